Context: an optimization exercise on an open-source flow, tuned for small area. The choices shown serve that exercise and are no tape-out recipe. At most, simulation tests tie the RTL to the original design; equivalence was not proved. The runs stand in the order in which they began. Some may have run side by side, so a run need not build on the results above it, and the first need not be the original design. Not every run is shown, and edits may drop behaviour that the tests do not exercise. For runs 4 and 5, only the layout was checked, not whether the RTL still works. Power figures rest on the tool's default switching activity, not on a simulated workload. The clock port is modelled as an ideal driver; clocking choices that lean on that would not hold on a real chip.

===== design/flow/run.sh =====
#!/bin/bash
# synth_recipe.tcl (not shown) runs the flow's synth.tcl, then flattens the netlist and writes it again
# the make line also repeats each setting of config.mk as NAME=value (left out here)
make -C /OpenROAD-flow-scripts/flow DESIGN_CONFIG=/design/flow/config.mk WORK_HOME=/design/flow/orfs CLKGATE_MAP_FILE= SYNTH_SCRIPT=/design/flow/synth_recipe.tcl finish

===== design/flow/config.mk =====
export PLATFORM = sky130hd
export DESIGN_NAME = ow_slave
export DESIGN_NICKNAME = ow_slave
export VERILOG_FILES = /design/flow/design.v
export SDC_FILE = /design/flow/constraint.sdc
export NUM_CORES = 4
export LEC_CHECK = 0
export CAP_MARGIN = 20
export CORE_MARGIN = 2
export CORE_UTILIZATION = 40
export PLACE_DENSITY = 0.6
export SLEW_MARGIN = 20

===== design/flow/constraint.sdc =====
create_clock -name core_clock -period 12.0 [get_ports {clk}]
set_input_delay 2.4000 -clock core_clock [delete_from_list [all_inputs] [get_ports {clk}]]
set_output_delay 2.4000 -clock core_clock [all_outputs]
set_load 0.01 [all_outputs]

===== design/flow/design.v =====
module ow_slave #(
    parameter CNT_W      = 16,
    parameter MEM_SIZE   = 128,
    parameter PAGE_SHIFT = 5,
    parameter PAGE_COUNT = 4,
    parameter RESET_TIMEOUT = 2000,
    parameter IDLE_TIMEOUT  = 4000,
    parameter HIGH_TIMEOUT  = 500,
    parameter SETTLE_MIN    = 10,
    parameter RESET_MIN_N      = 480,
    parameter PRESENCE_DELAY_N = 30,
    parameter PRESENCE_MIN_N   = 120,
    parameter PRESENCE_MAX_N   = 240,
    parameter SLOT_MAX_N       = 60,
    parameter WRITE_ZERO_N     = 30,
    parameter READ_MIN_N       = 15,
    parameter READ_MAX_N       = 45,
    parameter RESET_MIN_O      = 48,
    parameter PRESENCE_DELAY_O = 4,
    parameter PRESENCE_MIN_O   = 12,
    parameter PRESENCE_MAX_O   = 24,
    parameter SLOT_MAX_O       = 8,
    parameter WRITE_ZERO_O     = 4,
    parameter READ_MIN_O       = 2,
    parameter READ_MAX_O       = 6
) (
    input  wire       clk,
    input  wire       rst,
    input  wire       ow_in,
    output wire       ow_oe,
    input  wire       h_valid,
    input  wire [3:0] h_op,
    input  wire [7:0] h_a,
    input  wire [7:0] h_b,
    output reg        h_ack,
    output reg        h_ok,
    output reg  [7:0] h_rdata,
    output wire       busy,
    output wire       crit,
    output wire [2:0] err,
    output wire [7:0] err_cmd,
    output wire       od,
    output wire       attached,
    output wire       dispatched,
    output wire [3:0] phase,
    output wire [2:0] bt
);
    localparam [3:0] PH_IDLE         = 4'd0,
                     PH_WAIT_RESET   = 4'd1,
                     PH_CONFIRM_RESET= 4'd2,
                     PH_PRES_DELAY   = 4'd3,
                     PH_PRES_DRIVE   = 4'd4,
                     PH_PRES_RELEASE = 4'd5,
                     PH_RX_CMD       = 4'd6,
                     PH_D_RX_CMD     = 4'd7,
                     PH_D_RX_TA1     = 4'd8,
                     PH_D_RX_TA2     = 4'd9,
                     PH_D_TX_CRC1    = 4'd10,
                     PH_D_TX_DATA    = 4'd11,
                     PH_D_TX_CRC2    = 4'd12;
    localparam [2:0] BT_WAIT_HIGH = 3'd0,
                     BT_WAIT_FALL = 3'd1,
                     BT_SAMPLE    = 3'd2,
                     BT_DRIVE     = 3'd3,
                     BT_HOLD      = 3'd4;
    localparam [2:0] E_NONE          = 3'd0,
                     E_VERY_LONG_RST = 3'd2,
                     E_PRESENCE_LOW  = 3'd3,
                     E_SLOT_TIMEOUT  = 3'd4,
                     E_FIRST_BIT_TO  = 3'd5,
                     E_BAD_CMD       = 3'd6;
    localparam [3:0] OP_NOP        = 4'd0,
                     OP_POLL       = 4'd1,
                     OP_CLEAR_ERR  = 4'd2,
                     OP_ATTACH     = 4'd3,
                     OP_DETACH     = 4'd4,
                     OP_SET_OD     = 4'd5,
                     OP_MEM_WRITE  = 4'd6,
                     OP_MEM_READ   = 4'd7,
                     OP_SET_USED   = 4'd8,
                     OP_SET_REDIR  = 4'd9,
                     OP_GET_REDIR  = 4'd10,
                     OP_CLR_STATUS = 4'd11,
                     OP_STATUS_RD  = 4'd12,
                     OP_TRANSLATE  = 4'd13;
    localparam HI_W = $clog2(SETTLE_MIN + 1);
    localparam TA_W = 8 + PAGE_SHIFT;    
    reg [3:0]       phase_r;
    reg [2:0]       bt_r;
    reg [CNT_W-1:0] cnt;
    reg [HI_W-1:0]  hi;
    reg [CNT_W-1:0] low;
    reg             oe;
    reg [2:0]       err_r;
    reg [7:0]       err_cmd_r;
    reg             od_r;
    reg             attached_r;
    reg             dispatched_r;
    reg [7:0]       byte_r;
    reg [2:0]       bit_r;
    reg [7:0]       dcmd;
    reg [7:0]       ta1;
    reg [7:0]       ta2;
    reg [8:0]       addr;
    reg [7:0]       crc8;
    reg [7:0]       status [0:7];
    reg [7:0]       mem    [0:MEM_SIZE-1];
    assign ow_oe      = oe;
    assign busy       = (phase_r != PH_IDLE);
    assign crit       = (phase_r >= PH_RX_CMD);
    assign err        = err_r;
    assign err_cmd    = err_cmd_r;
    assign od         = od_r;
    assign attached   = attached_r;
    assign dispatched = dispatched_r;
    assign phase      = phase_r;
    assign bt         = bt_r;
    function [7:0] crc8_upd(input [7:0] c, input [7:0] v);
        integer i;
        reg [7:0] r;
        reg       mix;
        begin
            r = c;
            for (i = 0; i < 8; i = i + 1) begin
                mix = r[0] ^ v[i];
                r = r >> 1;
                if (mix) r = r ^ 8'h8C;
            end
            crc8_upd = r;
        end
    endfunction
    function [TA_W-1:0] translate(input [7:0] a);
        reg [7:0] p;
        reg [7:0] r;
        reg [7:0] dst;
        begin
            p = a >> PAGE_SHIFT;
            if (p > 3) begin
                translate = {{PAGE_SHIFT{1'b0}}, a};
            end else begin
                r = status[1 + p[1:0]];
                if (r == 8'hFF) begin
                    translate = {{PAGE_SHIFT{1'b0}}, a};
                end else begin
                    dst = ~r;
                    translate = ({{PAGE_SHIFT{1'b0}}, a} & ((1 << PAGE_SHIFT) - 1))
                              | ({{PAGE_SHIFT{1'b0}}, dst} << PAGE_SHIFT);
                end
            end
        end
    endfunction
    wire             sp = od_r;
    wire [CNT_W-1:0] P_SLOT_MAX   = sp ? SLOT_MAX_O   : SLOT_MAX_N;
    wire [CNT_W-1:0] P_WRITE_ZERO = sp ? WRITE_ZERO_O : WRITE_ZERO_N;
    wire [CNT_W-1:0] P_READ_MIN   = sp ? READ_MIN_O   : READ_MIN_N;
    wire [CNT_W-1:0] P_READ_MAX   = sp ? READ_MAX_O   : READ_MAX_N;
    wire [CNT_W-1:0] P_RESET_MIN  = sp ? RESET_MIN_O  : RESET_MIN_N;
    wire [CNT_W-1:0] P_PRES_MIN   = sp ? PRESENCE_MIN_O : PRESENCE_MIN_N;
    wire [CNT_W-1:0] P_PRES_WIN   = sp ? (PRESENCE_MAX_O - PRESENCE_MIN_O)
                                       : (PRESENCE_MAX_N - PRESENCE_MIN_N);
    wire send_phase = (phase_r == PH_D_TX_CRC1) || (phase_r == PH_D_TX_DATA) ||
                      (phase_r == PH_D_TX_CRC2);
    wire cnt_last   = (cnt == 1);
    reg  [7:0] rx_byte;
    always @* begin
        rx_byte = byte_r;
        rx_byte[bit_r] = ow_in;
    end
    wire slot_done = ((bt_r == BT_SAMPLE) && (ow_in || cnt_last)) ||
                     (((bt_r == BT_DRIVE) || (bt_r == BT_HOLD)) && cnt_last);
    wire [8:0]      next_addr  = addr + 9'd1;
    wire [7:0]      fetch_addr = (phase_r == PH_D_TX_CRC1) ? ta1 : next_addr[7:0];
    wire [TA_W-1:0] fetch_phys = translate(fetch_addr);
    wire [7:0]      fetch_data = (fetch_phys < MEM_SIZE) ? mem[fetch_phys] : 8'hFF;
    wire [7:0] crc_next = crc8_upd(crc8, send_phase ? byte_r : rx_byte);
    wire accept = h_valid && !rst && (phase_r == PH_IDLE);
    always @* begin
        h_ack   = 1'b0;
        h_ok    = 1'b0;
        h_rdata = 8'h00;
        if (accept) begin
            h_ack = 1'b1;
            case (h_op)
                OP_NOP:        h_ok = 1'b1;
                OP_POLL:       h_ok = attached_r;
                OP_CLEAR_ERR:  h_ok = 1'b1;
                OP_ATTACH:     h_ok = !attached_r;
                OP_DETACH:     h_ok = attached_r;
                OP_SET_OD:     h_ok = 1'b1;
                OP_MEM_WRITE:  h_ok = (h_a < MEM_SIZE);
                OP_MEM_READ: begin
                    if (h_a < MEM_SIZE) begin
                        h_ok    = 1'b1;
                        h_rdata = mem[h_a];
                    end else begin
                        h_rdata = 8'hFF;
                    end
                end
                OP_SET_USED:   h_ok = 1'b1;
                OP_SET_REDIR:  h_ok = (h_a < PAGE_COUNT) && (h_b < PAGE_COUNT);
                OP_GET_REDIR: begin
                    h_ok = 1'b1;
                    if (h_a < PAGE_COUNT) h_rdata = ~status[1 + h_a[1:0]];
                end
                OP_CLR_STATUS: h_ok = 1'b1;
                OP_STATUS_RD: begin
                    if (h_a <= 7) begin
                        h_ok    = 1'b1;
                        h_rdata = status[h_a[2:0]];
                    end
                end
                OP_TRANSLATE: begin
                    h_ok    = 1'b1;
                    h_rdata = translate(h_a);
                end
                default: ;
            endcase
        end
    end
    integer k;
    always @(posedge clk) begin
        if (rst) begin
            phase_r      <= PH_IDLE;
            bt_r         <= BT_WAIT_HIGH;
            cnt          <= 0;
            hi           <= 0;
            low          <= 0;
            oe           <= 1'b0;
            err_r        <= E_NONE;
            err_cmd_r    <= 8'h00;
            od_r         <= 1'b0;
            attached_r   <= 1'b0;
            dispatched_r <= 1'b0;
            byte_r       <= 8'h00;
            bit_r        <= 3'd0;
            dcmd         <= 8'h00;
            ta1          <= 8'h00;
            ta2          <= 8'h00;
            addr         <= 9'd0;
            crc8         <= 8'h00;
            for (k = 0; k < 7; k = k + 1) status[k] <= 8'hFF;
            status[7] <= 8'h00;
            for (k = 0; k < MEM_SIZE; k = k + 1) mem[k] <= 8'hFF;
        end else if (phase_r == PH_IDLE) begin
            if (h_valid) begin
                case (h_op)
                    OP_POLL: begin
                        err_r        <= E_NONE;
                        dispatched_r <= 1'b0;
                        if (attached_r) begin
                            phase_r <= PH_WAIT_RESET;
                            hi      <= 0;
                            cnt     <= IDLE_TIMEOUT;
                        end
                    end
                    OP_CLEAR_ERR: err_r <= E_NONE;
                    OP_ATTACH:    attached_r <= 1'b1;
                    OP_DETACH:    attached_r <= 1'b0;
                    OP_SET_OD:    od_r <= h_a[0];
                    OP_MEM_WRITE: if (h_a < MEM_SIZE) mem[h_a] <= h_b;
                    OP_SET_USED:  if (h_a < PAGE_COUNT) status[0][h_a[1:0] + 4] <= 1'b0;
                    OP_SET_REDIR: begin
                        if ((h_a < PAGE_COUNT) && (h_b < PAGE_COUNT))
                            status[1 + h_a[1:0]] <= (h_a == h_b) ? 8'hFF : ~h_b;
                    end
                    OP_CLR_STATUS: begin
                        for (k = 0; k < 7; k = k + 1) status[k] <= 8'hFF;
                        status[7] <= 8'h00;
                    end
                    default: ;
                endcase
            end
        end else begin
            case (phase_r)
                PH_WAIT_RESET: begin
                    if (!ow_in && (hi >= SETTLE_MIN)) begin
                        phase_r <= PH_CONFIRM_RESET;
                        low     <= 1;
                    end else begin
                        if (ow_in)
                            hi <= (hi >= SETTLE_MIN) ? SETTLE_MIN[HI_W-1:0] : hi + 1'b1;
                        else
                            hi <= 0;
                        cnt <= cnt - 1'b1;
                        if (cnt_last) begin
                            dispatched_r <= 1'b0;
                            phase_r      <= PH_IDLE;
                            bt_r         <= BT_WAIT_HIGH;
                            cnt          <= 0;
                            bit_r        <= 3'd0;
                            oe           <= 1'b0;
                        end
                    end
                end
                PH_CONFIRM_RESET: begin
                    if (!ow_in) begin
                        low <= low + 1'b1;
                        if (low + 1'b1 >= RESET_TIMEOUT) begin
                            err_r        <= E_VERY_LONG_RST;
                            dispatched_r <= 1'b0;
                            phase_r      <= PH_IDLE;
                            bt_r         <= BT_WAIT_HIGH;
                            cnt          <= 0;
                            bit_r        <= 3'd0;
                            oe           <= 1'b0;
                        end
                    end else if (low < P_RESET_MIN) begin
                        phase_r <= PH_WAIT_RESET;
                        hi      <= 1;
                        cnt     <= IDLE_TIMEOUT;
                    end else if (od_r && (low >= RESET_MIN_N)) begin
                        od_r    <= 1'b0;
                        phase_r <= PH_PRES_DELAY;
                        cnt     <= PRESENCE_DELAY_N;
                    end else begin
                        phase_r <= PH_PRES_DELAY;
                        cnt     <= od_r ? PRESENCE_DELAY_O : PRESENCE_DELAY_N;
                    end
                end
                PH_PRES_DELAY: begin
                    cnt <= cnt - 1'b1;
                    if (cnt_last) begin
                        oe      <= 1'b1;
                        phase_r <= PH_PRES_DRIVE;
                        cnt     <= P_PRES_MIN;
                    end
                end
                PH_PRES_DRIVE: begin
                    cnt <= cnt - 1'b1;
                    if (cnt_last) begin
                        oe      <= 1'b0;
                        phase_r <= PH_PRES_RELEASE;
                        cnt     <= P_PRES_WIN;
                    end
                end
                PH_PRES_RELEASE: begin
                    if (ow_in) begin
                        phase_r <= PH_RX_CMD;
                        bit_r   <= 3'd0;
                        byte_r  <= 8'h00;
                        bt_r    <= BT_WAIT_HIGH;
                        cnt     <= P_SLOT_MAX;
                    end else begin
                        cnt <= cnt - 1'b1;
                        if (cnt_last) begin
                            err_r        <= E_PRESENCE_LOW;
                            dispatched_r <= 1'b0;
                            phase_r      <= PH_IDLE;
                            bt_r         <= BT_WAIT_HIGH;
                            cnt          <= 0;
                            bit_r        <= 3'd0;
                            oe           <= 1'b0;
                        end
                    end
                end
                default: begin
                    case (bt_r)
                        BT_WAIT_HIGH: begin
                            if (ow_in) begin
                                bt_r <= BT_WAIT_FALL;
                                cnt  <= HIGH_TIMEOUT;
                            end else begin
                                cnt <= cnt - 1'b1;
                                if (cnt_last) begin
                                    phase_r <= PH_CONFIRM_RESET;
                                    low     <= P_SLOT_MAX + P_READ_MAX;
                                    bt_r    <= BT_WAIT_HIGH;
                                    bit_r   <= 3'd0;
                                end
                            end
                        end
                        BT_WAIT_FALL: begin
                            if (!ow_in) begin
                                if (send_phase) begin
                                    if (!byte_r[bit_r]) begin
                                        bt_r <= BT_DRIVE;
                                        oe   <= 1'b1;
                                        cnt  <= P_WRITE_ZERO;
                                    end else begin
                                        bt_r <= BT_HOLD;
                                        cnt  <= P_READ_MAX;
                                    end
                                end else begin
                                    bt_r <= BT_SAMPLE;
                                    cnt  <= P_READ_MIN;
                                end
                            end else begin
                                cnt <= cnt - 1'b1;
                                if (cnt_last) begin
                                    err_r        <= (bit_r == 3'd0) ? E_FIRST_BIT_TO : E_SLOT_TIMEOUT;
                                    dispatched_r <= 1'b0;
                                    phase_r      <= PH_IDLE;
                                    bt_r         <= BT_WAIT_HIGH;
                                    cnt          <= 0;
                                    bit_r        <= 3'd0;
                                    oe           <= 1'b0;
                                end
                            end
                        end
                        default: begin
                            if (!slot_done) begin
                                cnt <= cnt - 1'b1;
                            end else begin
                                oe <= 1'b0;
                                if (!send_phase) byte_r[bit_r] <= ow_in;
                                if (bit_r != 3'd7) begin
                                    bit_r <= bit_r + 1'b1;
                                    bt_r  <= BT_WAIT_HIGH;
                                    cnt   <= P_SLOT_MAX;
                                end else begin
                                    bit_r <= 3'd0;
                                    bt_r  <= BT_WAIT_HIGH;
                                    cnt   <= P_SLOT_MAX;
                                    case (phase_r)
                                        PH_RX_CMD: begin
                                            if (rx_byte == 8'hCC) begin
                                                crc8    <= 8'h00;
                                                phase_r <= PH_D_RX_CMD;
                                                byte_r  <= 8'h00;
                                            end else begin
                                                err_cmd_r    <= rx_byte;
                                                err_r        <= E_BAD_CMD;
                                                dispatched_r <= 1'b0;
                                                phase_r      <= PH_IDLE;
                                                cnt          <= 0;
                                            end
                                        end
                                        PH_D_RX_CMD: begin
                                            dcmd    <= rx_byte;
                                            crc8    <= crc_next;
                                            phase_r <= PH_D_RX_TA1;
                                            byte_r  <= 8'h00;
                                        end
                                        PH_D_RX_TA1: begin
                                            ta1     <= rx_byte;
                                            crc8    <= crc_next;
                                            phase_r <= PH_D_RX_TA2;
                                            byte_r  <= 8'h00;
                                        end
                                        PH_D_RX_TA2: begin
                                            ta2  <= rx_byte;
                                            crc8 <= crc_next;
                                            if (rx_byte == 8'h00 && dcmd == 8'hF0) begin
                                                phase_r <= PH_D_TX_CRC1;
                                                byte_r  <= crc_next;
                                            end else begin
                                                dispatched_r <= 1'b1;
                                                phase_r      <= PH_IDLE;
                                                cnt          <= 0;
                                            end
                                        end
                                        PH_D_TX_CRC1: begin
                                            crc8 <= 8'h00;
                                            addr <= {1'b0, ta1};
                                            if (ta1 < MEM_SIZE) begin
                                                phase_r <= PH_D_TX_DATA;
                                                byte_r  <= fetch_data;
                                            end else begin
                                                phase_r <= PH_D_TX_CRC2;
                                                byte_r  <= 8'h00;
                                            end
                                        end
                                        PH_D_TX_DATA: begin
                                            crc8 <= crc_next;
                                            addr <= next_addr;
                                            if (next_addr < MEM_SIZE) begin
                                                phase_r <= PH_D_TX_DATA;
                                                byte_r  <= fetch_data;
                                            end else begin
                                                phase_r <= PH_D_TX_CRC2;
                                                byte_r  <= crc_next;
                                            end
                                        end
                                        default: begin
                                            dispatched_r <= 1'b1;
                                            phase_r      <= PH_IDLE;
                                            cnt          <= 0;
                                        end
                                    endcase
                                end
                            end
                        end
                    endcase
                end
            endcase
        end
    end
endmodule

==> results.py, run 1 <==
metrics = {
    "setup_path": {
        "crit_path_frequent_cell": "o21ai_0",
        "cp_slowest_stage_delay_ns": 0.85,
        "end_kind": "output pin",
        "worstPathCellList": "buf_2, inv_1, nor2_4, buf_12, buf_12, a22oi_1, nand4_1, o21ai_0, mux4_2, o21ai_0, o21ai_0, a31oi_1, clkdlybuf4s50_1",
        "critPathSlowestCell": "nor2_4",
        "critPathArrivalTime_ns": 7.75,
        "path_buf_inv": 5,
        "critPathMaxFanout": 33,
        "critPathLaunchType": "primary input",
        "worst_path_dominant_cell_family": "buffers and inverters",
        "path_class": "primary input to output pin",
        "critPathRequiredTime_ns": 9.60,
    },
    "floorplan": {
        "io-pin-count": 58,
        "die_area_sq_mm": 0.170,
        "dieHeight_microns": 412,
        "rows": 149,
        "initial_core_util": 0.403,
        "core-area_sq_mm": 0.165,
        "die_w_microns": 412,
    },
    "drt": {
        "drt-vias-per-instance": 6.90,
        "firstDrtPassIters": 9,
        "vias": 52500,
        "drc": 0,
        "drtIter0Drc": 8087,
        "routed_wirelength_microns": 243000,
        "ant_nets": 0,
        "wire_per_inst_microns": 32.0,
    },
    "global_routing": {
        "overflow": 0,
        "grt_max_degree": 107,
        "grt_use_total": 0.280,
        "antenna_found_initial": 10,
        "grt_pass1_vias": 50300,
        "grt_pass1_wl_microns": 353000,
    },
    "synthesis": {
        "synth_area_leaders": "edfxtp_1, or3_1, mux4_2, a22oi_1, clkbuf_1",
        "syn_avg_cell_area_sq_um": 11.8,
        "yosysWarnings": 1,
        "synth-main-ff-cell": "edfxtp_1",
        "ys_seq_area_frac": 0.521,
        "synth-async-reset-ratio": 0,
        "yosysTopAreaCellShare": 0.490,
        "synthesis.area_sq_mm": 0.0666,
        "synth_area_leader_cell": "edfxtp_1",
        "netlist_instances": 5641,
        "synthTopCellsByCount": "edfxtp_1, or3_1, clkbuf_1",
        "synth_cell_type_count": 92,
        "ys_ff_latch": 1190,
        "synth_edf_count": 1088,
        "yosysMostFrequentCell": "edfxtp_1",
    },
    "timing": {
        "tightest_slew_ns": 1.28,
        "max_freq_mhz": 98.5,
        "setup_viol": 0,
        "hold_viol": 0,
        "slew_headroom": 0.143,
        "finalCriticalPeriod_ns": 10.15,
        "fin_skew_ns": 0.0266,
        "final_max_slew_viol_count": 0,
        "rsz0062_at_grt": "no",
        "finalSetupTns_ns": 0,
        "fin_ws_ns": 1.85,
        "post-route-period-util": 0.846,
    },
    "run": {
        "drv_cap": 0,
    },
    "clock_tree": {
        "cts_tree": "done",
        "path_clk_slew_ns": 0.06,
        "clkLatencyLatePin_ns": 0.79,
        "cts_buffers": 134,
        "root_buffer": "clkbuf_16",
        "post_cts_buffers": 0,
        "htree_levels": 4,
        "cts_resized": 0,
        "clock-sinks": 1190,
        "ctsHoldBuffers": 0,
        "clk_path_buf_depth": 3,
    },
    "placement": {
        "routabilityCongestion": 0.948,
        "dp_slack_ns": 2.30,
        "portBuffers": 57,
        "dpl.hpwl_microns": 144000,
    },
    "hold_path": {
        "hp-class": "register to register",
    },
    "final_layout": {
        "fin_nets": 5369,
        "drive_gt1_frac": 0.136,
        "area_growth_pct": 9.54,
    },
    "power": {
        "power.density_mw_per_mm2": 129,
        "fin_total_pwr_mw": 9.43,
        "power.leakage_nw": 18.8,
        "ir_worst_vdd_uv": 128,
    },
    "status": {
        "status": "timing/DRC/antenna clean",
    },
}
[worst min-delay path, cell delays in order (launching register included)]
cell	delay, ns
dfxtp_1	0.31
nand2_1	0.05
a21oi_1	0.05
[power breakdown]
group | internal (mW) | switching, mW | total [mW]
registers | 4.53 | 0.0241 | 4.55
clock network | 2.21 | 1.74 | 3.95
logic | 0.263 | 0.657 | 0.919
[placed cells by master, fill, tap and decap left out, drive strengths merged, types with 86 or more instances in the layout]
| cell | count |
|---|---|
| edfxtp | 1088 |
| or3 | 1047 |
| a22oi | 375 |
| mux4 | 282 |
| nand2 | 231 |
| nor2 | 175 |
| clkbuf | 173 |
| o21ai | 153 |
| a21oi | 151 |
| buf | 149 |
| o21bai | 131 |
| mux2i | 129 |
| nand4 | 110 |
| dfxtp | 102 |
| a221oi | 87 |
| a211oi | 86 |
[cell families after synthesis]
family	Yosys count	share of synthesized area
other	1	0.0000563
buffers and inverters	743	0.0444
XOR/XNOR	42	0.00638
adder cells (fa/ha/maj)	28	0.00526
AND/OR/NAND/NOR	1864	0.159
AO/OA/AOI/OAI	1324	0.143
flip-flops	1190	0.521
multiplexers	449	0.121
[routing by layer]
layer / track usage / vias up / wire [microns]
li1: - / 21800 / -
met1: 0.375 / 26200 / 92900
met4: 0.125 / 10 / 11800
met3: 0.0740 / 743 / 30600
met2: 0.425 / 3712 / 108000
met5: 0 / - / 69
[through the flow]
| step | hold slack [ns] | instances | instance area, sq um | utilization |
|---|---|---|---|---|
| 6_report | 0.453 | 7608 | 73000 | 0.442 |
| 5_1_grt | 0.473 | 7607 | 73000 | 0.442 |
| 4_1_cts | 0.455 | 7600 | 72900 | 0.441 |
| 3_5_place_dp | 0.447 | 7365 | 68800 | 0.417 |
| 3_3_place_gp | 0.436 | 7364 | 68700 | 0.416 |
| 2_1_floorplan | 0.426 | 5678 | 66800 | - |
[worst paths after layout]
| check | from | end | slack, ns | cells after the start |
|---|---|---|---|---|
| max | h_a[1] | h_rdata[1] | 1.85 | 13 |
| min | dcmd[6]$_SDFFE_PP0P_ | dcmd[6]$_SDFFE_PP0P_ | 0.45 | 2 |
| max reg2reg | phase_r[3]$_SDFFE_PP0P_ | mem[1][3]$_SDFFCE_PN1P_ | 5.22 | 10 |
| min reg2reg | dcmd[6]$_SDFFE_PP0P_ | dcmd[6]$_SDFFE_PP0P_ | 0.45 | 2 |
[flip-flops by register name (all words and copies together) (netlist names)]
signal / count
ta1: 8
low: 16
bit_r: 3
phase_r: 4
crc8: 8
mem: 1024
dcmd: 8
err_r: 3
od_r: 1
oe: 1
dispatched_r: 1
cnt: 16
status: 64
err_cmd_r: 8
byte_r: 8
addr: 9
hi: 4
attached_r: 1
bt_r: 3
[layout make-up]
class / instances / area (sq um)
repair buffers: 194 / 1820
well taps: 2189 / 2740
clock inverters: 64 / 462
diodes: 3 / 7.51
multi-input cells: 3745 / 29400
flip-flops and latches: 1190 / 34700
fillers: 15000 / 92200
clock buffers: 171 / 3610
inverters: 52 / 195
==> inputs of run 2 (changes only) <==
==> design/flow/design.v (replaced) <==
module ow_slave (
    input  wire       clk,
    input  wire       rst,
    input  wire       ow_in,
    output wire       ow_oe,
    input  wire       h_valid,
    input  wire [3:0] h_op,
    input  wire [7:0] h_a,
    input  wire [7:0] h_b,
    output reg        h_ack,
    output reg        h_ok,
    output reg  [7:0] h_rdata,
    output wire       busy,
    output wire       crit,
    output wire [2:0] err,
    output wire [7:0] err_cmd,
    output wire       od,
    output wire       attached,
    output wire       dispatched,
    output wire [3:0] phase,
    output wire [2:0] bt
);
    localparam [3:0] PH_IDLE         = 4'd0,
                     PH_WAIT_RESET   = 4'd1,
                     PH_CONFIRM_RESET= 4'd2,
                     PH_PRES_DELAY   = 4'd3,
                     PH_PRES_DRIVE   = 4'd4,
                     PH_PRES_RELEASE = 4'd5,
                     PH_RX_CMD       = 4'd6,
                     PH_D_RX_CMD     = 4'd7,
                     PH_D_RX_TA1     = 4'd8,
                     PH_D_RX_TA2     = 4'd9,
                     PH_D_TX_CRC1    = 4'd10,
                     PH_D_TX_DATA    = 4'd11,
                     PH_D_TX_CRC2    = 4'd12;
    localparam [2:0] BT_WAIT_HIGH = 3'd0,
                     BT_WAIT_FALL = 3'd1,
                     BT_SAMPLE    = 3'd2,
                     BT_DRIVE     = 3'd3,
                     BT_HOLD      = 3'd4;
    localparam [2:0] E_NONE          = 3'd0,
                     E_VERY_LONG_RST = 3'd2,
                     E_PRESENCE_LOW  = 3'd3,
                     E_SLOT_TIMEOUT  = 3'd4,
                     E_FIRST_BIT_TO  = 3'd5,
                     E_BAD_CMD       = 3'd6;
    localparam [3:0] OP_NOP        = 4'd0,
                     OP_POLL       = 4'd1,
                     OP_CLEAR_ERR  = 4'd2,
                     OP_ATTACH     = 4'd3,
                     OP_DETACH     = 4'd4,
                     OP_SET_OD     = 4'd5,
                     OP_MEM_WRITE  = 4'd6,
                     OP_MEM_READ   = 4'd7,
                     OP_SET_USED   = 4'd8,
                     OP_SET_REDIR  = 4'd9,
                     OP_GET_REDIR  = 4'd10,
                     OP_CLR_STATUS = 4'd11,
                     OP_STATUS_RD  = 4'd12,
                     OP_TRANSLATE  = 4'd13;
    localparam [11:0] C_IDLE     = 12'd4000,
                      C_HIGH     = 12'd500,
                      C_LOW1     = 12'd1999;       
    reg [3:0]  phase_r;
    reg [2:0]  bt_r;
    reg [11:0] cnt;
    reg [3:0]  hi;
    reg [2:0]  err_r;
    reg [7:0]  err_cmd_r;
    reg        od_r;
    reg        attached_r;
    reg        dispatched_r;
    reg [2:0]  bit_r;
    reg [7:0]  sh;         
    reg        rd_ok;      
    reg [7:0]  crc8;
    reg [3:0]  used;       
    reg [1:0]  redir [0:3];   
    reg [7:0]  mem   [0:127];
    wire idle = (phase_r == PH_IDLE);
    assign ow_oe      = (phase_r == PH_PRES_DRIVE) || (bt_r == BT_DRIVE);
    assign busy       = !idle;
    assign crit       = (phase_r >= PH_RX_CMD);
    assign err        = err_r;
    assign err_cmd    = err_cmd_r;
    assign od         = od_r;
    assign attached   = attached_r;
    assign dispatched = dispatched_r;
    assign phase      = phase_r;
    assign bt         = bt_r;
    wire [7:0] xa     = idle ? h_a : sh;
    wire [1:0] xr     = redir[xa[6:5]];
    wire       xredir = !xa[7] && (xr != 2'd0);
    wire [7:0] xtr    = xredir ? {1'b0, xr, xa[4:0]} : xa;
    wire [6:0] raddr  = idle ? h_a[6:0] : xtr[6:0];
    wire        mem_we = h_valid && idle && (h_op == OP_MEM_WRITE) && !h_a[7];
    wire [15:0] nA;
    wire [7:0]  nB, nBw;
    wire [127:0] dec, en;
    genvar g, b;
    generate
        for (g = 0; g < 16; g = g + 1) begin : g_pa
            assign nA[g] = ~((raddr[6:3] == g) | rst);
        end
        for (g = 0; g < 8; g = g + 1) begin : g_pb
            assign nB[g]  = ~((raddr[2:0] == g) | rst);
            assign nBw[g] = ~(((raddr[2:0] == g) & mem_we) | rst);
        end
        for (g = 0; g < 128; g = g + 1) begin : g_dec
            ow_nor2 u_d (.a(nA[g >> 3]), .b(nB[g & 7]),  .y(dec[g]));
            ow_nor2 u_e (.a(nA[g >> 3]), .b(nBw[g & 7]), .y(en[g]));
        end
    endgenerate
    wire [7:0] rd;
    generate
        for (b = 0; b < 8; b = b + 1) begin : g_rd
            wire [42:0] l1;
            wire [10:0] l2;
            wire [2:0]  l3;
            for (g = 0; g < 42; g = g + 1) begin : g_l1
                ow_a222oi u (.a1(dec[3*g]),   .a2(mem[3*g][b]),
                             .b1(dec[3*g+1]), .b2(mem[3*g+1][b]),
                             .c1(dec[3*g+2]), .c2(mem[3*g+2][b]), .y(l1[g]));
            end
            ow_a22oi u_l1e (.a1(dec[126]), .a2(mem[126][b]), .b1(dec[127]), .b2(mem[127][b]), .y(l1[42]));
            for (g = 0; g < 10; g = g + 1) begin : g_l2
                ow_nand4 u (.a(l1[4*g]), .b(l1[4*g+1]), .c(l1[4*g+2]), .d(l1[4*g+3]), .y(l2[g]));
            end
            ow_nand3 u_l2e (.a(l1[40]), .b(l1[41]), .c(l1[42]), .y(l2[10]));
            ow_nor4 u_l3a (.a(l2[0]), .b(l2[1]), .c(l2[2]), .d(l2[3]), .y(l3[0]));
            ow_nor4 u_l3b (.a(l2[4]), .b(l2[5]), .c(l2[6]), .d(l2[7]), .y(l3[1]));
            ow_nor3 u_l3c (.a(l2[8]), .b(l2[9]), .c(l2[10]), .y(l3[2]));
            ow_nand3 u_l4 (.a(l3[0]), .b(l3[1]), .c(l3[2]), .y(rd[b]));
        end
    endgenerate
    wire accept = h_valid && !rst && idle;
    always @* begin
        h_ack   = 1'b0;
        h_ok    = 1'b0;
        h_rdata = 8'h00;
        if (accept) begin
            h_ack = 1'b1;
            case (h_op)
                OP_NOP:        h_ok = 1'b1;
                OP_POLL:       h_ok = attached_r;
                OP_CLEAR_ERR:  h_ok = 1'b1;
                OP_ATTACH:     h_ok = !attached_r;
                OP_DETACH:     h_ok = attached_r;
                OP_SET_OD:     h_ok = 1'b1;
                OP_MEM_WRITE:  h_ok = !h_a[7];
                OP_MEM_READ: begin
                    h_ok    = !h_a[7];
                    h_rdata = h_a[7] ? 8'hFF : rd;
                end
                OP_SET_USED:   h_ok = 1'b1;
                OP_SET_REDIR:  h_ok = (h_a[7:2] == 6'd0) && (h_b[7:2] == 6'd0);
                OP_GET_REDIR: begin
                    h_ok = 1'b1;
                    if (h_a[7:2] == 6'd0) h_rdata = {6'd0, redir[h_a[1:0]]};
                end
                OP_CLR_STATUS: h_ok = 1'b1;
                OP_STATUS_RD: begin
                    if (h_a[7:3] == 5'd0) begin
                        h_ok = 1'b1;
                        case (h_a[2:0])
                            3'd0:    h_rdata = {used, 4'hF};
                            3'd5,
                            3'd6:    h_rdata = 8'hFF;
                            3'd7:    h_rdata = 8'h00;
                            default: h_rdata = {6'h3F, ~redir[h_a[1:0] - 2'd1]};
                        endcase
                    end
                end
                OP_TRANSLATE: begin
                    h_ok    = 1'b1;
                    h_rdata = xtr;
                end
                default: ;
            endcase
        end
    end
    wire [7:0] mem_d = h_b | {8{rst}};
    generate
        for (g = 0; g < 128; g = g + 1) begin : g_mem
            always @(posedge clk)
                if (en[g]) mem[g] <= mem_d;
        end
    endgenerate
    wire cnt_last = (cnt == 12'd1);
    wire [11:0] cnt_dec = cnt - 12'd1;
    wire send_phase = (phase_r == PH_D_TX_CRC1) || (phase_r == PH_D_TX_DATA) ||
                      (phase_r == PH_D_TX_CRC2);
    wire data_phase = (phase_r == PH_D_TX_DATA);
    wire tx_bit   = data_phase ? rd[bit_r] : crc8[0];
    wire slot_bit = send_phase ? tx_bit : ow_in;
    wire crc_mix  = crc8[0] ^ slot_bit;
    wire [7:0] crc_fold = {1'b0, crc8[7:1]} ^ (crc_mix ? 8'h8C : 8'h00);
    wire [7:0] rx_byte  = {ow_in, sh[7:1]};
    wire slot_done = ((bt_r == BT_SAMPLE) && (ow_in || cnt_last)) ||
                     (((bt_r == BT_DRIVE) || (bt_r == BT_HOLD)) && cnt_last);
    wire [11:0] p_slot_max = od_r ? 12'd8  : 12'd60;
    wire [11:0] p_write0   = od_r ? 12'd4  : 12'd30;
    wire [11:0] p_read_min = od_r ? 12'd2  : 12'd15;
    wire [11:0] p_read_max = od_r ? 12'd6  : 12'd45;
    wire [11:0] p_pres     = od_r ? 12'd12 : 12'd120;    
    wire [11:0] p_low_pre  = od_r ? (12'd2000 - 12'd14) : (12'd2000 - 12'd105);
    wire        low_short  = od_r ? (cnt > 12'd1952) : (cnt > 12'd1520);
    wire        low_normal = (cnt <= 12'd1520);           
    wire [8:0] next_addr = {1'b0, sh} + 9'd1;
    always @(posedge clk) begin
        if (rst) begin
            phase_r      <= PH_IDLE;
            bt_r         <= BT_WAIT_HIGH;
            err_r        <= E_NONE;
            err_cmd_r    <= 8'h00;
            od_r         <= 1'b0;
            attached_r   <= 1'b0;
            dispatched_r <= 1'b0;
            used         <= 4'hF;
            redir[0]     <= 2'd0;
            redir[1]     <= 2'd0;
            redir[2]     <= 2'd0;
            redir[3]     <= 2'd0;
        end else if (idle) begin
            if (h_valid) begin
                case (h_op)
                    OP_POLL: begin
                        err_r        <= E_NONE;
                        dispatched_r <= 1'b0;
                        if (attached_r) begin
                            phase_r <= PH_WAIT_RESET;
                            hi      <= 4'd0;
                            cnt     <= C_IDLE;
                        end
                    end
                    OP_CLEAR_ERR: err_r <= E_NONE;
                    OP_ATTACH:    attached_r <= 1'b1;
                    OP_DETACH:    attached_r <= 1'b0;
                    OP_SET_OD:    od_r <= h_a[0];
                    OP_SET_USED:  if (h_a[7:2] == 6'd0) used[h_a[1:0]] <= 1'b0;
                    OP_SET_REDIR: begin
                        if ((h_a[7:2] == 6'd0) && (h_b[7:2] == 6'd0))
                            redir[h_a[1:0]] <= (h_a[1:0] == h_b[1:0]) ? 2'd0 : h_b[1:0];
                    end
                    OP_CLR_STATUS: begin
                        used     <= 4'hF;
                        redir[0] <= 2'd0;
                        redir[1] <= 2'd0;
                        redir[2] <= 2'd0;
                        redir[3] <= 2'd0;
                    end
                    default: ;
                endcase
            end
        end else begin
            case (phase_r)
                PH_WAIT_RESET: begin
                    if (!ow_in && (hi == 4'd10)) begin
                        phase_r <= PH_CONFIRM_RESET;
                        cnt     <= C_LOW1;
                    end else begin
                        if (ow_in)
                            hi <= (hi == 4'd10) ? 4'd10 : hi + 4'd1;
                        else
                            hi <= 4'd0;
                        cnt <= cnt_dec;
                        if (cnt_last) begin
                            dispatched_r <= 1'b0;
                            phase_r      <= PH_IDLE;
                        end
                    end
                end
                PH_CONFIRM_RESET: begin
                    if (!ow_in) begin
                        cnt <= cnt_dec;
                        if (cnt_last) begin
                            err_r        <= E_VERY_LONG_RST;
                            dispatched_r <= 1'b0;
                            phase_r      <= PH_IDLE;
                        end
                    end else if (low_short) begin
                        phase_r <= PH_WAIT_RESET;
                        hi      <= 4'd1;
                        cnt     <= C_IDLE;
                    end else begin
                        phase_r <= PH_PRES_DELAY;
                        if (od_r && low_normal) begin
                            od_r <= 1'b0;
                            cnt  <= 12'd30;
                        end else begin
                            cnt  <= od_r ? 12'd4 : 12'd30;
                        end
                    end
                end
                PH_PRES_DELAY: begin
                    cnt <= cnt_dec;
                    if (cnt_last) begin
                        phase_r <= PH_PRES_DRIVE;
                        cnt     <= p_pres;
                    end
                end
                PH_PRES_DRIVE: begin
                    cnt <= cnt_dec;
                    if (cnt_last) begin
                        phase_r <= PH_PRES_RELEASE;
                        cnt     <= p_pres;
                    end
                end
                PH_PRES_RELEASE: begin
                    if (ow_in) begin
                        phase_r <= PH_RX_CMD;
                        bit_r   <= 3'd0;
                        bt_r    <= BT_WAIT_HIGH;
                        cnt     <= p_slot_max;
                    end else begin
                        cnt <= cnt_dec;
                        if (cnt_last) begin
                            err_r        <= E_PRESENCE_LOW;
                            dispatched_r <= 1'b0;
                            phase_r      <= PH_IDLE;
                        end
                    end
                end
                default: begin
                    case (bt_r)
                        BT_WAIT_HIGH: begin
                            if (ow_in) begin
                                bt_r <= BT_WAIT_FALL;
                                cnt  <= C_HIGH;
                            end else begin
                                cnt <= cnt_dec;
                                if (cnt_last) begin
                                    phase_r <= PH_CONFIRM_RESET;
                                    cnt     <= p_low_pre;
                                end
                            end
                        end
                        BT_WAIT_FALL: begin
                            if (!ow_in) begin
                                if (send_phase) begin
                                    if (!tx_bit) begin
                                        bt_r <= BT_DRIVE;
                                        cnt  <= p_write0;
                                    end else begin
                                        bt_r <= BT_HOLD;
                                        cnt  <= p_read_max;
                                    end
                                end else begin
                                    bt_r <= BT_SAMPLE;
                                    cnt  <= p_read_min;
                                end
                            end else begin
                                cnt <= cnt_dec;
                                if (cnt_last) begin
                                    err_r        <= (bit_r == 3'd0) ? E_FIRST_BIT_TO : E_SLOT_TIMEOUT;
                                    dispatched_r <= 1'b0;
                                    phase_r      <= PH_IDLE;
                                    bt_r         <= BT_WAIT_HIGH;
                                end
                            end
                        end
                        default: begin
                            if (!slot_done) begin
                                cnt <= cnt_dec;
                            end else begin
                                bit_r <= bit_r + 3'd1;
                                bt_r  <= BT_WAIT_HIGH;
                                cnt   <= p_slot_max;
                                if (phase_r <= PH_D_RX_TA1) sh <= rx_byte;
                                if (phase_r == PH_D_RX_TA2 && ow_in) rd_ok <= 1'b0;
                                if (data_phase || !send_phase)
                                    crc8 <= crc_fold;
                                else
                                    crc8 <= {1'b0, crc8[7:1]};
                                if (bit_r == 3'd7) begin
                                    case (phase_r)
                                        PH_RX_CMD: begin
                                            if (rx_byte == 8'hCC) begin
                                                crc8    <= 8'h00;
                                                phase_r <= PH_D_RX_CMD;
                                            end else begin
                                                err_cmd_r    <= rx_byte;
                                                err_r        <= E_BAD_CMD;
                                                dispatched_r <= 1'b0;
                                                phase_r      <= PH_IDLE;
                                            end
                                        end
                                        PH_D_RX_CMD: begin
                                            rd_ok   <= (rx_byte == 8'hF0);
                                            phase_r <= PH_D_RX_TA1;
                                        end
                                        PH_D_RX_TA1: begin
                                            phase_r <= PH_D_RX_TA2;
                                        end
                                        PH_D_RX_TA2: begin
                                            if (rd_ok && !ow_in) begin
                                                phase_r <= PH_D_TX_CRC1;
                                            end else begin
                                                dispatched_r <= 1'b1;
                                                phase_r      <= PH_IDLE;
                                            end
                                        end
                                        PH_D_TX_CRC1: begin
                                            phase_r <= sh[7] ? PH_D_TX_CRC2 : PH_D_TX_DATA;
                                        end
                                        PH_D_TX_DATA: begin
                                            sh      <= next_addr[7:0];
                                            phase_r <= next_addr[7] ? PH_D_TX_CRC2 : PH_D_TX_DATA;
                                        end
                                        default: begin
                                            dispatched_r <= 1'b1;
                                            phase_r      <= PH_IDLE;
                                        end
                                    endcase
                                end
                            end
                        end
                    endcase
                end
            endcase
        end
    end
endmodule
module ow_nor2(input a, b, output y); assign y = ~(a | b); endmodule
module ow_nand3(input a, b, c, output y); assign y = ~(a & b & c); endmodule
module ow_nand4(input a, b, c, d, output y); assign y = ~(a & b & c & d); endmodule
module ow_nor3(input a, b, c, output y); assign y = ~(a | b | c); endmodule
module ow_nor4(input a, b, c, d, output y); assign y = ~(a | b | c | d); endmodule
module ow_a22oi(input a1, a2, b1, b2, output y); assign y = ~((a1 & a2) | (b1 & b2)); endmodule
module ow_a222oi(input a1, a2, b1, b2, c1, c2, output y);
    assign y = ~((a1 & a2) | (b1 & b2) | (c1 & c2));
endmodule
--- a/design/flow/config.mk
+++ b/design/flow/config.mk
@@ -11,2 +11,3 @@
 export PLACE_DENSITY = 0.6
 export SLEW_MARGIN = 20
+export SYNTH_HIERARCHICAL = 1
==> run 2 against run 1 <==
Worst hold slack gained 0.019 ns. Combinational power is 34% lower. Cell area is 33% lower. Final cell count is 44% lower. Register-to-register slack worse by 1.3 ns. Clock-buffer cell count decreased by 39. Clock skew is 0.0071 ns higher. Sequential cell count down 97. Routed wire length fell by 51%. Sequential share of layout area grew 19 points. Clock power down 15%. Worst setup slack got worse by 0.46 ns. Critical endpoint unchanged.
==> results.py, run 2 <==
metrics = {
    "status": {
        "status": "timing/DRC/antenna clean",
    },
    "final_layout": {
        "layout_common_cells": "edfxtp_1, nor2_1, a222oi_1",
        "fin_nets": 2792,
        "fin_area_sq_mm": 0.0488,
        "top_register": "mem",
        "fillers": 8916,
        "drive_gt1_frac": 0.109,
        "area_growth_pct": 14.1,
        "largestRegisters": "mem: 1024 flops, cnt: 12 flops",
        "largest_register_ffs": 1024,
        "final_common_cell": "edfxtp_1",
    },
    "drt": {
        "drt-vias-per-instance": 6.39,
        "drtIter0Drc": 4768,
        "firstDrtPassIters": 8,
        "wire_per_inst_microns": 28.4,
        "drc": 0,
        "vias": 27000,
        "routed_wirelength_microns": 120000,
        "ant_nets": 0,
    },
    "synthesis": {
        "synth_edf_count": 1068,
        "ys_ff_latch": 1093,
        "synthesis.area_sq_mm": 0.0427,
        "synth_area_leaders": "edfxtp_1, a222oi_1, nor2_1, nand4_1, dfxtp_1",
        "ys_seq_area_frac": 0.762,
        "yosysWarnings": 9,
        "synth_cell_type_count": 85,
        "synth-async-reset-ratio": 0,
        "yosysTopAreaCellShare": 0.751,
        "netlist_instances": 2598,
        "synth_area_leader_cell": "edfxtp_1",
        "synth-main-ff-cell": "edfxtp_1",
        "yosysMostFrequentCell": "edfxtp_1",
        "syn_avg_cell_area_sq_um": 16.4,
        "synthTopCellsByCount": "edfxtp_1, nor2_1, a222oi_1",
    },
    "global_routing": {
        "grt_pass1_wl_microns": 174000,
        "grt_pass1_vias": 26000,
        "grt_max_degree": 88,
        "grt_use_total": 0.215,
        "antenna_found_initial": 4,
        "overflow": 0,
    },
    "power": {
        "power.density_mw_per_mm2": 172,
        "power.leakage_nw": 14.9,
        "ir_worst_vdd_uv": 129,
    },
    "setup_path": {
        "r2r.worst_path.cells": 21,
        "end_kind": "output pin",
        "critPathLaunchType": "primary input",
        "critPathRequiredTime_ns": 9.60,
        "critPathArrivalTime_ns": 8.21,
        "reg2reg_from": "phase_r[0]$_SDFFE_PP0P_",
        "rrSetupSlack_ns": 3.95,
        "critPathMaxFanout": 10,
        "r2r-end": "cnt[0]$_SDFFCE_PN0P_",
        "path_class": "primary input to output pin",
    },
    "timing": {
        "fin_skew_ns": 0.0337,
        "final_max_slew_viol_count": 0,
        "setup_viol": 0,
        "finalCriticalPeriod_ns": 10.61,
        "hold_viol": 0,
        "slew_headroom": 0.187,
        "max_freq_mhz": 94.3,
        "post-route-period-util": 0.884,
        "rsz0062_at_grt": "no",
        "fin_ws_ns": 1.39,
        "tightest_slew_ns": 1.22,
        "finalSetupTns_ns": 0,
    },
    "placement": {
        "dpl.hpwl_microns": 76000,
        "routabilityCongestion": 0.958,
        "dpl_cell_area_sq_mm": 0.0452,
        "portBuffers": 57,
        "dp_slack_ns": 1.62,
    },
    "hold_path": {
        "holdPathStages": 1,
        "min_from": "used[3]$_SDFFE_PP1P_",
        "hp-class": "register to register",
        "hold_path_end": "used[3]$_SDFFE_PP1P_",
    },
    "clock_tree": {
        "htree_levels": 3,
        "path_clk_slew_ns": 0.05,
        "cts_tree": "done",
        "clkLatencyLatePin_ns": 0.69,
        "clk_path_buf_depth": 3,
        "cts_resized": 0,
        "post_cts_buffers": 0,
        "root_buffer": "clkbuf_16",
        "cts_buffers": 109,
        "clock-sinks": 1093,
        "ctsHoldBuffers": 0,
    },
    "floorplan": {
        "die_area_sq_mm": 0.109,
        "rows": 119,
        "dieHeight_microns": 331,
        "core-area_sq_mm": 0.106,
        "initial_core_util": 0.405,
        "die_w_microns": 331,
        "io-pin-count": 58,
    },
    "run": {
        "drv_cap": 0,
    },
}
==> run 2: cell families (layout without fill, tap and decap cells) <==
| group | after synthesis | in the layout | share of synthesized area |
|---|---|---|---|
| buffers and inverters | 84 | 324 | 0.00835 |
| multiplexers | 31 | 31 | 0.00940 |
| XOR/XNOR | 18 | 18 | 0.00369 |
| other | 0 | 2 | 0 |
| flip-flops | 1093 | 1093 | 0.762 |
| adder cells (fa/ha/maj) | 19 | 19 | 0.00556 |
| AO/OA/AOI/OAI | 621 | 621 | 0.124 |
| AND/OR/NAND/NOR | 732 | 732 | 0.0869 |
==> run 2: per-layer routing <==
layer / wire length [microns] / vias up / track usage
met1: 47200 / 13700 / 0.294
li1: - / 11500 / -
met5: 28 / - / 0
met3: 12600 / 231 / 0.0458
met2: 56200 / 1619 / 0.344
met4: 3980 / 4 / 0.0706
==> run 2: worst max-delay path: stages <==
cell             delay (ns)
clkdlybuf4s50_1        0.73
mux2_2                 0.39
nand3_1                0.09
a21oi_1                0.10
o21bai_4               0.21
or2_1                  0.33
a31oi_2                0.73
nor2_1                 0.31
a222oi_1               0.56
nand4_1                0.31
nor4_2                 0.55
nand3_1                0.31
o21ai_0                0.25
o221ai_1               0.14
a21oi_1                0.18
nor2_1                 0.09
clkdlybuf4s50_1        0.49
==> run 2: layout make-up <==
class	instances	area [sq um]	area share
inverter	20	75.1	0.00154
antenna	2	5.00	0.000103
timing repair buffer	104	918	0.0188
multi-input combinational	1421	9880	0.203
tap	1391	1740	0.0357
clock buffer	132	2880	0.0590
clock inverter	68	686	0.0141
sequential	1093	32600	0.668
==> run 2: worst max-delay path by stage <==
stage,from,endpoint,slack [ns],cells past startpoint
3_3_place_gp,h_a[5],h_rdata[1],1.65,18
5_1_grt,h_a[5],h_rdata[1],1.29,17
4_1_cts,h_a[5],h_rdata[1],1.59,17
6_report,h_a[5],h_rdata[1],1.39,17
3_5_place_dp,h_a[5],h_rdata[1],1.62,17
2_1_floorplan,h_a[5],h_rdata[1],3.69,17
==> run 2: metrics by stage <==
step                      utilization  total power, mW  hold WS [ns]  std cells
after floorplan                     -             4.81         0.421       2598
after global placement          0.428             5.07         0.457       4029
after detailed placement        0.428             5.09         0.463       4029
after CTS                       0.462             8.41         0.476       4229
after global routing            0.462             8.62         0.496       4229
final                           0.462             8.36         0.473       4231
==> run 2: Yosys stat by module (local to each module, per instance), excerpt <==
module     flops+latches  area (sq um)  copies in the design  cells inside
ow_a222oi              0          10.0                   336             1
ow_a22oi               0          12.5                     8             1
ow_nand3               0          5.00                    16             1
ow_nand4               0          6.26                    80             1
ow_nor2                0          3.75                   256             1
ow_nor3                0          10.0                     8             1
ow_slave            1093         37400                     1          1878
==> run 2: where the power goes <==
group | switching [mW] | internal, mW | total (mW)
sequential | 0.0436 | 4.37 | 4.41
combinational | 0.458 | 0.149 | 0.607
clock | 1.42 | 1.93 | 3.35
==> inputs of run 3 (changes only) <==
--- a/design/flow/config.mk
+++ b/design/flow/config.mk
@@ -9,4 +9,6 @@
 export CORE_MARGIN = 2
 export CORE_UTILIZATION = 40
+export CTS_BUF_LIST = sky130_fd_sc_hd__clkbuf_8
+export CTS_CLUSTER_SIZE = 30
 export PLACE_DENSITY = 0.6
 export SLEW_MARGIN = 20
==> run 3 against run 2 <==
Still clean. Sequential share of layout area grew 0.42 points. Clock skew grew 0.025 ns. Critical path depth shrank 4. Final cell count grew 2.7%. Synthesized cell count is the same. Global-route usage grew 0.24 points. Register-to-register slack lost 0.10 ns. Sequential cell count is the same. Largest cell class unchanged. Largest power group unchanged.
==> results.py, run 3 <==
metrics = {
    "floorplan": {
        "core-area_sq_mm": 0.106,
        "die_area_sq_mm": 0.109,
        "dieHeight_microns": 331,
        "die_w_microns": 331,
        "initial_core_util": 0.405,
        "io-pin-count": 58,
        "rows": 119,
    },
    "synthesis": {
        "synth-async-reset-ratio": 0,
        "netlist_instances": 2598,
        "synth_cell_type_count": 85,
        "synth_area_leader_cell": "edfxtp_1",
        "yosysMostFrequentCell": "edfxtp_1",
        "ys_seq_area_frac": 0.762,
        "yosysWarnings": 9,
        "synthTopCellsByCount": "edfxtp_1, nor2_1, a222oi_1",
        "synth-main-ff-cell": "edfxtp_1",
        "synth_edf_count": 1068,
        "ys_ff_latch": 1093,
        "yosysTopAreaCellShare": 0.751,
        "synth_area_leaders": "edfxtp_1, a222oi_1, nor2_1, nand4_1, dfxtp_1",
        "synthesis.area_sq_mm": 0.0427,
        "syn_avg_cell_area_sq_um": 16.4,
    },
    "clock_tree": {
        "clk_path_buf_depth": 3,
        "post_cts_buffers": 0,
        "path_clk_slew_ns": 0.06,
        "root_buffer": "clkbuf_8",
        "cts_buffers": 174,
        "htree_levels": 4,
        "clock-sinks": 1093,
        "ctsHoldBuffers": 0,
        "cts_tree": "done",
        "clkLatencyLatePin_ns": 0.85,
        "cts_resized": 0,
    },
    "drt": {
        "firstDrtPassIters": 7,
        "routed_wirelength_microns": 121000,
        "wire_per_inst_microns": 27.9,
        "drtIter0Drc": 4812,
        "drt-vias-per-instance": 6.31,
        "drc": 0,
        "vias": 27400,
        "ant_nets": 0,
    },
    "timing": {
        "max_freq_mhz": 94.3,
        "setup_viol": 0,
        "tightest_slew_ns": 1.20,
        "finalSetupTns_ns": 0,
        "rsz0062_at_grt": "no",
        "post-route-period-util": 0.883,
        "fin_skew_ns": 0.0589,
        "final_max_slew_viol_count": 0,
        "hold_slack_ns": 0.474,
        "hold_viol": 0,
        "slew_headroom": 0.197,
        "finalCriticalPeriod_ns": 10.60,
    },
    "global_routing": {
        "grt_use_total": 0.218,
        "antenna_found_initial": 5,
        "overflow": 0,
        "grt_pass1_vias": 26600,
        "grt_pass1_wl_microns": 176000,
        "grt_max_degree": 88,
    },
    "power": {
        "p_sw_mw": 1.95,
        "seq_power_share": 0.552,
        "intPower_mw": 6.04,
        "pwr-share-clk": 0.372,
        "power.leakage_nw": 15.1,
        "power.density_mw_per_mm2": 165,
        "ir_worst_vdd_uv": 90.3,
        "switching_share": 0.244,
        "combPwrFrac": 0.076,
    },
    "setup_path": {
        "end_kind": "output pin",
        "critPathLaunchType": "primary input",
        "reg2reg_from": "phase_r[0]$_SDFFE_PP0P_",
        "r2r-end": "cnt[0]$_SDFFCE_PN0P_",
        "cp_slowest_stage_delay_ns": 1.03,
        "r2r.worst_path.cells": 21,
        "worstPathCellList": "clkdlybuf4s50_1, inv_1, nor2_1, a21oi_1, a31oi_4, nor2_1, a222oi_1, nand4_1, nor4_2, nand3_1, o21ai_0, a21oi_1, clkdlybuf4s50_1",
        "path_class": "primary input to output pin",
        "critPathSlowestCell": "a31oi_4",
        "rrSetupSlack_ns": 3.85,
        "critPathArrivalTime_ns": 8.20,
        "critPathMaxFanout": 17,
        "critPathRequiredTime_ns": 9.60,
    },
    "hold_path": {
        "hp-class": "register to register",
        "holdPathStages": 1,
        "min_from": "used[3]$_SDFFE_PP1P_",
        "hold_path_end": "used[3]$_SDFFE_PP1P_",
    },
    "status": {
        "status": "timing/DRC/antenna clean",
    },
    "final_layout": {
        "fin_cells": 4347,
        "fin_nets": 2857,
        "area_growth_pct": 13.4,
        "fillers": 9009,
        "largest_register_ffs": 1024,
        "largestRegisters": "mem: 1024 flops, cnt: 12 flops",
        "layout_common_cells": "edfxtp_1, nor2_1, a222oi_1",
        "final_common_cell": "edfxtp_1",
        "top_register": "mem",
        "drive_gt1_frac": 0.126,
    },
    "placement": {
        "portBuffers": 57,
        "routabilityCongestion": 0.958,
        "dpl.cell_count": 4029,
        "dpl.hpwl_microns": 76000,
    },
    "run": {
        "drv_cap": 0,
    },
}
==> run 3: worst max-delay path, delay by kind of cell <==
| family | cells | cell delay [ns] |
|---|---|---|
| AOI/OAI and AO/OA | 5 | 2.27 |
| and+or+nand+nor | 5 | 1.95 |
| buffers and inverters | 3 | 1.55 |
==> run 3: cell families after synthesis <==
logic type,after synthesis,share of synthesized area
DFF,1093,0.762
and+or+nand+nor,732,0.0869
AOI/OAI and AO/OA,621,0.124
buffers and inverters,84,0.00835
muxes,31,0.00940
adders and majority gates,19,0.00556
xor gates and xnor gates,18,0.00369
==> run 3: layout make-up <==
type | instances | area [sq um] | share of cell area
antenna | 3 | 7.51 | 0.000155
clock buffer | 178 | 2450 | 0.0506
inverter | 20 | 75.1 | 0.00155
multi-input combinational | 1421 | 9880 | 0.204
clock inverter | 137 | 806 | 0.0166
sequential | 1093 | 32600 | 0.672
tap | 1391 | 1740 | 0.0359
timing repair buffer | 104 | 918 | 0.0190
==> run 3: how the worst max path moves through the flow <==
stage	slack, ns	to	cells past startpoint	from
after floorplan	3.69	h_rdata[1]	17	h_a[5]
after global placement	1.65	h_rdata[1]	18	h_a[5]
after detailed placement	1.62	h_rdata[1]	17	h_a[5]
after CTS	1.59	h_rdata[1]	17	h_a[5]
after global routing	1.28	h_rdata[1]	17	h_a[5]
final	1.40	h_rdata[3]	13	h_a[0]
==> run 3: per-module statistics from Yosys (local to each module, per instance) <==
module     cells inside  cell area (sq um)  flops+latches  copies in the design
ow_slave           1878              37400           1093                     1
ow_a22oi              1               12.5              0                     8
ow_nor4               1               12.5              0                    16
ow_a222oi             1               10.0              0                   336
ow_nor3               1               10.0              0                     8
ow_nand4              1               6.26              0                    80
ow_nand3              1               5.00              0                    16
ow_nor2               1               3.75              0                   256
==> run 3: metal layers <==
layer / global-route usage / routed length (microns) / share of wire / up-vias
met5: 0 / 28 / 0.00023 / -
met4: 0.0799 / 3830 / 0.032 / 4
met3: 0.0540 / 13100 / 0.11 / 267
met2: 0.346 / 56600 / 0.47 / 1729
met1: 0.290 / 47600 / 0.39 / 13800
li1: - / - / - / 11700
==> run 3: power by group through the flow <==
stage / registers, mW / clock network (mW) / logic, mW
global route: 4.42 / 3.20 / 0.640
finish: 4.41 / 2.97 / 0.608
global placement: 4.48 / 0 / 0.582
floorplan: 4.47 / 0 / 0.344
CTS: 4.41 / 3.03 / 0.598
detailed placement: 4.49 / 0 / 0.597
==> run 3: metrics by stage <==
| step | util | setup slack, ns | instance area, sq um | power, mW |
|---|---|---|---|---|
| after floorplan | - | 3.69 | 42700 | 4.81 |
| after global placement | 0.428 | 1.65 | 45200 | 5.07 |
| after detailed placement | 0.428 | 1.62 | 45200 | 5.09 |
| after CTS | 0.459 | 1.59 | 48400 | 8.04 |
| after global routing | 0.459 | 1.28 | 48400 | 8.26 |
| final | 0.459 | 1.40 | 48500 | 7.99 |
==> inputs of run 4 (changes only) <==
--- a/design/flow/design.v
+++ b/design/flow/design.v
@@ -65,5 +65,4 @@
     reg [2:0]  bt_r;
     reg [11:0] cnt;
-    reg [3:0]  hi;
     reg [2:0]  err_r;
     reg [7:0]  err_cmd_r;
@@ -116,6 +115,4 @@
         for (b = 0; b < 8; b = b + 1) begin : g_rd
             wire [42:0] l1;
-            wire [10:0] l2;
-            wire [2:0]  l3;
             for (g = 0; g < 42; g = g + 1) begin : g_l1
                 ow_a222oi u (.a1(dec[3*g]),   .a2(mem[3*g][b]),
@@ -123,13 +120,7 @@
                              .c1(dec[3*g+2]), .c2(mem[3*g+2][b]), .y(l1[g]));
             end
-            ow_a22oi u_l1e (.a1(dec[126]), .a2(mem[126][b]), .b1(dec[127]), .b2(mem[127][b]), .y(l1[42]));
-            for (g = 0; g < 10; g = g + 1) begin : g_l2
-                ow_nand4 u (.a(l1[4*g]), .b(l1[4*g+1]), .c(l1[4*g+2]), .d(l1[4*g+3]), .y(l2[g]));
-            end
-            ow_nand3 u_l2e (.a(l1[40]), .b(l1[41]), .c(l1[42]), .y(l2[10]));
-            ow_nor4 u_l3a (.a(l2[0]), .b(l2[1]), .c(l2[2]), .d(l2[3]), .y(l3[0]));
-            ow_nor4 u_l3b (.a(l2[4]), .b(l2[5]), .c(l2[6]), .d(l2[7]), .y(l3[1]));
-            ow_nor3 u_l3c (.a(l2[8]), .b(l2[9]), .c(l2[10]), .y(l3[2]));
-            ow_nand3 u_l4 (.a(l3[0]), .b(l3[1]), .c(l3[2]), .y(rd[b]));
+            ow_a222oi u_l1e (.a1(dec[126]), .a2(mem[126][b]), .b1(dec[127]), .b2(mem[127][b]),
+                             .c1(1'b0), .c2(1'b0), .y(l1[42]));
+            ow_nand43 u_l2 (.a(l1), .y(rd[b]));
         end
     endgenerate
@@ -189,7 +180,17 @@
     wire cnt_last = (cnt == 12'd1);
     wire [11:0] cnt_dec = cnt - 12'd1;
+    wire ph_wait    = (phase_r == PH_WAIT_RESET);
+    wire ph_confirm = (phase_r == PH_CONFIRM_RESET);
+    wire ph_delay   = (phase_r == PH_PRES_DELAY);
+    wire ph_drive   = (phase_r == PH_PRES_DRIVE);
+    wire ph_release = (phase_r == PH_PRES_RELEASE);
+    wire byte_phase = crit;
     wire send_phase = (phase_r == PH_D_TX_CRC1) || (phase_r == PH_D_TX_DATA) ||
                       (phase_r == PH_D_TX_CRC2);
     wire data_phase = (phase_r == PH_D_TX_DATA);
+    wire bt0 = (bt_r == BT_WAIT_HIGH);
+    wire bt1 = (bt_r == BT_WAIT_FALL);
+    wire [3:0] hi = crc8[3:0];
+    wire hi_ok = (hi == 4'd10);       
     wire tx_bit   = data_phase ? rd[bit_r] : crc8[0];
     wire slot_bit = send_phase ? tx_bit : ow_in;
@@ -199,13 +200,81 @@
     wire slot_done = ((bt_r == BT_SAMPLE) && (ow_in || cnt_last)) ||
                      (((bt_r == BT_DRIVE) || (bt_r == BT_HOLD)) && cnt_last);
+    wire byte_done = slot_done && (bit_r == 3'd7);
     wire [11:0] p_slot_max = od_r ? 12'd8  : 12'd60;
-    wire [11:0] p_write0   = od_r ? 12'd4  : 12'd30;
-    wire [11:0] p_read_min = od_r ? 12'd2  : 12'd15;
-    wire [11:0] p_read_max = od_r ? 12'd6  : 12'd45;
     wire [11:0] p_pres     = od_r ? 12'd12 : 12'd120;    
     wire [11:0] p_low_pre  = od_r ? (12'd2000 - 12'd14) : (12'd2000 - 12'd105);
     wire        low_short  = od_r ? (cnt > 12'd1952) : (cnt > 12'd1520);
     wire        low_normal = (cnt <= 12'd1520);           
-    wire [8:0] next_addr = {1'b0, sh} + 9'd1;
+    reg [11:0] cnt_val;
+    reg        cnt_load;
+    always @* begin
+        cnt_load = 1'b0;
+        cnt_val  = p_slot_max;
+        case (phase_r)
+            PH_WAIT_RESET: begin
+                cnt_load = !ow_in && hi_ok;
+                cnt_val  = C_LOW1;
+            end
+            PH_CONFIRM_RESET: begin
+                cnt_load = ow_in;
+                cnt_val  = low_short ? C_IDLE :
+                           (od_r && !low_normal) ? 12'd4 : 12'd30;
+            end
+            PH_PRES_DELAY, PH_PRES_DRIVE: begin
+                cnt_load = cnt_last;
+                cnt_val  = p_pres;
+            end
+            PH_PRES_RELEASE: begin
+                cnt_load = ow_in;
+                cnt_val  = p_slot_max;
+            end
+            default: begin
+                if (bt0) begin
+                    cnt_load = ow_in || cnt_last;
+                    cnt_val  = ow_in ? C_HIGH : p_low_pre;
+                end else if (bt1) begin
+                    cnt_load = !ow_in;
+                    if (send_phase) begin
+                        if (tx_bit) cnt_val = od_r ? 12'd6 : 12'd45;    
+                        else        cnt_val = od_r ? 12'd4 : 12'd30;    
+                    end else begin
+                        cnt_val = od_r ? 12'd2 : 12'd15;                
+                    end
+                end else begin
+                    cnt_load = slot_done;
+                    cnt_val  = p_slot_max;
+                end
+            end
+        endcase
+    end
+    always @(posedge clk) begin
+        if (idle)          cnt <= C_IDLE;
+        else if (cnt_load) cnt <= cnt_val;
+        else               cnt <= cnt_dec;
+    end
+    always @(posedge clk) begin
+        if (!byte_phase)    bit_r <= 3'd0;
+        else if (slot_done) bit_r <= bit_r + 3'd1;
+    end
+    wire [7:0] next_addr = sh + 8'd1;
+    always @(posedge clk) begin
+        if (slot_done && (phase_r <= PH_D_RX_TA1)) sh <= rx_byte;
+        else if (byte_done && data_phase)        sh <= next_addr;
+    end
+    always @(posedge clk) begin
+        if (ph_wait)
+            crc8 <= {4'd0, !ow_in ? 4'd0 : hi_ok ? 4'd10 : hi + 4'd1};
+        else if (phase_r <= PH_RX_CMD)
+            crc8 <= {7'd0, ph_confirm};
+        else if (slot_done)
+            crc8 <= (send_phase && !data_phase) ? {1'b0, crc8[7:1]} : crc_fold;
+    end
+    always @(posedge clk) begin
+        if (phase_r == PH_RX_CMD)
+            rd_ok <= 1'b1;
+        else if (slot_done && (((phase_r == PH_D_RX_CMD) && (ow_in != bit_r[2])) ||
+                               ((phase_r == PH_D_RX_TA2) && ow_in)))
+            rd_ok <= 1'b0;
+    end
     always @(posedge clk) begin
         if (rst) begin
@@ -228,9 +297,5 @@
                         err_r        <= E_NONE;
                         dispatched_r <= 1'b0;
-                        if (attached_r) begin
-                            phase_r <= PH_WAIT_RESET;
-                            hi      <= 4'd0;
-                            cnt     <= C_IDLE;
-                        end
+                        if (attached_r) phase_r <= PH_WAIT_RESET;
                     end
                     OP_CLEAR_ERR: err_r <= E_NONE;
@@ -256,22 +321,13 @@
             case (phase_r)
                 PH_WAIT_RESET: begin
-                    if (!ow_in && (hi == 4'd10)) begin
+                    if (!ow_in && hi_ok) begin
                         phase_r <= PH_CONFIRM_RESET;
-                        cnt     <= C_LOW1;
-                    end else begin
-                        if (ow_in)
-                            hi <= (hi == 4'd10) ? 4'd10 : hi + 4'd1;
-                        else
-                            hi <= 4'd0;
-                        cnt <= cnt_dec;
-                        if (cnt_last) begin
-                            dispatched_r <= 1'b0;
-                            phase_r      <= PH_IDLE;
-                        end
+                    end else if (cnt_last) begin
+                        dispatched_r <= 1'b0;
+                        phase_r      <= PH_IDLE;
                     end
                 end
                 PH_CONFIRM_RESET: begin
                     if (!ow_in) begin
-                        cnt <= cnt_dec;
                         if (cnt_last) begin
                             err_r        <= E_VERY_LONG_RST;
@@ -281,43 +337,19 @@
                     end else if (low_short) begin
                         phase_r <= PH_WAIT_RESET;
-                        hi      <= 4'd1;
-                        cnt     <= C_IDLE;
                     end else begin
                         phase_r <= PH_PRES_DELAY;
-                        if (od_r && low_normal) begin
-                            od_r <= 1'b0;
-                            cnt  <= 12'd30;
-                        end else begin
-                            cnt  <= od_r ? 12'd4 : 12'd30;
-                        end
-                    end
-                end
-                PH_PRES_DELAY: begin
-                    cnt <= cnt_dec;
-                    if (cnt_last) begin
-                        phase_r <= PH_PRES_DRIVE;
-                        cnt     <= p_pres;
-                    end
-                end
-                PH_PRES_DRIVE: begin
-                    cnt <= cnt_dec;
-                    if (cnt_last) begin
-                        phase_r <= PH_PRES_RELEASE;
-                        cnt     <= p_pres;
+                        if (low_normal) od_r <= 1'b0;
                     end
                 end
+                PH_PRES_DELAY: if (cnt_last) phase_r <= PH_PRES_DRIVE;
+                PH_PRES_DRIVE: if (cnt_last) phase_r <= PH_PRES_RELEASE;
                 PH_PRES_RELEASE: begin
                     if (ow_in) begin
                         phase_r <= PH_RX_CMD;
-                        bit_r   <= 3'd0;
                         bt_r    <= BT_WAIT_HIGH;
-                        cnt     <= p_slot_max;
-                    end else begin
-                        cnt <= cnt_dec;
-                        if (cnt_last) begin
-                            err_r        <= E_PRESENCE_LOW;
-                            dispatched_r <= 1'b0;
-                            phase_r      <= PH_IDLE;
-                        end
+                    end else if (cnt_last) begin
+                        err_r        <= E_PRESENCE_LOW;
+                        dispatched_r <= 1'b0;
+                        phase_r      <= PH_IDLE;
                     end
                 end
@@ -325,57 +357,29 @@
                     case (bt_r)
                         BT_WAIT_HIGH: begin
-                            if (ow_in) begin
+                            if (ow_in)
                                 bt_r <= BT_WAIT_FALL;
-                                cnt  <= C_HIGH;
-                            end else begin
-                                cnt <= cnt_dec;
-                                if (cnt_last) begin
-                                    phase_r <= PH_CONFIRM_RESET;
-                                    cnt     <= p_low_pre;
-                                end
-                            end
+                            else if (cnt_last)
+                                phase_r <= PH_CONFIRM_RESET;
                         end
                         BT_WAIT_FALL: begin
                             if (!ow_in) begin
-                                if (send_phase) begin
-                                    if (!tx_bit) begin
-                                        bt_r <= BT_DRIVE;
-                                        cnt  <= p_write0;
-                                    end else begin
-                                        bt_r <= BT_HOLD;
-                                        cnt  <= p_read_max;
-                                    end
-                                end else begin
+                                if (send_phase)
+                                    bt_r <= tx_bit ? BT_HOLD : BT_DRIVE;
+                                else
                                     bt_r <= BT_SAMPLE;
-                                    cnt  <= p_read_min;
-                                end
-                            end else begin
-                                cnt <= cnt_dec;
-                                if (cnt_last) begin
-                                    err_r        <= (bit_r == 3'd0) ? E_FIRST_BIT_TO : E_SLOT_TIMEOUT;
-                                    dispatched_r <= 1'b0;
-                                    phase_r      <= PH_IDLE;
-                                    bt_r         <= BT_WAIT_HIGH;
-                                end
+                            end else if (cnt_last) begin
+                                err_r        <= (bit_r == 3'd0) ? E_FIRST_BIT_TO : E_SLOT_TIMEOUT;
+                                dispatched_r <= 1'b0;
+                                phase_r      <= PH_IDLE;
+                                bt_r         <= BT_WAIT_HIGH;
                             end
                         end
                         default: begin
-                            if (!slot_done) begin
-                                cnt <= cnt_dec;
-                            end else begin
-                                bit_r <= bit_r + 3'd1;
-                                bt_r  <= BT_WAIT_HIGH;
-                                cnt   <= p_slot_max;
-                                if (phase_r <= PH_D_RX_TA1) sh <= rx_byte;
-                                if (phase_r == PH_D_RX_TA2 && ow_in) rd_ok <= 1'b0;
-                                if (data_phase || !send_phase)
-                                    crc8 <= crc_fold;
-                                else
-                                    crc8 <= {1'b0, crc8[7:1]};
+                            if (slot_done) begin
+                                bt_r <= BT_WAIT_HIGH;
                                 if (bit_r == 3'd7) begin
                                     case (phase_r)
                                         PH_RX_CMD: begin
                                             if (rx_byte == 8'hCC) begin
-                                                crc8    <= 8'h00;
                                                 phase_r <= PH_D_RX_CMD;
                                             end else begin
@@ -386,11 +390,6 @@
                                             end
                                         end
-                                        PH_D_RX_CMD: begin
-                                            rd_ok   <= (rx_byte == 8'hF0);
-                                            phase_r <= PH_D_RX_TA1;
-                                        end
-                                        PH_D_RX_TA1: begin
-                                            phase_r <= PH_D_RX_TA2;
-                                        end
+                                        PH_D_RX_CMD: phase_r <= PH_D_RX_TA1;
+                                        PH_D_RX_TA1: phase_r <= PH_D_RX_TA2;
                                         PH_D_RX_TA2: begin
                                             if (rd_ok && !ow_in) begin
@@ -405,5 +404,4 @@
                                         end
                                         PH_D_TX_DATA: begin
-                                            sh      <= next_addr[7:0];
                                             phase_r <= next_addr[7] ? PH_D_TX_CRC2 : PH_D_TX_DATA;
                                         end
@@ -423,10 +421,6 @@
 endmodule
 module ow_nor2(input a, b, output y); assign y = ~(a | b); endmodule
-module ow_nand3(input a, b, c, output y); assign y = ~(a & b & c); endmodule
-module ow_nand4(input a, b, c, d, output y); assign y = ~(a & b & c & d); endmodule
-module ow_nor3(input a, b, c, output y); assign y = ~(a | b | c); endmodule
-module ow_nor4(input a, b, c, d, output y); assign y = ~(a | b | c | d); endmodule
-module ow_a22oi(input a1, a2, b1, b2, output y); assign y = ~((a1 & a2) | (b1 & b2)); endmodule
 module ow_a222oi(input a1, a2, b1, b2, c1, c2, output y);
     assign y = ~((a1 & a2) | (b1 & b2) | (c1 & c2));
 endmodule
+module ow_nand43(input [42:0] a, output y); assign y = ~&a; endmodule
==> design/flow/config.mk (replaced) <==
export PLATFORM = sky130hd
export DESIGN_NAME = ow_slave
export DESIGN_NICKNAME = ow_slave
export VERILOG_FILES = /design/flow/design.v
export SDC_FILE = /design/flow/constraint.sdc
export NUM_CORES = 4
export LEC_CHECK = 0
export CAP_MARGIN = 0
export CORE_MARGIN = 2
export CORE_UTILIZATION = 40
export CTS_BUF_LIST = sky130_fd_sc_hd__clkbuf_16
export CTS_CLUSTER_DIAMETER = 120
export CTS_CLUSTER_SIZE = 20
export PLACE_DENSITY = 0.6
export SLEW_MARGIN = 0
export SYNTH_HIERARCHICAL = 1
==> run 4 against run 3 <==
Final cell count down 7.5%. Clock power decreased by 31%. Power is 7.2% lower. Worst setup slack got worse by 0.43 ns. Global-route usage is 1.3 points lower. Die area down 2.3%. Sequential power barely moved. Sequential share of layout area rose by 3.0 points. Critical endpoint unchanged. Largest power group unchanged.
==> results.py, run 4 <==
metrics = {
    "floorplan": {
        "rows": 118,
        "core-area_sq_mm": 0.103,
        "die_w_microns": 327,
        "initial_core_util": 0.403,
        "io-pin-count": 58,
        "dieHeight_microns": 327,
        "die_area_sq_mm": 0.107,
    },
    "final_layout": {
        "final_common_cell": "edfxtp_1",
        "fin_nets": 2669,
        "top_register": "mem",
        "drive_gt1_frac": 0.0640,
        "final_util": 0.444,
        "largestRegisters": "mem: 1024 flops, cnt: 12 flops",
        "insertedDiodeCount": 0,
        "layout_common_cells": "edfxtp_1, a222oi_1, nor2_1",
        "largest_register_ffs": 1024,
        "fillers": 8888,
        "area_growth_pct": 10.1,
    },
    "drt": {
        "routed_wirelength_microns": 113000,
        "drc": 0,
        "drtIter0Drc": 4872,
        "wire_per_inst_microns": 28.1,
        "firstDrtPassIters": 8,
        "vias": 25700,
        "drt-vias-per-instance": 6.40,
        "ant_nets": 0,
    },
    "clock_tree": {
        "clk_path_buf_depth": 3,
        "post_cts_buffers": 0,
        "htree_levels": 2,
        "ctsHoldBuffers": 0,
        "cts_tree": "done",
        "clkLatencyLatePin_ns": 0.70,
        "clock-sinks": 1089,
        "path_clk_slew_ns": 0.10,
        "cts_resized": 0,
        "cts_buffers": 60,
        "root_buffer": "clkbuf_16",
    },
    "setup_path": {
        "end_kind": "output pin",
        "critPathRequiredTime_ns": 9.60,
        "critPathMaxFanout": 13,
        "r2r-end": "cnt[5]$_SDFF_PN1_",
        "critPathLaunchType": "primary input",
        "r2r.worst_path.cells": 25,
        "cp-endpoint": "h_rdata[3]",
        "path_class": "primary input to output pin",
        "critPathLaunch": "h_a[7]",
        "critPathArrivalTime_ns": 8.63,
        "rrSetupSlack_ns": 4.14,
        "reg2reg_from": "phase_r[3]$_SDFFE_PP0P_",
    },
    "global_routing": {
        "overflow": 0,
        "grt_pass1_vias": 24800,
        "grt_pass1_wl_microns": 165000,
        "grt_use_total": 0.205,
        "antenna_found_initial": 0,
        "grt_max_degree": 99,
    },
    "status": {
        "status": "timing/DRC/antenna clean",
    },
    "timing": {
        "finalCriticalPeriod_ns": 11.03,
        "tightest_slew_ns": 1.27,
        "post-route-period-util": 0.919,
        "slew_headroom": 0.149,
        "hold_viol": 0,
        "max_freq_mhz": 90.7,
        "fin_skew_ns": 0.0543,
        "finalSetupTns_ns": 0,
        "final_max_slew_viol_count": 0,
        "setup_viol": 0,
        "fin_ws_ns": 0.970,
        "rsz0062_at_grt": "no",
    },
    "synthesis": {
        "synth-main-ff-cell": "edfxtp_1",
        "yosysWarnings": 9,
        "netlist_instances": 2501,
        "synth_cell_type_count": 77,
        "synth-async-reset-ratio": 0,
        "yosysMostFrequentCell": "edfxtp_1",
        "yosysTopAreaCellShare": 0.751,
        "synth_area_leaders": "edfxtp_1, a222oi_1, nor2_1, dfxtp_1, nand4_1",
        "syn_avg_cell_area_sq_um": 16.7,
        "ys_seq_area_frac": 0.773,
        "synth_area_leader_cell": "edfxtp_1",
        "synth_edf_count": 1044,
        "synthesis.area_sq_mm": 0.0417,
        "synthTopCellsByCount": "edfxtp_1, a222oi_1, nor2_1",
        "ys_ff_latch": 1089,
    },
    "placement": {
        "dpl.hpwl_microns": 72200,
        "dp_slack_ns": 1.28,
        "portBuffers": 57,
        "routabilityCongestion": 0.951,
    },
    "run": {
        "drv_cap": 0,
    },
    "power": {
        "ir_worst_vdd_uv": 128,
        "seq_power_share": 0.599,
        "power.leakage_nw": 13.7,
        "pwr-share-clk": 0.278,
        "combPwrFrac": 0.123,
        "p_sw_mw": 1.88,
        "switching_share": 0.253,
        "power.density_mw_per_mm2": 161,
        "intPower_mw": 5.54,
    },
    "hold_path": {
        "hp-class": "register to register",
    },
}
==> run 4: cells by family (layout without fill, tap and decap cells) <==
group                    after synthesis  count (layout)  share of synthesized area
flip-flops                          1089            1089                      0.773
AO/OA/AOI/OAI                        568             568                      0.117
AND/OR/NAND/NOR                      681             681                     0.0799
buffers and inverters                 79             203                    0.00774
multiplexers                          40              40                     0.0115
adder cells (fa/ha/maj)               19              19                    0.00570
XOR/XNOR                              24              24                    0.00504
other                                  1              16                  0.0000899
==> run 4: worst min path at each step <==
stage | start | to | slack [ns] | cells past startpoint
floorplan | used[0]$_SDFFE_PP1P_ | used[0]$_SDFFE_PP1P_ | 0.42 | 1
global placement | used[0]$_SDFFE_PP1P_ | used[0]$_SDFFE_PP1P_ | 0.44 | 1
detailed placement | used[2]$_SDFFE_PP1P_ | used[2]$_SDFFE_PP1P_ | 0.44 | 1
CTS | used[2]$_SDFFE_PP1P_ | used[2]$_SDFFE_PP1P_ | 0.47 | 1
global route | used[2]$_SDFFE_PP1P_ | used[2]$_SDFFE_PP1P_ | 0.48 | 1
finish | used[2]$_SDFFE_PP1P_ | used[2]$_SDFFE_PP1P_ | 0.47 | 1
==> run 4: metrics by stage <==
stage	hold slack (ns)	total power, mW	instances	cell area, sq um
floorplan	0.421	5.03	2516	41800
global placement	0.443	5.40	3944	44300
detailed placement	0.440	5.42	3944	44300
CTS	0.466	7.44	4020	45900
global route	0.484	7.65	4020	45900
finish	0.469	7.41	4020	45900
==> run 4: layer usage <==
layer / up-vias / wire, microns / track usage
met5: - / 0 / 0
met4: 0 / 3720 / 0.0629
met3: 218 / 12100 / 0.0510
met2: 1553 / 52500 / 0.327
met1: 13000 / 44400 / 0.279
li1: 11000 / - / -
==> run 4: worst max-delay path, cell delays in order <==
cell and delay (ns):
clkdlybuf4s50_1 0.68, mux2_2 0.49, o2111a_1 0.32, nor2_1 0.17, nor2_1 0.11, a21oi_1 0.73, buf_4 0.29, nor2_1 0.14
a222oi_1 0.59, nand4_1 0.23, nor4_1 0.82, nand3_1 0.34, o21a_1 0.27, nor3_1 0.42, nor2_1 0.11, clkdlybuf4s50_1 0.50
==> run 4: Yosys stat by module, one instance, submodules excluded <==
| module | cell area (sq um) | flip-flops and latches |
|---|---|---|
| ow_a222oi | 10.0 | 0 |
| ow_nand43 | 90.1 | 0 |
| ow_nor2 | 3.75 | 0 |
| ow_slave | 36600 | 1089 |
==> run 4: area by class of cell <==
cell class	instances	area, sq um	area share
sequential	1089	32300	0.702
clock buffer	61	1530	0.0332
multi-input combinational	1348	9290	0.202
clock inverter	15	103	0.00223
timing repair buffer	104	931	0.0203
inverter	23	86.3	0.00188
tap	1380	1730	0.0376
==> run 4: power groups by stage <==
| stage | combinational [mW] | sequential, mW | clock, mW |
|---|---|---|---|
| floorplan | 0.534 | 4.50 | 0 |
| global placement | 0.879 | 4.52 | 0 |
| detailed placement | 0.896 | 4.53 | 0 |
| CTS | 0.898 | 4.44 | 2.10 |
| global route | 0.970 | 4.45 | 2.23 |
| finish | 0.914 | 4.44 | 2.06 |
==> inputs of run 5 (changes only) <==
==> design/flow/config.mk (replaced) <==
export PLATFORM = sky130hd
export DESIGN_NAME = ow_slave
export DESIGN_NICKNAME = ow_slave
export VERILOG_FILES = /design/flow/design.v
export SDC_FILE = /design/flow/constraint.sdc
export NUM_CORES = 4
export LEC_CHECK = 0
export CAP_MARGIN = 20
export CORE_MARGIN = 2
export CORE_UTILIZATION = 40
export CTS_BUF_LIST = sky130_fd_sc_hd__clkbuf_16
export CTS_CLUSTER_DIAMETER = 100
export CTS_CLUSTER_SIZE = 25
export PLACE_DENSITY = 0.6
export SLEW_MARGIN = 20
export SYNTH_HIERARCHICAL = 1
==> run 5 against run 4 <==
Area after synthesis is the same. Fmax is essentially flat. Power shrank 1.8%. Clock power shrank 7%. Non-clock buffer count is the same. Clock skew shrank 0.027 ns. Largest cell class unchanged. Largest power group unchanged.
==> results.py, run 5 <==
metrics = {
    "synthesis": {
        "synth-main-ff-cell": "edfxtp_1",
        "synth-xor-area-share": 0.00504,
        "yosysWarnings": 9,
        "ys_seq_area_frac": 0.773,
        "synthTopCellsByCount": "edfxtp_1, a222oi_1, nor2_1",
        "synth_edf_count": 1044,
        "synthesis.area_sq_mm": 0.0417,
        "yosysTopAreaCellShare": 0.751,
        "synth-adder-area-share": 0.00570,
        "synth_comb_area_leader": "compound AO/OA/AOI/OAI gates",
        "synth_area_leader_cell": "edfxtp_1",
        "yosysMostFrequentCell": "edfxtp_1",
        "synth-async-reset-ratio": 0,
        "yosys.area_share.simple": 0.0799,
        "synth-compound-area-share": 0.117,
        "muxShareOfSynthArea": 0.0115,
        "synth_area_leaders": "edfxtp_1, a222oi_1, nor2_1, dfxtp_1, nand4_1",
        "synth_cell_type_count": 77,
        "syn_avg_cell_area_sq_um": 16.7,
        "netlist_instances": 2501,
        "ys_ff_latch": 1089,
    },
    "status": {
        "status": "timing/DRC/antenna clean",
    },
    "global_routing": {
        "grt_pass1_wl_microns": 164000,
        "grt_pass1_vias": 24700,
        "grt_use_total": 0.205,
        "grt_max_degree": 99,
        "overflow": 0,
        "antenna_found_initial": 0,
    },
    "timing": {
        "finalCriticalPeriod_ns": 11.03,
        "final_max_slew_viol_count": 0,
        "post-route-period-util": 0.919,
        "tightest_slew_ns": 1.09,
        "hold_viol": 0,
        "setup_viol": 0,
        "hold_slack_ns": 0.468,
        "finalSetupTns_ns": 0,
        "fin_skew_ns": 0.0276,
        "fin_ws_ns": 0.967,
        "max_freq_mhz": 90.6,
        "rsz0062_at_grt": "no",
        "slew_headroom": 0.276,
    },
    "final_layout": {
        "fin_nets": 2660,
        "top_register": "mem",
        "multi_input_area_sq_mm": 0.00930,
        "final_common_cell": "edfxtp_1",
        "largestRegisters": "mem: 1024 flops, cnt: 12 flops",
        "drive_gt1_frac": 0.0631,
        "insertedDiodeCount": 0,
        "fillers": 8915,
        "area_growth_pct": 9.57,
        "seqCellArea_sq_mm": 0.0323,
        "fin_cells": 4009,
        "largest_register_ffs": 1024,
        "layout_common_cells": "edfxtp_1, a222oi_1, nor2_1",
    },
    "setup_path": {
        "path_buf_inv": 3,
        "critPathLaunchType": "primary input",
        "end_kind": "output pin",
        "critPathSlowestCell": "nor4_1",
        "critPathArrivalTime_ns": 8.63,
        "cp_slowest_stage_delay_ns": 0.85,
        "critPathMaxFanout": 13,
        "path_class": "primary input to output pin",
        "worstPathCellList": "clkdlybuf4s50_1, mux2_2, o2111a_1, nor2_1, nor2_1, a21oi_1, buf_4, nor2_1, a222oi_1, nand4_1, nor4_1, nand3_1, o21a_1, nor3_1, nor2_1, clkdlybuf4s50_1",
        "crit_path_frequent_cell": "nor2_1",
        "worst_path_dominant_cell_family": "simple AND/OR/NAND/NOR gates",
        "critPathRequiredTime_ns": 9.60,
    },
    "power": {
        "power.density_mw_per_mm2": 159,
        "ir_worst_vdd_uv": 114,
        "power.leakage_nw": 13.6,
    },
    "clock_tree": {
        "clk_path_buf_depth": 3,
        "root_buffer": "clkbuf_16",
        "cts_buffers": 51,
        "cts_resized": 0,
        "htree_levels": 2,
        "clkLatencyLatePin_ns": 0.66,
        "post_cts_buffers": 0,
        "clock-sinks": 1089,
        "ctsHoldBuffers": 0,
        "path_clk_slew_ns": 0.11,
        "cts_tree": "done",
    },
    "placement": {
        "dpl.hpwl_microns": 72200,
        "portBuffers": 57,
        "dp_slack_ns": 1.31,
        "routabilityCongestion": 0.951,
        "dpl.cell_count": 3944,
    },
    "run": {
        "drv_cap": 0,
    },
    "drt": {
        "routed_wirelength_microns": 113000,
        "wire_per_inst_microns": 28.1,
        "vias": 25600,
        "ant_nets": 0,
        "drc": 0,
        "firstDrtPassIters": 10,
        "drtIter0Drc": 5256,
        "drt-vias-per-instance": 6.38,
    },
    "floorplan": {
        "core-area_sq_mm": 0.103,
        "io-pin-count": 58,
        "die_area_sq_mm": 0.107,
        "initial_core_util": 0.403,
        "die_w_microns": 327,
        "dieHeight_microns": 327,
        "rows": 118,
    },
    "hold_path": {
        "hp-class": "register to register",
    },
}
[run 5: cell counts after synthesis]
No cell type changed its count.
[run 5: worst register-to-register path, cell delays in order (launching register included)]
cell and delay [ns]:
dfxtp_1 0.32, buf_4 0.33, nor4_4 0.07, buf_4 0.26
inv_2 0.51, o31ai_1 0.20, o22ai_1 0.22, o31a_1 0.22
nor2_1 0.10, a21oi_1 0.71, buf_4 0.29, nor2_1 0.14
a222oi_1 0.58, nand4_1 0.23, nor4_1 0.85, nand3_1 0.35
mux4_2 0.60, mux2i_1 0.32, nor2_1 0.07, a21oi_1 0.26
inv_1 0.17, ha_1 0.23, a21oi_1 0.20, o41ai_1 0.09
a211oi_1 0.31, o21ai_1 0.11
[run 5: final timing paths]
path	startpoint	end	slack, ns	depth (start not counted)
worst max register to register	phase_r[3]$_SDFFE_PP0P_	cnt[5]$_SDFF_PN1_	4.11	25
worst min-delay path	used[2]$_SDFFE_PP1P_	used[2]$_SDFFE_PP1P_	0.47	1
worst max-delay path	h_a[7]	h_rdata[3]	0.97	16
worst min register to register	used[2]$_SDFFE_PP1P_	used[2]$_SDFFE_PP1P_	0.47	1
[run 5: stage by stage]
step / util / cell area, sq um / power [mW]
floorplan: - / 41800 / 5.03
CTS: 0.442 / 45700 / 7.30
finish: 0.442 / 45700 / 7.28
global route: 0.442 / 45700 / 7.52
global placement: 0.428 / 44300 / 5.40
detailed placement: 0.428 / 44300 / 5.42
[run 5: report_power, final]
part | internal [mW] | total [mW] | switching [mW]
Sequential | 4.38 | 4.44 | 0.0574
Combinational | 0.242 | 0.915 | 0.673
Clock | 0.794 | 1.92 | 1.13
[run 5: layer usage]
metal / track usage / vias to the layer above / routed length, microns
li1: - / 10900 / -
met1: 0.282 / 12900 / 44400
met2: 0.324 / 1585 / 52300
met3: 0.0458 / 196 / 12200
met4: 0.0660 / 0 / 3750
met5: 0.00133 / - / 0
[run 5: modules after synthesis (local to each module, per instance)]
module     cell area [sq um]  cells inside  flip-flops and latches
ow_slave               36600          1781                    1089
ow_nor2                 3.75             1                       0
ow_nand43               90.1            15                       0
ow_a222oi               10.0             1                       0
[run 5: final cells by class]
cell class                 instances  area share
sequential                      1089       0.705
multi-input combinational       1348       0.203
tap                             1380      0.0378
inverter                          23     0.00189
clock inverter                    13     0.00252
timing repair buffer             104      0.0204
clock buffer                      52      0.0285
[run 5: logic make-up (layout without fill, tap and decap cells)]
group | Yosys count | in the layout
flops | 1089 | 1089
other cells | 1 | 16
mux | 40 | 40
simple gates | 681 | 681
xor+xnor | 24 | 24
compound gates | 568 | 568
fa+ha+maj | 19 | 19
buf+inv | 79 | 192
==> inputs of run 6 (changes only) <==
--- a/design/flow/design.v
+++ b/design/flow/design.v
@@ -114,5 +114,5 @@
     generate
         for (b = 0; b < 8; b = b + 1) begin : g_rd
-            wire [42:0] l1;
+            wire [41:0] l1;
             for (g = 0; g < 42; g = g + 1) begin : g_l1
                 ow_a222oi u (.a1(dec[3*g]),   .a2(mem[3*g][b]),
@@ -120,7 +120,6 @@
                              .c1(dec[3*g+2]), .c2(mem[3*g+2][b]), .y(l1[g]));
             end
-            ow_a222oi u_l1e (.a1(dec[126]), .a2(mem[126][b]), .b1(dec[127]), .b2(mem[127][b]),
-                             .c1(1'b0), .c2(1'b0), .y(l1[42]));
-            ow_nand43 u_l2 (.a(l1), .y(rd[b]));
+            ow_rdtail u_l2 (.a(l1[41:0]), .d0(dec[126]), .q0(mem[126][b]),
+                            .d1(dec[127]), .q1(mem[127][b]), .y(rd[b]));
         end
     endgenerate
@@ -424,3 +423,5 @@
     assign y = ~((a1 & a2) | (b1 & b2) | (c1 & c2));
 endmodule
-module ow_nand43(input [42:0] a, output y); assign y = ~&a; endmodule
+module ow_rdtail(input [41:0] a, input d0, q0, d1, q1, output y);
+    assign y = ~(&a) | (d0 & q0) | (d1 & q1);
+endmodule
==> run 6 against run 5 <==
Cell area down 0.25%. Fmax up 1.7%. Clock power about the same. Combinational power up 0.7%. Worst setup slack better by 0.19 ns. Global-route usage up 0.30 points. Sequential share of layout area up 0.18 points. Sequential cell count unchanged. Final cell count down 0.27%. Synthesized cell count about the same. Largest power group unchanged. Highest routed layer unchanged.
==> results.py, run 6 <==
metrics = {
    "global_routing": {
        "grt_use_total": 0.208,
        "grt_pass1_vias": 24800,
        "grt_pass1_wl_microns": 167000,
        "overflow": 0,
        "grt_max_degree": 101,
        "antenna_found_initial": 1,
    },
    "final_layout": {
        "top_register": "mem",
        "seqCellArea_sq_mm": 0.0323,
        "fillers": 8919,
        "multi_input_area_sq_mm": 0.00922,
        "largestRegisters": "mem: 1024 flops, cnt: 12 flops",
        "fin_nets": 2638,
        "area_growth_pct": 9.35,
        "layout_common_cells": "edfxtp_1, a222oi_1, nor2_1",
        "drive_gt1_frac": 0.0600,
        "fin_area_sq_mm": 0.0456,
        "largest_register_ffs": 1024,
        "final_common_cell": "edfxtp_1",
        "final_util": 0.441,
    },
    "clock_tree": {
        "cts_resized": 0,
        "post_cts_buffers": 0,
        "ctsHoldBuffers": 0,
        "path_clk_slew_ns": 0.10,
        "clock-sinks": 1089,
        "clk_path_buf_depth": 3,
        "root_buffer": "clkbuf_16",
        "cts_tree": "done",
        "clkLatencyLatePin_ns": 0.65,
        "cts_buffers": 50,
        "htree_levels": 2,
    },
    "hold_path": {
        "min_from": "used[2]$_SDFFE_PP1P_",
        "hp-class": "register to register",
        "hold_path_end": "used[2]$_SDFFE_PP1P_",
        "holdPathStages": 1,
    },
    "placement": {
        "portBuffers": 57,
        "routabilityCongestion": 0.884,
        "dpl.hpwl_microns": 71700,
        "dpl_cell_area_sq_mm": 0.0442,
    },
    "synthesis": {
        "yosys.area_share.simple": 0.0797,
        "yosysMostFrequentCell": "edfxtp_1",
        "synthesis.area_sq_mm": 0.0417,
        "ys_ff_latch": 1089,
        "synth_area_leaders": "edfxtp_1, a222oi_1, nor2_1, dfxtp_1, nand4_1",
        "synth_edf_count": 1044,
        "yosysWarnings": 9,
        "synth_comb_area_leader": "compound AO/OA/AOI/OAI gates",
        "muxShareOfSynthArea": 0.0116,
        "synthTopCellsByCount": "edfxtp_1, a222oi_1, nor2_1",
        "synth-adder-area-share": 0.00570,
        "synth-xor-area-share": 0.00504,
        "synth-main-ff-cell": "edfxtp_1",
        "yosysTopAreaCellShare": 0.752,
        "synth_cell_type_count": 76,
        "ys_seq_area_frac": 0.773,
        "synth-async-reset-ratio": 0,
        "netlist_instances": 2500,
        "syn_avg_cell_area_sq_um": 16.7,
        "synth_area_leader_cell": "edfxtp_1",
        "synth-compound-area-share": 0.117,
    },
    "timing": {
        "post-route-period-util": 0.904,
        "setup_viol": 0,
        "finalSetupTns_ns": 0,
        "final_max_slew_viol_count": 0,
        "slew_headroom": 0.282,
        "rsz0062_at_grt": "no",
        "tightest_slew_ns": 1.08,
        "hold_viol": 0,
        "fin_skew_ns": 0.0260,
        "max_freq_mhz": 92.2,
        "finalCriticalPeriod_ns": 10.84,
    },
    "setup_path": {
        "r2r.worst_path.cells": 24,
        "critPathRequiredTime_ns": 9.60,
        "r2r-end": "cnt[5]$_SDFF_PN1_",
        "path_class": "primary input to output pin",
        "rrSetupSlack_ns": 4.04,
        "critPathMaxFanout": 12,
        "critPathLaunchType": "primary input",
        "critPathArrivalTime_ns": 8.44,
        "reg2reg_from": "phase_r[1]$_SDFFE_PP0P_",
        "end_kind": "output pin",
    },
    "power": {
        "power.leakage_nw": 13.6,
        "pwr-share-clk": 0.263,
        "p_sw_mw": 1.86,
        "fin_total_pwr_mw": 7.27,
        "ir_worst_vdd_uv": 108,
        "switching_share": 0.255,
        "seq_power_share": 0.611,
        "power.density_mw_per_mm2": 159,
        "intPower_mw": 5.41,
        "combPwrFrac": 0.127,
    },
    "floorplan": {
        "die_area_sq_mm": 0.107,
        "initial_core_util": 0.403,
        "die_w_microns": 327,
        "core-area_sq_mm": 0.103,
        "dieHeight_microns": 327,
        "rows": 118,
        "io-pin-count": 58,
    },
    "drt": {
        "drt-vias-per-instance": 6.43,
        "ant_nets": 0,
        "drc": 0,
        "routed_wirelength_microns": 114000,
        "firstDrtPassIters": 9,
        "wire_per_inst_microns": 28.5,
        "drtIter0Drc": 4419,
        "vias": 25700,
    },
    "run": {
        "drv_cap": 0,
    },
    "status": {
        "status": "timing/DRC/antenna clean",
    },
}
==> run 6: cell count changes after synthesis, sizes merged <==
cell | before | now
conb | 1 | 0
a221oi | 4 | 12
nand4 | 82 | 90
a222oi | 345 | 337
nand2 | 66 | 74
nor3 | 35 | 27
nand3 | 39 | 23
nor2 | 323 | 331
==> run 6: how the worst max path moves through the flow <==
stage           start         end  slack, ns  cells past startpoint
2_1_floorplan  h_a[7]  h_rdata[2]       4.10                     13
3_3_place_gp   h_a[1]  h_rdata[3]       1.36                     14
3_5_place_dp   h_a[1]  h_rdata[1]       1.25                     15
4_1_cts        h_a[1]  h_rdata[1]       1.22                     15
5_1_grt        h_a[1]  h_rdata[3]       0.94                     14
6_report       h_a[1]  h_rdata[3]       1.16                     14
==> run 6: cell families after synthesis <==
| group | count (synthesis) |
|---|---|
| adders and majority gates | 19 |
| DFF | 1089 |
| buffers and inverters | 79 |
| AOI/OAI and AO/OA | 568 |
| muxes | 40 |
| xor gates and xnor gates | 24 |
| and+or+nand+nor | 681 |
==> run 6: layout make-up <==
type / count / share of cell area
Sequential cell: 1089 / 0.707
Multi-Input combinational cell: 1332 / 0.202
Tap cell: 1380 / 0.0379
Clock buffer: 50 / 0.0274
Timing Repair Buffer: 99 / 0.0198
Clock inverter: 24 / 0.00359
Inverter: 23 / 0.00189
Antenna cell: 1 / 0.0000549
==> run 6: critical path: stages <==
cell and delay, ns:
clkdlybuf4s50_1 0.68, mux2i_1 0.94, nor2_1 0.20, a21oi_2 0.66
buf_12 0.26, nor2_1 0.16, a222oi_1 0.58, nand4_1 0.27
nor4_1 0.73, nand4_1 0.42, o21a_1 0.30, nor3_1 0.19
nor2_1 0.12, clkdlybuf4s50_1 0.50
==> run 6: Yosys stat by module, one instance, submodules excluded <==
module	cells	copies in the design	cell area, sq um	flops+latches
ow_slave	1780	1	36600	1089
ow_rdtail	16	8	97.6	0
ow_a222oi	1	336	10.0	0
ow_nor2	1	256	3.75	0
==> run 6: stage by stage <==
stage	hold WS (ns)	setup slack [ns]	std cells
6_report	0.465	1.16	3998
5_1_grt	0.486	0.943	3997
4_1_cts	0.468	1.22	3997
3_5_place_dp	0.446	1.25	3923
3_3_place_gp	0.434	1.36	3922
2_1_floorplan	0.421	4.10	2500
==> run 6: metal layers <==
| layer | global-route usage | wire, microns | part of all wire | vias up |
|---|---|---|---|---|
| li1 | - | - | - | 10900 |
| met1 | 0.293 | 46200 | 0.41 | 13100 |
| met2 | 0.336 | 54000 | 0.47 | 1459 |
| met3 | 0.0310 | 10200 | 0.090 | 196 |
| met4 | 0.0591 | 3380 | 0.030 | 0 |
| met5 | 0 | 0 | 0 | - |
==> run 6: power groups by stage <==
stage	clock network (mW)	logic, mW	registers (mW)
after detailed placement	0	0.908	4.52
after floorplan	0	0.534	4.50
final	1.91	0.921	4.44
after global placement	0	0.888	4.52
after global routing	2.08	0.977	4.45
after CTS	1.95	0.909	4.44
==> inputs of run 7 (changes only) <==
==> design/flow/flow/run.sh (new file) <==
#!/bin/bash
# The standard layout (standard.sh), with the port buffers made of the
# smallest buffer cell instead of the default choice. ORFS's output goes to
# standard.log in this folder.
set -euo pipefail
bash standard.sh "BUFFER_PORTS_ARGS=-buffer_cell sky130_fd_sc_hd__buf_1" finish > standard.log 2>&1
==> design/flow/standard.sh (new file) <==
#!/bin/bash
# synth_recipe.tcl (not shown) runs the flow's synth.tcl, then flattens the netlist and writes it again
# the make line also repeats each setting of config.mk as NAME=value (left out here)
make -C /OpenROAD-flow-scripts/flow DESIGN_CONFIG=/design/flow/config.mk WORK_HOME=/design/flow/orfs CLKGATE_MAP_FILE= SYNTH_SCRIPT=/design/flow/synth_recipe.tcl "${@:-finish}"
removed: design/flow/run.sh
==> run 7 against run 6 <==
Still clean. Worst hold slack hardly changed. Critical path depth is 1 lower. Die area stayed put. Fmax is 8.6% higher. Sequential cell count stayed put. Combinational power is 1% lower. Register-to-register slack better by 0.47 ns. Sequential power hardly changed. Sequential share of layout area is 0.50 points higher. Largest cell class unchanged. Largest power group unchanged.
==> results.py, run 7 <==
metrics = {
    "timing": {
        "post-route-period-util": 0.833,
        "slew_headroom": 0.276,
        "finalCriticalPeriod_ns": 9.99,
        "setup_viol": 0,
        "hold_viol": 0,
        "finalSetupTns_ns": 0,
        "final_max_slew_viol_count": 0,
        "tightest_slew_ns": 1.09,
        "fin_skew_ns": 0.0335,
        "rsz0062_at_grt": "no",
        "max_freq_mhz": 100,
    },
    "setup_path": {
        "reg2reg_from": "phase_r[0]$_SDFFE_PP0P_",
        "r2r.worst_path.cells": 22,
        "r2r-end": "cnt[5]$_SDFF_PN1_",
        "critPathLaunchType": "primary input",
        "path_class": "primary input to output pin",
        "critPathRequiredTime_ns": 9.60,
        "cp_slowest_stage_delay_ns": 0.78,
        "critPathArrivalTime_ns": 7.59,
        "rrSetupSlack_ns": 4.51,
        "end_kind": "output pin",
        "worstPathCellList": "buf_1, mux2i_1, a31oi_4, buf_4, nor2_1, a222oi_1, nand4_1, nor4_1, nand4_1, o21a_1, nor3_1, nor2_1, buf_1",
        "critPathSlowestCell": "a31oi_4",
        "critPathMaxFanout": 13,
    },
    "clock_tree": {
        "cts_resized": 0,
        "htree_levels": 2,
        "clkLatencyLatePin_ns": 0.66,
        "clock-sinks": 1089,
        "cts_tree": "done",
        "clk_path_buf_depth": 3,
        "post_cts_buffers": 0,
        "ctsHoldBuffers": 0,
        "path_clk_slew_ns": 0.10,
        "root_buffer": "clkbuf_16",
        "cts_buffers": 51,
    },
    "run": {
        "drv_cap": 0,
    },
    "synthesis": {
        "yosysWarnings": 9,
        "yosysMostFrequentCell": "edfxtp_1",
        "synth_edf_count": 1044,
        "syn_avg_cell_area_sq_um": 16.7,
        "synth_area_leaders": "edfxtp_1, a222oi_1, nor2_1, dfxtp_1, nand4_1",
        "ys_seq_area_frac": 0.773,
        "synth-main-ff-cell": "edfxtp_1",
        "synthTopCellsByCount": "edfxtp_1, a222oi_1, nor2_1",
        "yosysTopAreaCellShare": 0.752,
        "netlist_instances": 2500,
        "ys_ff_latch": 1089,
        "synth_cell_type_count": 76,
        "synth_area_leader_cell": "edfxtp_1",
        "synth-async-reset-ratio": 0,
        "synthesis.area_sq_mm": 0.0417,
    },
    "status": {
        "status": "timing/DRC/antenna clean",
    },
    "global_routing": {
        "grt_max_degree": 87,
        "antenna_found_initial": 5,
        "grt_pass1_vias": 24800,
        "grt_pass1_wl_microns": 166000,
        "overflow": 0,
        "grt_use_total": 0.206,
    },
    "floorplan": {
        "io-pin-count": 58,
        "rows": 118,
        "core-area_sq_mm": 0.103,
        "dieHeight_microns": 327,
        "initial_core_util": 0.403,
        "die_area_sq_mm": 0.107,
        "die_w_microns": 327,
    },
    "drt": {
        "drc": 0,
        "drtIter0Drc": 5023,
        "vias": 25700,
        "ant_nets": 0,
        "firstDrtPassIters": 10,
        "wire_per_inst_microns": 28.3,
        "drt-vias-per-instance": 6.43,
        "routed_wirelength_microns": 113000,
    },
    "final_layout": {
        "layout_common_cells": "edfxtp_1, a222oi_1, nor2_1",
        "fin_nets": 2642,
        "largest_register_ffs": 1024,
        "final_util": 0.437,
        "final_common_cell": "edfxtp_1",
        "top_register": "mem",
        "area_growth_pct": 8.59,
        "drive_gt1_frac": 0.0631,
        "largestRegisters": "mem: 1024 flops, cnt: 12 flops",
    },
    "power": {
        "ir_worst_vdd_uv": 109,
        "power.density_mw_per_mm2": 161,
        "power.leakage_nw": 13.4,
    },
    "placement": {
        "dpl.hpwl_microns": 72400,
        "routabilityCongestion": 0.916,
        "portBuffers": 57,
    },
    "hold_path": {
        "hold_path_end": "used[2]$_SDFFE_PP1P_",
        "min_from": "used[2]$_SDFFE_PP1P_",
        "hp-class": "register to register",
        "holdPathStages": 1,
    },
}
run 7: cells by family (layout without fill, tap and decap cells):
kind of cell	count (synthesis)	count (layout)	share of synthesized area
compound gates	568	568	0.117
mux	40	40	0.0116
xor+xnor	24	24	0.00504
simple gates	681	681	0.0797
other cells	0	1	0
fa+ha+maj	19	19	0.00570
flops	1089	1089	0.773
buf+inv	79	195	0.00774
run 7: final cells by class:
class	count	area, sq um
Antenna cell	1	2.50
Clock buffer	52	1300
Clock inverter	18	134
Fill cell	8941	58200
Inverter	23	86.3
Multi-Input combinational cell	1332	9220
Sequential cell	1089	32300
Tap cell	1380	1730
Timing Repair Buffer	102	553
run 7: worst max path at each step:
| stage | depth (start not counted) | from | endpoint |
|---|---|---|---|
| final | 13 | h_a[0] | h_rdata[3] |
| after global routing | 13 | h_a[0] | h_rdata[2] |
| after CTS | 13 | h_a[0] | h_rdata[2] |
| after detailed placement | 13 | h_a[0] | h_rdata[2] |
| after global placement | 13 | h_a[0] | h_rdata[2] |
| after floorplan | 13 | h_a[7] | h_rdata[2] |
run 7: critical path, delay by kind of cell:
| family | cells | cell delay, ns |
|---|---|---|
| buffers and inverters | 3 | 1.08 |
| and+or+nand+nor | 6 | 1.92 |
| AOI/OAI and AO/OA | 3 | 1.64 |
| muxes | 1 | 0.51 |
run 7: per-layer routing:
metal,vias up,part of all wire,global-route usage
met5,-,0,0
met4,0,0.029,0.0605
met2,1519,0.48,0.336
met3,208,0.096,0.0376
li1,10900,-,-
met1,13100,0.40,0.283
run 7: power by group:
group | internal [mW] | switching, mW
Clock | 0.794 | 1.14
Combinational | 0.232 | 0.678
Sequential | 4.38 | 0.0555
Total | 5.41 | 1.87
run 7: per-stage QoR:
stage               hold WS (ns)  setup WS [ns]  area, sq um  total power, mW  instances
finish                     0.465           2.01        45300             7.28       3997
global route               0.483           1.80        45300             7.51       3997
CTS                        0.457           2.20        45300             7.31       3996
detailed placement         0.435           2.23        43800             5.42       3926
global placement           0.433           2.24        43800             5.40       3926
floorplan                  0.421           4.10        41700             5.03       2500
run 7: per-module statistics from Yosys, one instance, submodules excluded:
module     cells  flops+latches  copies in the design
ow_nor2        1              0                   256
ow_slave    1780           1089                     1
ow_rdtail     16              0                     8
ow_a222oi      1              0                   336
==> inputs of run 8 (changes only) <==
--- a/design/flow/design.v
+++ b/design/flow/design.v
@@ -94,19 +94,17 @@
     wire [6:0] raddr  = idle ? h_a[6:0] : xtr[6:0];
     wire        mem_we = h_valid && idle && (h_op == OP_MEM_WRITE) && !h_a[7];
-    wire [15:0] nA;
-    wire [7:0]  nB, nBw;
-    wire [127:0] dec, en;
+    wire [15:0] pA;
+    wire [7:0]  pB;
+    wire [127:0] dec;
     genvar g, b;
     generate
         for (g = 0; g < 16; g = g + 1) begin : g_pa
-            assign nA[g] = ~((raddr[6:3] == g) | rst);
+            assign pA[g] = (raddr[6:3] == g) | rst;
         end
         for (g = 0; g < 8; g = g + 1) begin : g_pb
-            assign nB[g]  = ~((raddr[2:0] == g) | rst);
-            assign nBw[g] = ~(((raddr[2:0] == g) & mem_we) | rst);
+            assign pB[g] = (raddr[2:0] == g) | rst;
         end
         for (g = 0; g < 128; g = g + 1) begin : g_dec
-            ow_nor2 u_d (.a(nA[g >> 3]), .b(nB[g & 7]),  .y(dec[g]));
-            ow_nor2 u_e (.a(nA[g >> 3]), .b(nBw[g & 7]), .y(en[g]));
+            ow_and2 u_d (.a(pA[g >> 3]), .b(pB[g & 7]), .y(dec[g]));
         end
     endgenerate
@@ -170,9 +168,9 @@
         end
     end
-    wire [7:0] mem_d = h_b | {8{rst}};
+    wire [7:0] mem_d = rst ? 8'hFF : mem_we ? h_b : rd;
     generate
         for (g = 0; g < 128; g = g + 1) begin : g_mem
             always @(posedge clk)
-                if (en[g]) mem[g] <= mem_d;
+                if (dec[g]) mem[g] <= mem_d;
         end
     endgenerate
@@ -419,5 +417,5 @@
     end
 endmodule
-module ow_nor2(input a, b, output y); assign y = ~(a | b); endmodule
+module ow_and2(input a, b, output y); assign y = a & b; endmodule
 module ow_a222oi(input a1, a2, b1, b2, c1, c2, output y);
     assign y = ~((a1 & a2) | (b1 & b2) | (c1 & c2));
==> design/flow/run.sh (new file) <==
#!/bin/bash
# synth_recipe.tcl (not shown) runs the flow's synth.tcl, then flattens the netlist and writes it again
# the make line also repeats each setting of config.mk as NAME=value (left out here)
make -C /OpenROAD-flow-scripts/flow DESIGN_CONFIG=/design/flow/config.mk WORK_HOME=/design/flow/orfs CLKGATE_MAP_FILE= SYNTH_SCRIPT=/design/flow/synth_recipe.tcl finish
--- a/design/flow/config.mk
+++ b/design/flow/config.mk
@@ -11,5 +11,5 @@
 export CTS_BUF_LIST = sky130_fd_sc_hd__clkbuf_16
 export CTS_CLUSTER_DIAMETER = 100
-export CTS_CLUSTER_SIZE = 25
+export CTS_CLUSTER_SIZE = 30
 export PLACE_DENSITY = 0.6
 export SLEW_MARGIN = 20
removed: design/flow/flow/run.sh
removed: design/flow/standard.sh
==> run 8 against run 7 <==
Still clean. Fmax is 9.3% lower. Via count is 6.6% lower. Die area is 0.35% lower. Sequential share of layout area hardly changed. Critical path depth is 4 higher. Register-to-register slack worse by 1.8 ns. Critical path type unchanged. Critical endpoint is now h_rdata[1].
==> results.py, run 8 <==
metrics = {
    "hold_path": {
        "hp-class": "register to register",
        "min_from": "used[0]$_SDFFE_PP1P_",
    },
    "global_routing": {
        "grt_pass1_vias": 22700,
        "overflow": 0,
        "grt_use_total": 0.180,
        "antenna_found_initial": 5,
        "grt_pass1_wl_microns": 148000,
        "grt_max_degree": 105,
    },
    "final_layout": {
        "seqCellArea_sq_mm": 0.0323,
        "area_growth_pct": 8.94,
        "largest_register_ffs": 1024,
        "drive_gt1_frac": 0.0565,
        "top_register": "mem",
        "layout_common_cells": "edfxtp_1, a222oi_1, and2_1",
        "multi_input_area_sq_mm": 0.00897,
        "final_common_cell": "edfxtp_1",
        "final_util": 0.439,
        "largestRegisters": "mem: 1024 flops, cnt: 12 flops",
        "fin_nets": 2491,
        "fillers": 8853,
    },
    "power": {
        "power.leakage_nw": 10.8,
        "ir_worst_vdd_uv": 96.2,
        "power.density_mw_per_mm2": 163,
    },
    "synthesis": {
        "yosysWarnings": 9,
        "ys_seq_area_frac": 0.776,
        "ys_ff_latch": 1089,
        "synth_area_leader_cell": "edfxtp_1",
        "yosysMostFrequentCell": "edfxtp_1",
        "syn_avg_cell_area_sq_um": 17.6,
        "synth_edf_count": 1044,
        "synthTopCellsByCount": "edfxtp_1, a222oi_1, and2_1",
        "synth_area_leaders": "edfxtp_1, a222oi_1, dfxtp_1, and2_1, nand4_1",
        "synth_cell_type_count": 89,
        "yosysTopAreaCellShare": 0.755,
        "synth-async-reset-ratio": 0,
        "synth-main-ff-cell": "edfxtp_1",
        "netlist_instances": 2364,
        "synthesis.area_sq_mm": 0.0415,
    },
    "clock_tree": {
        "path_clk_slew_ns": 0.11,
        "cts_tree": "done",
        "ctsHoldBuffers": 0,
        "post_cts_buffers": 0,
        "clkLatencyLatePin_ns": 0.64,
        "cts_buffers": 46,
        "cts_resized": 0,
        "clock-sinks": 1089,
        "htree_levels": 2,
        "root_buffer": "clkbuf_16",
        "clk_path_buf_depth": 3,
    },
    "setup_path": {
        "critPathLaunch": "h_a[6]",
        "critPathArrivalTime_ns": 8.62,
        "critPathMaxFanout": 16,
        "cp_slowest_stage_delay_ns": 0.85,
        "crit_path_frequent_cell": "o21ai_0",
        "critPathLaunchType": "primary input",
        "critPathRequiredTime_ns": 9.60,
        "path_class": "primary input to output pin",
        "worstPathCellList": "clkdlybuf4s50_1, mux2i_1, mux2_2, o2bb2ai_1, o22ai_1, nand2_1, o21ai_0, and2_1, a222oi_1, nand4_1, nor4_1, nand4_1, o21ai_0, o21ai_0, a21oi_1, a21oi_1, clkdlybuf4s50_1",
        "critPathSlowestCell": "o21ai_0",
        "end_kind": "output pin",
        "reg2reg_from": "phase_r[1]$_SDFFE_PP0P_",
    },
    "run": {
        "drv_cap": 0,
    },
    "floorplan": {
        "core-area_sq_mm": 0.103,
        "die_w_microns": 326,
        "initial_core_util": 0.403,
        "die_area_sq_mm": 0.106,
        "io-pin-count": 58,
        "dieHeight_microns": 326,
        "rows": 118,
    },
    "timing": {
        "finalCriticalPeriod_ns": 11.02,
        "finalSetupTns_ns": 0,
        "slew_headroom": 0.220,
        "post-route-period-util": 0.918,
        "final_max_slew_viol_count": 0,
        "rsz0062_at_grt": "no",
        "setup_viol": 0,
        "max_freq_mhz": 90.7,
        "hold_viol": 0,
        "fin_skew_ns": 0.0305,
        "tightest_slew_ns": 1.17,
    },
    "placement": {
        "dpl.hpwl_microns": 61500,
        "routabilityCongestion": 0.897,
        "portBuffers": 57,
    },
    "drt": {
        "ant_nets": 0,
        "vias": 24000,
        "routed_wirelength_microns": 99300,
        "drt-vias-per-instance": 6.25,
        "drtIter0Drc": 4030,
        "wire_per_inst_microns": 25.8,
        "drc": 0,
        "firstDrtPassIters": 6,
    },
    "status": {
        "status": "timing/DRC/antenna clean",
    },
}
## run 8: cell count changes after synthesis, moves of 16 or more
cell	before	now
nor2_1	330	84
or2_2	23	5
and2_1	10	138
a21oi_1	68	50
nand2_1	74	90
## run 8: worst max-delay path: cells and delay by family
kind,cells,cell delay (ns)
simple gates,5,1.65
mux,2,0.97
compound gates,8,2.47
buf+inv,2,1.11
## run 8: through the flow
stage	hold slack (ns)	power (mW)	cells	instance area, sq um	worst slack (ns)
detailed placement	0.436	5.55	3780	43800	1.01
CTS	0.463	7.45	3842	45200	0.998
finish	0.465	7.40	3843	45300	0.980
global route	0.488	7.68	3843	45300	0.600
floorplan	0.421	5.14	2364	41500	4.05
global placement	0.434	5.52	3780	43800	1.02
## run 8: cells by family after synthesis
group,Yosys count,synth area share
flip-flops,1089,0.776
AO/OA/AOI/OAI,572,0.119
AND/OR/NAND/NOR,537,0.0713
buffers and inverters,77,0.0101
multiplexers,46,0.0130
XOR/XNOR,24,0.00506
adder cells (fa/ha/maj),19,0.00572
## run 8: final cells by class
cell class                 count  share of cell area
sequential                  1089               0.712
multi-input combinational   1198               0.198
tap                         1380              0.0381
clock buffer                  49              0.0271
timing repair buffer          88              0.0179
clock inverter                13             0.00409
inverter                      25             0.00207
antenna                        1           0.0000553
## run 8: Yosys stat by module (local to each module, per instance)
| module | cells | flip-flops and latches |
|---|---|---|
| ow_rdtail | 16 | 0 |
| ow_slave | 1772 | 1089 |
| ow_a222oi | 1 | 0 |
| ow_and2 | 1 | 0 |
## run 8: path summary, 6_finish.rpt
check / endpoint / depth (start not counted) / slack (ns)
setup / recovery: h_rdata[1] / 17 / 0.98
hold / removal: used[0]$_SDFFE_PP1P_ / 1 / 0.46
setup reg to reg: cnt[3]$_SDFF_PN0_ / 25 / 2.71
hold reg to reg: used[0]$_SDFFE_PP1P_ / 1 / 0.46
## run 8: power by group
| part | internal [mW] | total (mW) | switching [mW] |
|---|---|---|---|
| combinational | 0.339 | 1.18 | 0.839 |
| clock | 0.789 | 1.93 | 1.14 |
| sequential | 4.27 | 4.29 | 0.0241 |
## run 8: per-layer routing
metal / GRT usage / wire length [microns]
met2: 0.294 / 47500
met3: 0.0223 / 7050
met4: 0.0350 / 1630
met1: 0.262 / 43000
met5: 0 / 0
==> inputs of run 9 (changes only) <==
==> design/flow/flow/run.sh (new file) <==
#!/bin/bash
# The standard layout (standard.sh), with the port buffers made of the
# smallest buffer cell instead of the default choice. ORFS's output goes to
# standard.log in this folder.
set -euo pipefail
bash standard.sh "BUFFER_PORTS_ARGS=-buffer_cell sky130_fd_sc_hd__buf_1" finish > standard.log 2>&1
==> design/flow/standard.sh (new file) <==
#!/bin/bash
# synth_recipe.tcl (not shown) runs the flow's synth.tcl, then flattens the netlist and writes it again
# the make line also repeats each setting of config.mk as NAME=value (left out here)
make -C /OpenROAD-flow-scripts/flow DESIGN_CONFIG=/design/flow/config.mk WORK_HOME=/design/flow/orfs CLKGATE_MAP_FILE= SYNTH_SCRIPT=/design/flow/synth_recipe.tcl "${@:-finish}"
removed: design/flow/run.sh
==> run 9 against run 8 <==
Worst hold slack improved by 0.011 ns. Die area is the same. Cell area shrank 0.99%. Fmax increased by 5.8%. Combinational power barely moved. Synthesized cell count stayed put. Clock power down 4%. Register-to-register slack improved by 0.19 ns. Power decreased by 1.1%. First-iteration DRC count is essentially flat. Utilization down 0.43 points. Sequential power about the same.
==> results.py, run 9 <==
metrics = {
    "final_layout": {
        "final_util": 0.434,
        "layout_common_cells": "edfxtp_1, a222oi_1, and2_1",
        "multi_input_area_sq_mm": 0.00897,
        "fillers": 8910,
        "fin_area_sq_mm": 0.0448,
        "largest_register_ffs": 1024,
        "largestRegisters": "mem: 1024 flops, cnt: 12 flops",
        "drive_gt1_frac": 0.0537,
        "fin_nets": 2485,
        "area_growth_pct": 7.87,
        "final_common_cell": "edfxtp_1",
        "top_register": "mem",
        "seqCellArea_sq_mm": 0.0323,
    },
    "timing": {
        "hold_viol": 0,
        "finalSetupTns_ns": 0,
        "setup_viol": 0,
        "post-route-period-util": 0.868,
        "max_freq_mhz": 96.0,
        "finalCriticalPeriod_ns": 10.42,
        "fin_ws_ns": 1.58,
        "tightest_slew_ns": 1.12,
        "final_max_slew_viol_count": 0,
        "slew_headroom": 0.249,
        "rsz0062_at_grt": "no",
        "hold_slack_ns": 0.476,
        "fin_skew_ns": 0.0248,
    },
    "clock_tree": {
        "cts_buffers": 44,
        "clock-sinks": 1089,
        "clk_path_buf_depth": 3,
        "htree_levels": 2,
        "ctsHoldBuffers": 0,
        "path_clk_slew_ns": 0.09,
        "post_cts_buffers": 0,
        "cts_resized": 0,
        "root_buffer": "clkbuf_16",
        "clkLatencyLatePin_ns": 0.64,
        "cts_tree": "done",
    },
    "setup_path": {
        "end_kind": "output pin",
        "critPathLaunchType": "primary input",
        "critPathMaxFanout": 16,
        "critPathRequiredTime_ns": 9.60,
        "critPathArrivalTime_ns": 8.02,
        "path_class": "primary input to output pin",
    },
    "synthesis": {
        "ys_ff_latch": 1089,
        "netlist_instances": 2364,
        "syn_avg_cell_area_sq_um": 17.6,
        "ys_seq_area_frac": 0.776,
        "synth_area_leaders": "edfxtp_1, a222oi_1, dfxtp_1, and2_1, nand4_1",
        "synth_cell_type_count": 89,
        "synth-async-reset-ratio": 0,
        "yosysWarnings": 9,
        "yosysMostFrequentCell": "edfxtp_1",
        "synth_edf_count": 1044,
        "synth-main-ff-cell": "edfxtp_1",
        "synth_area_leader_cell": "edfxtp_1",
        "synthesis.area_sq_mm": 0.0415,
        "synthTopCellsByCount": "edfxtp_1, a222oi_1, and2_1",
        "yosysTopAreaCellShare": 0.755,
    },
    "global_routing": {
        "grt_pass1_wl_microns": 148000,
        "grt_pass1_vias": 22800,
        "grt_max_degree": 102,
        "overflow": 0,
        "grt_use_total": 0.179,
        "antenna_found_initial": 7,
    },
    "power": {
        "power.leakage_nw": 10.6,
        "power.density_mw_per_mm2": 163,
        "ir_worst_vdd_uv": 133,
    },
    "drt": {
        "drc": 0,
        "drtIter0Drc": 4033,
        "wire_per_inst_microns": 25.7,
        "drt-vias-per-instance": 6.23,
        "vias": 23900,
        "routed_wirelength_microns": 98600,
        "ant_nets": 0,
        "firstDrtPassIters": 7,
    },
    "placement": {
        "routabilityCongestion": 0.895,
        "dpl_cell_area_sq_mm": 0.0435,
        "dpl.hpwl_microns": 60800,
        "dp_slack_ns": 1.70,
        "portBuffers": 57,
    },
    "floorplan": {
        "dieHeight_microns": 326,
        "rows": 118,
        "die_area_sq_mm": 0.106,
        "initial_core_util": 0.403,
        "io-pin-count": 58,
        "die_w_microns": 326,
        "core-area_sq_mm": 0.103,
    },
    "status": {
        "status": "timing/DRC/antenna clean",
    },
    "hold_path": {
        "hp-class": "register to register",
    },
    "run": {
        "drv_cap": 0,
    },
}
run 9: cell counts after synthesis:
No cell type changed its count.
run 9: kinds of logic (layout without fill, tap and decap cells):
| family | Yosys count | after routing | synth area share |
|---|---|---|---|
| muxes | 46 | 46 | 0.0130 |
| DFF | 1089 | 1089 | 0.776 |
| adders and majority gates | 19 | 19 | 0.00572 |
| and+or+nand+nor | 537 | 537 | 0.0713 |
| xor gates and xnor gates | 24 | 24 | 0.00506 |
| AOI/OAI and AO/OA | 572 | 572 | 0.119 |
| buffers and inverters | 77 | 172 | 0.0101 |
| other | 0 | 3 | 0 |
run 9: final timing paths:
check | depth (start not counted) | startpoint | end | slack [ns]
worst min register to register | 2 | err_r[0]$_SDFFE_PP0P_ | err_r[0]$_SDFFE_PP0P_ | 0.48
worst max register to register | 24 | phase_r[1]$_SDFFE_PP0P_ | cnt[3]$_SDFF_PN0_ | 2.90
worst max-delay path | 15 | h_a[1] | h_rdata[7] | 1.58
worst min-delay path | 2 | err_r[0]$_SDFFE_PP0P_ | err_r[0]$_SDFFE_PP0P_ | 0.48
run 9: final cells by class:
type / instances / share of cell area
flip-flops and latches: 1089 / 0.720
clock inverters: 18 / 0.00489
diodes: 3 / 0.000168
inverters: 25 / 0.00209
well taps: 1380 / 0.0385
multi-input cells: 1198 / 0.200
clock buffers: 45 / 0.0251
repair buffers: 84 / 0.00938
run 9: report_power, final:
| part | internal (mW) | switching (mW) |
|---|---|---|
| combinational | 0.324 | 0.838 |
| sequential | 4.27 | 0.0229 |
| clock | 0.766 | 1.10 |
run 9: per-module statistics from Yosys (local to each module, per instance):
module | flip-flops and latches | cell area (sq um) | cells inside | copies in the design
ow_rdtail | 0 | 97.6 | 16 | 8
ow_and2 | 0 | 6.26 | 1 | 128
ow_a222oi | 0 | 10.0 | 1 | 336
ow_slave | 1089 | 36600 | 1772 | 1
run 9: worst max-delay path, stage by stage:
cell and delay [ns]:
buf_1 0.24, inv_1 0.24, nor2_1 0.08, a21oi_1 0.69
nor2_1 0.13, nand2_1 0.11, nand2_1 0.58, and2_1 0.63
a222oi_1 0.66, nand4_1 0.38, nor4_1 0.69, nand4_1 0.46
o21ai_0 0.38, a31oi_1 0.15, buf_1 0.15
run 9: per-stage QoR:
step | instances | power, mW
2_1_floorplan | 2364 | 5.14
3_3_place_gp | 3776 | 5.50
3_5_place_dp | 3776 | 5.53
4_1_cts | 3839 | 7.37
5_1_grt | 3840 | 7.59
6_report | 3842 | 7.32
run 9: layer usage:
| metal | routed length [microns] | track usage | up-vias |
|---|---|---|---|
| li1 | - | - | 10400 |
| met1 | 43200 | 0.262 | 12400 |
| met2 | 47100 | 0.290 | 963 |
| met3 | 6510 | 0.0197 | 108 |
| met4 | 1720 | 0.0374 | 2 |
| met5 | 8 | 0 | - |
==> inputs of run 10 (changes only) <==
--- a/design/flow/design.v
+++ b/design/flow/design.v
@@ -316,4 +316,6 @@
             end
         end else begin
+            err_r        <= E_NONE;
+            dispatched_r <= 1'b0;
             case (phase_r)
                 PH_WAIT_RESET: begin
@@ -321,5 +323,4 @@
                         phase_r <= PH_CONFIRM_RESET;
                     end else if (cnt_last) begin
-                        dispatched_r <= 1'b0;
                         phase_r      <= PH_IDLE;
                     end
@@ -329,5 +330,4 @@
                         if (cnt_last) begin
                             err_r        <= E_VERY_LONG_RST;
-                            dispatched_r <= 1'b0;
                             phase_r      <= PH_IDLE;
                         end
@@ -347,5 +347,4 @@
                     end else if (cnt_last) begin
                         err_r        <= E_PRESENCE_LOW;
-                        dispatched_r <= 1'b0;
                         phase_r      <= PH_IDLE;
                     end
@@ -367,5 +366,4 @@
                             end else if (cnt_last) begin
                                 err_r        <= (bit_r == 3'd0) ? E_FIRST_BIT_TO : E_SLOT_TIMEOUT;
-                                dispatched_r <= 1'b0;
                                 phase_r      <= PH_IDLE;
                                 bt_r         <= BT_WAIT_HIGH;
@@ -383,5 +381,4 @@
                                                 err_cmd_r    <= rx_byte;
                                                 err_r        <= E_BAD_CMD;
-                                                dispatched_r <= 1'b0;
                                                 phase_r      <= PH_IDLE;
                                             end
==> design/flow/run.sh (new file) <==
#!/bin/bash
# synth_recipe.tcl (not shown) runs the flow's synth.tcl, then flattens the netlist and writes it again
# the make line also repeats each setting of config.mk as NAME=value (left out here)
make -C /OpenROAD-flow-scripts/flow DESIGN_CONFIG=/design/flow/config.mk WORK_HOME=/design/flow/orfs CLKGATE_MAP_FILE= SYNTH_SCRIPT=/design/flow/synth_recipe.tcl finish
--- a/design/flow/config.mk
+++ b/design/flow/config.mk
@@ -8,9 +8,9 @@
 export CAP_MARGIN = 20
 export CORE_MARGIN = 2
-export CORE_UTILIZATION = 40
+export CORE_UTILIZATION = 65
 export CTS_BUF_LIST = sky130_fd_sc_hd__clkbuf_16
 export CTS_CLUSTER_DIAMETER = 100
 export CTS_CLUSTER_SIZE = 30
-export PLACE_DENSITY = 0.6
+export PLACE_DENSITY = 0.8
 export SLEW_MARGIN = 20
 export SYNTH_HIERARCHICAL = 1
removed: design/flow/flow/run.sh
removed: design/flow/standard.sh
==> run 10 against run 9 <==
Power down 11%. Synthesized cell count shrank 0.93%. First-iteration DRC count increased by 29%. Clock-buffer cell count is the same. Combinational power down 57%. Final cell count decreased by 15%. Cell area down 1.2%. Die area decreased by 38%. Area after synthesis decreased by 0.45%. Critical path type unchanged. Critical endpoint is now h_rdata[1]. Highest routed layer unchanged.
==> results.py, run 10 <==
metrics = {
    "status": {
        "status": "timing/DRC/antenna clean",
    },
    "clock_tree": {
        "post_cts_buffers": 0,
        "clock-sinks": 1089,
        "path_clk_slew_ns": 0.10,
        "clk_path_buf_depth": 3,
        "htree_levels": 2,
        "cts_buffers": 43,
        "cts_tree": "done",
        "clkLatencyLatePin_ns": 0.63,
        "ctsHoldBuffers": 0,
        "cts_resized": 0,
        "root_buffer": "clkbuf_16",
    },
    "timing": {
        "hold_slack_ns": 0.469,
        "max_freq_mhz": 92.3,
        "tightest_slew_ns": 1.09,
        "hold_viol": 0,
        "final_max_slew_viol_count": 0,
        "setup_viol": 0,
        "fin_skew_ns": 0.0293,
        "rsz0062_at_grt": "no",
        "finalSetupTns_ns": 0,
        "slew_headroom": 0.271,
        "post-route-period-util": 0.902,
        "finalCriticalPeriod_ns": 10.83,
    },
    "synthesis": {
        "syn_avg_cell_area_sq_um": 17.7,
        "ys_ff_latch": 1089,
        "netlist_instances": 2342,
        "synth_cell_type_count": 70,
        "ys_seq_area_frac": 0.780,
        "yosysMostFrequentCell": "edfxtp_1",
        "synth_edf_count": 1044,
        "synth-main-ff-cell": "edfxtp_1",
        "synth_area_leaders": "edfxtp_1, a222oi_1, dfxtp_1, and2_1, nand4_1",
        "synth_area_leader_cell": "edfxtp_1",
        "synth-async-reset-ratio": 0,
        "synthTopCellsByCount": "edfxtp_1, a222oi_1, and2_1",
        "synthesis.area_sq_mm": 0.0414,
        "yosysTopAreaCellShare": 0.758,
        "yosysWarnings": 9,
    },
    "drt": {
        "drtIter0Drc": 5217,
        "firstDrtPassIters": 10,
        "ant_nets": 0,
        "drt-vias-per-instance": 7.41,
        "drc": 0,
        "vias": 24300,
        "wire_per_inst_microns": 28.5,
        "routed_wirelength_microns": 93500,
    },
    "setup_path": {
        "critPathRequiredTime_ns": 9.60,
        "path_class": "primary input to output pin",
        "rrSetupSlack_ns": 4.31,
        "r2r-end": "cnt[4]$_SDFF_PN0_",
        "critPathLaunch": "h_a[7]",
        "reg2reg_from": "phase_r[0]$_SDFFE_PP0P_",
        "r2r.worst_path.cells": 21,
        "critPathArrivalTime_ns": 8.43,
        "cp-endpoint": "h_rdata[1]",
        "critPathLaunchType": "primary input",
        "critPathMaxFanout": 16,
        "end_kind": "output pin",
    },
    "power": {
        "power.leakage_nw": 12.3,
        "power.density_mw_per_mm2": 147,
        "ir_worst_vdd_uv": 197,
        "fin_total_pwr_mw": 6.53,
    },
    "final_layout": {
        "fin_nets": 2461,
        "final_util": 0.704,
        "drive_gt1_frac": 0.0517,
        "layout_common_cells": "edfxtp_1, a222oi_1, and2_1",
        "top_register": "mem",
        "largest_register_ffs": 1024,
        "area_growth_pct": 7.10,
        "final_common_cell": "edfxtp_1",
        "largestRegisters": "mem: 1024 flops, cnt: 12 flops",
        "insertedDiodeCount": 0,
        "fillers": 3867,
        "fin_area_sq_mm": 0.0443,
    },
    "placement": {
        "portBuffers": 57,
        "dpl.hpwl_microns": 57400,
        "routabilityCongestion": 0.963,
        "dpl_cell_area_sq_mm": 0.0431,
    },
    "hold_path": {
        "hp-class": "register to register",
        "holdPathStages": 2,
    },
    "floorplan": {
        "die_area_sq_mm": 0.0657,
        "rows": 92,
        "die_w_microns": 256,
        "core-area_sq_mm": 0.0630,
        "io-pin-count": 58,
        "initial_core_util": 0.657,
        "dieHeight_microns": 256,
    },
    "global_routing": {
        "grt_pass1_vias": 22400,
        "antenna_found_initial": 3,
        "top_usage_layer": "met2",
        "grt_pass1_wl_microns": 140000,
        "grt_use_met1": 0.417,
        "grt_use_total": 0.280,
        "overflow": 0,
        "grt_use_met3": 0.0383,
        "use_met2": 0.442,
        "grt_max_degree": 120,
    },
    "run": {
        "drv_cap": 0,
    },
}
-- run 10: cell count changes after synthesis, sizes merged, moves of 5 or more --
cell and delta:
or4 +7, o31ai -6, inv -8, a21oi -6, a21o -5, nand3b +6
nor2 -12, a31oi -7, a31o +15, o21ai -10
-- run 10: power breakdown --
| part | switching (mW) | leakage, nW | internal [mW] |
|---|---|---|---|
| clock network | 1.06 | 0.653 | 0.693 |
| logic | 0.349 | 3.07 | 0.144 |
| registers | 0.0295 | 8.53 | 4.25 |
-- run 10: through the flow --
stage                     worst slack, ns  instances
after floorplan                      4.19       2342
after global placement               1.54       3219
after detailed placement             1.35       3219
after CTS                            1.34       3282
after global routing                0.876       3282
final                                1.17       3282
-- run 10: worst min-delay path by stage --
stage,to,startpoint,slack (ns)
finish,rd_ok$_SDFFE_PP1P_,rd_ok$_SDFFE_PP1P_,0.47
global route,used[2]$_SDFFE_PP1P_,used[2]$_SDFFE_PP1P_,0.49
CTS,rd_ok$_SDFFE_PP1P_,rd_ok$_SDFFE_PP1P_,0.47
detailed placement,used[2]$_SDFFE_PP1P_,used[2]$_SDFFE_PP1P_,0.45
global placement,used[2]$_SDFFE_PP1P_,used[2]$_SDFFE_PP1P_,0.44
floorplan,used[0]$_SDFFE_PP1P_,used[0]$_SDFFE_PP1P_,0.42
-- run 10: routing by layer --
| metal | vias up | share of wire |
|---|---|---|
| met5 | - | 0.00038 |
| met4 | 2 | 0.032 |
| met3 | 197 | 0.11 |
| met2 | 1574 | 0.48 |
| met1 | 12200 | 0.38 |
| li1 | 10400 | - |
-- run 10: kinds of logic after synthesis --
| family | Yosys count | synth area share |
|---|---|---|
| buffers and inverters | 69 | 0.00647 |
| AND/OR/NAND/NOR | 542 | 0.0735 |
| flip-flops | 1089 | 0.780 |
| multiplexers | 50 | 0.0140 |
| adder cells (fa/ha/maj) | 19 | 0.00575 |
| AO/OA/AOI/OAI | 550 | 0.116 |
| XOR/XNOR | 23 | 0.00487 |
-- run 10: layout make-up --
| cell class | instances | area [sq um] | area share |
|---|---|---|---|
| multi-input cells | 1184 | 8920 | 0.201 |
| clock inverters | 18 | 115 | 0.00260 |
| inverters | 18 | 67.6 | 0.00153 |
| well taps | 846 | 1060 | 0.0239 |
| flip-flops and latches | 1089 | 32300 | 0.728 |
| repair buffers | 82 | 762 | 0.0172 |
| clock buffers | 45 | 1130 | 0.0254 |
-- run 10: Yosys stat by module, one instance, submodules excluded --
module | copies in the design | cells | area [sq um] | flip-flops and latches
ow_rdtail | 8 | 16 | 97.6 | 0
ow_and2 | 128 | 1 | 6.26 | 0
ow_slave | 1 | 1750 | 36400 | 1089
ow_a222oi | 336 | 1 | 10.0 | 0
-- run 10: critical path, cell delays in order --
cell and delay [ns]:
clkdlybuf4s50_1 0.63, mux2i_1 0.56, nand2_1 0.11, o22ai_1 0.27, o22ai_1 0.37, a31o_2 0.38
and2_1 0.40, a222oi_1 0.67, nand4_1 0.36, nor4_1 0.58, nand4_1 0.42, o21ai_0 0.28
o21ai_0 0.15, a211oi_1 0.27, nor2_1 0.08, clkdlybuf4s50_1 0.49
==> inputs of run 11 (changes only) <==
==> design/flow/flow/run.sh (new file) <==
#!/bin/bash
# The standard layout (standard.sh), with the port buffers made of the
# smallest buffer cell instead of the default choice. ORFS's output goes to
# standard.log in this folder.
set -euo pipefail
bash standard.sh "BUFFER_PORTS_ARGS=-buffer_cell sky130_fd_sc_hd__buf_1" finish > standard.log 2>&1
==> design/flow/standard.sh (new file) <==
#!/bin/bash
# synth_recipe.tcl (not shown) runs the flow's synth.tcl, then flattens the netlist and writes it again
# the make line also repeats each setting of config.mk as NAME=value (left out here)
make -C /OpenROAD-flow-scripts/flow DESIGN_CONFIG=/design/flow/config.mk WORK_HOME=/design/flow/orfs CLKGATE_MAP_FILE= SYNTH_SCRIPT=/design/flow/synth_recipe.tcl "${@:-finish}"
removed: design/flow/run.sh
==> run 11 against run 10 <==
Register-to-register slack better by 0.04 ns. Sequential share of layout area is 0.51 points higher. Largest cell class unchanged. Critical path depth stayed put. Global-route usage is 0.32 points higher. Sequential power hardly changed. Still clean. Critical endpoint unchanged. Worst hold slack worse by 0.0065 ns. Routed wire length is 1.7% higher. Largest power group unchanged. Highest routed layer is now met4.
==> results.py, run 11 <==
metrics = {
    "status": {
        "status": "timing/DRC/antenna clean",
    },
    "final_layout": {
        "final_common_cell": "edfxtp_1",
        "drive_gt1_frac": 0.0541,
        "largestRegisters": "mem: 1024 flops, cnt: 12 flops",
        "fin_nets": 2465,
        "area_growth_pct": 6.36,
        "layout_common_cells": "edfxtp_1, a222oi_1, and2_1",
        "fin_area_sq_mm": 0.0440,
        "top_register": "mem",
        "insertedDiodeCount": 0,
        "largest_register_ffs": 1024,
        "fin_cells": 3286,
    },
    "synthesis": {
        "synth_area_leaders": "edfxtp_1, a222oi_1, dfxtp_1, and2_1, nand4_1",
        "synth_cell_type_count": 70,
        "synth_area_leader_cell": "edfxtp_1",
        "yosysWarnings": 9,
        "yosysMostFrequentCell": "edfxtp_1",
        "synthesis.area_sq_mm": 0.0414,
        "ys_ff_latch": 1089,
        "yosysTopAreaCellShare": 0.758,
        "synthTopCellsByCount": "edfxtp_1, a222oi_1, and2_1",
        "netlist_instances": 2342,
        "syn_avg_cell_area_sq_um": 17.7,
        "ys_seq_area_frac": 0.780,
        "synth-async-reset-ratio": 0,
        "synth-main-ff-cell": "edfxtp_1",
        "synth_edf_count": 1044,
    },
    "placement": {
        "portBuffers": 57,
        "dpl_cell_area_sq_mm": 0.0427,
        "dpl.hpwl_microns": 58400,
        "routabilityCongestion": 0.976,
        "dpl.cell_count": 3221,
        "dp_slack_ns": 2.32,
    },
    "global_routing": {
        "grt_use_total": 0.283,
        "grt_pass1_wl_microns": 142000,
        "grt_max_degree": 114,
        "grt_pass1_vias": 22800,
        "overflow": 0,
        "antenna_found_initial": 0,
    },
    "timing": {
        "finalSetupTns_ns": 0,
        "finalCriticalPeriod_ns": 10.08,
        "setup_viol": 0,
        "hold_viol": 0,
        "final_max_slew_viol_count": 0,
        "max_freq_mhz": 99.2,
        "slew_headroom": 0.260,
        "post-route-period-util": 0.840,
        "rsz0062_at_grt": "no",
        "tightest_slew_ns": 1.11,
        "fin_skew_ns": 0.0251,
        "fin_ws_ns": 1.92,
    },
    "clock_tree": {
        "htree_levels": 2,
        "clkLatencyLatePin_ns": 0.62,
        "post_cts_buffers": 0,
        "ctsHoldBuffers": 0,
        "path_clk_slew_ns": 0.11,
        "root_buffer": "clkbuf_16",
        "cts_buffers": 44,
        "cts_tree": "done",
        "clock-sinks": 1089,
        "clk_path_buf_depth": 3,
        "cts_resized": 0,
    },
    "hold_path": {
        "hp-class": "register to register",
        "holdPathStages": 1,
    },
    "setup_path": {
        "critPathRequiredTime_ns": 9.60,
        "critPathMaxFanout": 16,
        "r2r.worst_path.cells": 22,
        "critPathArrivalTime_ns": 7.68,
        "critPathLaunchType": "primary input",
        "end_kind": "output pin",
        "path_class": "primary input to output pin",
    },
    "floorplan": {
        "rows": 92,
        "core-area_sq_mm": 0.0630,
        "die_w_microns": 256,
        "die_area_sq_mm": 0.0657,
        "dieHeight_microns": 256,
        "initial_core_util": 0.657,
        "io-pin-count": 58,
    },
    "drt": {
        "drt-vias-per-instance": 7.39,
        "drtIter0Drc": 5112,
        "wire_per_inst_microns": 29.0,
        "vias": 24300,
        "ant_nets": 0,
        "drc": 0,
        "routed_wirelength_microns": 95200,
        "firstDrtPassIters": 8,
    },
    "power": {
        "fin_total_pwr_mw": 6.54,
        "power.density_mw_per_mm2": 149,
        "ir_worst_vdd_uv": 144,
        "power.leakage_nw": 12.1,
    },
    "run": {
        "drv_cap": 0,
    },
}
-- run 11: cell counts after synthesis --
Identical to the previous run, type by type.
-- run 11: stage by stage --
step | utilization | hold WS (ns)
floorplan | - | 0.421
detailed placement | 0.678 | 0.436
global route | 0.699 | 0.480
CTS | 0.698 | 0.461
global placement | 0.678 | 0.431
finish | 0.699 | 0.462
-- run 11: critical path: stages --
cell      delay (ns)
buf_1           0.23
mux2i_1         0.50
nand2_1         0.11
o22ai_1         0.30
o22ai_1         0.41
a31o_2          0.40
and2_1          0.39
a222oi_1        0.70
nand4_1         0.28
nor4_1          0.63
nand4_1         0.41
o21ai_0         0.28
o21ai_0         0.15
a211oi_1        0.25
nor2_1          0.08
buf_1           0.14
-- run 11: metal layers --
metal  GRT usage  share of wire  up-vias
met2       0.442           0.47     1640
met5           0              0        -
met3      0.0527           0.11      210
met1       0.412           0.38    12100
li1            -              -    10400
met4      0.0915          0.038        0
-- run 11: worst paths after layout --
check	startpoint	to	slack, ns
min reg2reg	used[3]$_SDFFE_PP1P_	used[3]$_SDFFE_PP1P_	0.46
max reg2reg	phase_r[2]$_SDFFE_PP0P_	cnt[1]$_SDFF_PN0_	4.35
min	used[3]$_SDFFE_PP1P_	used[3]$_SDFFE_PP1P_	0.46
max	h_a[7]	h_rdata[1]	1.92
-- run 11: report_power, final --
| group | switching, mW | total, mW | internal [mW] |
|---|---|---|---|
| sequential | 0.0299 | 4.28 | 4.25 |
| clock | 1.07 | 1.77 | 0.700 |
| combinational | 0.353 | 0.492 | 0.139 |
| total | 1.45 | 6.54 | 5.09 |
-- run 11: area by class of cell --
type	count	area, sq um
Fill cell	3854	19000
Inverter	18	67.6
Multi-Input combinational cell	1184	8920
Clock buffer	45	1130
Tap cell	846	1060
Clock inverter	19	141
Sequential cell	1089	32300
Timing Repair Buffer	85	430
-- run 11: kinds of logic (layout without fill, tap and decap cells) --
group,count (synthesis),count (layout),share of synthesized area
XOR/XNOR,23,23,0.00487
multiplexers,50,50,0.0140
adder cells (fa/ha/maj),19,19,0.00575
AND/OR/NAND/NOR,542,542,0.0735
AO/OA/AOI/OAI,550,550,0.116
flip-flops,1089,1089,0.780
buffers and inverters,69,167,0.00647
-- run 11: per-module statistics from Yosys (local to each module, per instance) --
| module | flops+latches | times used | area (sq um) | cells |
|---|---|---|---|---|
| ow_a222oi | 0 | 336 | 10.0 | 1 |
| ow_slave | 1089 | 1 | 36400 | 1750 |
| ow_rdtail | 0 | 8 | 97.6 | 16 |
| ow_and2 | 0 | 128 | 6.26 | 1 |
==> inputs of run 12 (changes only) <==
--- a/design/flow/config.mk
+++ b/design/flow/config.mk
@@ -8,9 +8,9 @@
 export CAP_MARGIN = 20
 export CORE_MARGIN = 2
-export CORE_UTILIZATION = 65
+export CORE_UTILIZATION = 70
 export CTS_BUF_LIST = sky130_fd_sc_hd__clkbuf_16
 export CTS_CLUSTER_DIAMETER = 100
 export CTS_CLUSTER_SIZE = 30
-export PLACE_DENSITY = 0.8
+export PLACE_DENSITY = 0.85
 export SLEW_MARGIN = 20
 export SYNTH_HIERARCHICAL = 1
==> run 12 against run 11 <==
Sequential power hardly changed. Synthesized cell count unchanged. Sequential share of layout area increased by 0.20 points. First-iteration DRC count is 4.0% higher. Critical endpoint is now h_rdata[3]. Highest routed layer unchanged.
==> results.py, run 12 <==
metrics = {
    "clock_tree": {
        "cts_tree": "done",
        "ctsHoldBuffers": 0,
        "htree_levels": 2,
        "clk_path_buf_depth": 3,
        "cts_buffers": 43,
        "clkLatencyLatePin_ns": 0.63,
        "root_buffer": "clkbuf_16",
        "post_cts_buffers": 0,
        "cts_resized": 0,
        "clock-sinks": 1089,
        "path_clk_slew_ns": 0.12,
    },
    "status": {
        "status": "timing/DRC/antenna clean",
    },
    "drt": {
        "routed_wirelength_microns": 96900,
        "drt-vias-per-instance": 7.67,
        "drtIter0Drc": 5319,
        "firstDrtPassIters": 9,
        "ant_nets": 0,
        "wire_per_inst_microns": 30.1,
        "drc": 0,
        "vias": 24700,
    },
    "global_routing": {
        "grt_pass1_vias": 23000,
        "overflow": 0,
        "antenna_found_initial": 5,
        "grt_use_total": 0.315,
        "grt_max_degree": 117,
        "grt_pass1_wl_microns": 143000,
    },
    "timing": {
        "slew_headroom": 0.293,
        "fin_skew_ns": 0.0259,
        "max_freq_mhz": 99.3,
        "tightest_slew_ns": 1.06,
        "finalCriticalPeriod_ns": 10.07,
        "final_max_slew_viol_count": 0,
        "hold_viol": 0,
        "rsz0062_at_grt": "no",
        "setup_viol": 0,
        "finalSetupTns_ns": 0,
        "post-route-period-util": 0.839,
    },
    "synthesis": {
        "synth-async-reset-ratio": 0,
        "synth_area_leader_cell": "edfxtp_1",
        "synth_edf_count": 1044,
        "synthTopCellsByCount": "edfxtp_1, a222oi_1, and2_1",
        "synth-main-ff-cell": "edfxtp_1",
        "syn_avg_cell_area_sq_um": 17.7,
        "synth_cell_type_count": 70,
        "yosysMostFrequentCell": "edfxtp_1",
        "synth_area_leaders": "edfxtp_1, a222oi_1, dfxtp_1, and2_1, nand4_1",
        "synthesis.area_sq_mm": 0.0414,
        "netlist_instances": 2342,
        "yosysWarnings": 9,
        "yosysTopAreaCellShare": 0.758,
        "ys_ff_latch": 1089,
        "ys_seq_area_frac": 0.780,
    },
    "final_layout": {
        "final_util": 0.748,
        "fillers": 3206,
        "drive_gt1_frac": 0.0529,
        "final_common_cell": "edfxtp_1",
        "largestRegisters": "mem: 1024 flops, cnt: 12 flops",
        "fin_nets": 2462,
        "layout_common_cells": "edfxtp_1, a222oi_1, and2_1",
        "top_register": "mem",
        "largest_register_ffs": 1024,
        "area_growth_pct": 6.07,
    },
    "power": {
        "power.leakage_nw": 12.1,
        "ir_worst_vdd_uv": 189,
        "power.density_mw_per_mm2": 149,
    },
    "setup_path": {
        "cp_slowest_stage_delay_ns": 0.71,
        "worstSetupPathDepth": 14,
        "end_kind": "output pin",
        "path_buf_inv": 2,
        "critPathArrivalTime_ns": 7.67,
        "r2r.worst_path.cells": 21,
        "worst_path_dominant_cell_family": "simple AND/OR/NAND/NOR gates",
        "critPathRequiredTime_ns": 9.60,
        "critPathLaunchType": "primary input",
        "worstPathCellList": "buf_1, mux2i_1, nor2_1, nand2_1, nand2_1, and2_1, a222oi_1, nand4_1, nor4_1, nand4_1, o21a_1, nor3_1, nor2_1, buf_1",
        "critPathMaxFanout": 16,
        "path_class": "primary input to output pin",
        "critPathSlowestCell": "nor4_1",
    },
    "floorplan": {
        "initial_core_util": 0.705,
        "die_area_sq_mm": 0.0610,
        "dieHeight_microns": 247,
        "die_w_microns": 247,
        "rows": 89,
        "core-area_sq_mm": 0.0587,
        "io-pin-count": 58,
    },
    "hold_path": {
        "holdPathStages": 1,
        "hp-class": "register to register",
    },
    "placement": {
        "dpl.hpwl_microns": 58400,
        "routabilityCongestion": 0.981,
        "portBuffers": 57,
    },
    "run": {
        "drv_cap": 0,
    },
}
## run 12: kinds of logic (layout without fill, tap and decap cells)
family                     count (synthesis)  after routing  synth area share
DFF                                     1089           1089             0.780
AOI/OAI and AO/OA                        550            550             0.116
and+or+nand+nor                          542            542            0.0735
buffers and inverters                     69            164           0.00647
muxes                                     50             50            0.0140
xor gates and xnor gates                  23             23           0.00487
adders and majority gates                 19             19           0.00575
other                                      0              7                 0
## run 12: path summary, 6_finish.rpt
kind | endpoint | start | slack (ns)
hold / removal | used[3]$_SDFFE_PP1P_ | used[3]$_SDFFE_PP1P_ | 0.47
setup / recovery | h_rdata[3] | h_a[1] | 1.93
setup reg to reg | cnt[4]$_SDFF_PN0_ | phase_r[0]$_SDFFE_PP0P_ | 4.41
hold reg to reg | used[3]$_SDFFE_PP1P_ | used[3]$_SDFFE_PP1P_ | 0.47
## run 12: through the flow
stage / instances / hold WS, ns / power, mW / setup WS [ns] / area [sq um]
final: 3217 / 0.466 / 6.53 / 1.93 / 43900
after global routing: 3212 / 0.479 / 6.69 / 1.93 / 43900
after CTS: 3209 / 0.466 / 6.52 / 2.17 / 43800
after detailed placement: 3146 / 0.438 / 4.84 / 2.24 / 42600
after global placement: 3146 / 0.437 / 4.82 / 2.50 / 42600
after floorplan: 2342 / 0.421 / 4.67 / 4.19 / 41400
## run 12: metal layers
| layer | global-route usage | part of all wire |
|---|---|---|
| met1 | 0.445 | 0.36 |
| met2 | 0.494 | 0.47 |
| met3 | 0.0564 | 0.12 |
| met4 | 0.129 | 0.045 |
| met5 | 0 | 0 |
## run 12: worst register-to-register path: stages, from the launching register on
cell and delay (ns):
dfxtp_1 0.35, nor4_4 0.28, buf_4 0.38, mux2i_1 0.58, mux2i_1 0.14, o22ai_1 0.28
o22ai_1 0.30, a31o_2 0.38, and2_1 0.41, a222oi_1 0.69, nand4_1 0.28, nor4_1 0.70
nand4_1 0.47, mux4_2 0.60, mux2i_1 0.30, nand2_1 0.15, nand2_1 0.16, ha_1 0.17
a21oi_1 0.06, a2111oi_0 0.47, nor4b_1 0.13, a211oi_1 0.22
## run 12: report_power, final
group	total [mW]	internal [mW]	switching [mW]
Combinational	0.495	0.138	0.357
Clock	1.75	0.683	1.07
Sequential	4.28	4.25	0.0319
## run 12: layout make-up
type | count | area, sq um | share of cell area
diodes | 7 | 17.5 | 0.000399
clock buffers | 44 | 1100 | 0.0251
clock inverters | 19 | 133 | 0.00302
inverters | 18 | 67.6 | 0.00154
multi-input cells | 1184 | 8920 | 0.203
flip-flops and latches | 1089 | 32300 | 0.735
well taps | 773 | 967 | 0.0220
repair buffers | 83 | 418 | 0.00953
## run 12: modules after synthesis, one instance, submodules excluded
| module | flip-flops and latches | cells inside |
|---|---|---|
| ow_and2 | 0 | 1 |
| ow_a222oi | 0 | 1 |
| ow_slave | 1089 | 1750 |
| ow_rdtail | 0 | 16 |
==> inputs of run 13 (changes only) <==
==> design/flow/flow/run.sh (replaced) <==
#!/bin/bash
# The standard layout (standard.sh), with two changes: the port buffers
# are made of the smallest buffer cell instead of the default choice, and
# clock tree synthesis (same buffer and clustering settings as config.mk)
# adds no dummy loads. ORFS's output goes to standard.log in this folder.
set -euo pipefail
bash standard.sh \
  "BUFFER_PORTS_ARGS=-buffer_cell sky130_fd_sc_hd__buf_1" \
  "CTS_ARGS=-sink_clustering_enable -repair_clock_nets -sink_clustering_size 30 -sink_clustering_max_diameter 100 -buf_list sky130_fd_sc_hd__clkbuf_16 -dont_use_dummy_load" \
  finish > standard.log 2>&1
==> run 13 against run 12 <==
Critical path depth rose by 1. Clock power fell by 5%. First-iteration DRC count fell by 4.2%.
==> results.py, run 13 <==
metrics = {
    "placement": {
        "dp_slack_ns": 2.24,
        "dpl_cell_area_sq_mm": 0.0426,
        "dpl.hpwl_microns": 58400,
        "routabilityCongestion": 0.981,
        "portBuffers": 57,
    },
    "timing": {
        "rsz0062_at_grt": "no",
        "slew_headroom": 0.289,
        "final_max_slew_viol_count": 0,
        "max_freq_mhz": 100,
        "finalCriticalPeriod_ns": 10.00,
        "fin_ws_ns": 2.00,
        "hold_viol": 0,
        "tightest_slew_ns": 1.06,
        "hold_slack_ns": 0.466,
        "fin_skew_ns": 0.0699,
        "finalSetupTns_ns": 0,
        "setup_viol": 0,
        "post-route-period-util": 0.834,
    },
    "power": {
        "intPower_mw": 5.04,
        "ir_worst_vdd_uv": 188,
        "seq_power_share": 0.665,
        "p_sw_mw": 1.40,
        "combPwrFrac": 0.077,
        "power.density_mw_per_mm2": 147,
        "pwr-share-clk": 0.259,
        "power.leakage_nw": 12.0,
        "switching_share": 0.218,
    },
    "setup_path": {
        "r2r-end": "cnt[4]$_SDFF_PN0_",
        "end_kind": "output pin",
        "cp-endpoint": "h_rdata[3]",
        "critPathMaxFanout": 16,
        "worstPathCellList": "buf_1, mux2i_1, nand2_1, o22ai_1, o22ai_1, a31o_2, and2_1, a222oi_1, nand4_1, nor4_1, nand4_1, o21a_1, nor3_1, nor2_1, buf_1",
        "worstSetupPathDepth": 15,
        "reg2reg_from": "phase_r[0]$_SDFFE_PP0P_",
        "critPathLaunchType": "primary input",
        "r2r.worst_path.cells": 21,
        "worst_path_dominant_cell_family": "simple AND/OR/NAND/NOR gates",
        "path_class": "primary input to output pin",
        "critPathLaunch": "h_a[7]",
        "path_buf_inv": 2,
        "rrSetupSlack_ns": 4.40,
        "critPathArrivalTime_ns": 7.60,
        "critPathSlowestCell": "a222oi_1",
        "cp_slowest_stage_delay_ns": 0.70,
        "critPathRequiredTime_ns": 9.60,
    },
    "final_layout": {
        "largest_register_ffs": 1024,
        "final_common_cell": "edfxtp_1",
        "fin_nets": 2462,
        "top_register": "mem",
        "largestRegisters": "mem: 1024 flops, cnt: 12 flops",
        "final_util": 0.745,
        "area_growth_pct": 5.67,
        "layout_common_cells": "edfxtp_1, a222oi_1, and2_1",
        "drive_gt1_frac": 0.0501,
        "fin_area_sq_mm": 0.0437,
    },
    "clock_tree": {
        "htree_levels": 2,
        "cts_tree": "done",
        "clkLatencyLatePin_ns": 0.63,
        "clock-sinks": 1089,
        "post_cts_buffers": 0,
        "clk_path_buf_depth": 3,
        "cts_buffers": 43,
        "path_clk_slew_ns": 0.11,
        "ctsHoldBuffers": 0,
        "cts_resized": 0,
        "root_buffer": "clkbuf_16",
    },
    "synthesis": {
        "yosysMostFrequentCell": "edfxtp_1",
        "muxShareOfSynthArea": 0.0140,
        "synth_edf_count": 1044,
        "synth_comb_area_leader": "compound AO/OA/AOI/OAI gates",
        "synth_area_leaders": "edfxtp_1, a222oi_1, dfxtp_1, and2_1, nand4_1",
        "ys_ff_latch": 1089,
        "synth-main-ff-cell": "edfxtp_1",
        "synthTopCellsByCount": "edfxtp_1, a222oi_1, and2_1",
        "syn_avg_cell_area_sq_um": 17.7,
        "netlist_instances": 2342,
        "synthesis.area_sq_mm": 0.0414,
        "synth-xor-area-share": 0.00487,
        "synth_cell_type_count": 70,
        "synth-adder-area-share": 0.00575,
        "yosysTopAreaCellShare": 0.758,
        "yosys.area_share.simple": 0.0735,
        "synth-compound-area-share": 0.116,
        "ys_seq_area_frac": 0.780,
        "yosysWarnings": 9,
        "synth_area_leader_cell": "edfxtp_1",
        "synth-async-reset-ratio": 0,
    },
    "hold_path": {
        "hp-class": "register to register",
    },
    "drt": {
        "routed_wirelength_microns": 96300,
        "drt-vias-per-instance": 7.72,
        "vias": 24700,
        "wire_per_inst_microns": 30.2,
        "ant_nets": 0,
        "firstDrtPassIters": 8,
        "drtIter0Drc": 5098,
        "drc": 0,
    },
    "global_routing": {
        "antenna_found_initial": 5,
        "grt_pass1_vias": 23000,
        "grt_use_total": 0.314,
        "grt_max_degree": 117,
        "overflow": 0,
        "grt_pass1_wl_microns": 143000,
    },
    "floorplan": {
        "die_area_sq_mm": 0.0610,
        "initial_core_util": 0.705,
        "io-pin-count": 58,
        "rows": 89,
        "dieHeight_microns": 247,
        "core-area_sq_mm": 0.0587,
        "die_w_microns": 247,
    },
    "status": {
        "status": "timing/DRC/antenna clean",
    },
    "run": {
        "drv_cap": 0,
    },
}
run 13: through the flow:
stage          instances  power, mW
5_1_grt             3193       6.60
2_1_floorplan       2342       4.67
3_5_place_dp        3146       4.84
6_report            3193       6.44
4_1_cts             3189       6.44
3_3_place_gp        3146       4.82
run 13: kinds of logic after synthesis:
family | count (synthesis)
adder cells (fa/ha/maj) | 19
buffers and inverters | 69
AO/OA/AOI/OAI | 550
AND/OR/NAND/NOR | 542
flip-flops | 1089
multiplexers | 50
XOR/XNOR | 23
run 13: layer usage:
| layer | GRT usage | wire, microns |
|---|---|---|
| met1 | 0.443 | 34600 |
| met2 | 0.488 | 45500 |
| met3 | 0.0607 | 11900 |
| met4 | 0.130 | 4390 |
| met5 | 0 | 0 |
run 13: power groups by stage:
stage | sequential [mW] | combinational (mW) | clock, mW
3_3_place_gp | 4.36 | 0.458 | 0
5_1_grt | 4.29 | 0.520 | 1.79
4_1_cts | 4.28 | 0.482 | 1.68
2_1_floorplan | 4.35 | 0.317 | 0
6_report | 4.28 | 0.493 | 1.67
3_5_place_dp | 4.37 | 0.478 | 0
run 13: how the worst min path moves through the flow:
stage | endpoint | slack (ns) | from | cells after the start
finish | used[3]$_SDFFE_PP1P_ | 0.47 | used[3]$_SDFFE_PP1P_ | 1
CTS | used[3]$_SDFFE_PP1P_ | 0.47 | used[3]$_SDFFE_PP1P_ | 1
floorplan | used[0]$_SDFFE_PP1P_ | 0.42 | used[0]$_SDFFE_PP1P_ | 1
detailed placement | used[3]$_SDFFE_PP1P_ | 0.44 | used[3]$_SDFFE_PP1P_ | 1
global route | used[3]$_SDFFE_PP1P_ | 0.48 | used[3]$_SDFFE_PP1P_ | 1
global placement | used[1]$_SDFFE_PP1P_ | 0.44 | used[1]$_SDFFE_PP1P_ | 1
run 13: final cells by class:
| type | count | area (sq um) |
|---|---|---|
| antenna | 3 | 7.51 |
| fill | 3219 | 15000 |
| clock buffer | 43 | 1080 |
| tap | 773 | 967 |
| sequential | 1089 | 32300 |
| multi-input combinational | 1184 | 8920 |
| timing repair buffer | 83 | 418 |
| inverter | 18 | 67.6 |
run 13: per-module statistics from Yosys, one instance, submodules excluded:
| module | flops+latches | cell area [sq um] | cells | copies in the design |
|---|---|---|---|---|
| ow_a222oi | 0 | 10.0 | 1 | 336 |
| ow_and2 | 0 | 6.26 | 1 | 128 |
| ow_rdtail | 0 | 97.6 | 16 | 8 |
| ow_slave | 1089 | 36400 | 1750 | 1 |

separate check: timing with driven ports:
The results above use ideal ports. As a check the final layouts listed here were re-extracted and re-timed, cells and wires unchanged. Step 1 (the two cells are an assumption about what drives the block):
set clk [get_ports {clk}]
set_driving_cell -lib_cell sky130_fd_sc_hd__clkbuf_16 $clk
set_driving_cell -lib_cell sky130_fd_sc_hd__buf_2 [delete_from_list [all_inputs] $clk]
Step 2 adds t to the input delays and takes it off the output delays; t is the mean of the earliest and latest rising clock arrival at the registers after step 1. Input paths then give back, and output paths get back, about the clock's delay inside the block. a / b / c = ideal ports / drivers / drivers and shift; a / b = the first two.
| run | t (ns) | setup slack, ns | latest minus earliest clock arrival (ns) |
|---|---|---|---|
| run 1 | 0.857 | 1.851 / 1.824 / 1.824 | 0.036 / 0.036 |
| run 2 | 0.740 | 1.393 / 1.271 / 1.271 | 0.041 / 0.041 |
| run 3 | 0.883 | 1.398 / 1.190 / 1.190 | 0.065 / 0.065 |
| run 4 | 0.736 | 0.970 / 0.940 / 0.940 | 0.055 / 0.054 |
| run 5 | 0.716 | 0.967 / 0.942 / 0.942 | 0.028 / 0.027 |
| run 6 | 0.710 | 1.155 / 1.125 / 1.125 | 0.032 / 0.033 |
| run 7 | 0.718 | 2.010 / 1.975 / 1.975 | 0.048 / 0.048 |
| run 8 | 0.693 | 0.980 / 0.953 / 0.953 | 0.031 / 0.031 |
| run 9 | 0.692 | 1.583 / 1.559 / 1.559 | 0.029 / 0.029 |
| run 10 | 0.682 | 1.170 / 1.144 / 1.144 | 0.029 / 0.029 |
| run 11 | 0.673 | 1.915 / 1.891 / 1.891 | 0.025 / 0.025 |
| run 12 | 0.682 | 1.933 / 1.851 / 1.851 | 0.026 / 0.026 |
| run 13 | 0.658 | 1.996 / 1.963 / 1.963 | 0.070 / 0.070 |
After both steps every run listed still meets setup and hold. For run 3, which loses most, drivers alone change the setup slack by -0.208 ns; drivers and shift together by -0.208 ns.
